Source: an optimization exercise on an open RTL-to-GDS flow (aim: small area, a short achievable clock period and few clock cycles). Production flows keep margins and buffers that such runs may drop. Function was checked by simulation only, so behaviour that the tests miss may differ from the original. Runs are listed by start time; runs that overlapped did not see each other's results, and the first one shown may already differ from the original design. The series may have gaps, and a smaller design here may also do less where the tests do not look.

File: run.sh
#!/bin/bash
# synth_recipe.tcl (not shown) runs the flow's synth.tcl, then flattens the netlist and writes it again
# the make line also repeats each setting of config.mk as NAME=value (left out here)
make -C /OpenROAD-flow-scripts/flow DESIGN_CONFIG=/design/flow/config.mk WORK_HOME=/design/flow/orfs CLKGATE_MAP_FILE= SYNTH_SCRIPT=/design/flow/synth_recipe.tcl finish
File: config.mk
export PLATFORM = sky130hd
export DESIGN_NAME = b58_codec
export DESIGN_NICKNAME = b58_codec
export VERILOG_FILES = /design/flow/design.v
export SDC_FILE = /design/flow/constraint.sdc
export NUM_CORES = 4
export LEC_CHECK = 0
export CAP_MARGIN = 20
export CORE_MARGIN = 2
export CORE_UTILIZATION = 40
export SLEW_MARGIN = 20
File: constraint.sdc
create_clock -name core_clock -period 12.0 [get_ports {clk}]
set_input_delay 2.4000 -clock core_clock [delete_from_list [all_inputs] [get_ports {clk}]]
set_output_delay 2.4000 -clock core_clock [all_outputs]
set_load 0.01 [all_outputs]
File: design.v
module b58_digit2char (
  input  wire [5:0] digit,    
  output reg  [7:0] char
);
  always @(*) begin
    if (digit < 6'd9)
      char = 8'h31 + {2'b00, digit};           
    else if (digit < 6'd17)
      char = 8'h41 + {2'b00, digit} - 8'd9;    
    else if (digit < 6'd22)
      char = 8'h4A + {2'b00, digit} - 8'd17;   
    else if (digit < 6'd33)
      char = 8'h50 + {2'b00, digit} - 8'd22;   
    else if (digit < 6'd44)
      char = 8'h61 + {2'b00, digit} - 8'd33;   
    else
      char = 8'h6D + {2'b00, digit} - 8'd44;   
  end
endmodule
module b58_char2digit (
  input  wire [7:0] char,
  output reg        valid,
  output reg  [5:0] digit
);
  reg [7:0] d;
  always @(*) begin
    valid = 1'b1;
    d     = 8'd0;
    if (char >= 8'h31 && char <= 8'h39)
      d = char - 8'h31;                   
    else if (char >= 8'h41 && char <= 8'h48)
      d = char - 8'h41 + 8'd9;            
    else if (char >= 8'h4A && char <= 8'h4E)
      d = char - 8'h4A + 8'd17;           
    else if (char >= 8'h50 && char <= 8'h5A)
      d = char - 8'h50 + 8'd22;           
    else if (char >= 8'h61 && char <= 8'h6B)
      d = char - 8'h61 + 8'd33;           
    else if (char >= 8'h6D && char <= 8'h7A)
      d = char - 8'h6D + 8'd44;           
    else
      valid = 1'b0;
    digit = d[5:0];
  end
endmodule
module b58_codec (
  input  wire       clk,
  input  wire       rst,
  input  wire       cmd_valid,
  output wire       cmd_ready,
  input  wire       cmd_dec,       
  input  wire [5:0] cmd_len,       
  input  wire [5:0] cmd_cap,       
  input  wire       in_valid,
  output wire       in_ready,
  input  wire [7:0] in_data,
  output reg        out_valid,
  output reg  [7:0] out_data,
  output reg        rsp_valid,
  output reg  [1:0] rsp_code,      
  output reg  [5:0] rsp_val        
);
  localparam NBYTES = 33;               
  localparam NBITS  = 8 * NBYTES;       
  localparam NDIG   = 44;               
  localparam [2:0] S_IDLE = 3'd0,
                   S_LOAD = 3'd1,
                   S_DIV  = 3'd2,
                   S_CHK  = 3'd3,
                   S_OUTZ = 3'd4,
                   S_OUTD = 3'd5,
                   S_RSP  = 3'd6;
  reg  [2:0]       state;
  reg              dec;
  reg  [5:0]       len;
  reg  [5:0]       cap;
  reg  [5:0]       cnt;         
  reg  [5:0]       zcnt;        
  reg              zrun;        
  reg              bad;         
  reg  [5:0]       bad_idx;
  reg  [NBITS-1:0] num;
  reg  [5:0]       bcnt;        
  reg  [5:0]       rem;         
  reg  [6*NDIG-1:0] dstk;       
  reg  [5:0]       ndig;        
  reg  [5:0]       ocnt;        
  reg  [1:0]       code_r;
  reg  [5:0]       val_r;
  assign cmd_ready = (state == S_IDLE);
  assign in_ready  = (state == S_LOAD);
  wire       in_dig_ok;
  wire [5:0] in_dig;
  b58_char2digit u_c2d (.char(in_data), .valid(in_dig_ok), .digit(in_dig));
  wire [7:0] top_char;
  b58_digit2char u_d2c (.digit(dstk[5:0]), .char(top_char));
  wire [13:0] div_in  = {rem, 8'h00} + {6'd0, num[NBITS-1 -: 8]};
  wire [7:0]  div_q   = div_in / 14'd58;
  wire [5:0]  div_r   = div_in % 14'd58;
  wire [NBITS-1:0] mac = num * 58 + in_dig;
  reg [5:0] nbytes;
  integer k;
  always @(*) begin
    nbytes = 6'd1;
    for (k = 0; k < NBYTES; k = k + 1)
      if (num[8*k +: 8] != 8'd0)
        nbytes = k + 1;
  end
  wire [5:0] dec_z     = (zcnt == len) ? len - 6'd1 : zcnt;
  wire [6:0] enc_total = {1'b0, zcnt} + {1'b0, ndig};
  wire [6:0] dec_total = {1'b0, dec_z} + {1'b0, nbytes};
  wire [7:0] num_byte = num[8*(ocnt-6'd1) +: 8];
  always @(posedge clk) begin
    out_valid <= 1'b0;
    rsp_valid <= 1'b0;
    if (rst) begin
      state <= S_IDLE;
    end else begin
      case (state)
        S_IDLE: begin
          if (cmd_valid) begin
            dec  <= cmd_dec;
            len  <= cmd_len;
            cap  <= cmd_cap;
            cnt  <= 6'd0;
            zcnt <= 6'd0;
            zrun <= 1'b1;
            bad  <= 1'b0;
            num  <= {NBITS{1'b0}};
            ndig <= 6'd0;
            bcnt <= 6'd0;
            rem  <= 6'd0;
            if (cmd_len == 6'd0) begin
              code_r <= 2'd0;
              val_r  <= 6'd0;
              state  <= S_RSP;
            end else begin
              state <= S_LOAD;
            end
          end
        end
        S_LOAD: begin
          if (in_valid) begin
            cnt <= cnt + 6'd1;
            if (!dec) begin
              num <= {num[NBITS-9:0], in_data};
              if (zrun && in_data == 8'd0)
                zcnt <= zcnt + 6'd1;
              else
                zrun <= 1'b0;
            end else begin
              num <= mac;
              if (!in_dig_ok && !bad) begin
                bad     <= 1'b1;
                bad_idx <= cnt;
              end
              if (zrun && in_dig_ok && in_dig == 6'd0)
                zcnt <= zcnt + 6'd1;
              else
                zrun <= 1'b0;
            end
            if (cnt == len - 6'd1)
              state <= dec ? S_CHK : S_DIV;
          end
        end
        S_DIV: begin
          if (bcnt == 6'd0 && num == {NBITS{1'b0}}) begin
            state <= S_CHK;
          end else begin
            num <= {num[NBITS-9:0], div_q};
            if (bcnt == NBYTES - 1) begin
              dstk <= {dstk[6*NDIG-7:0], div_r};
              ndig <= ndig + 6'd1;
              rem  <= 6'd0;
              bcnt <= 6'd0;
            end else begin
              rem  <= div_r;
              bcnt <= bcnt + 6'd1;
            end
          end
        end
        S_CHK: begin
          if (dec && bad) begin
            code_r <= 2'd1;
            val_r  <= bad_idx;
            state  <= S_RSP;
          end else if (!dec) begin
            if (enc_total > {1'b0, cap}) begin
              code_r <= 2'd2;
              val_r  <= enc_total[5:0];
              state  <= S_RSP;
            end else begin
              code_r <= 2'd0;
              val_r  <= enc_total[5:0];
              ocnt   <= ndig;
              state  <= S_OUTZ;
            end
          end else begin
            if (dec_total > {1'b0, cap}) begin
              code_r <= 2'd2;
              val_r  <= dec_total[5:0];
              state  <= S_RSP;
            end else begin
              code_r <= 2'd0;
              val_r  <= dec_total[5:0];
              zcnt   <= dec_z;
              ocnt   <= nbytes;
              state  <= S_OUTZ;
            end
          end
        end
        S_OUTZ: begin
          if (zcnt != 6'd0) begin
            out_valid <= 1'b1;
            out_data  <= dec ? 8'h00 : 8'h31;
            zcnt      <= zcnt - 6'd1;
          end else begin
            state <= (ocnt == 6'd0) ? S_RSP : S_OUTD;
          end
        end
        S_OUTD: begin
          out_valid <= 1'b1;
          if (!dec) begin
            out_data <= top_char;
            dstk     <= {6'd0, dstk[6*NDIG-1:6]};
          end else begin
            out_data <= num_byte;
          end
          ocnt <= ocnt - 6'd1;
          if (ocnt == 6'd1)
            state <= S_RSP;
        end
        S_RSP: begin
          rsp_valid <= 1'b1;
          rsp_code  <= code_r;
          rsp_val   <= val_r;
          state     <= S_IDLE;
        end
        default: state <= S_IDLE;
      endcase
    end
  end
endmodule
==> notes.md, run 1 <==
status complete, no violations; gr usage total 24.4%; Multi-input gate area 0.0528 mm²; CTS resizes 0; Startpoint Class flip-flop; fin. max-slew vios 0; crit path time final 10.92 ns; Adder-Cell Fraction of Synth Area 24.8%; Core Area 0.195 mm²; post-synthesis simple-gate area fraction 18.0%; Clock transition at path regs 0.06 ns; worst slack, placed 1.34 ns; Yosys reg bits 614; Post-synth ARST share 0%; Compound-Gate Fraction of Synth Area 15.8%; critical path type reg2reg; CTS root buf clkbuf_16; area leader, netlist edfxtp_1; Rel. slew slack 18.2%; post-synthesis mux area share around 2.6%; 1st-pass router iterations 6; CTS Hold Bufs 0; RSZ-0062 raised after global routing false; drt drc 0; Data required, critical path approximately 12 ns; via count 67300; initial core utilization 40.1%; worst slew pin tran 1.21 ns; critical path arrival 11.30 ns; Distinct cells, synth 110; CP peak stage delay about 0.94 ns; htree depth 3; vias per inst 5.69; setup TNS 0 ns; EDFF count, synth 609; die area 0.199 mm²; global placement routability congestion a little over 1; Mapped Area 0.0781 mm²; Setup Skew approximately 0.05 ns; Setup crit end kind flip-flop; commonest non-fill, non-tap cell in the layout inv_1; detailed placement HPWL 198 mm; number of global-route vias before repair 65300; max cap viols 0; most frequent cells in the layout inv_1, nand2_1, ha_1; DIE HEIGHT about 450 µm; syn_nets 10600; share of post-route cells with drive strength above 1 slightly below 4%; Synth area leaders edfxtp_1, fa_1, ha_1; total routed wirelength 247 mm; Slowest cell on crit path a311oi_1; Syn Area/Cell 8.32 µm²; antenna diode count 0; cell family with the largest share of critical-path delay compound AO/OA/AOI/OAI gates; Ports 45; CP max FO 7; row count ~160; initial DRC count 5774; GRT Residual Overflow 0; Fmax 91.6 MHz; WL/cell 20.8 µm; Register Area 0.0184 mm²; Worst Path Buf+Inv 3; clock latency on the worst-skew pair ~0.72 ns; Final ANT Viol Nets 0; largest family of logic cells by synthesized area adder cells; Final period util 91.0%; top cell type's share of synthesized area 23.4%; Synth warnings 3; filler cell count 19400; ys flop type edfxtp_1; Final WS setup ~1.1 ns; Syn-to-layout area delta 7.11%; setup repair bufs after CTS 0; IO Port Bufs 44; largest net degree at the start of global routing 263; initial antenna violation count 7; nets 10500; first-pass GRT wire length 384 mm; TritonCTS buffer count 75; CTS tree done; Die X-Extent around 450 µm; sequential share of the synthesized area 23.5%; worst min path class reg2reg; synthesized instance count ~9400; CTS Buffer Depth 3; Fin. Hold Viols 0; XOR/XNOR Fraction of Synth Area 6.28%; Final setup viols 0; worst hold slack ~0.42 ns; CTS sink cnt 614
[per-stage QoR]
| step | utilization (%) | area [µm²] | instances |
|---|---|---|---|
| 2_1_floorplan | - | 78100 | 9384 |
| 3_3_place_gp | 41.7 | 81100 | 11700 |
| 3_5_place_dp | 41.7 | 81100 | 11700 |
| 4_1_cts | 43.0 | 83600 | 11800 |
| 5_1_grt | 43.0 | 83700 | 11800 |
| 6_report | 43.0 | 83700 | 11800 |
[kinds of logic after synthesis]
kind of cell | count (synthesis)
AND/OR/NAND/NOR | 3036
AO/OA/AOI/OAI | 1980
buffers and inverters | 1858
adder cells (fa/ha/maj) | 1236
flip-flops | 614
XOR/XNOR | 556
multiplexers | 104
[registers in the layout, summed over array words and instances (netlist names), 6 cells and up]
register,count
bad_idx,6
bcnt,6
cap,6
cnt,6
dstk,264
len,6
ndig,6
num,264
ocnt,6
out_data,8
rem,6
rsp_val,6
val_r,6
zcnt,6
[synth_stat cells, drive strengths merged, types with 191 or more instances]
library cell / number
inv: 1500
nand2: 1486
ha: 715
edfxtp: 609
o21ai: 590
a21oi: 565
fa: 520
nor2: 472
xnor2: 338
clkbuf: 331
nand4: 235
xor2: 217
a21o: 191
[metal layers]
layer  track usage [%]  vias to the layer above  share of wire, %
li1                  -                    31500                 -
met1              34.0                    33000                44
met2              38.8                     2369                45
met3              3.39                      428               7.0
met4              8.56                        6               3.7
met5                 0                        -             0.017
[area by class of cell]
type | instances | area share [%]
clock inverter | 47 | 0.609
timing repair buffer | 126 | 1.37
inverter | 1503 | 6.74
clock buffer | 90 | 2.35
multi-input combinational | 6912 | 63.2
tap | 2542 | 3.80
sequential | 614 | 22.0
[worst paths after layout]
| check | from | end | slack, ns | cells past startpoint |
|---|---|---|---|---|
| max | num[3] | num[257] | 1.08 | 31 |
| min | val_r[2] | rsp_val[2] | 0.42 | 0 |
| max reg2reg | num[3] | num[257] | 1.08 | 31 |
| min reg2reg | val_r[2] | rsp_val[2] | 0.42 | 0 |
[worst register-to-register path, delay by kind of cell (launching register included)]
family                     cells  cell delay (ns)
AOI/OAI and AO/OA             12             3.98
and+or+nand+nor               11             3.87
adders and majority gates      4             1.66
DFF                            1             0.64
buffers and inverters          3             0.31
xor gates and xnor gates       1             0.16
Testbench counts, summed over its fixed seeds: cycles 208,595.
Power of run 1 is not shown: default switching activity piles up to over one toggle a cycle in this logic, so the estimate is an artifact.
==> inputs of run 2 (changes only) <==
==> design.v (replaced) <==
module b58_digit2char (
  input  wire [5:0] digit,    
  output reg  [7:0] char
);
  always @(*) begin
    if (digit < 6'd9)
      char = 8'h31 + {2'b00, digit};           
    else if (digit < 6'd17)
      char = 8'h41 + {2'b00, digit} - 8'd9;    
    else if (digit < 6'd22)
      char = 8'h4A + {2'b00, digit} - 8'd17;   
    else if (digit < 6'd33)
      char = 8'h50 + {2'b00, digit} - 8'd22;   
    else if (digit < 6'd44)
      char = 8'h61 + {2'b00, digit} - 8'd33;   
    else
      char = 8'h6D + {2'b00, digit} - 8'd44;   
  end
endmodule
module b58_char2digit (
  input  wire [7:0] char,
  output reg        valid,
  output reg  [5:0] digit
);
  reg [7:0] d;
  always @(*) begin
    valid = 1'b1;
    d     = 8'd0;
    if (char >= 8'h31 && char <= 8'h39)
      d = char - 8'h31;                   
    else if (char >= 8'h41 && char <= 8'h48)
      d = char - 8'h41 + 8'd9;            
    else if (char >= 8'h4A && char <= 8'h4E)
      d = char - 8'h4A + 8'd17;           
    else if (char >= 8'h50 && char <= 8'h5A)
      d = char - 8'h50 + 8'd22;           
    else if (char >= 8'h61 && char <= 8'h6B)
      d = char - 8'h61 + 8'd33;           
    else if (char >= 8'h6D && char <= 8'h7A)
      d = char - 8'h6D + 8'd44;           
    else
      valid = 1'b0;
    digit = d[5:0];
  end
endmodule
module b58_codec (
  input  wire       clk,
  input  wire       rst,
  input  wire       cmd_valid,
  output wire       cmd_ready,
  input  wire       cmd_dec,
  input  wire [5:0] cmd_len,
  input  wire [5:0] cmd_cap,
  input  wire       in_valid,
  output wire       in_ready,
  input  wire [7:0] in_data,
  output reg        out_valid,
  output reg  [7:0] out_data,
  output reg        rsp_valid,
  output reg  [1:0] rsp_code,
  output reg  [5:0] rsp_val
);
  localparam [2:0] S_IDLE = 3'd0,
                   S_LOAD = 3'd1,
                   S_CHK  = 3'd2,
                   S_OUT  = 3'd3,
                   S_RSP  = 3'd4;
  reg  [2:0]  state;
  reg         cmd_rdy_q;
  reg         in_rdy_q;
  reg         dec;
  reg  [5:0]  len;
  reg  [5:0]  cap;
  reg  [5:0]  cnt;         
  reg  [5:0]  zcnt;        
  reg         zrun;
  reg         bad;
  reg  [5:0]  bad_idx;
  reg  [7:0]  ibuf;        
  reg         bfull;
  reg  [1:0]  ptr;         
  reg  [1:0]  act;         
  reg         pass;        
  reg  [5:0]  creg;        
  reg  [95:0] slot0, slot1, slot2;
  reg  [5:0]  ocnt;        
  reg  [5:0]  zleft;       
  reg  [3:0]  opos;        
  reg  [1:0]  code_r;
  reg  [5:0]  val_r;
  assign cmd_ready = cmd_rdy_q;
  assign in_ready  = in_rdy_q;
  wire take_cmd = cmd_valid & cmd_rdy_q;
  wire take_in  = in_valid & in_rdy_q;
  wire [95:0] rwin = (ptr == 2'd0) ? slot0 : (ptr == 2'd1) ? slot1 : slot2;
  wire       c_ok;
  wire [5:0] c_dig;
  b58_char2digit u_c2d (.char(ibuf), .valid(c_ok), .digit(c_dig));
  wire [5:0]   d_cin = (ptr == 2'd0) ? c_dig : creg;
  wire [101:0] d_sum = {rwin, 6'd0} - {4'd0, rwin, 2'd0} - {5'd0, rwin, 1'd0} + {96'd0, d_cin};
  wire [95:0]  d_out = d_sum[95:0];
  wire [5:0]   d_cout = d_sum[101:96];
  wire [3:0]  e_cin = (ptr != 2'd0) ? creg[3:0] : (pass ? ibuf[3:0] : ibuf[7:4]);
  reg  [95:0] e_t;
  reg  [3:0]  e_cout;
  reg  [95:0] e_out;
  reg  [5:0]  ed;
  reg         ec, ege;
  reg  [15:0] ges;
  integer s, j;
  always @(*) begin
    e_t = rwin;
    for (s = 0; s < 4; s = s + 1) begin
      for (j = 0; j < 16; j = j + 1) begin
        ed = e_t[6*j +: 6];
        ges[j] = ed[5] | (ed[4] & ed[3] & ed[2] & (ed[1] | ed[0]));
      end
      e_cout[3-s] = ges[15];
      for (j = 0; j < 16; j = j + 1) begin
        ed  = e_t[6*j +: 6];
        ege = ges[j];
        ec  = (j == 0) ? e_cin[3-s] : ges[j-1];
        e_t[6*j +: 6] = {ed[4] ^ (ege & ed[3] & ed[2] & (ed[1] | ed[0])),
                         ed[3] ^ (ege & ed[2] & (ed[1] | ed[0])),
                         ed[2] ^ (ege & (ed[1] | ed[0])),
                         ed[1] ^ (ege & ~ed[0]),
                         ed[0] ^ ege,
                         ec};
      end
    end
    e_out = e_t;
  end
  wire [95:0] p_out  = dec ? d_out : e_out;
  wire [5:0]  p_cout = dec ? d_cout : {2'b00, e_cout};
  wire proc      = (state == S_LOAD) & bfull;
  wire top       = (ptr == act - 2'd1);
  wire first     = (ptr == 2'd0) & (dec | ~pass);
  wire byte_done = proc & top & (dec | pass);
  wire ext       = proc & top & (p_cout != 6'd0);
  wire all_done  = byte_done & (cnt == len);
  reg  [1:0] ptr_n, act_n;
  reg        pass_n, bfull_n;
  reg  [5:0] cnt_n;
  always @(*) begin
    ptr_n   = ptr;
    pass_n  = pass;
    act_n   = act + {1'b0, ext};
    if (proc) begin
      if (top) begin
        ptr_n  = 2'd0;
        pass_n = ~dec & ~pass;
      end else begin
        ptr_n  = ptr + 2'd1;
      end
    end
    bfull_n = take_in | (bfull & ~byte_done);
    cnt_n   = cnt + {5'd0, take_in};
  end
  wire last_n = (ptr_n == act_n - 2'd1) & (dec | pass_n);
  reg  [3:0] hi_e, hi_d;
  reg        nz_e, nz_d;
  integer k;
  always @(*) begin
    hi_e = 4'd0; nz_e = 1'b0;
    for (k = 0; k < 16; k = k + 1)
      if (rwin[6*k +: 6] != 6'd0) begin hi_e = k; nz_e = 1'b1; end
    hi_d = 4'd0; nz_d = 1'b0;
    for (k = 0; k < 12; k = k + 1)
      if (rwin[8*k +: 8] != 8'd0) begin hi_d = k; nz_d = 1'b1; end
  end
  wire [5:0] actm1   = {4'd0, act - 2'd1};
  wire [6:0] ndig    = nz_e ? ({1'b0, actm1, 4'd0} + {3'd0, hi_e} + 7'd1) : 7'd0;
  wire [6:0] nbyt    = {1'b0, actm1, 3'd0} + {1'b0, actm1, 2'd0} + {3'd0, hi_d} + 7'd1;
  wire [5:0] dec_z   = (zcnt == len) ? len - 6'd1 : zcnt;
  wire [6:0] tot     = dec ? ({1'b0, dec_z} + nbyt) : ({1'b0, zcnt} + ndig);
  wire [5:0] o_dig  = rwin[6*opos +: 6];
  wire [7:0] o_byt  = rwin[8*opos +: 8];
  wire [7:0] o_chr;
  b58_digit2char u_d2c (.digit(o_dig), .char(o_chr));
  wire [1:0] wsel  = ptr;
  wire       clr   = take_cmd;
  always @(posedge clk) begin
    if (clr) begin
      slot0 <= 96'd0; slot1 <= 96'd0; slot2 <= 96'd0;
    end else if (proc) begin
      if (wsel == 2'd0) slot0 <= p_out;
      if (wsel == 2'd1) slot1 <= p_out;
      if (wsel == 2'd2) slot2 <= p_out;
      if (ext && act == 2'd1) slot1[5:0] <= p_cout;
      if (ext && act == 2'd2) slot2[5:0] <= p_cout;
      if (!top) creg <= p_cout;
    end
    if (take_in) ibuf <= in_data;
  end
  always @(posedge clk) begin
    out_valid <= 1'b0;
    rsp_valid <= 1'b0;
    if (rst) begin
      state     <= S_IDLE;
      cmd_rdy_q <= 1'b1;
      in_rdy_q  <= 1'b0;
      bfull     <= 1'b0;
    end else begin
      cmd_rdy_q <= 1'b0;
      in_rdy_q  <= 1'b0;
      case (state)
        S_IDLE: cmd_rdy_q <= 1'b1;
        S_LOAD: begin
          ptr   <= ptr_n;
          pass  <= pass_n;
          act   <= act_n;
          bfull <= bfull_n;
          cnt   <= cnt_n;
          if (proc && first) begin
            if (!dec) begin
              if (zrun && ibuf == 8'd0) zcnt <= zcnt + 6'd1;
              else zrun <= 1'b0;
            end else begin
              if (!c_ok && !bad) begin
                bad     <= 1'b1;
                bad_idx <= cnt - 6'd1;
              end
              if (zrun && c_ok && c_dig == 6'd0) zcnt <= zcnt + 6'd1;
              else zrun <= 1'b0;
            end
          end
          if (all_done) begin
            state <= S_CHK;
            ptr   <= act_n - 2'd1;
          end else begin
            in_rdy_q <= (cnt_n != len) & (~bfull_n | last_n);
          end
        end
        S_CHK: begin
          opos  <= dec ? hi_d : hi_e;
          zleft <= dec ? dec_z : zcnt;
          ocnt  <= tot[5:0];
          val_r <= tot[5:0];
          if (dec && bad) begin
            code_r    <= 2'd1;
            val_r     <= bad_idx;
            state     <= S_RSP;
            cmd_rdy_q <= 1'b1;
          end else if (tot > {1'b0, cap}) begin
            code_r    <= 2'd2;
            state     <= S_RSP;
            cmd_rdy_q <= 1'b1;
          end else begin
            code_r    <= 2'd0;
            state     <= S_OUT;
            cmd_rdy_q <= (tot == 7'd1);
          end
        end
        S_OUT: begin
          out_valid <= 1'b1;
          if (zleft != 6'd0) begin
            out_data <= dec ? 8'h00 : 8'h31;
            zleft    <= zleft - 6'd1;
          end else begin
            out_data <= dec ? o_byt : o_chr;
            if (opos == 4'd0) begin
              opos <= dec ? 4'd11 : 4'd15;
              ptr  <= ptr - 2'd1;
            end else begin
              opos <= opos - 4'd1;
            end
          end
          ocnt <= ocnt - 6'd1;
          cmd_rdy_q <= (ocnt == 6'd2);
          if (ocnt == 6'd1) begin
            rsp_valid <= 1'b1;
            rsp_code  <= code_r;
            rsp_val   <= val_r;
            state     <= S_IDLE;
            cmd_rdy_q <= 1'b1;
          end
        end
        S_RSP: begin
          rsp_valid <= 1'b1;
          rsp_code  <= code_r;
          rsp_val   <= val_r;
          state     <= S_IDLE;
          cmd_rdy_q <= 1'b1;
        end
        default: state <= S_IDLE;
      endcase
      if (take_cmd) begin
        dec       <= cmd_dec;
        len       <= cmd_len;
        cap       <= cmd_cap;
        cnt       <= 6'd0;
        zcnt      <= 6'd0;
        zrun      <= 1'b1;
        bad       <= 1'b0;
        bfull     <= 1'b0;
        ptr       <= 2'd0;
        act       <= 2'd1;
        pass      <= 1'b0;
        cmd_rdy_q <= 1'b0;
        if (cmd_len == 6'd0) begin
          code_r    <= 2'd0;
          val_r     <= 6'd0;
          state     <= S_RSP;
          cmd_rdy_q <= 1'b1;
        end else begin
          state    <= S_LOAD;
          in_rdy_q <= 1'b1;
        end
      end
    end
  end
endmodule
==> run 2 against run 1 <==
  * Clock skew about the same
  * Count of clock-buffer cells in the layout decreased by 23
  * Still clean
  * Maximum frequency increased by 19%
  * Critical path depth decreased by 1
  * Synthesized cell count decreased by 46%
  * Utilization decreased by 0.066 points
  * Critical path type unchanged
  * Non-clock buffer count decreased by 32
  * Sequential share of layout area decreased by 2.0 points
  * Worst hold slack improved by 0.025 ns
  * Register-to-register slack improved by 1.7 ns
==> notes.md, run 2 <==
ys flop type dfxtp_1; worst slew pin tran 1.10 ns; CP max FO 13; Final period util 76.6%; Worst setup startpoint ibuf[1]; RSZ-0062 raised after global routing false; row count 117; critical path arrival 9.73 ns; global placement routability congestion 1.03; WL/cell 23.1 µm; fin. max-slew vios 0; Core Area 0.101 mm²; Non-Filler Instances ~6300; synthesized instance count a little over 5000; Setup crit end kind flip-flop; setup repair bufs after CTS 0; total routed wirelength ~150 mm; vias per inst 6.24; RR Endpoint in_rdy_q; detailed placement HPWL 108 mm; EDFF count, synth 92; CTS Hold Bufs 0; DIE HEIGHT 323 µm; Largest regs slot0: 96 flops, slot1: 96 flops, slot2: 96 flops; Syn-to-layout area delta 6.80%; worst hold slack 0.445 ns; CTS resizes 0; Clock transition at path regs about 0.060 ns; Final ANT Viol Nets 0; RR Startpoint ibuf[1]; gr usage total 27.4%; 1st-pass router iterations 7; nets 5342; Area after DPL around 0.042 mm²; TritonCTS buffer count 49; sequential share of the synthesized area roughly a fifth; htree depth 2; Synth area leaders dfxtp_1, ha_1, edfxtp_1; Fmax about 110 MHz; CTS Buffer Depth 3; commonest non-fill, non-tap cell in the layout nand2_1; Synth warnings 3; worst min path class reg2reg; syn_nets roughly 5500; crit path time final 9.20 ns; initial core utilization 40.2%; Post-synth ARST share 0%; largest net degree at the start of global routing 173; critical path type reg2reg; Setup Skew 0.0502 ns; Worst Setup EP in_rdy_q; area leader, netlist dfxtp_1; status complete, no violations; setup TNS 0 ns; initial DRC count 4073; top cell type's share of synthesized area between 10% and 20%; Die X-Extent 323 µm; IO Port Bufs 44; Fin. Hold Viols 0; Mapped Area 0.0407 mm²; Rel. slew slack 26.7%; CTS sink cnt between 300 and 400; Yosys reg bits 388; Inst Count DP 6246; GRT Residual Overflow 0; CTS tree done; r2r setup slk approximately 2.8 ns; Ports 45; CP peak stage delay 0.83 ns; die area 0.104 mm²; Slowest cell on crit path a21oi_1; Startpoint Class flip-flop; Distinct cells, synth 137; most frequent cells in the layout nand2_1, a21oi_1, nor2_1; Data required, critical path roughly 13 ns; Reg2Reg Depth 30; initial antenna violation count 4; share of post-route cells with drive strength above 1 7.93%; Syn Area/Cell 7.99 µm²; design area 0.0435 mm²; top cells by count, synth nand2_1, a21oi_1, nor2_1; max cap viols 0; CTS root buf clkbuf_16; Final setup viols 0; first-pass GRT wire length 223 mm; via count 39500; clock latency on the worst-skew pair 0.68 ns; number of global-route vias before repair 36500; top-count cell post-synth nand2_1; drt drc 0
run 2: logic make-up (layout without fill, tap and decap cells):
family | count (synthesis) | after routing | share of synthesized area, %
simple gates | 1546 | 1546 | 17.8
compound gates | 1725 | 1725 | 28.4
fa+ha+maj | 392 | 392 | 13.8
flops | 388 | 388 | 21.3
xor+xnor | 227 | 227 | 4.88
mux | 222 | 222 | 7.29
buf+inv | 595 | 469 | 6.44
other cells | 0 | 2 | 0
run 2: worst min-delay path by stage:
stage          slack (ns)  cells past startpoint         to       from
2_1_floorplan        0.42                      2  slot0[14]  slot0[14]
3_5_place_dp         0.44                      2  slot0[32]  slot0[32]
6_report             0.44                      2  slot0[62]  slot0[62]
5_1_grt              0.47                      2  slot0[56]  slot0[56]
3_3_place_gp         0.43                      2  slot0[20]  slot0[20]
4_1_cts              0.45                      2  slot0[83]  slot0[83]
run 2: cell type report:
type                            instances  area (µm²)
Antenna cell                            2        5.00
Clock buffer                           67        1380
Clock inverter                         24         298
Fill cell                           10300       57800
Inverter                              284        1070
Multi-Input combinational cell       4112       29500
Sequential cell                       388        8690
Tap cell                             1368        1710
Timing Repair Buffer                   94         828
run 2: critical path, delay by kind of cell, from the launching register on:
family                     cells  cell delay (ns)
and+or+nand+nor                6             1.46
AOI/OAI and AO/OA             16             4.87
DFF                            1             0.58
adders and majority gates      4             1.36
xor gates and xnor gates       3             0.61
buffers and inverters          1             0.19
run 2: metrics by stage:
stage | util [%] | setup slack, ns
after floorplan | - | 4.65
after detailed placement | 41.3 | 2.93
final | 42.9 | 2.80
after CTS | 42.9 | 2.90
after global routing | 42.9 | 2.08
after global placement | 41.3 | 3.12
run 2: layer usage:
layer	routed length [µm]	global-route usage [%]	part of all wire, %	up-vias
met1	63800	37.4	44	19200
met5	41	0	0.028	-
met4	5970	10.1	4.1	6
li1	-	-	-	18400
met2	65500	43.6	45	1569
met3	11200	4.25	7.6	303
Testbench counts for the RTL of run 2, summed over its fixed seeds: cycles 31,614.
Power of run 2 is not shown: the default activity estimate is doubtful for this run.
==> inputs of run 3 (changes only) <==
==> design.v (replaced) <==
module b58_digit2char (
  input  wire [5:0] digit,    
  output reg  [7:0] char
);
  always @(*) begin
    case (digit)
      6'd0: char = 8'h31;
      6'd1: char = 8'h32;
      6'd2: char = 8'h33;
      6'd3: char = 8'h34;
      6'd4: char = 8'h35;
      6'd5: char = 8'h36;
      6'd6: char = 8'h37;
      6'd7: char = 8'h38;
      6'd8: char = 8'h39;
      6'd9: char = 8'h41;
      6'd10: char = 8'h42;
      6'd11: char = 8'h43;
      6'd12: char = 8'h44;
      6'd13: char = 8'h45;
      6'd14: char = 8'h46;
      6'd15: char = 8'h47;
      6'd16: char = 8'h48;
      6'd17: char = 8'h4a;
      6'd18: char = 8'h4b;
      6'd19: char = 8'h4c;
      6'd20: char = 8'h4d;
      6'd21: char = 8'h4e;
      6'd22: char = 8'h50;
      6'd23: char = 8'h51;
      6'd24: char = 8'h52;
      6'd25: char = 8'h53;
      6'd26: char = 8'h54;
      6'd27: char = 8'h55;
      6'd28: char = 8'h56;
      6'd29: char = 8'h57;
      6'd30: char = 8'h58;
      6'd31: char = 8'h59;
      6'd32: char = 8'h5a;
      6'd33: char = 8'h61;
      6'd34: char = 8'h62;
      6'd35: char = 8'h63;
      6'd36: char = 8'h64;
      6'd37: char = 8'h65;
      6'd38: char = 8'h66;
      6'd39: char = 8'h67;
      6'd40: char = 8'h68;
      6'd41: char = 8'h69;
      6'd42: char = 8'h6a;
      6'd43: char = 8'h6b;
      6'd44: char = 8'h6d;
      6'd45: char = 8'h6e;
      6'd46: char = 8'h6f;
      6'd47: char = 8'h70;
      6'd48: char = 8'h71;
      6'd49: char = 8'h72;
      6'd50: char = 8'h73;
      6'd51: char = 8'h74;
      6'd52: char = 8'h75;
      6'd53: char = 8'h76;
      6'd54: char = 8'h77;
      6'd55: char = 8'h78;
      6'd56: char = 8'h79;
      6'd57: char = 8'h7a;
      default: char = 8'h7a;
    endcase
  end
endmodule
module b58_char2digit (
  input  wire [7:0] char,
  output reg        valid,
  output reg  [5:0] digit
);
  always @(*) begin
    valid = 1'b0;
    digit = 6'd0;
    case (char)
      8'h31: begin valid = 1'b1; digit = 6'd0; end
      8'h32: begin valid = 1'b1; digit = 6'd1; end
      8'h33: begin valid = 1'b1; digit = 6'd2; end
      8'h34: begin valid = 1'b1; digit = 6'd3; end
      8'h35: begin valid = 1'b1; digit = 6'd4; end
      8'h36: begin valid = 1'b1; digit = 6'd5; end
      8'h37: begin valid = 1'b1; digit = 6'd6; end
      8'h38: begin valid = 1'b1; digit = 6'd7; end
      8'h39: begin valid = 1'b1; digit = 6'd8; end
      8'h41: begin valid = 1'b1; digit = 6'd9; end
      8'h42: begin valid = 1'b1; digit = 6'd10; end
      8'h43: begin valid = 1'b1; digit = 6'd11; end
      8'h44: begin valid = 1'b1; digit = 6'd12; end
      8'h45: begin valid = 1'b1; digit = 6'd13; end
      8'h46: begin valid = 1'b1; digit = 6'd14; end
      8'h47: begin valid = 1'b1; digit = 6'd15; end
      8'h48: begin valid = 1'b1; digit = 6'd16; end
      8'h4a: begin valid = 1'b1; digit = 6'd17; end
      8'h4b: begin valid = 1'b1; digit = 6'd18; end
      8'h4c: begin valid = 1'b1; digit = 6'd19; end
      8'h4d: begin valid = 1'b1; digit = 6'd20; end
      8'h4e: begin valid = 1'b1; digit = 6'd21; end
      8'h50: begin valid = 1'b1; digit = 6'd22; end
      8'h51: begin valid = 1'b1; digit = 6'd23; end
      8'h52: begin valid = 1'b1; digit = 6'd24; end
      8'h53: begin valid = 1'b1; digit = 6'd25; end
      8'h54: begin valid = 1'b1; digit = 6'd26; end
      8'h55: begin valid = 1'b1; digit = 6'd27; end
      8'h56: begin valid = 1'b1; digit = 6'd28; end
      8'h57: begin valid = 1'b1; digit = 6'd29; end
      8'h58: begin valid = 1'b1; digit = 6'd30; end
      8'h59: begin valid = 1'b1; digit = 6'd31; end
      8'h5a: begin valid = 1'b1; digit = 6'd32; end
      8'h61: begin valid = 1'b1; digit = 6'd33; end
      8'h62: begin valid = 1'b1; digit = 6'd34; end
      8'h63: begin valid = 1'b1; digit = 6'd35; end
      8'h64: begin valid = 1'b1; digit = 6'd36; end
      8'h65: begin valid = 1'b1; digit = 6'd37; end
      8'h66: begin valid = 1'b1; digit = 6'd38; end
      8'h67: begin valid = 1'b1; digit = 6'd39; end
      8'h68: begin valid = 1'b1; digit = 6'd40; end
      8'h69: begin valid = 1'b1; digit = 6'd41; end
      8'h6a: begin valid = 1'b1; digit = 6'd42; end
      8'h6b: begin valid = 1'b1; digit = 6'd43; end
      8'h6d: begin valid = 1'b1; digit = 6'd44; end
      8'h6e: begin valid = 1'b1; digit = 6'd45; end
      8'h6f: begin valid = 1'b1; digit = 6'd46; end
      8'h70: begin valid = 1'b1; digit = 6'd47; end
      8'h71: begin valid = 1'b1; digit = 6'd48; end
      8'h72: begin valid = 1'b1; digit = 6'd49; end
      8'h73: begin valid = 1'b1; digit = 6'd50; end
      8'h74: begin valid = 1'b1; digit = 6'd51; end
      8'h75: begin valid = 1'b1; digit = 6'd52; end
      8'h76: begin valid = 1'b1; digit = 6'd53; end
      8'h77: begin valid = 1'b1; digit = 6'd54; end
      8'h78: begin valid = 1'b1; digit = 6'd55; end
      8'h79: begin valid = 1'b1; digit = 6'd56; end
      8'h7a: begin valid = 1'b1; digit = 6'd57; end
      default: begin valid = 1'b0; digit = 6'd0; end
    endcase
  end
endmodule
module b58_codec (
  input  wire       clk,
  input  wire       rst,
  input  wire       cmd_valid,
  output wire       cmd_ready,
  input  wire       cmd_dec,
  input  wire [5:0] cmd_len,
  input  wire [5:0] cmd_cap,
  input  wire       in_valid,
  output wire       in_ready,
  input  wire [7:0] in_data,
  output reg        out_valid,
  output reg  [7:0] out_data,
  output reg        rsp_valid,
  output reg  [1:0] rsp_code,
  output reg  [5:0] rsp_val
);
  localparam [2:0] S_IDLE = 3'd0,
                   S_LOAD = 3'd1,
                   S_CHK1 = 3'd2,
                   S_CHK2 = 3'd3,
                   S_CHK3 = 3'd6,
                   S_OUT  = 3'd4,
                   S_RSP  = 3'd5;
  reg  [2:0]   state;
  reg          cmd_rdy_q;
  reg          in_rdy_q;
  reg          dec;
  reg  [5:0]   len;
  reg  [5:0]   cap;
  reg  [5:0]   cnt;         
  reg  [5:0]   zcnt;        
  reg          zrun;
  reg          bad;
  reg  [5:0]   bad_idx;
  reg  [7:0]   ibuf;        
  reg          bfull;
  reg  [1:0]   pass;        
  reg  [5:0]   sel;         
  reg  [5:0]   creg;        
  reg  [287:0] num;
  reg  [5:0]   ocnt;        
  reg  [5:0]   zleft;       
  reg  [2:0]   opos;        
  reg  [6:0]   tot_r;       
  reg  [1:0]   code_r;
  reg  [5:0]   val_r;
  assign cmd_ready = cmd_rdy_q;
  assign in_ready  = in_rdy_q;
  wire take_cmd = cmd_valid & cmd_rdy_q;
  wire take_in  = in_valid & in_rdy_q;
  reg [47:0] rwin;
  integer i;
  always @(*) begin
    rwin = 48'd0;
    for (i = 0; i < 6; i = i + 1)
      rwin = rwin | (num[48*i +: 48] & {48{sel[i]}});
  end
  wire       c_ok;
  wire [5:0] c_dig;
  b58_char2digit u_c2d (.char(ibuf), .valid(c_ok), .digit(c_dig));
  wire [5:0]  d_cin = sel[0] ? c_dig : creg;
  wire [53:0] d_a   = {rwin, d_cin};
  wire [53:0] d_b   = ~{3'd0, rwin, 3'd0};
  wire [53:0] d_c   = {5'd0, rwin, 1'b1};
  wire [53:0] d_s   = d_a ^ d_b ^ d_c;
  wire [53:0] d_y   = {(d_a[52:0] & d_b[52:0]) | (d_a[52:0] & d_c[52:0]) | (d_b[52:0] & d_c[52:0]), 1'b0};
  wire [53:0] d_sum = d_s + d_y;
  wire [47:0] d_out  = d_sum[47:0];
  wire [5:0]  d_cout = d_sum[53:48];
  wire [1:0] e_bits = (pass == 2'd0) ? ibuf[7:6] : (pass == 2'd1) ? ibuf[5:4] :
                      (pass == 2'd2) ? ibuf[3:2] : ibuf[1:0];
  reg  [263:0] e_t;
  reg  [43:0]  ges;
  reg  [5:0]   ed;
  reg          ec, ege;
  integer s, j;
  always @(*) begin
    e_t = num[263:0];
    for (s = 0; s < 2; s = s + 1) begin
      for (j = 0; j < 44; j = j + 1) begin
        ed = e_t[6*j +: 6];
        ges[j] = ed[5] | (ed[4] & ed[3] & ed[2] & (ed[1] | ed[0]));
      end
      for (j = 0; j < 44; j = j + 1) begin
        ed  = e_t[6*j +: 6];
        ege = ges[j];
        ec  = (j == 0) ? e_bits[1-s] : ges[j-1];
        e_t[6*j +: 6] = {ed[4] ^ (ege & ed[3] & ed[2] & (ed[1] | ed[0])),
                         ed[3] ^ (ege & ed[2] & (ed[1] | ed[0])),
                         ed[2] ^ (ege & (ed[1] | ed[0])),
                         ed[1] ^ (ege & ~ed[0]),
                         ed[0] ^ ege,
                         ec};
      end
    end
  end
  wire proc      = (state == S_LOAD) & bfull;
  wire e_proc    = proc & ~dec;
  wire d_proc    = proc & dec;
  reg  [5:0] nz;
  integer n;
  always @(*)
    for (n = 0; n < 6; n = n + 1)
      nz[n] = |num[48*n +: 48];
  wire [5:0] above = {1'b0, nz[5], |nz[5:4], |nz[5:3], |nz[5:2], |nz[5:1]};
  wire top       = |(sel & ~above);
  wire first     = dec ? sel[0] : (pass == 2'd0);
  wire byte_done = proc & (dec ? top : (pass == 2'd3));
  wire all_done  = byte_done & (cnt == len);
  wire ext_maybe = |(num[47:42]);
  wire       bfull_n = take_in | (bfull & ~byte_done);
  wire [5:0] cnt_n   = cnt + {5'd0, take_in};
  reg        last_n;
  always @(*) begin
    if (!dec)
      last_n = proc ? (pass == 2'd2) : 1'b0;      
    else if (proc && !top)
      last_n = |(sel[4:0] & above[4:0] & ~above[5:1]);   
    else
      last_n = ~above[0] & ~(proc & ext_maybe);   
  end
  reg [5:0] tsel;             
  integer k;
  always @(*) begin
    tsel = 6'd1;
    for (k = 1; k < 6; k = k + 1)
      if (nz[k]) tsel = 6'd1 << k;
  end
  reg  [2:0] hi_e, hi_d;
  reg        nz_e;
  always @(*) begin
    hi_e = 3'd0; nz_e = 1'b0;
    for (k = 0; k < 8; k = k + 1)
      if (rwin[6*k +: 6] != 6'd0) begin hi_e = k; nz_e = 1'b1; end
    hi_d = 3'd0;
    for (k = 0; k < 6; k = k + 1)
      if (rwin[8*k +: 8] != 8'd0) hi_d = k;
  end
  reg [2:0] sidx;
  always @(*) begin
    sidx = 3'd0;
    for (k = 0; k < 6; k = k + 1)
      if (sel[k]) sidx = k;
  end
  wire [6:0] ndig  = nz_e ? ({1'b0, sidx, 3'd0} + {4'd0, hi_e} + 7'd1) : 7'd0;
  wire [6:0] nbyt  = {2'b0, sidx, 2'd0} + {3'b0, sidx, 1'd0} + {4'd0, hi_d} + 7'd1;
  wire [5:0] dec_z = (zcnt == len) ? len - 6'd1 : zcnt;
  wire [6:0] tot   = dec ? ({1'b0, dec_z} + nbyt) : ({1'b0, zcnt} + ndig);
  wire [5:0] o_dig = rwin[6*opos +: 6];
  wire [7:0] o_byt = rwin[8*opos +: 8];
  wire [7:0] o_chr;
  b58_digit2char u_d2c (.digit(o_dig), .char(o_chr));
  wire clr = take_cmd;
  integer b;
  always @(posedge clk) begin
    for (b = 0; b < 6; b = b + 1) begin
      if (clr)
        num[48*b +: 48] <= 48'd0;
      else if (e_proc) begin
        if (b < 5) num[48*b +: 48] <= e_t[48*b +: 48];
        else       num[240 +: 24]  <= e_t[240 +: 24];
      end else if (d_proc) begin
        if (sel[b]) num[48*b +: 48] <= d_out;
        if (b > 0 && top && sel[b-1]) num[48*b +: 6] <= d_cout;
      end
    end
    if (d_proc && !top) creg <= d_cout;
    if (take_in) ibuf <= in_data;
  end
  always @(posedge clk) begin
    out_valid <= 1'b0;
    rsp_valid <= 1'b0;
    if (rst) begin
      state     <= S_IDLE;
      cmd_rdy_q <= 1'b1;
      in_rdy_q  <= 1'b0;
      bfull     <= 1'b0;
    end else begin
      cmd_rdy_q <= 1'b0;
      in_rdy_q  <= 1'b0;
      case (state)
        S_IDLE: cmd_rdy_q <= 1'b1;
        S_LOAD: begin
          bfull <= bfull_n;
          cnt   <= cnt_n;
          if (proc) begin
            pass <= pass + 2'd1;
            if (dec) begin
              if (top) sel <= 6'd1;
              else     sel <= {sel[4:0], 1'b0};
            end
          end
          if (proc && first) begin
            if (!dec) begin
              if (zrun && ibuf == 8'd0) zcnt <= zcnt + 6'd1;
              else zrun <= 1'b0;
            end else begin
              if (!c_ok && !bad) begin
                bad     <= 1'b1;
                bad_idx <= cnt - 6'd1;
              end
              if (zrun && c_ok && c_dig == 6'd0) zcnt <= zcnt + 6'd1;
              else zrun <= 1'b0;
            end
          end
          if (all_done)
            state <= S_CHK1;
          else
            in_rdy_q <= (cnt_n != len) & (~bfull_n | last_n);
        end
        S_CHK1: begin
          sel   <= tsel;
          state <= S_CHK2;
        end
        S_CHK2: begin
          opos  <= dec ? hi_d : hi_e;
          zleft <= dec ? dec_z : zcnt;
          tot_r <= tot;
          state <= S_CHK3;
        end
        S_CHK3: begin
          begin
            ocnt  <= tot_r[5:0];
            val_r <= tot_r[5:0];
            if (dec && bad) begin
              code_r    <= 2'd1;
              val_r     <= bad_idx;
              state     <= S_RSP;
              cmd_rdy_q <= 1'b1;
            end else if (tot_r > {1'b0, cap}) begin
              code_r    <= 2'd2;
              state     <= S_RSP;
              cmd_rdy_q <= 1'b1;
            end else begin
              code_r    <= 2'd0;
              state     <= S_OUT;
              cmd_rdy_q <= (tot_r == 7'd1);
            end
          end
        end
        S_OUT: begin
          out_valid <= 1'b1;
          if (zleft != 6'd0) begin
            out_data <= dec ? 8'h00 : 8'h31;
            zleft    <= zleft - 6'd1;
          end else begin
            out_data <= dec ? o_byt : o_chr;
            if (opos == 3'd0) begin
              opos <= dec ? 3'd5 : 3'd7;
              sel  <= {1'b0, sel[5:1]};
            end else begin
              opos <= opos - 3'd1;
            end
          end
          ocnt <= ocnt - 6'd1;
          cmd_rdy_q <= (ocnt == 6'd2);
          if (ocnt == 6'd1) begin
            rsp_valid <= 1'b1;
            rsp_code  <= code_r;
            rsp_val   <= val_r;
            state     <= S_IDLE;
            cmd_rdy_q <= 1'b1;
          end
        end
        S_RSP: begin
          rsp_valid <= 1'b1;
          rsp_code  <= code_r;
          rsp_val   <= val_r;
          state     <= S_IDLE;
          cmd_rdy_q <= 1'b1;
        end
        default: state <= S_IDLE;
      endcase
      if (take_cmd) begin
        dec       <= cmd_dec;
        len       <= cmd_len;
        cap       <= cmd_cap;
        cnt       <= 6'd0;
        zcnt      <= 6'd0;
        zrun      <= 1'b1;
        bad       <= 1'b0;
        bfull     <= 1'b0;
        sel       <= 6'd1;
        pass      <= 2'd0;
        cmd_rdy_q <= 1'b0;
        if (cmd_len == 6'd0) begin
          code_r    <= 2'd0;
          val_r     <= 6'd0;
          state     <= S_RSP;
          cmd_rdy_q <= 1'b1;
        end else begin
          state    <= S_LOAD;
          in_rdy_q <= 1'b1;
        end
      end
    end
  end
endmodule
==> run 3 against run 2 <==
  * Critical path depth shrank 12
  * Via count grew 1.2%
  * Sequential share of layout area grew 2.6 points
  * Global-route usage grew 6.1 points
  * Worst hold slack gained 0.0068 ns
  * Clock skew shrank 0.019 ns
  * Utilization grew 0.47 points
  * Sequential cell count grew 16
  * Synthesized cell count shrank 0.57%
==> notes.md, run 3 <==
M1 GR Usage 45.4%; Worst setup startpoint sel[4]; Startpoint Class flip-flop; synthesized instance count 5066; crit-path cells buf_4, buf_4, a22oi_1, nand3_1, inv_1, fa_1, inv_1, ha_1, nand2_1, nor3_1, nand4_1, o211ai_1, a31oi_1, o22ai_1, a31oi_1, xor2_1, nand3_1, a21oi_1; row count about 110; first-pass GRT wire length 241 mm; initial core utilization 40.3%; max cap viols 0; CP peak stage delay 0.60 ns; nets 5121; CP max FO 30; worst min path class reg2reg; Clock transition at path regs 0.07 ns; worst hold slack 0.451 ns; Mapped Area about 0.037 mm²; worst slew pin tran between 1 and 1.5 ns; Final Util 43.4%; share of post-route cells with drive strength above 1 between 5 and 6%; Synth warnings 4; grt met2 use 49.2%; gr usage total 33.5%; grt met3 use 7.44%; top-count cell post-synth nand2_1; Largest regs num: 288 flops, ibuf: 8 flops, out_data: 8 flops; RR Startpoint sel[4]; Rel. slew slack between 10 and 15%; largest net degree at the start of global routing 127; EDFF count, synth 101; detailed placement HPWL 122 mm; fin. max-slew vios 0; cell family with the largest share of critical-path delay compound AO/OA/AOI/OAI gates; Setup crit end kind flip-flop; CTS resizes 0; area leader, netlist dfxtp_1; ys flop type dfxtp_1; Setup Skew 0.0316 ns; status complete, no violations; RSZ-0062 raised after global routing false; most frequent cells in the layout nand2_1, a21oi_1, nor2_1; CTS Buffer Depth 3; Final setup viols 0; Ports 45; global placement routability congestion 1.07; htree depth 2; Slowest cell on crit path o22ai_1; TritonCTS buffer count 51; commonest non-fill, non-tap cell in the layout nand2_1; Die X-Extent 310 µm; drt drc 0; largest reg by FF count num; WL/cell 27.0 µm; crit path time final 6.35 ns; number of global-route vias before repair 35700; global routing's busiest layer met2; Fin. Hold Viols 0; top cells by count, synth nand2_1, a21oi_1, nor2_1; clock latency on the worst-skew pair 0.66 ns; critical path type reg2reg; top cell type's share of synthesized area 16.2%; GRT Residual Overflow 0; DIE HEIGHT 310 µm; Core Area slightly above 0.09 mm²; Yosys reg bits 404; max FFs per register between 200 and 300; 1st-pass router iterations 6; Final period util a little over half; Syn-to-layout area delta 7.81%; Worst Path Buf+Inv 4; CTS tree done; initial antenna violation count 4; via count 40000; Distinct cells, synth 98; die area approximately 0.096 mm²; sequential share of the synthesized area 24.3%; Fmax between 150 and 200 MHz; Post-synth ARST share 0%; syn_nets 5344; Data required, critical path 12.58 ns; initial DRC count 5267; total routed wirelength 166 mm; Synth area leaders dfxtp_1, edfxtp_1, ha_1; vias per inst 6.52; critical path arrival 6.93 ns; CTS root buf clkbuf_16; setup repair bufs after CTS 0; IO Port Bufs 44; hold_sp val_r[2]; Final ANT Viol Nets 0; setup TNS 0 ns; CTS Hold Bufs 0; CTS sink cnt 404; Syn Area/Cell 7.39 µm²
-- run 3: cell count changes in the layout (fill, tap and decap cells not counted), moves of 41 or more --
cell | previous run | this run
nand4_1 | 91 | 48
inv_1 | 262 | 313
a31oi_1 | 52 | 111
mux2i_1 | 119 | 48
fa_1 | 99 | 53
o22ai_1 | 30 | 82
xnor2_1 | 126 | 169
a22oi_1 | 28 | 168
ha_1 | 287 | 200
mux4_2 | 52 | 11
a211oi_1 | 110 | 62
-- run 3: layout make-up --
class                   instances  area [µm²]
flip-flops and latches        404        9100
clock inverters                25         322
diodes                          2        5.00
repair buffers                111         956
clock buffers                  69        1410
well taps                    1254        1570
inverters                     319        1200
multi-input cells            3956       25800
fillers                      9615       52700
-- run 3: per-stage QoR --
| stage | instances | setup WS [ns] | instance area, µm² |
|---|---|---|---|
| final | 6140 | 5.65 | 40400 |
| after global routing | 6138 | 5.49 | 40400 |
| after CTS | 6138 | 5.89 | 40400 |
| after detailed placement | 6044 | 5.93 | 38600 |
| after global placement | 6044 | 6.08 | 38600 |
| after floorplan | 5066 | 7.24 | 37500 |
-- run 3: routing by layer --
metal  up-vias  share of wire, %
met5         -             0.026
met4         6               6.4
met3       516                11
met2      2427                41
met1     19000                41
li1      18000                 -
-- run 3: cells by family after synthesis --
logic type	after synthesis	synth area share, %
buf+inv	706	7.18
simple gates	1527	18.7
flops	404	24.3
mux	71	2.30
fa+ha+maj	276	10.1
xor+xnor	278	6.50
compound gates	1804	30.9
-- run 3: path summary, 6_finish.rpt --
check,endpoint,slack (ns),cells past startpoint
worst max register to register,num[101],5.65,18
worst max-delay path,num[101],5.65,18
worst min register to register,rsp_val[2],0.45,0
worst min-delay path,rsp_val[2],0.45,0
Testbench counts for the RTL of run 3, summed over its fixed seeds: cycles 40,705.
Power of run 3 is not shown: the default activity estimate is doubtful for this run.
==> inputs of run 4 (changes only) <==
--- a/design.v
+++ b/design.v
@@ -158,9 +158,9 @@
                    S_LOAD = 3'd1,
                    S_CHK1 = 3'd2,
                    S_CHK2 = 3'd3,
-                   S_CHK3 = 3'd6,
-                   S_OUT  = 3'd4,
-                   S_RSP  = 3'd5;
+                   S_CHK3 = 3'd4,
+                   S_OUT  = 3'd5,
+                   S_RSP  = 3'd6;
   reg  [2:0]   state;
   reg          cmd_rdy_q;
   reg          in_rdy_q;
@@ -175,33 +175,32 @@
   reg  [7:0]   ibuf;        
   reg          bfull;
   reg  [1:0]   pass;        
-  reg  [5:0]   sel;         
+  reg  [5:0]   wsel;        
+  reg  [5:0]   actm;        
   reg  [5:0]   creg;        
   reg  [287:0] num;
+  reg  [5:0]   osel;        
   reg  [5:0]   ocnt;        
   reg  [5:0]   zleft;       
   reg  [2:0]   opos;        
-  reg  [6:0]   tot_r;       
+  reg  [7:0]   sym;         
+  reg  [5:0]   base1;       
+  reg  [6:0]   capz;        
+  reg  [5:0]   sz_r;        
   reg  [1:0]   code_r;
   reg  [5:0]   val_r;
   assign cmd_ready = cmd_rdy_q;
   assign in_ready  = in_rdy_q;
   wire take_cmd = cmd_valid & cmd_rdy_q;
   wire take_in  = in_valid & in_rdy_q;
-  reg [47:0] rwin;
-  integer i;
-  always @(*) begin
-    rwin = 48'd0;
-    for (i = 0; i < 6; i = i + 1)
-      rwin = rwin | (num[48*i +: 48] & {48{sel[i]}});
-  end
   wire       c_ok;
   wire [5:0] c_dig;
   b58_char2digit u_c2d (.char(ibuf), .valid(c_ok), .digit(c_dig));
-  wire [5:0]  d_cin = sel[0] ? c_dig : creg;
-  wire [53:0] d_a   = {rwin, d_cin};
-  wire [53:0] d_b   = ~{3'd0, rwin, 3'd0};
-  wire [53:0] d_c   = {5'd0, rwin, 1'b1};
+  wire [47:0] dwin  = num[47:0];
+  wire [5:0]  d_cin = wsel[0] ? c_dig : creg;
+  wire [53:0] d_a   = {dwin, d_cin};
+  wire [53:0] d_b   = ~{3'd0, dwin, 3'd0};
+  wire [53:0] d_c   = {5'd0, dwin, 1'b1};
   wire [53:0] d_s   = d_a ^ d_b ^ d_c;
   wire [53:0] d_y   = {(d_a[52:0] & d_b[52:0]) | (d_a[52:0] & d_c[52:0]) | (d_b[52:0] & d_c[52:0]), 1'b0};
   wire [53:0] d_sum = d_s + d_y;
@@ -237,14 +236,20 @@
   wire proc      = (state == S_LOAD) & bfull;
   wire e_proc    = proc & ~dec;
   wire d_proc    = proc & dec;
-  reg  [5:0] nz;
+  reg  [5:0] up;            
+  reg        pend;
   integer n;
-  always @(*)
-    for (n = 0; n < 6; n = n + 1)
-      nz[n] = |num[48*n +: 48];
-  wire [5:0] above = {1'b0, nz[5], |nz[5:4], |nz[5:3], |nz[5:2], |nz[5:1]};
-  wire top       = |(sel & ~above);
-  wire first     = dec ? sel[0] : (pass == 2'd0);
+  always @(*) begin
+    up   = {actm[4:0], 1'b0};
+    pend = 1'b0;
+    for (n = 1; n < 6; n = n + 1)
+      if (up[n] && num[48*n +: 6] != 6'd0) pend = 1'b1;
+  end
+  wire [5:0] acte  = (wsel[0] & pend) ? up : actm;      
+  wire       top   = |(wsel & acte);
+  wire [5:0] shl = {1'b0, acte[5], |acte[5:4], |acte[5:3], |acte[5:2], |acte[5:1]};
+  wire [5:0] upe = {acte[4:0], 1'b0};
+  wire first     = dec ? wsel[0] : (pass == 2'd0);
   wire byte_done = proc & (dec ? top : (pass == 2'd3));
   wire all_done  = byte_done & (cnt == len);
   wire ext_maybe = |(num[47:42]);
@@ -253,18 +258,26 @@
   reg        last_n;
   always @(*) begin
     if (!dec)
-      last_n = proc ? (pass == 2'd2) : 1'b0;      
+      last_n = proc ? (pass == 2'd2) : 1'b0;       
     else if (proc && !top)
-      last_n = |(sel[4:0] & above[4:0] & ~above[5:1]);   
+      last_n = |({wsel[4:0], 1'b0} & acte);        
+    else if (proc)
+      last_n = acte[0] & ~ext_maybe;               
     else
-      last_n = ~above[0] & ~(proc & ext_maybe);   
+      last_n = actm[0] & ~pend;
   end
   reg [5:0] tsel;             
   integer k;
   always @(*) begin
     tsel = 6'd1;
     for (k = 1; k < 6; k = k + 1)
-      if (nz[k]) tsel = 6'd1 << k;
+      if (|num[48*k +: 48]) tsel = 6'd1 << k;
+  end
+  reg [47:0] rwin;
+  always @(*) begin
+    rwin = 48'd0;
+    for (k = 0; k < 6; k = k + 1)
+      rwin = rwin | (num[48*k +: 48] & {48{osel[k]}});
   end
   reg  [2:0] hi_e, hi_d;
   reg        nz_e;
@@ -276,20 +289,21 @@
     for (k = 0; k < 6; k = k + 1)
       if (rwin[8*k +: 8] != 8'd0) hi_d = k;
   end
-  reg [2:0] sidx;
+  reg [2:0] tidx;
   always @(*) begin
-    sidx = 3'd0;
+    tidx = 3'd0;
     for (k = 0; k < 6; k = k + 1)
-      if (sel[k]) sidx = k;
+      if (tsel[k]) tidx = k;
   end
-  wire [6:0] ndig  = nz_e ? ({1'b0, sidx, 3'd0} + {4'd0, hi_e} + 7'd1) : 7'd0;
-  wire [6:0] nbyt  = {2'b0, sidx, 2'd0} + {3'b0, sidx, 1'd0} + {4'd0, hi_d} + 7'd1;
   wire [5:0] dec_z = (zcnt == len) ? len - 6'd1 : zcnt;
-  wire [6:0] tot   = dec ? ({1'b0, dec_z} + nbyt) : ({1'b0, zcnt} + ndig);
+  wire [5:0] zz    = dec ? dec_z : zcnt;
+  wire [5:0] sz    = (dec | nz_e) ? base1 + {3'd0, (dec ? hi_d : hi_e)} : 6'd0;
+  wire [6:0] tot   = {1'b0, zz} + {1'b0, sz_r};
+  wire       over  = capz[6] | ({1'b0, sz_r} > capz);      
   wire [5:0] o_dig = rwin[6*opos +: 6];
   wire [7:0] o_byt = rwin[8*opos +: 8];
   wire [7:0] o_chr;
-  b58_digit2char u_d2c (.digit(o_dig), .char(o_chr));
+  b58_digit2char u_d2c (.digit(sym[5:0]), .char(o_chr));
   wire clr = take_cmd;
   integer b;
   always @(posedge clk) begin
@@ -300,8 +314,12 @@
         if (b < 5) num[48*b +: 48] <= e_t[48*b +: 48];
         else       num[240 +: 24]  <= e_t[240 +: 24];
       end else if (d_proc) begin
-        if (sel[b]) num[48*b +: 48] <= d_out;
-        if (b > 0 && top && sel[b-1]) num[48*b +: 6] <= d_cout;
+        if (acte[b])
+          num[48*b +: 48] <= d_out;
+        else if (shl[b])
+          num[48*b +: 48] <= num[48*(b+1) +: 48];
+        else if (top && upe[b])
+          num[48*b +: 6] <= d_cout;      
       end
     end
     if (d_proc && !top) creg <= d_cout;
@@ -326,8 +344,9 @@
           if (proc) begin
             pass <= pass + 2'd1;
             if (dec) begin
-              if (top) sel <= 6'd1;
-              else     sel <= {sel[4:0], 1'b0};
+              actm <= acte;
+              if (top) wsel <= 6'd1;
+              else     wsel <= {wsel[4:0], 1'b0};
             end
           end
           if (proc && first) begin
@@ -349,33 +368,40 @@
             in_rdy_q <= (cnt_n != len) & (~bfull_n | last_n);
         end
         S_CHK1: begin
-          sel   <= tsel;
+          osel  <= tsel;
+          base1 <= dec ? {tidx, 2'b00} + {1'b0, tidx, 1'b0} + 6'd1 : {tidx, 3'b001};
+          capz  <= {1'b0, cap} - {1'b0, zz};
           state <= S_CHK2;
         end
         S_CHK2: begin
+          sz_r  <= sz;
           opos  <= dec ? hi_d : hi_e;
-          zleft <= dec ? dec_z : zcnt;
-          tot_r <= tot;
           state <= S_CHK3;
         end
         S_CHK3: begin
-          begin
-            ocnt  <= tot_r[5:0];
-            val_r <= tot_r[5:0];
-            if (dec && bad) begin
-              code_r    <= 2'd1;
-              val_r     <= bad_idx;
-              state     <= S_RSP;
-              cmd_rdy_q <= 1'b1;
-            end else if (tot_r > {1'b0, cap}) begin
-              code_r    <= 2'd2;
-              state     <= S_RSP;
-              cmd_rdy_q <= 1'b1;
-            end else begin
-              code_r    <= 2'd0;
-              state     <= S_OUT;
-              cmd_rdy_q <= (tot_r == 7'd1);
-            end
+          zleft <= zz;
+          ocnt  <= tot[5:0];
+          val_r <= tot[5:0];
+          sym   <= dec ? o_byt : {2'b00, o_dig};
+          if (opos == 3'd0) begin
+            opos <= dec ? 3'd5 : 3'd7;
+            osel <= {1'b0, osel[5:1]};
+          end else begin
+            opos <= opos - 3'd1;
+          end
+          if (dec && bad) begin
+            code_r    <= 2'd1;
+            val_r     <= bad_idx;
+            state     <= S_RSP;
+            cmd_rdy_q <= 1'b1;
+          end else if (over) begin
+            code_r    <= 2'd2;
+            state     <= S_RSP;
+            cmd_rdy_q <= 1'b1;
+          end else begin
+            code_r    <= 2'd0;
+            state     <= S_OUT;
+            cmd_rdy_q <= ((zz == 6'd0) && (sz_r == 6'd1)) || ((zz == 6'd1) && (sz_r == 6'd0));
           end
         end
         S_OUT: begin
@@ -384,10 +410,11 @@
             out_data <= dec ? 8'h00 : 8'h31;
             zleft    <= zleft - 6'd1;
           end else begin
-            out_data <= dec ? o_byt : o_chr;
+            out_data <= dec ? sym : o_chr;
+            sym <= dec ? o_byt : {2'b00, o_dig};
             if (opos == 3'd0) begin
               opos <= dec ? 3'd5 : 3'd7;
-              sel  <= {1'b0, sel[5:1]};
+              osel <= {1'b0, osel[5:1]};
             end else begin
               opos <= opos - 3'd1;
             end
@@ -420,7 +447,8 @@
         zrun      <= 1'b1;
         bad       <= 1'b0;
         bfull     <= 1'b0;
-        sel       <= 6'd1;
+        wsel      <= 6'd1;
+        actm      <= 6'd1;
         pass      <= 2'd0;
         cmd_rdy_q <= 1'b0;
         if (cmd_len == 6'd0) begin
==> run 4 against run 3 <==
  * Clock skew down 0.0041 ns
  * Synthesized cell count up 16%
  * Final cell count up 14%
  * Worst setup slack better by 0.32 ns
  * First-iteration DRC count up 21%
  * Utilization down 0.27 points
  * Area after synthesis up 13%
  * Wire length up 6.0%
  * Critical path depth down 2
  * Global-route usage down 2.2 points
  * Die area up 13%
  * Final area up 12%
==> notes.md, run 4 <==
crit path time final just over 6 ns; worst slack, placed 5.55 ns; Clock transition at path regs 0.06 ns; worst slew pin tran ~1.3 ns; share of post-route cells with drive strength above 1 between 5 and 6%; Worst setup startpoint ibuf[7]; Synth area leaders dfxtp_1, edfxtp_1, a21oi_1; total routed wirelength 176 mm; Final Util 43.1%; Final setup viols 0; status complete, no violations; Final WS setup 5.97 ns; Mapped Area 0.0423 mm²; largest net degree at the start of global routing 165; 1st-pass router iterations 8; global placement routability congestion 0.979; critical path type reg2reg; top cell type's share of synthesized area 14.7%; Data required, critical path 12.51 ns; CTS resizes 0; Fin. Hold Viols 0; initial DRC count 6395; Core Area 0.105 mm²; sequential share of the synthesized area 24.0%; initial antenna violation count 3; top-count cell post-synth nand2_1; filler cell count 10900; detailed placement HPWL 126 mm; Setup crit end kind flip-flop; syn_nets 6146; CTS Hold Bufs 0; die area 0.108 mm²; nets roughly 6000; gr usage total roughly 31%; RR Endpoint num[76]; Post-synth ARST share 0%; Setup Skew 0.0274 ns; most frequent cells in the layout nand2_1, a21oi_1, nor2_1; commonest non-fill, non-tap cell in the layout nand2_1; Yosys reg bits ~440; Distinct cells, synth 105; setup TNS 0 ns; via count around 45000; EDFF count, synth 132; top cells by count, synth nand2_1, a21oi_1, nor2_1; DIE HEIGHT 329 µm; number of global-route vias before repair 40200; worst min path class reg2reg; TritonCTS buffer count 54; WL/cell approximately 25 µm; vias per inst 6.47; synthesized instance count between 5000 and 6000; row count ~120; Startpoint Class flip-flop; largest reg by FF count num; Syn Area/Cell 7.21 µm²; RR Startpoint ibuf[7]; Fmax around 170 MHz; CTS root buf clkbuf_16; Synth warnings 4; RSZ-0062 raised after global routing false; critical path arrival roughly 6.5 ns; Final ANT Viol Nets 0; CTS sink cnt 442; Ports between 40 and 50; CP max FO 6; max FFs per register about 290; Final period util 50.3%; CTS Buffer Depth 3; Syn-to-layout area delta 7.16%; GRT Residual Overflow 0; Reg2Reg Depth 16; setup repair bufs after CTS 0; fin. max-slew vios 0; Die X-Extent between 300 and 400 µm; r2r setup slk 5.97 ns; IO Port Bufs 44; Rel. slew slack 12.1%; ys flop type dfxtp_1; CTS tree done; initial core utilization 40.2%; clock latency on the worst-skew pair 0.67 ns; Worst Setup EP num[76]; area leader, netlist dfxtp_1; drt drc 0; max cap viols 0; htree depth 2; first-pass GRT wire length 261 mm
==> run 4: logic make-up (layout without fill, tap and decap cells) <==
logic type	count (synthesis)	count (layout)	share of synthesized area, %
buffers and inverters	842	567	7.69
adders and majority gates	291	291	9.26
muxes	65	65	1.60
and+or+nand+nor	1938	1938	21.0
DFF	442	442	24.0
AOI/OAI and AO/OA	2023	2023	30.8
other	0	2	0
xor gates and xnor gates	271	271	5.61
==> run 4: stage by stage <==
stage / cell area (µm²) / hold WS [ns] / std cells
2_1_floorplan: 42300 / 0.421 / 5872
3_3_place_gp: 43300 / 0.433 / 6887
3_5_place_dp: 43300 / 0.441 / 6887
4_1_cts: 45300 / 0.456 / 6986
5_1_grt: 45300 / 0.464 / 6988
6_report: 45300 / 0.452 / 6990
==> run 4: cell type report <==
type	instances	area (µm²)	share of cell area [%]
multi-input combinational	4588	29100	64.2
sequential	442	10200	22.4
tap	1391	1740	3.84
clock buffer	67	1470	3.24
inverter	340	1280	2.83
timing repair buffer	128	1120	2.47
clock inverter	32	437	0.963
antenna	2	5.00	0.0110
==> run 4: routing by layer <==
| metal | GRT usage (%) | vias up | routed length [µm] |
|---|---|---|---|
| li1 | - | 20600 | - |
| met4 | 13.8 | 0 | 8440 |
| met5 | 0 | - | 0 |
| met3 | 6.82 | 432 | 20100 |
| met1 | 43.8 | 21600 | 73700 |
| met2 | 45.7 | 2560 | 73600 |
==> run 4: critical path: stages (launching register included) <==
cell      delay [ns]
edfxtp_1        0.42
nor2b_1         0.42
nand2_1         0.11
o21ai_0         0.13
fa_1            0.46
ha_1            0.38
o21a_1          0.22
o31a_1          0.14
o21ai_1         0.30
a211oi_1        0.19
nor3_1          0.83
nand2_1         0.43
a21oi_1         0.27
xor2_1          1.03
o21ai_0         0.30
nand3_1         0.15
o21ai_1         0.08
==> run 4: how the worst min path moves through the flow <==
stage	slack, ns	start	endpoint	cells after the start
2_1_floorplan	0.42	val_r[4]	rsp_val[4]	0
3_3_place_gp	0.43	val_r[0]	rsp_val[0]	0
3_5_place_dp	0.44	val_r[5]	rsp_val[5]	0
4_1_cts	0.46	val_r[5]	rsp_val[5]	0
5_1_grt	0.46	val_r[0]	rsp_val[0]	0
6_report	0.45	val_r[1]	rsp_val[1]	0
Testbench counts for the RTL of run 4, summed over its fixed seeds: cycles 40,705.
Power of run 4 is not shown: the default activity estimate is doubtful for this run.
==> inputs of run 5 (changes only) <==
--- a/config.mk
+++ b/config.mk
@@ -5,6 +5,7 @@
 export SDC_FILE = /design/flow/constraint.sdc
 export NUM_CORES = 4
 export LEC_CHECK = 0
+export ABC_AREA = 1
 export CAP_MARGIN = 20
 export CORE_MARGIN = 2
 export CORE_UTILIZATION = 40
==> run 5 against run 4 <==
  * Die area down 6.5%
  * Final area down 5.1%
  * Wire length down 2.6%
  * Sequential cell count unchanged
  * Worst hold slack better by 0.018 ns
  * Critical path depth down 1
  * First-iteration DRC count down 8.1%
  * Maximum frequency up 8.7%
  * Area after synthesis down 6.6%
  * Critical path type unchanged
  * Highest routed layer unchanged
==> notes.md, run 5 <==
die area 0.101 mm²; share of post-route cells with drive strength above 1 3.91%; Worst Setup EP num[22]; design area 0.0430 mm²; Clock transition at path regs around 0.060 ns; Worst Path Buf+Inv 2; first-pass GRT wire length 255 mm; DIE HEIGHT 318 µm; Ports 45; CTS Buffer Depth 3; IO Port Bufs 44; worst slack, placed 5.90 ns; Rel. slew slack between 10% and 20%; row count 115; drt drc 0; fin. max-slew vios 0; Fmax roughly 180 MHz; crit path time final 5.55 ns; largest net degree at the start of global routing just under 200; cell family with the largest share of critical-path delay compound AO/OA/AOI/OAI gates; critical path's most frequent cell nand2_1; Setup Skew 0.0187 ns; r2r setup slk roughly 6.5 ns; Reg2Reg Depth 15; 1st-pass router iterations 6; vias per inst 5.86; CTS resizes 0; Worst setup startpoint wsel[0]; global placement routability congestion 1.05; Fin. Hold Viols 0; Multi-input gate area 0.0254 mm²; top-count cell post-synth nand2_1; Core Area around 0.1 mm²; crit-path cells inv_1, o21ai_0, fa_1, ha_1, a21o_1, a21oi_1, o21bai_1, nand2_1, nand2_1, xnor2_1, inv_1, o21ai_0, nand2_1, nor2_1, nor2_1; most frequent cells in the layout nand2_1, inv_1, nor2_1; htree depth 2; initial antenna violation count 3; TritonCTS buffer count between 50 and 60; CTS Hold Bufs 0; gr usage total 32.8%; Final Util 43.9%; CP max FO 11; commonest non-fill, non-tap cell in the layout nand2_1; Final setup viols 0; max cap viols 0; Setup crit end kind flip-flop; critical path type reg2reg; CTS tree done; Slowest cell on crit path xnor2_1; Levels on crit path 15; via count 43900; max FFs per register 288; worst min path class reg2reg; Final ANT Viol Nets 0; GRT Residual Overflow 0; area leader, netlist dfxtp_1; status complete, no violations; synthesized instance count 6279; CTS sink cnt around 440; Syn Area/Cell 6.29 µm²; syn_nets around 6600; Synth warnings 4; top cells by count, synth nand2_1, inv_1, nor2_1; critical path arrival 6.12 ns; filler cell count 10500; nets 6442; Yosys reg bits about 440; Final WS setup 6.45 ns; Synth area leaders dfxtp_1, nand2_1, edfxtp_1; initial core utilization 40.3%; number of global-route vias before repair 40000; top cell type's share of synthesized area 15.7%; initial DRC count 5876; total routed wirelength approximately 170 mm; Syn-to-layout area delta 8.91%; CP peak stage delay 0.90 ns; Post-synth ARST share 0%; Distinct cells, synth 61; RR Endpoint num[22]; Die X-Extent ~320 µm; Area after DPL 0.0409 mm²; ys flop type dfxtp_1; Final period util 46.2%; setup repair bufs after CTS 0; largest reg by FF count num; sequential share of the synthesized area 25.7%; detailed placement HPWL between 100 and 150 mm; EDFF count, synth 132; Data required, critical path 12.57 ns; RSZ-0062 raised after global routing false; Startpoint Class flip-flop; WL/cell 22.8 µm; Register Area about 0.010 mm²; RR Startpoint wsel[0]; Mapped Area 0.0395 mm²; setup TNS 0 ns; CTS root buf clkbuf_16; clock latency on the worst-skew pair 0.69 ns; worst slew pin tran 1.22 ns
## run 5: worst min-delay path by stage
stage	start	endpoint	slack, ns	cells past startpoint
2_1_floorplan	val_r[2]	rsp_val[2]	0.42	0
3_3_place_gp	val_r[4]	rsp_val[4]	0.45	0
3_5_place_dp	code_r[1]	rsp_code[1]	0.46	0
4_1_cts	code_r[1]	rsp_code[1]	0.47	0
5_1_grt	val_r[4]	rsp_val[4]	0.48	0
6_report	code_r[1]	rsp_code[1]	0.47	0
## run 5: through the flow
| stage | hold slack [ns] | cells |
|---|---|---|
| 3_3_place_gp | 0.447 | 7397 |
| 4_1_cts | 0.470 | 7503 |
| 6_report | 0.470 | 7505 |
| 2_1_floorplan | 0.421 | 6279 |
| 5_1_grt | 0.481 | 7503 |
| 3_5_place_dp | 0.455 | 7397 |
## run 5: cell families after synthesis
family                   share of synthesized area, %
multiplexers                                   0.0253
AO/OA/AOI/OAI                                    21.4
buffers and inverters                            10.1
AND/OR/NAND/NOR                                  29.7
XOR/XNOR                                         4.17
flip-flops                                       25.7
adder cells (fa/ha/maj)                          8.85
## run 5: routing by layer
layer | GRT usage [%] | routed length [µm] | up-vias
li1 | - | - | 20700
met1 | 46.7 | 73900 | 20600
met2 | 49.2 | 71800 | 2348
met3 | 5.56 | 18300 | 353
met4 | 12.6 | 7400 | 0
met5 | 0 | 0 | -
## run 5: cell type report
cell class,count,share of cell area [%]
clock buffers,71,3.67
well taps,1287,3.74
flip-flops and latches,442,23.6
multi-input cells,4811,59.1
diodes,2,0.0116
inverters,754,6.59
repair buffers,103,2.08
clock inverters,35,1.15
Power of run 5 is not shown: the default activity estimate is doubtful for this run.
==> inputs of run 6 (changes only) <==
--- a/design.v
+++ b/design.v
@@ -164,6 +164,7 @@
   reg  [2:0]   state;
   reg          cmd_rdy_q;
   reg          in_rdy_q;
+  reg          bfull;
   reg          dec;
   reg  [5:0]   len;
   reg  [5:0]   cap;
@@ -173,7 +174,6 @@
   reg          bad;
   reg  [5:0]   bad_idx;
   reg  [7:0]   ibuf;        
-  reg          bfull;
   reg  [1:0]   pass;        
   reg  [5:0]   wsel;        
   reg  [5:0]   actm;        
@@ -193,10 +193,17 @@
   assign in_ready  = in_rdy_q;
   wire take_cmd = cmd_valid & cmd_rdy_q;
   wire take_in  = in_valid & in_rdy_q;
+  wire [47:0] slot [0:5];
+  genvar g;
+  generate
+    for (g = 0; g < 6; g = g + 1) begin : sl
+      assign slot[g] = num[48*g +: 48];
+    end
+  endgenerate
   wire       c_ok;
   wire [5:0] c_dig;
   b58_char2digit u_c2d (.char(ibuf), .valid(c_ok), .digit(c_dig));
-  wire [47:0] dwin  = num[47:0];
+  wire [47:0] dwin  = slot[0];
   wire [5:0]  d_cin = wsel[0] ? c_dig : creg;
   wire [53:0] d_a   = {dwin, d_cin};
   wire [53:0] d_b   = ~{3'd0, dwin, 3'd0};
@@ -236,48 +243,39 @@
   wire proc      = (state == S_LOAD) & bfull;
   wire e_proc    = proc & ~dec;
   wire d_proc    = proc & dec;
-  reg  [5:0] up;            
-  reg        pend;
-  integer n;
-  always @(*) begin
-    up   = {actm[4:0], 1'b0};
-    pend = 1'b0;
-    for (n = 1; n < 6; n = n + 1)
-      if (up[n] && num[48*n +: 6] != 6'd0) pend = 1'b1;
-  end
-  wire [5:0] acte  = (wsel[0] & pend) ? up : actm;      
-  wire       top   = |(wsel & acte);
-  wire [5:0] shl = {1'b0, acte[5], |acte[5:4], |acte[5:3], |acte[5:2], |acte[5:1]};
-  wire [5:0] upe = {acte[4:0], 1'b0};
+  wire [5:0] shl = {1'b0, actm[5], |actm[5:4], |actm[5:3], |actm[5:2], |actm[5:1]};
+  wire [5:0] upm = {actm[4:0], 1'b0};
+  wire       top = |(wsel & actm);
+  wire       ext_maybe = |(dwin[47:42]);
   wire first     = dec ? wsel[0] : (pass == 2'd0);
   wire byte_done = proc & (dec ? top : (pass == 2'd3));
   wire all_done  = byte_done & (cnt == len);
-  wire ext_maybe = |(num[47:42]);
   wire       bfull_n = take_in | (bfull & ~byte_done);
   wire [5:0] cnt_n   = cnt + {5'd0, take_in};
   reg        last_n;
   always @(*) begin
     if (!dec)
-      last_n = proc ? (pass == 2'd2) : 1'b0;       
+      last_n = proc & (pass == 2'd2);              
     else if (proc && !top)
-      last_n = |({wsel[4:0], 1'b0} & acte);        
+      last_n = |({wsel[4:0], 1'b0} & actm);        
     else if (proc)
-      last_n = acte[0] & ~ext_maybe;               
+      last_n = actm[0] & ~ext_maybe;               
     else
-      last_n = actm[0] & ~pend;
+      last_n = actm[0];
   end
   reg [5:0] tsel;             
+  reg [2:0] tidx;
   integer k;
   always @(*) begin
-    tsel = 6'd1;
+    tsel = 6'd1; tidx = 3'd0;
     for (k = 1; k < 6; k = k + 1)
-      if (|num[48*k +: 48]) tsel = 6'd1 << k;
+      if (|slot[k]) begin tsel = 6'd1 << k; tidx = k; end
   end
   reg [47:0] rwin;
   always @(*) begin
     rwin = 48'd0;
     for (k = 0; k < 6; k = k + 1)
-      rwin = rwin | (num[48*k +: 48] & {48{osel[k]}});
+      rwin = rwin | (slot[k] & {48{osel[k]}});
   end
   reg  [2:0] hi_e, hi_d;
   reg        nz_e;
@@ -289,12 +287,6 @@
     for (k = 0; k < 6; k = k + 1)
       if (rwin[8*k +: 8] != 8'd0) hi_d = k;
   end
-  reg [2:0] tidx;
-  always @(*) begin
-    tidx = 3'd0;
-    for (k = 0; k < 6; k = k + 1)
-      if (tsel[k]) tidx = k;
-  end
   wire [5:0] dec_z = (zcnt == len) ? len - 6'd1 : zcnt;
   wire [5:0] zz    = dec ? dec_z : zcnt;
   wire [5:0] sz    = (dec | nz_e) ? base1 + {3'd0, (dec ? hi_d : hi_e)} : 6'd0;
@@ -308,22 +300,113 @@
   integer b;
   always @(posedge clk) begin
     for (b = 0; b < 6; b = b + 1) begin
-      if (clr)
+      if (clr) begin
         num[48*b +: 48] <= 48'd0;
-      else if (e_proc) begin
+      end else if (e_proc) begin
         if (b < 5) num[48*b +: 48] <= e_t[48*b +: 48];
         else       num[240 +: 24]  <= e_t[240 +: 24];
       end else if (d_proc) begin
-        if (acte[b])
+        if (actm[b])
           num[48*b +: 48] <= d_out;
-        else if (shl[b])
-          num[48*b +: 48] <= num[48*(b+1) +: 48];
-        else if (top && upe[b])
+        else if (shl[b]) begin
+          if (b < 5) num[48*b +: 48] <= num[48*(b+1) +: 48];
+        end else if (top && upm[b])
           num[48*b +: 6] <= d_cout;      
       end
     end
-    if (d_proc && !top) creg <= d_cout;
+  end
+  always @(posedge clk) begin
     if (take_in) ibuf <= in_data;
+    if (proc) begin
+      pass <= pass + 2'd1;
+      if (dec) begin
+        if (!top) creg <= d_cout;
+        if (top) begin
+          wsel <= 6'd1;
+          if (ext_maybe && !actm[5]) actm <= upm;
+        end else
+          wsel <= {wsel[4:0], 1'b0};
+      end
+    end
+    if (proc && first) begin
+      if (!dec) begin
+        if (zrun && ibuf == 8'd0) zcnt <= zcnt + 6'd1;
+        else zrun <= 1'b0;
+      end else begin
+        if (!c_ok && !bad) begin
+          bad     <= 1'b1;
+          bad_idx <= cnt - 6'd1;
+        end
+        if (zrun && c_ok && c_dig == 6'd0) zcnt <= zcnt + 6'd1;
+        else zrun <= 1'b0;
+      end
+    end
+    if (state == S_LOAD) cnt <= cnt_n;
+    case (state)
+      S_CHK1: begin
+        osel  <= tsel;
+        base1 <= dec ? {tidx, 2'b00} + {1'b0, tidx, 1'b0} + 6'd1 : {tidx, 3'b001};
+        capz  <= {1'b0, cap} - {1'b0, zz};
+      end
+      S_CHK2: begin
+        sz_r <= sz;
+        opos <= dec ? hi_d : hi_e;
+      end
+      S_CHK3: begin
+        zleft <= zz;
+        ocnt  <= tot[5:0];
+        val_r <= tot[5:0];
+        sym   <= dec ? o_byt : {2'b00, o_dig};
+        if (opos == 3'd0) begin
+          opos <= dec ? 3'd5 : 3'd7;
+          osel <= {1'b0, osel[5:1]};
+        end else begin
+          opos <= opos - 3'd1;
+        end
+        if (dec && bad) begin
+          code_r <= 2'd1;
+          val_r  <= bad_idx;
+        end else if (over)
+          code_r <= 2'd2;
+        else
+          code_r <= 2'd0;
+      end
+      S_OUT: begin
+        if (zleft != 6'd0) begin
+          out_data <= dec ? 8'h00 : 8'h31;
+          zleft    <= zleft - 6'd1;
+        end else begin
+          out_data <= dec ? sym : o_chr;
+          sym <= dec ? o_byt : {2'b00, o_dig};
+          if (opos == 3'd0) begin
+            opos <= dec ? 3'd5 : 3'd7;
+            osel <= {1'b0, osel[5:1]};
+          end else begin
+            opos <= opos - 3'd1;
+          end
+        end
+        ocnt <= ocnt - 6'd1;
+      end
+      default: ;
+    endcase
+    rsp_code <= code_r;
+    rsp_val  <= val_r;
+    if (take_cmd) begin
+      dec  <= cmd_dec;
+      len  <= cmd_len;
+      cap  <= cmd_cap;
+      cnt  <= 6'd0;
+      zcnt <= 6'd0;
+      zrun <= 1'b1;
+      bad  <= 1'b0;
+      wsel <= 6'd1;
+      actm <= 6'd1;
+      pass <= 2'd0;
+      if (cmd_len == 6'd0) begin
+        code_r <= 2'd0;
+        val_r  <= 6'd0;
+      end
+    end
   end
   always @(posedge clk) begin
     out_valid <= 1'b0;
@@ -340,120 +423,42 @@
         S_IDLE: cmd_rdy_q <= 1'b1;
         S_LOAD: begin
           bfull <= bfull_n;
-          cnt   <= cnt_n;
-          if (proc) begin
-            pass <= pass + 2'd1;
-            if (dec) begin
-              actm <= acte;
-              if (top) wsel <= 6'd1;
-              else     wsel <= {wsel[4:0], 1'b0};
-            end
-          end
-          if (proc && first) begin
-            if (!dec) begin
-              if (zrun && ibuf == 8'd0) zcnt <= zcnt + 6'd1;
-              else zrun <= 1'b0;
-            end else begin
-              if (!c_ok && !bad) begin
-                bad     <= 1'b1;
-                bad_idx <= cnt - 6'd1;
-              end
-              if (zrun && c_ok && c_dig == 6'd0) zcnt <= zcnt + 6'd1;
-              else zrun <= 1'b0;
-            end
-          end
           if (all_done)
             state <= S_CHK1;
           else
             in_rdy_q <= (cnt_n != len) & (~bfull_n | last_n);
         end
-        S_CHK1: begin
-          osel  <= tsel;
-          base1 <= dec ? {tidx, 2'b00} + {1'b0, tidx, 1'b0} + 6'd1 : {tidx, 3'b001};
-          capz  <= {1'b0, cap} - {1'b0, zz};
-          state <= S_CHK2;
-        end
-        S_CHK2: begin
-          sz_r  <= sz;
-          opos  <= dec ? hi_d : hi_e;
-          state <= S_CHK3;
-        end
+        S_CHK1: state <= S_CHK2;
+        S_CHK2: state <= S_CHK3;
         S_CHK3: begin
-          zleft <= zz;
-          ocnt  <= tot[5:0];
-          val_r <= tot[5:0];
-          sym   <= dec ? o_byt : {2'b00, o_dig};
-          if (opos == 3'd0) begin
-            opos <= dec ? 3'd5 : 3'd7;
-            osel <= {1'b0, osel[5:1]};
-          end else begin
-            opos <= opos - 3'd1;
-          end
-          if (dec && bad) begin
-            code_r    <= 2'd1;
-            val_r     <= bad_idx;
-            state     <= S_RSP;
-            cmd_rdy_q <= 1'b1;
-          end else if (over) begin
-            code_r    <= 2'd2;
+          if ((dec && bad) || over) begin
             state     <= S_RSP;
             cmd_rdy_q <= 1'b1;
           end else begin
-            code_r    <= 2'd0;
             state     <= S_OUT;
             cmd_rdy_q <= ((zz == 6'd0) && (sz_r == 6'd1)) || ((zz == 6'd1) && (sz_r == 6'd0));
           end
         end
         S_OUT: begin
           out_valid <= 1'b1;
-          if (zleft != 6'd0) begin
-            out_data <= dec ? 8'h00 : 8'h31;
-            zleft    <= zleft - 6'd1;
-          end else begin
-            out_data <= dec ? sym : o_chr;
-            sym <= dec ? o_byt : {2'b00, o_dig};
-            if (opos == 3'd0) begin
-              opos <= dec ? 3'd5 : 3'd7;
-              osel <= {1'b0, osel[5:1]};
-            end else begin
-              opos <= opos - 3'd1;
-            end
-          end
-          ocnt <= ocnt - 6'd1;
           cmd_rdy_q <= (ocnt == 6'd2);
           if (ocnt == 6'd1) begin
             rsp_valid <= 1'b1;
-            rsp_code  <= code_r;
-            rsp_val   <= val_r;
             state     <= S_IDLE;
             cmd_rdy_q <= 1'b1;
           end
         end
         S_RSP: begin
           rsp_valid <= 1'b1;
-          rsp_code  <= code_r;
-          rsp_val   <= val_r;
           state     <= S_IDLE;
           cmd_rdy_q <= 1'b1;
         end
         default: state <= S_IDLE;
       endcase
       if (take_cmd) begin
-        dec       <= cmd_dec;
-        len       <= cmd_len;
-        cap       <= cmd_cap;
-        cnt       <= 6'd0;
-        zcnt      <= 6'd0;
-        zrun      <= 1'b1;
-        bad       <= 1'b0;
         bfull     <= 1'b0;
-        wsel      <= 6'd1;
-        actm      <= 6'd1;
-        pass      <= 2'd0;
         cmd_rdy_q <= 1'b0;
         if (cmd_len == 6'd0) begin
-          code_r    <= 2'd0;
-          val_r     <= 6'd0;
           state     <= S_RSP;
           cmd_rdy_q <= 1'b1;
         end else begin
==> run 6 against run 5 <==
  * Die area up 1.1%
  * Worst hold slack worse by 0.13 ns
  * Wire length fell by 0.19%
  * Count of clock-buffer cells in the layout is 1 higher
  * Highest routed layer is now met5
  * First-iteration DRC count is 18% lower
  * Synthesized cell count increased by 4.0%
  * Global-route usage down 0.41 points
  * Largest cell class unchanged
  * Clock skew up 0.010 ns
==> notes.md, run 6 <==
status complete, no violations; commonest non-fill, non-tap cell in the layout nand2_1; sequential share of the synthesized area between 20% and 30%; Rel. slew slack 13.8%; RR Startpoint wsel[0]; CTS sink cnt about 440; RSZ-0062 raised after global routing false; CTS resizes 0; max FFs per register 288; Final period util about 44%; Fmax 190 MHz; worst slew pin tran 1.29 ns; global placement routability congestion 0.977; Syn Area/Cell 6.12 µm²; synthesized instance count 6530; hold_sp val_r[5]; Worst setup startpoint cmd_valid; area leader, netlist dfxtp_1; Fin. Hold Viols 0; GRT Residual Overflow 0; worst min path class reg2reg; vias per inst 5.75; top cells by count, synth nand2_1, inv_1, a21oi_1; Post-synth ARST share 0%; Final setup viols 0; CTS Hold Bufs 0; row count ~120; WL/cell 22.1 µm; critical path arrival 5.82 ns; Ports 45; 1st-pass router iterations 7; Setup crit end kind flip-flop; Core Area 0.0987 mm²; initial core utilization around two fifths; initial antenna violation count 5; Setup Skew ~0.029 ns; Yosys reg bits 442; Startpoint Class primary input; syn_nets 6804; DIE HEIGHT 320 µm; IO Port Bufs 44; share of post-route cells with drive strength above 1 3.21%; Synth area leaders dfxtp_1, nand2_1, inv_1; max cap viols 0; Data required, critical path 12.55 ns; Die X-Extent 320 µm; EDFF count, synth 88; nets 6683; htree depth 2; hold-critical path endpoint rsp_val[5]; Synth warnings 3; Distinct cells, synth 54; gr usage total ~32%; total routed wirelength 171 mm; TritonCTS buffer count 54; initial DRC count 4811; top-count cell post-synth nand2_1; crit path time final 5.27 ns; most frequent cells in the layout nand2_1, inv_1, a21oi_1; ys flop type dfxtp_1; fin. max-slew vios 0; Clock transition at path regs 0.06 ns; Hold Path Depth 0; clock latency on the worst-skew pair between 0.6 and 0.7 ns; CTS Buffer Depth 3; Final ANT Viol Nets 0; number of global-route vias before repair 40800; detailed placement HPWL approximately 130 mm; top cell type's share of synthesized area between 10% and 20%; die area 0.102 mm²; largest net degree at the start of global routing 78; drt drc 0; r2r setup slk 6.94 ns; CP max FO around 80; setup repair bufs after CTS 0; setup TNS 0 ns; first-pass GRT wire length 256 mm; RR Endpoint num[179]; Mapped Area 0.0400 mm²; Syn-to-layout area delta 8.38%; critical path type in2reg; via count 44500; CTS tree done; largest reg by FF count num; Reg2Reg Depth 15; CTS root buf clkbuf_16
[run 6: worst max path at each step]
stage | endpoint | slack (ns) | cells after the start
2_1_floorplan | flip-flop | 7.61 | 10
3_3_place_gp | num[287] | 6.11 | 8
3_5_place_dp | num[287] | 6.11 | 8
4_1_cts | num[287] | 6.79 | 8
5_1_grt | num[287] | 6.63 | 8
6_report | num[287] | 6.73 | 8
[run 6: layer usage]
layer,up-vias,GRT usage [%],share of wire [%]
li1,21200,-,-
met1,20800,43.5,43
met2,1985,51.0,44
met3,443,4.12,7.9
met4,4,16.5,5.8
met5,-,0,0.019
[run 6: kinds of logic after synthesis]
logic type	count (synthesis)	share of synthesized area [%]
compound gates	1532	21.2
xor+xnor	177	3.88
fa+ha+maj	249	8.75
buf+inv	1199	11.4
flops	442	24.3
mux	1	0.0250
simple gates	2930	30.4
[run 6: critical path, stage by stage]
cell and delay [ns]:
clkdlybuf4s50_1 0.51, nand2_4 0.50, inv_4 0.57, buf_4 0.78, buf_4 0.66, nor2_1 0.11, o21ai_0 0.10, inv_1 0.06
[run 6: cell type report]
class | instances | area, µm²
Antenna cell | 2 | 5.00
Clock buffer | 72 | 1530
Clock inverter | 30 | 347
Fill cell | 10700 | 55400
Inverter | 919 | 3460
Multi-Input combinational cell | 4889 | 25700
Sequential cell | 442 | 9740
Tap cell | 1287 | 1610
Timing Repair Buffer | 103 | 883
[run 6: through the flow]
step | util [%] | cells | hold WS, ns | area (µm²) | worst slack [ns]
3_5_place_dp | 42.0 | 7640 | 0.330 | 41400 | 6.11
5_1_grt | 43.9 | 7742 | 0.354 | 43300 | 6.63
4_1_cts | 43.9 | 7742 | 0.340 | 43300 | 6.79
2_1_floorplan | - | 6530 | 0.326 | 40000 | 7.61
3_3_place_gp | 42.0 | 7640 | 0.338 | 41400 | 6.11
6_report | 43.9 | 7744 | 0.344 | 43300 | 6.73
Testbench counts for the RTL of run 6, summed over its fixed seeds: cycles 40,712.
Power of run 6 is not shown: the default activity estimate is doubtful for this run.
==> inputs of run 7 (changes only) <==
--- a/design.v
+++ b/design.v
@@ -154,14 +154,17 @@
   output reg  [1:0] rsp_code,
   output reg  [5:0] rsp_val
 );
-  localparam [2:0] S_IDLE = 3'd0,
-                   S_LOAD = 3'd1,
-                   S_CHK1 = 3'd2,
-                   S_CHK2 = 3'd3,
-                   S_CHK3 = 3'd4,
-                   S_OUT  = 3'd5,
-                   S_RSP  = 3'd6;
-  reg  [2:0]   state;
+  localparam [1:0] S_IDLE = 2'd0,
+                   S_LOAD = 2'd1,
+                   S_DONE = 2'd2;
+  localparam [2:0] O_IDLE = 3'd0,
+                   O_CHK1 = 3'd1,
+                   O_CHK2 = 3'd2,
+                   O_CHK3 = 3'd3,
+                   O_OUT  = 3'd4,
+                   O_RSP  = 3'd5;
+  reg  [1:0]   state;
+  reg  [2:0]   ostate;
   reg          cmd_rdy_q;
   reg          in_rdy_q;
   reg          bfull;
@@ -179,6 +182,14 @@
   reg  [5:0]   actm;        
   reg  [5:0]   creg;        
   reg  [287:0] num;
+  reg          empty;       
+  reg  [263:0] obuf;
+  reg          o_dec;
+  reg  [5:0]   o_zz;
+  reg  [5:0]   o_cap;
+  reg          o_bad;
+  reg  [5:0]   o_bad_idx;
+  reg          o_empty;
   reg  [5:0]   osel;        
   reg  [5:0]   ocnt;        
   reg  [5:0]   zleft;       
@@ -263,19 +274,26 @@
     else
       last_n = actm[0];
   end
+  wire [47:0] oslot [0:5];
+  generate
+    for (g = 0; g < 5; g = g + 1) begin : osl
+      assign oslot[g] = obuf[48*g +: 48];
+    end
+  endgenerate
+  assign oslot[5] = {24'd0, obuf[263:240]};
   reg [5:0] tsel;             
   reg [2:0] tidx;
   integer k;
   always @(*) begin
     tsel = 6'd1; tidx = 3'd0;
     for (k = 1; k < 6; k = k + 1)
-      if (|slot[k]) begin tsel = 6'd1 << k; tidx = k; end
+      if (|oslot[k]) begin tsel = 6'd1 << k; tidx = k; end
   end
   reg [47:0] rwin;
   always @(*) begin
     rwin = 48'd0;
     for (k = 0; k < 6; k = k + 1)
-      rwin = rwin | (slot[k] & {48{osel[k]}});
+      rwin = rwin | (oslot[k] & {48{osel[k]}});
   end
   reg  [2:0] hi_e, hi_d;
   reg        nz_e;
@@ -289,13 +307,16 @@
   end
   wire [5:0] dec_z = (zcnt == len) ? len - 6'd1 : zcnt;
   wire [5:0] zz    = dec ? dec_z : zcnt;
-  wire [5:0] sz    = (dec | nz_e) ? base1 + {3'd0, (dec ? hi_d : hi_e)} : 6'd0;
-  wire [6:0] tot   = {1'b0, zz} + {1'b0, sz_r};
+  wire [5:0] sz    = (o_dec | nz_e) ? base1 + {3'd0, (o_dec ? hi_d : hi_e)} : 6'd0;
+  wire [6:0] tot   = {1'b0, o_zz} + {1'b0, sz_r};
   wire       over  = capz[6] | ({1'b0, sz_r} > capz);      
   wire [5:0] o_dig = rwin[6*opos +: 6];
   wire [7:0] o_byt = rwin[8*opos +: 8];
   wire [7:0] o_chr;
   b58_digit2char u_d2c (.digit(sym[5:0]), .char(o_chr));
+  wire ofree   = (ostate == O_IDLE) | (ostate == O_RSP) | ((ostate == O_OUT) & (ocnt == 6'd1));
+  wire fin     = (state == S_DONE);
+  wire handoff = fin & ofree;
   wire clr = take_cmd;
   integer b;
   always @(posedge clk) begin
@@ -342,44 +363,44 @@
       end
     end
     if (state == S_LOAD) cnt <= cnt_n;
-    case (state)
-      S_CHK1: begin
+    case (ostate)
+      O_CHK1: begin
         osel  <= tsel;
-        base1 <= dec ? {tidx, 2'b00} + {1'b0, tidx, 1'b0} + 6'd1 : {tidx, 3'b001};
-        capz  <= {1'b0, cap} - {1'b0, zz};
+        base1 <= o_dec ? {tidx, 2'b00} + {1'b0, tidx, 1'b0} + 6'd1 : {tidx, 3'b001};
+        capz  <= {1'b0, o_cap} - {1'b0, o_zz};
       end
-      S_CHK2: begin
+      O_CHK2: begin
         sz_r <= sz;
-        opos <= dec ? hi_d : hi_e;
+        opos <= o_dec ? hi_d : hi_e;
       end
-      S_CHK3: begin
-        zleft <= zz;
+      O_CHK3: begin
+        zleft <= o_zz;
         ocnt  <= tot[5:0];
         val_r <= tot[5:0];
-        sym   <= dec ? o_byt : {2'b00, o_dig};
+        sym   <= o_dec ? o_byt : {2'b00, o_dig};
         if (opos == 3'd0) begin
-          opos <= dec ? 3'd5 : 3'd7;
+          opos <= o_dec ? 3'd5 : 3'd7;
           osel <= {1'b0, osel[5:1]};
         end else begin
           opos <= opos - 3'd1;
         end
-        if (dec && bad) begin
+        if (o_bad) begin
           code_r <= 2'd1;
-          val_r  <= bad_idx;
+          val_r  <= o_bad_idx;
         end else if (over)
           code_r <= 2'd2;
         else
           code_r <= 2'd0;
       end
-      S_OUT: begin
+      O_OUT: begin
         if (zleft != 6'd0) begin
-          out_data <= dec ? 8'h00 : 8'h31;
+          out_data <= o_dec ? 8'h00 : 8'h31;
           zleft    <= zleft - 6'd1;
         end else begin
-          out_data <= dec ? sym : o_chr;
-          sym <= dec ? o_byt : {2'b00, o_dig};
+          out_data <= o_dec ? sym : o_chr;
+          sym <= o_dec ? o_byt : {2'b00, o_dig};
           if (opos == 3'd0) begin
-            opos <= dec ? 3'd5 : 3'd7;
+            opos <= o_dec ? 3'd5 : 3'd7;
             osel <= {1'b0, osel[5:1]};
           end else begin
             opos <= opos - 3'd1;
@@ -391,7 +412,19 @@
     endcase
     rsp_code <= code_r;
     rsp_val  <= val_r;
+    if (handoff) begin
+      obuf      <= num[263:0];
+      o_dec     <= dec;
+      o_zz      <= zz;
+      o_cap     <= cap;
+      o_bad     <= dec & bad;
+      o_bad_idx <= bad_idx;
+      o_empty   <= empty;
+      code_r    <= 2'd0;
+      val_r     <= 6'd0;
+    end
     if (take_cmd) begin
+      empty <= (cmd_len == 6'd0);
       dec  <= cmd_dec;
       len  <= cmd_len;
       cap  <= cmd_cap;
@@ -402,10 +435,6 @@
       wsel <= 6'd1;
       actm <= 6'd1;
       pass <= 2'd0;
-      if (cmd_len == 6'd0) begin
-        code_r <= 2'd0;
-        val_r  <= 6'd0;
-      end
     end
   end
   always @(posedge clk) begin
@@ -413,6 +442,7 @@
     rsp_valid <= 1'b0;
     if (rst) begin
       state     <= S_IDLE;
+      ostate    <= O_IDLE;
       cmd_rdy_q <= 1'b1;
       in_rdy_q  <= 1'b0;
       bfull     <= 1'b0;
@@ -420,52 +450,54 @@
       cmd_rdy_q <= 1'b0;
       in_rdy_q  <= 1'b0;
       case (state)
-        S_IDLE: cmd_rdy_q <= 1'b1;
+        S_IDLE: begin
+          cmd_rdy_q <= 1'b1;
+          if (take_cmd) begin
+            bfull     <= 1'b0;
+            cmd_rdy_q <= 1'b0;
+            if (cmd_len == 6'd0) begin
+              state <= S_DONE;
+            end else begin
+              state    <= S_LOAD;
+              in_rdy_q <= 1'b1;
+            end
+          end
+        end
         S_LOAD: begin
           bfull <= bfull_n;
           if (all_done)
-            state <= S_CHK1;
+            state <= S_DONE;
           else
             in_rdy_q <= (cnt_n != len) & (~bfull_n | last_n);
         end
-        S_CHK1: state <= S_CHK2;
-        S_CHK2: state <= S_CHK3;
-        S_CHK3: begin
-          if ((dec && bad) || over) begin
-            state     <= S_RSP;
-            cmd_rdy_q <= 1'b1;
-          end else begin
-            state     <= S_OUT;
-            cmd_rdy_q <= ((zz == 6'd0) && (sz_r == 6'd1)) || ((zz == 6'd1) && (sz_r == 6'd0));
-          end
+        S_DONE: if (handoff) state <= S_IDLE;
+        default: state <= S_IDLE;
+      endcase
+      if (handoff) cmd_rdy_q <= 1'b1;
+      case (ostate)
+        O_CHK1: ostate <= O_CHK2;
+        O_CHK2: ostate <= O_CHK3;
+        O_CHK3: begin
+          if (o_bad || over)
+            ostate <= O_RSP;
+          else
+            ostate <= O_OUT;
         end
-        S_OUT: begin
+        O_OUT: begin
           out_valid <= 1'b1;
-          cmd_rdy_q <= (ocnt == 6'd2);
           if (ocnt == 6'd1) begin
             rsp_valid <= 1'b1;
-            state     <= S_IDLE;
-            cmd_rdy_q <= 1'b1;
+            ostate    <= O_IDLE;
           end
         end
-        S_RSP: begin
+        O_RSP: begin
           rsp_valid <= 1'b1;
-          state     <= S_IDLE;
-          cmd_rdy_q <= 1'b1;
+          ostate    <= O_IDLE;
         end
-        default: state <= S_IDLE;
+        default: ostate <= O_IDLE;
       endcase
-      if (take_cmd) begin
-        bfull     <= 1'b0;
-        cmd_rdy_q <= 1'b0;
-        if (cmd_len == 6'd0) begin
-          state     <= S_RSP;
-          cmd_rdy_q <= 1'b1;
-        end else begin
-          state    <= S_LOAD;
-          in_rdy_q <= 1'b1;
-        end
-      end
+      if (handoff)
+        ostate <= empty ? O_RSP : O_CHK1;
     end
   end
 endmodule
==> run 7 against run 6 <==
  * Still clean
  * Critical endpoint is now obuf[208]
  * Clock skew increased by 0.0088 ns
  * First-iteration DRC count increased by 11%
  * Critical path type is now reg2reg
  * Register-to-register slack got worse by 0.07 ns
  * Count of clock-buffer cells in the layout increased by 47
  * Maximum frequency increased by 2.8%
  * Non-clock buffer count increased by 3
  * Wire length increased by 9.0%
==> notes.md, run 7 <==
initial DRC count 5343; initial core utilization 40.1%; worst slack, placed 6.34 ns; Mapped Area 0.0487 mm²; Fin. Hold Viols 0; Syn Area/Cell 7.05 µm²; gr usage total about 29%; RSZ-0062 raised after global routing false; total routed wirelength approximately 190 mm; Distinct cells, synth 64; htree depth 3; TritonCTS buffer count 87; Fmax 195 MHz; CTS Hold Bufs 0; CP max FO 101; synthesized instance count ~6900; number of global-route vias before repair between 40000 and 50000; largest reg by FF count num; r2r setup slk ~6.9 ns; EDFF count, synth 373; Rel. slew slack a little under a fifth; nets approximately 7100; worst hold slack 0.349 ns; Non-Filler Instances 8552; critical path's most frequent cell buf_4; CTS tree done; 1st-pass router iterations 6; DIE HEIGHT 353 µm; syn_nets 7188; area leader, netlist edfxtp_1; largest net degree at the start of global routing 166; Setup Skew 0.0377 ns; Ports 45; crit-path cells inv_1, nor2_2, buf_4, inv_1, o22a_1, o21ai_0, nand3_1, inv_8, buf_4, buf_4; die area approximately 0.12 mm²; max cap viols 0; GRT Residual Overflow 0; drt drc 0; most frequent cells in the layout nand2_1, inv_1, a21oi_1; Post-synth ARST share 0%; Inst Count DP 8384; vias per inst 5.60; top-count cell post-synth nand2_1; CTS Buffer Depth 3; Final ANT Viol Nets 0; Synth area leaders edfxtp_1, dfxtp_1, nand2_1; initial antenna violation count 8; setup TNS 0 ns; worst min path class reg2reg; sequential share of the synthesized area a little under two fifths; Slowest cell on crit path buf_4; global placement routability congestion about 0.98; Synth warnings 3; critical path type reg2reg; CTS resizes 0; Core Area roughly 0.12 mm²; CTS root buf clkbuf_16; Final period util between 40% and 50%; filler cell count 12600; worst slew pin tran 1.21 ns; commonest non-fill, non-tap cell in the layout nand2_1; Data required, critical path 12.33 ns; Largest regs num: 288 flops, obuf: 264 flops; critical path arrival 5.46 ns; Die X-Extent 353 µm; IO Port Bufs between 40 and 50; Clock transition at path regs 0.06 ns; Syn-to-layout area delta 10.3%; max FFs per register 288; row count between 100 and 150; CTS sink cnt between 700 and 800; Final setup viols 0; Final WS setup ~6.9 ns; Yosys reg bits roughly 730; detailed placement HPWL 137 mm; share of post-route cells with drive strength above 1 around 4.2%; top cell type's share of synthesized area 23.0%; setup repair bufs after CTS 0; WL/cell 21.8 µm; clock latency on the worst-skew pair 0.73 ns; top cells by count, synth nand2_1, inv_1, a21oi_1; via count ~48000; status complete, no violations; Startpoint Class flip-flop; fin. max-slew vios 0; first-pass GRT wire length 278 mm; CP peak stage delay 0.82 ns; ys flop type edfxtp_1; crit path time final 5.13 ns; Setup crit end kind flip-flop
==> run 7: cell types whose count changed after synthesis, moves of 15 or more <==
cell and change:
clkbuf_1 -56, o21bai_1 -34, edfxtp_1 +285, buf_2 +47, o21ai_0 -27, nand3_1 -79
nand2_1 +112, a21o_1 -16, nor2_1 +21, buf_1 -15, inv_1 +37, a21oi_1 +128
o211ai_1 -52
==> run 7: stage by stage <==
stage | area (µm²) | utilization, %
final | 53700 | 44.3
after global routing | 53700 | 44.3
after CTS | 53700 | 44.2
after detailed placement | 50600 | 41.7
after global placement | 50600 | 41.7
after floorplan | 48700 | -
==> run 7: final timing paths <==
check            start     endpoint  cells past startpoint
min          code_r[0]  rsp_code[0]                      0
max reg2reg  ostate[2]    obuf[208]                     10
max          ostate[2]    obuf[208]                     10
min reg2reg  code_r[0]  rsp_code[0]                      0
==> run 7: per-layer routing <==
layer	share of wire [%]	vias up	GRT usage (%)	routed length [µm]
met5	0.021	-	0	40
met4	4.0	6	11.7	7440
met3	8.6	315	4.18	16000
met2	43	2095	45.2	80900
met1	44	22700	41.1	82000
li1	-	22700	-	-
==> run 7: cell type report <==
cell class                      count  area (µm²)  area share (%)
Inverter                          966        3650            6.78
Tap cell                         1625        2030            3.78
Timing Repair Buffer              106         938            1.75
Antenna cell                        5        12.5          0.0233
Clock buffer                      119        2510            4.68
Sequential cell                   729       18300            34.1
Clock inverter                     43         552            1.03
Multi-Input combinational cell   4959       25700            47.8
==> run 7: kinds of logic (layout without fill, tap and decap cells) <==
group	Yosys count	after routing	share of synthesized area (%)
AND/OR/NAND/NOR	2994	2994	25.4
AO/OA/AOI/OAI	1545	1545	17.1
buffers and inverters	1227	1234	9.71
flip-flops	729	729	37.6
adder cells (fa/ha/maj)	248	248	7.15
XOR/XNOR	172	172	3.09
other	0	5	0
==> run 7: critical path: cells and delay by family, from the launching register on <==
| family | cells | cell delay [ns] |
|---|---|---|
| buffers and inverters | 6 | 2.97 |
| DFF | 1 | 0.38 |
| and+or+nand+nor | 2 | 0.64 |
| AOI/OAI and AO/OA | 2 | 0.56 |
Testbench counts for the RTL of run 7, summed over its fixed seeds: cycles 31,667.
Power of run 7 is not shown: the default activity estimate is doubtful for this run.
==> inputs of run 8 (changes only) <==
--- a/design.v
+++ b/design.v
@@ -154,17 +154,14 @@
   output reg  [1:0] rsp_code,
   output reg  [5:0] rsp_val
 );
-  localparam [1:0] S_IDLE = 2'd0,
-                   S_LOAD = 2'd1,
-                   S_DONE = 2'd2;
-  localparam [2:0] O_IDLE = 3'd0,
-                   O_CHK1 = 3'd1,
-                   O_CHK2 = 3'd2,
-                   O_CHK3 = 3'd3,
-                   O_OUT  = 3'd4,
-                   O_RSP  = 3'd5;
-  reg  [1:0]   state;
-  reg  [2:0]   ostate;
+  localparam [2:0] S_IDLE = 3'd0,
+                   S_LOAD = 3'd1,
+                   S_CHK1 = 3'd2,
+                   S_CHK2 = 3'd3,
+                   S_CHK3 = 3'd4,
+                   S_OUT  = 3'd5,
+                   S_RSP  = 3'd6;
+  reg  [2:0]   state;
   reg          cmd_rdy_q;
   reg          in_rdy_q;
   reg          bfull;
@@ -180,16 +177,9 @@
   reg  [1:0]   pass;        
   reg  [5:0]   wsel;        
   reg  [5:0]   actm;        
-  reg  [5:0]   creg;        
+  reg  [5:0]   cin_r;       
+  reg          clr;         
   reg  [287:0] num;
-  reg          empty;       
-  reg  [263:0] obuf;
-  reg          o_dec;
-  reg  [5:0]   o_zz;
-  reg  [5:0]   o_cap;
-  reg          o_bad;
-  reg  [5:0]   o_bad_idx;
-  reg          o_empty;
   reg  [5:0]   osel;        
   reg  [5:0]   ocnt;        
   reg  [5:0]   zleft;       
@@ -214,8 +204,11 @@
   wire       c_ok;
   wire [5:0] c_dig;
   b58_char2digit u_c2d (.char(ibuf), .valid(c_ok), .digit(c_dig));
+  wire       i_ok;
+  wire [5:0] i_dig;
+  b58_char2digit u_i2d (.char(in_data), .valid(i_ok), .digit(i_dig));
   wire [47:0] dwin  = slot[0];
-  wire [5:0]  d_cin = wsel[0] ? c_dig : creg;
+  wire [5:0]  d_cin = cin_r;
   wire [53:0] d_a   = {dwin, d_cin};
   wire [53:0] d_b   = ~{3'd0, dwin, 3'd0};
   wire [53:0] d_c   = {5'd0, dwin, 1'b1};
@@ -263,6 +256,8 @@
   wire all_done  = byte_done & (cnt == len);
   wire       bfull_n = take_in | (bfull & ~byte_done);
   wire [5:0] cnt_n   = cnt + {5'd0, take_in};
+  wire [5:0] cnt_p1  = cnt + 6'd1;
+  wire       more_n  = take_in ? (cnt_p1 != len) : (cnt != len);
   reg        last_n;
   always @(*) begin
     if (!dec)
@@ -274,26 +269,19 @@
     else
       last_n = actm[0];
   end
-  wire [47:0] oslot [0:5];
-  generate
-    for (g = 0; g < 5; g = g + 1) begin : osl
-      assign oslot[g] = obuf[48*g +: 48];
-    end
-  endgenerate
-  assign oslot[5] = {24'd0, obuf[263:240]};
   reg [5:0] tsel;             
   reg [2:0] tidx;
   integer k;
   always @(*) begin
     tsel = 6'd1; tidx = 3'd0;
     for (k = 1; k < 6; k = k + 1)
-      if (|oslot[k]) begin tsel = 6'd1 << k; tidx = k; end
+      if (|slot[k]) begin tsel = 6'd1 << k; tidx = k; end
   end
   reg [47:0] rwin;
   always @(*) begin
     rwin = 48'd0;
     for (k = 0; k < 6; k = k + 1)
-      rwin = rwin | (oslot[k] & {48{osel[k]}});
+      rwin = rwin | (slot[k] & {48{osel[k]}});
   end
   reg  [2:0] hi_e, hi_d;
   reg        nz_e;
@@ -307,41 +295,50 @@
   end
   wire [5:0] dec_z = (zcnt == len) ? len - 6'd1 : zcnt;
   wire [5:0] zz    = dec ? dec_z : zcnt;
-  wire [5:0] sz    = (o_dec | nz_e) ? base1 + {3'd0, (o_dec ? hi_d : hi_e)} : 6'd0;
-  wire [6:0] tot   = {1'b0, o_zz} + {1'b0, sz_r};
+  wire [5:0] sz    = (dec | nz_e) ? base1 + {3'd0, (dec ? hi_d : hi_e)} : 6'd0;
+  wire [6:0] tot   = {1'b0, zz} + {1'b0, sz_r};
   wire       over  = capz[6] | ({1'b0, sz_r} > capz);      
   wire [5:0] o_dig = rwin[6*opos +: 6];
   wire [7:0] o_byt = rwin[8*opos +: 8];
   wire [7:0] o_chr;
   b58_digit2char u_d2c (.digit(sym[5:0]), .char(o_chr));
-  wire ofree   = (ostate == O_IDLE) | (ostate == O_RSP) | ((ostate == O_OUT) & (ocnt == 6'd1));
-  wire fin     = (state == S_DONE);
-  wire handoff = fin & ofree;
-  wire clr = take_cmd;
+  reg  [47:0] oth [0:5];
+  reg  [5:0]  oen;
   integer b;
-  always @(posedge clk) begin
+  always @(*) begin
     for (b = 0; b < 6; b = b + 1) begin
+      oth[b] = num[48*b +: 48];
+      oen[b] = 1'b0;
       if (clr) begin
-        num[48*b +: 48] <= 48'd0;
-      end else if (e_proc) begin
+        oth[b] = 48'd0; oen[b] = 1'b1;
+      end else if (d_proc && shl[b]) begin
+        oth[b] = (b < 5) ? num[48*(b+1) +: 48] : 48'd0; oen[b] = 1'b1;
+      end
+    end
+  end
+  always @(posedge clk) begin
+    for (b = 0; b < 6; b = b + 1) begin
+      if (e_proc && !clr) begin
         if (b < 5) num[48*b +: 48] <= e_t[48*b +: 48];
         else       num[240 +: 24]  <= e_t[240 +: 24];
-      end else if (d_proc) begin
-        if (actm[b])
-          num[48*b +: 48] <= d_out;
-        else if (shl[b]) begin
-          if (b < 5) num[48*b +: 48] <= num[48*(b+1) +: 48];
-        end else if (top && upm[b])
-          num[48*b +: 6] <= d_cout;      
-      end
+      end else if (d_proc && !clr && actm[b])
+        num[48*b +: 48] <= d_out;
+      else if (d_proc && !clr && top && upm[b])
+        num[48*b +: 6] <= d_cout;        
+      else if (oen[b])
+        num[48*b +: 48] <= oth[b];
     end
   end
   always @(posedge clk) begin
     if (take_in) ibuf <= in_data;
+    clr <= take_cmd;
+    if (take_in)
+      cin_r <= i_dig;
+    else if (d_proc && !top)
+      cin_r <= d_cout;
     if (proc) begin
       pass <= pass + 2'd1;
       if (dec) begin
-        if (!top) creg <= d_cout;
         if (top) begin
           wsel <= 6'd1;
           if (ext_maybe && !actm[5]) actm <= upm;
@@ -363,44 +360,44 @@
       end
     end
     if (state == S_LOAD) cnt <= cnt_n;
-    case (ostate)
-      O_CHK1: begin
+    case (state)
+      S_CHK1: begin
         osel  <= tsel;
-        base1 <= o_dec ? {tidx, 2'b00} + {1'b0, tidx, 1'b0} + 6'd1 : {tidx, 3'b001};
-        capz  <= {1'b0, o_cap} - {1'b0, o_zz};
+        base1 <= dec ? {tidx, 2'b00} + {1'b0, tidx, 1'b0} + 6'd1 : {tidx, 3'b001};
+        capz  <= {1'b0, cap} - {1'b0, zz};
       end
-      O_CHK2: begin
+      S_CHK2: begin
         sz_r <= sz;
-        opos <= o_dec ? hi_d : hi_e;
+        opos <= dec ? hi_d : hi_e;
       end
-      O_CHK3: begin
-        zleft <= o_zz;
+      S_CHK3: begin
+        zleft <= zz;
         ocnt  <= tot[5:0];
         val_r <= tot[5:0];
-        sym   <= o_dec ? o_byt : {2'b00, o_dig};
+        sym   <= dec ? o_byt : {2'b00, o_dig};
         if (opos == 3'd0) begin
-          opos <= o_dec ? 3'd5 : 3'd7;
+          opos <= dec ? 3'd5 : 3'd7;
           osel <= {1'b0, osel[5:1]};
         end else begin
           opos <= opos - 3'd1;
         end
-        if (o_bad) begin
+        if (dec && bad) begin
           code_r <= 2'd1;
-          val_r  <= o_bad_idx;
+          val_r  <= bad_idx;
         end else if (over)
           code_r <= 2'd2;
         else
           code_r <= 2'd0;
       end
-      O_OUT: begin
+      S_OUT: begin
         if (zleft != 6'd0) begin
-          out_data <= o_dec ? 8'h00 : 8'h31;
+          out_data <= dec ? 8'h00 : 8'h31;
           zleft    <= zleft - 6'd1;
         end else begin
-          out_data <= o_dec ? sym : o_chr;
-          sym <= o_dec ? o_byt : {2'b00, o_dig};
+          out_data <= dec ? sym : o_chr;
+          sym <= dec ? o_byt : {2'b00, o_dig};
           if (opos == 3'd0) begin
-            opos <= o_dec ? 3'd5 : 3'd7;
+            opos <= dec ? 3'd5 : 3'd7;
             osel <= {1'b0, osel[5:1]};
           end else begin
             opos <= opos - 3'd1;
@@ -412,19 +409,7 @@
     endcase
     rsp_code <= code_r;
     rsp_val  <= val_r;
-    if (handoff) begin
-      obuf      <= num[263:0];
-      o_dec     <= dec;
-      o_zz      <= zz;
-      o_cap     <= cap;
-      o_bad     <= dec & bad;
-      o_bad_idx <= bad_idx;
-      o_empty   <= empty;
-      code_r    <= 2'd0;
-      val_r     <= 6'd0;
-    end
     if (take_cmd) begin
-      empty <= (cmd_len == 6'd0);
       dec  <= cmd_dec;
       len  <= cmd_len;
       cap  <= cmd_cap;
@@ -435,6 +420,10 @@
       wsel <= 6'd1;
       actm <= 6'd1;
       pass <= 2'd0;
+      if (cmd_len == 6'd0) begin
+        code_r <= 2'd0;
+        val_r  <= 6'd0;
+      end
     end
   end
   always @(posedge clk) begin
@@ -442,7 +431,6 @@
     rsp_valid <= 1'b0;
     if (rst) begin
       state     <= S_IDLE;
-      ostate    <= O_IDLE;
       cmd_rdy_q <= 1'b1;
       in_rdy_q  <= 1'b0;
       bfull     <= 1'b0;
@@ -450,54 +438,52 @@
       cmd_rdy_q <= 1'b0;
       in_rdy_q  <= 1'b0;
       case (state)
-        S_IDLE: begin
-          cmd_rdy_q <= 1'b1;
-          if (take_cmd) begin
-            bfull     <= 1'b0;
-            cmd_rdy_q <= 1'b0;
-            if (cmd_len == 6'd0) begin
-              state <= S_DONE;
-            end else begin
-              state    <= S_LOAD;
-              in_rdy_q <= 1'b1;
-            end
-          end
-        end
+        S_IDLE: cmd_rdy_q <= 1'b1;
         S_LOAD: begin
           bfull <= bfull_n;
           if (all_done)
-            state <= S_DONE;
+            state <= S_CHK1;
           else
-            in_rdy_q <= (cnt_n != len) & (~bfull_n | last_n);
+            in_rdy_q <= more_n & (~bfull_n | last_n);
         end
-        S_DONE: if (handoff) state <= S_IDLE;
-        default: state <= S_IDLE;
-      endcase
-      if (handoff) cmd_rdy_q <= 1'b1;
-      case (ostate)
-        O_CHK1: ostate <= O_CHK2;
-        O_CHK2: ostate <= O_CHK3;
-        O_CHK3: begin
-          if (o_bad || over)
-            ostate <= O_RSP;
-          else
-            ostate <= O_OUT;
+        S_CHK1: state <= S_CHK2;
+        S_CHK2: state <= S_CHK3;
+        S_CHK3: begin
+          if ((dec && bad) || over) begin
+            state     <= S_RSP;
+            cmd_rdy_q <= 1'b1;
+          end else begin
+            state     <= S_OUT;
+            cmd_rdy_q <= ((zz == 6'd0) && (sz_r == 6'd1)) || ((zz == 6'd1) && (sz_r == 6'd0));
+          end
         end
-        O_OUT: begin
+        S_OUT: begin
           out_valid <= 1'b1;
+          cmd_rdy_q <= (ocnt == 6'd2);
           if (ocnt == 6'd1) begin
             rsp_valid <= 1'b1;
-            ostate    <= O_IDLE;
+            state     <= S_IDLE;
+            cmd_rdy_q <= 1'b1;
           end
         end
-        O_RSP: begin
+        S_RSP: begin
           rsp_valid <= 1'b1;
-          ostate    <= O_IDLE;
+          state     <= S_IDLE;
+          cmd_rdy_q <= 1'b1;
         end
-        default: ostate <= O_IDLE;
+        default: state <= S_IDLE;
       endcase
-      if (handoff)
-        ostate <= empty ? O_RSP : O_CHK1;
+      if (take_cmd) begin
+        bfull     <= 1'b0;
+        cmd_rdy_q <= 1'b0;
+        if (cmd_len == 6'd0) begin
+          state     <= S_RSP;
+          cmd_rdy_q <= 1'b1;
+        end else begin
+          state    <= S_LOAD;
+          in_rdy_q <= 1'b1;
+        end
+      end
     end
   end
 endmodule
==> run 8 against run 7 <==
  * Still clean
  * Area after synthesis down 19%
  * Final cell count shrank 18%
  * Die area decreased by 19%
  * Register-to-register slack improved by 0.38 ns
  * Final area shrank 20%
  * Critical path type is now in2reg
  * Highest routed layer unchanged
==> notes.md, run 8 <==
hold-critical path endpoint rsp_code[1]; most frequent cells in the layout nand2_1, inv_1, nor2_1; Setup Skew 0.0282 ns; Fmax around 200 MHz; largest net degree at the start of global routing around 130; Data required, critical path approximately 13 ns; syn_nets 6031; vias per inst 5.84; synthesized instance count 5747; DIE HEIGHT 319 µm; via count approximately 41000; Post-synth ARST share 0%; CTS Buffer Depth 3; largest reg by FF count num; filler cell count 10300; Die X-Extent 319 µm; top-count cell post-synth nand2_1; CTS resizes 0; hold_sp code_r[1]; setup TNS 0 ns; RSZ-0062 raised after global routing false; share of post-route cells with drive strength above 1 3.77%; die area around 0.10 mm²; Synth area leaders edfxtp_1, nand2_1, inv_1; Synth warnings 4; CTS root buf clkbuf_16; CTS tree done; Ports 45; number of global-route vias before repair 37800; Distinct cells, synth 66; Syn-to-layout area delta 8.98%; EDFF count, synth 376; IO Port Bufs 44; area leader, netlist edfxtp_1; worst min path class reg2reg; crit path time final 5.02 ns; Mapped Area ~0.04 mm²; Syn Area/Cell 6.89 µm²; Clock transition at path regs ~0.060 ns; TritonCTS buffer count 55; Setup crit end kind flip-flop; sequential share of the synthesized area 31.9%; CP max FO 17; CTS sink cnt 443; gr usage total 31.5%; max cap viols 0; worst slew pin tran 1.26 ns; commonest non-fill, non-tap cell in the layout nand2_1; CTS Hold Bufs 0; setup repair bufs after CTS 0; Yosys reg bits 443; initial core utilization 40.3%; status complete, no violations; Final setup viols 0; max FFs per register 288; fin. max-slew vios 0; drt drc 0; global placement routability congestion 1.02; initial antenna violation count 2; RR Startpoint state[0]; ys flop type edfxtp_1; Fin. Hold Viols 0; htree depth 2; WL/cell 23.4 µm; Hold Path Depth 0; first-pass GRT wire length 243 mm; top cell type's share of synthesized area between 20 and 30%; Reg2Reg Depth 14; r2r setup slk 7.25 ns; critical path arrival about 5.6 ns; RR Endpoint num[214]; initial DRC count approximately 5500; critical path type in2reg; 1st-pass router iterations 6; top cells by count, synth nand2_1, inv_1, nor2_1; Final period util 41.8%; Final ANT Viol Nets 0; Rel. slew slack 15.3%; clock latency on the worst-skew pair 0.66 ns; total routed wirelength 165 mm; detailed placement HPWL 125 mm; GRT Residual Overflow 0; nets 5991; Startpoint Class primary input; row count 115; Core Area 0.0983 mm²
==> run 8: worst max path at each step <==
stage	start	end	slack (ns)	cells after the start
after global routing	in_valid	flip-flop	6.73	12
final	in_data[3]	flip-flop	6.98	10
after CTS	in_valid	flip-flop	7.07	10
after global placement	in_data[3]	flip-flop	6.21	10
after detailed placement	in_valid	flip-flop	6.41	10
after floorplan	state[0]	num[102]	6.44	14
==> run 8: per-stage QoR <==
| step | worst slack [ns] | cell area, µm² | hold WS (ns) | cells | util [%] |
|---|---|---|---|---|---|
| 6_report | 6.98 | 43200 | 0.355 | 7041 | 43.9 |
| 5_1_grt | 6.73 | 43200 | 0.355 | 7040 | 43.9 |
| 4_1_cts | 7.07 | 43100 | 0.353 | 7039 | 43.9 |
| 3_5_place_dp | 6.41 | 41300 | 0.338 | 6936 | 42.0 |
| 3_3_place_gp | 6.21 | 41300 | 0.345 | 6936 | 42.0 |
| 2_1_floorplan | 6.44 | 39600 | 0.326 | 5747 | - |
==> run 8: worst max-delay path, stage by stage <==
cell and delay (ns):
clkdlybuf4s50_1 0.81, inv_1 0.32, o21ai_1 0.61, inv_1 0.41, nor2_1 0.33, nor3_1 0.07
o21ai_0 0.22, o311ai_0 0.17, nand2_1 0.11, o21ai_0 0.10
==> run 8: layout make-up <==
| class | instances | area (µm²) | area share, % |
|---|---|---|---|
| inverter | 794 | 2990 | 6.92 |
| clock buffer | 72 | 1510 | 3.49 |
| multi-input combinational | 4316 | 23200 | 53.8 |
| tap | 1287 | 1610 | 3.73 |
| antenna | 1 | 2.50 | 0.00580 |
| timing repair buffer | 97 | 848 | 1.97 |
| sequential | 443 | 12600 | 29.3 |
| clock inverter | 31 | 342 | 0.792 |
==> run 8: cell families (layout without fill, tap and decap cells) <==
family | count (synthesis) | count (layout) | share of synthesized area [%]
simple gates | 2764 | 2764 | 29.1
compound gates | 1100 | 1100 | 15.9
buf+inv | 988 | 994 | 9.65
flops | 443 | 443 | 31.9
fa+ha+maj | 259 | 259 | 9.15
xor+xnor | 192 | 192 | 4.25
mux | 1 | 1 | 0.0253
other cells | 0 | 1 | 0
==> run 8: per-layer routing <==
metal / vias to the layer above / global-route usage [%] / wire length, µm
li1: 19100 / - / -
met1: 19200 / 43.6 / 68100
met2: 2417 / 45.6 / 66700
met3: 409 / 7.74 / 20400
met4: 2 / 15.8 / 9480
met5: - / 0 / 12
Testbench counts for the RTL of run 8, summed over its fixed seeds: cycles 40,712.
Power of run 8 is not shown: the default activity estimate is doubtful for this run.
==> inputs of run 9 (changes only) <==
--- a/design.v
+++ b/design.v
@@ -154,14 +154,17 @@
   output reg  [1:0] rsp_code,
   output reg  [5:0] rsp_val
 );
-  localparam [2:0] S_IDLE = 3'd0,
-                   S_LOAD = 3'd1,
-                   S_CHK1 = 3'd2,
-                   S_CHK2 = 3'd3,
-                   S_CHK3 = 3'd4,
-                   S_OUT  = 3'd5,
-                   S_RSP  = 3'd6;
-  reg  [2:0]   state;
+  localparam [1:0] S_IDLE = 2'd0,
+                   S_LOAD = 2'd1,
+                   S_DONE = 2'd2;
+  localparam [2:0] O_IDLE = 3'd0,
+                   O_CHK1 = 3'd1,
+                   O_CHK2 = 3'd2,
+                   O_CHK3 = 3'd3,
+                   O_OUT  = 3'd4,
+                   O_RSP  = 3'd5;
+  reg  [1:0]   state;
+  reg  [2:0]   ostate;
   reg          cmd_rdy_q;
   reg          in_rdy_q;
   reg          bfull;
@@ -180,6 +183,13 @@
   reg  [5:0]   cin_r;       
   reg          clr;         
   reg  [287:0] num;
+  reg          empty;       
+  reg  [263:0] obuf;
+  reg          o_dec;
+  reg  [5:0]   o_zz;
+  reg  [5:0]   o_cap;
+  reg          o_bad;
+  reg  [5:0]   o_bad_idx;
   reg  [5:0]   osel;        
   reg  [5:0]   ocnt;        
   reg  [5:0]   zleft;       
@@ -269,19 +279,26 @@
     else
       last_n = actm[0];
   end
+  wire [47:0] oslot [0:5];
+  generate
+    for (g = 0; g < 5; g = g + 1) begin : osl
+      assign oslot[g] = obuf[48*g +: 48];
+    end
+  endgenerate
+  assign oslot[5] = {24'd0, obuf[263:240]};
   reg [5:0] tsel;             
   reg [2:0] tidx;
   integer k;
   always @(*) begin
     tsel = 6'd1; tidx = 3'd0;
     for (k = 1; k < 6; k = k + 1)
-      if (|slot[k]) begin tsel = 6'd1 << k; tidx = k; end
+      if (|oslot[k]) begin tsel = 6'd1 << k; tidx = k; end
   end
   reg [47:0] rwin;
   always @(*) begin
     rwin = 48'd0;
     for (k = 0; k < 6; k = k + 1)
-      rwin = rwin | (slot[k] & {48{osel[k]}});
+      rwin = rwin | (oslot[k] & {48{osel[k]}});
   end
   reg  [2:0] hi_e, hi_d;
   reg        nz_e;
@@ -295,13 +312,15 @@
   end
   wire [5:0] dec_z = (zcnt == len) ? len - 6'd1 : zcnt;
   wire [5:0] zz    = dec ? dec_z : zcnt;
-  wire [5:0] sz    = (dec | nz_e) ? base1 + {3'd0, (dec ? hi_d : hi_e)} : 6'd0;
-  wire [6:0] tot   = {1'b0, zz} + {1'b0, sz_r};
+  wire [5:0] sz    = (o_dec | nz_e) ? base1 + {3'd0, (o_dec ? hi_d : hi_e)} : 6'd0;
+  wire [6:0] tot   = {1'b0, o_zz} + {1'b0, sz_r};
   wire       over  = capz[6] | ({1'b0, sz_r} > capz);      
   wire [5:0] o_dig = rwin[6*opos +: 6];
   wire [7:0] o_byt = rwin[8*opos +: 8];
   wire [7:0] o_chr;
   b58_digit2char u_d2c (.digit(sym[5:0]), .char(o_chr));
+  wire ofree   = (ostate == O_IDLE) | (ostate == O_RSP) | ((ostate == O_OUT) & (ocnt == 6'd1));
+  wire handoff = (state == S_DONE) & ofree;
   reg  [47:0] oth [0:5];
   reg  [5:0]  oen;
   integer b;
@@ -359,45 +378,45 @@
         else zrun <= 1'b0;
       end
     end
-    if (state == S_LOAD) cnt <= cnt_n;
-    case (state)
-      S_CHK1: begin
+    if (take_in) cnt <= cnt_p1;
+    case (ostate)
+      O_CHK1: begin
         osel  <= tsel;
-        base1 <= dec ? {tidx, 2'b00} + {1'b0, tidx, 1'b0} + 6'd1 : {tidx, 3'b001};
-        capz  <= {1'b0, cap} - {1'b0, zz};
+        base1 <= o_dec ? {tidx, 2'b00} + {1'b0, tidx, 1'b0} + 6'd1 : {tidx, 3'b001};
+        capz  <= {1'b0, o_cap} - {1'b0, o_zz};
       end
-      S_CHK2: begin
+      O_CHK2: begin
         sz_r <= sz;
-        opos <= dec ? hi_d : hi_e;
+        opos <= o_dec ? hi_d : hi_e;
       end
-      S_CHK3: begin
-        zleft <= zz;
+      O_CHK3: begin
+        zleft <= o_zz;
         ocnt  <= tot[5:0];
         val_r <= tot[5:0];
-        sym   <= dec ? o_byt : {2'b00, o_dig};
+        sym   <= o_dec ? o_byt : {2'b00, o_dig};
         if (opos == 3'd0) begin
-          opos <= dec ? 3'd5 : 3'd7;
+          opos <= o_dec ? 3'd5 : 3'd7;
           osel <= {1'b0, osel[5:1]};
         end else begin
           opos <= opos - 3'd1;
         end
-        if (dec && bad) begin
+        if (o_bad) begin
           code_r <= 2'd1;
-          val_r  <= bad_idx;
+          val_r  <= o_bad_idx;
         end else if (over)
           code_r <= 2'd2;
         else
           code_r <= 2'd0;
       end
-      S_OUT: begin
+      O_OUT: begin
         if (zleft != 6'd0) begin
-          out_data <= dec ? 8'h00 : 8'h31;
+          out_data <= o_dec ? 8'h00 : 8'h31;
           zleft    <= zleft - 6'd1;
         end else begin
-          out_data <= dec ? sym : o_chr;
-          sym <= dec ? o_byt : {2'b00, o_dig};
+          out_data <= o_dec ? sym : o_chr;
+          sym <= o_dec ? o_byt : {2'b00, o_dig};
           if (opos == 3'd0) begin
-            opos <= dec ? 3'd5 : 3'd7;
+            opos <= o_dec ? 3'd5 : 3'd7;
             osel <= {1'b0, osel[5:1]};
           end else begin
             opos <= opos - 3'd1;
@@ -409,7 +428,18 @@
     endcase
     rsp_code <= code_r;
     rsp_val  <= val_r;
+    if (handoff) begin
+      obuf      <= num[263:0];
+      o_dec     <= dec;
+      o_zz      <= zz;
+      o_cap     <= cap;
+      o_bad     <= dec & bad;
+      o_bad_idx <= bad_idx;
+      code_r    <= 2'd0;
+      val_r     <= 6'd0;
+    end
     if (take_cmd) begin
+      empty <= (cmd_len == 6'd0);
       dec  <= cmd_dec;
       len  <= cmd_len;
       cap  <= cmd_cap;
@@ -420,10 +450,6 @@
       wsel <= 6'd1;
       actm <= 6'd1;
       pass <= 2'd0;
-      if (cmd_len == 6'd0) begin
-        code_r <= 2'd0;
-        val_r  <= 6'd0;
-      end
     end
   end
   always @(posedge clk) begin
@@ -431,6 +457,7 @@
     rsp_valid <= 1'b0;
     if (rst) begin
       state     <= S_IDLE;
+      ostate    <= O_IDLE;
       cmd_rdy_q <= 1'b1;
       in_rdy_q  <= 1'b0;
       bfull     <= 1'b0;
@@ -438,52 +465,54 @@
       cmd_rdy_q <= 1'b0;
       in_rdy_q  <= 1'b0;
       case (state)
-        S_IDLE: cmd_rdy_q <= 1'b1;
+        S_IDLE: begin
+          cmd_rdy_q <= 1'b1;
+          if (take_cmd) begin
+            bfull     <= 1'b0;
+            cmd_rdy_q <= 1'b0;
+            if (cmd_len == 6'd0) begin
+              state <= S_DONE;
+            end else begin
+              state    <= S_LOAD;
+              in_rdy_q <= 1'b1;
+            end
+          end
+        end
         S_LOAD: begin
           bfull <= bfull_n;
           if (all_done)
-            state <= S_CHK1;
+            state <= S_DONE;
           else
             in_rdy_q <= more_n & (~bfull_n | last_n);
         end
-        S_CHK1: state <= S_CHK2;
-        S_CHK2: state <= S_CHK3;
-        S_CHK3: begin
-          if ((dec && bad) || over) begin
-            state     <= S_RSP;
-            cmd_rdy_q <= 1'b1;
-          end else begin
-            state     <= S_OUT;
-            cmd_rdy_q <= ((zz == 6'd0) && (sz_r == 6'd1)) || ((zz == 6'd1) && (sz_r == 6'd0));
-          end
+        S_DONE: if (handoff) state <= S_IDLE;
+        default: state <= S_IDLE;
+      endcase
+      if (handoff) cmd_rdy_q <= 1'b1;
+      case (ostate)
+        O_CHK1: ostate <= O_CHK2;
+        O_CHK2: ostate <= O_CHK3;
+        O_CHK3: begin
+          if (o_bad || over)
+            ostate <= O_RSP;
+          else
+            ostate <= O_OUT;
         end
-        S_OUT: begin
+        O_OUT: begin
           out_valid <= 1'b1;
-          cmd_rdy_q <= (ocnt == 6'd2);
           if (ocnt == 6'd1) begin
             rsp_valid <= 1'b1;
-            state     <= S_IDLE;
-            cmd_rdy_q <= 1'b1;
+            ostate    <= O_IDLE;
           end
         end
-        S_RSP: begin
+        O_RSP: begin
           rsp_valid <= 1'b1;
-          state     <= S_IDLE;
-          cmd_rdy_q <= 1'b1;
+          ostate    <= O_IDLE;
         end
-        default: state <= S_IDLE;
+        default: ostate <= O_IDLE;
       endcase
-      if (take_cmd) begin
-        bfull     <= 1'b0;
-        cmd_rdy_q <= 1'b0;
-        if (cmd_len == 6'd0) begin
-          state     <= S_RSP;
-          cmd_rdy_q <= 1'b1;
-        end else begin
-          state    <= S_LOAD;
-          in_rdy_q <= 1'b1;
-        end
-      end
+      if (handoff)
+        ostate <= empty ? O_RSP : O_CHK1;
     end
   end
 endmodule
==> run 9 against run 8 <==
  * Sequential share of layout area increased by 11 points
  * Utilization increased by 0.40 points
  * Final area up 23%
  * Sequential cell count increased by 287
  * Clock skew up 0.014 ns
  * Maximum frequency fell by 1.3%
  * Highest routed layer unchanged
  * Global-route usage fell by 3.7 points
  * Critical path depth increased by 1
  * Final cell count up 8.6%
  * Count of clock-buffer cells in the layout is 27 higher
  * First-iteration DRC count rose by 0.27%
  * Register-to-register slack got worse by 0.04 ns
==> notes.md, run 9 <==
CP max FO 28; Syn-to-layout area delta 10.3%; RR Startpoint state[0]; crit-path cells clkdlybuf4s50_1, nand2_1, o21ai_0, inv_1, ha_1, o21ai_0, inv_1, nand3_1, o311ai_0, nand2_1, o21ai_0; die area 0.123 mm²; filler cell count 12000; share of post-route cells with drive strength above 1 a little over 5%; design area 0.0529 mm²; number of global-route vias before repair 39400; synthesized instance count 5966; max FFs per register 288; Yosys reg bits 730; worst min path class reg2reg; r2r setup slk around 7.2 ns; max cap viols 0; worst slack, placed 6.22 ns; setup TNS 0 ns; initial DRC count 5494; top-count cell post-synth nand2_1; CTS root buf clkbuf_16; TritonCTS buffer count a little over 80; CP peak stage delay 0.78 ns; worst hold slack 0.355 ns; status complete, no violations; CTS Buffer Depth 3; Largest regs num: 288 flops, obuf: 264 flops; critical path's most frequent cell o21ai_0; RR Endpoint num[79]; Startpoint Class primary input; critical path arrival 5.60 ns; clock latency on the worst-skew pair 0.68 ns; Rel. slew slack 16.5%; top cells by count, synth nand2_1, inv_1, edfxtp_1; vias per inst 5.66; Data required, critical path 12.52 ns; hold_sp val_r[0]; RSZ-0062 raised after global routing false; Synth area leaders edfxtp_1, nand2_1, inv_1; most frequent cells in the layout nand2_1, inv_1, edfxtp_1; row count 127; critical path type in2reg; worst slew pin tran 1.25 ns; syn_nets 6247; ys flop type edfxtp_1; gr usage total around 28%; sequential share of the synthesized area 44.2%; CTS tree done; Final ANT Viol Nets 0; Multi-input gate area roughly 0.023 mm²; total routed wirelength 173 mm; Register Area 0.0212 mm²; Final period util ~42%; IO Port Bufs 44; antenna diode count 0; 1st-pass router iterations 8; Mapped Area a little under 0.05 mm²; commonest non-fill, non-tap cell in the layout nand2_1; CTS Hold Bufs 0; GRT Residual Overflow 0; Syn Area/Cell about 8.0 µm²; crit path time final 5.09 ns; CTS resizes 0; global placement routability congestion 0.989; Area after DPL 0.0501 mm²; Worst setup startpoint in_valid; Post-synth ARST share 0%; EDFF count, synth 661; Fmax 197 MHz; Ports 45; initial core utilization around two fifths; nets 6254; Clock transition at path regs 0.06 ns; htree depth 3; Reg2Reg Depth 15; first-pass GRT wire length 255 mm; Setup crit end kind flip-flop; fin. max-slew vios 0; largest reg by FF count num; setup repair bufs after CTS 0; Core Area ~0.12 mm²; initial antenna violation count 5; via count between 40000 and 50000; Distinct cells, synth 67; Die X-Extent 350 µm; top cell type's share of synthesized area 41.3%; drt drc 0; WL/cell 22.7 µm; Fin. Hold Viols 0; detailed placement HPWL 129 mm; CTS sink cnt between 700 and 800; largest net degree at the start of global routing 98; Final WS setup 6.91 ns; Slowest cell on crit path o21ai_0; Synth warnings 4; area leader, netlist edfxtp_1; DIE HEIGHT 350 µm; Setup Skew 0.0425 ns; Final setup viols 0
run 9: how the worst min path moves through the flow:
stage                     cells past startpoint     endpoint
after detailed placement                      0   rsp_val[0]
after floorplan                               0  rsp_code[0]
final                                         0   rsp_val[0]
after global placement                        0   rsp_val[2]
after global routing                          0   rsp_val[0]
after CTS                                     0   rsp_val[0]
run 9: logic make-up (layout without fill, tap and decap cells):
group,after synthesis,count (layout),share of synthesized area (%)
AO/OA/AOI/OAI,1095,1095,13.1
XOR/XNOR,188,188,3.43
adder cells (fa/ha/maj),256,256,7.47
buffers and inverters,937,1009,7.65
flip-flops,730,730,44.2
AND/OR/NAND/NOR,2760,2760,24.1
run 9: stage by stage:
step	cells	util, %
floorplan	5966	-
global placement	7500	42.0
detailed placement	7500	42.0
CTS	7650	44.3
global route	7650	44.3
finish	7650	44.3
run 9: routing by layer:
metal | vias up | part of all wire [%] | GRT usage (%)
li1 | 20100 | - | -
met3 | 295 | 11 | 4.96
met1 | 20600 | 43 | 40.3
met5 | - | 0.014 | 0
met2 | 2283 | 43 | 42.0
met4 | 4 | 3.2 | 9.02
run 9: layout make-up:
cell class | count | share of cell area [%]
Multi-Input combinational cell | 4299 | 43.8
Clock buffer | 99 | 4.17
Clock inverter | 51 | 1.12
Timing Repair Buffer | 96 | 1.57
Tap cell | 1612 | 3.81
Inverter | 763 | 5.43
Sequential cell | 730 | 40.1
run 9: critical path: cells and delay by family:
| kind | cells | cell delay, ns |
|---|---|---|
| AOI/OAI and AO/OA | 4 | 1.28 |
| adders and majority gates | 1 | 0.26 |
| buffers and inverters | 3 | 0.90 |
| and+or+nand+nor | 3 | 0.75 |
Testbench counts for the RTL of run 9, summed over its fixed seeds: cycles 31,667.
Power of run 9 is not shown: the default activity estimate is doubtful for this run.
==> inputs of run 10 (changes only) <==
--- a/design.v
+++ b/design.v
@@ -319,8 +319,12 @@
   wire [7:0] o_byt = rwin[8*opos +: 8];
   wire [7:0] o_chr;
   b58_digit2char u_d2c (.digit(sym[5:0]), .char(o_chr));
-  wire ofree   = (ostate == O_IDLE) | (ostate == O_RSP) | ((ostate == O_OUT) & (ocnt == 6'd1));
-  wire handoff = (state == S_DONE) & ofree;
+  reg  handoff;
+  wire done_n  = ((state == S_LOAD) & all_done) | ((state == S_DONE) & ~handoff);
+  wire ofree_n = handoff ? empty :
+                 (ostate == O_IDLE) | (ostate == O_RSP) |
+                 ((ostate == O_OUT) & ((ocnt == 6'd1) | (ocnt == 6'd2))) |
+                 ((ostate == O_CHK3) & (o_bad | over));
   reg  [47:0] oth [0:5];
   reg  [5:0]  oen;
   integer b;
@@ -458,10 +462,12 @@
     if (rst) begin
       state     <= S_IDLE;
       ostate    <= O_IDLE;
+      handoff   <= 1'b0;
       cmd_rdy_q <= 1'b1;
       in_rdy_q  <= 1'b0;
       bfull     <= 1'b0;
     end else begin
+      handoff <= done_n & ofree_n;
       cmd_rdy_q <= 1'b0;
       in_rdy_q  <= 1'b0;
       case (state)
==> run 10 against run 9 <==
  * Critical path type unchanged
  * Count of clock-buffer cells in the layout increased by 3
  * Critical path depth increased by 3
  * Die area about the same
  * Sequential share of layout area decreased by 0.078 points
  * Maximum frequency increased by 2.4%
  * Sequential cell count increased by 1
  * First-iteration DRC count decreased by 9.8%
  * Highest routed layer unchanged
  * Utilization increased by 0.14 points
==> notes.md, run 10 <==
Non-Filler Instances 7567; Distinct cells, synth about 80; Syn-to-layout area delta 10.7%; Startpoint Class primary input; clock latency on the worst-skew pair roughly 0.7 ns; setup TNS 0 ns; worst min path class reg2reg; M1 GR Usage 38.5%; Largest regs num: 288 flops, obuf: 264 flops; Register Area between 0.02 and 0.025 mm²; vias per inst 5.60; syn_nets approximately 6100; Area after DPL 0.0502 mm²; Fin. Hold Viols 0; CTS sink cnt ~730; TritonCTS buffer count 83; Multi-input gate area roughly 0.023 mm²; most frequent cells in the layout nand2_1, inv_1, edfxtp_1; Hold Path Depth 0; GRT Residual Overflow 0; status complete, no violations; Syn Area/Cell 8.19 µm²; CP max FO 26; EDFF count, synth 661; filler cell count about 12000; Post-synth ARST share 0%; CTS resizes 0; Yosys reg bits 731; fin. max-slew vios 0; Setup crit end kind flip-flop; WL/cell 22.8 µm; 1st-pass router iterations 7; worst slew pin tran 1.25 ns; Data required, critical path 12.60 ns; Inst Count DP 7412; CTS Hold Bufs 0; sequential share of the synthesized area 44.3%; r2r setup slk 7.38 ns; Die X-Extent 350 µm; total routed wirelength 173 mm; CTS tree done; max cap viols 0; top cell type's share of synthesized area 41.4%; share of post-route cells with drive strength above 1 6.65%; Reg2Reg Depth 9; critical path type in2reg; Mapped Area 0.0480 mm²; row count 127; Synth warnings 4; largest reg by FF count num; Final ANT Viol Nets 0; antenna diode count 0; top cells by count, synth nand2_1, inv_1, edfxtp_1; setup repair bufs after CTS 0; grt met2 use between 40% and 50%; area leader, netlist edfxtp_1; DIE HEIGHT between 300 and 400 µm; gr usage total 27.7%; grt met3 use 5.17%; global routing's busiest layer met2; design area 0.0531 mm²; Core Area 0.119 mm²; initial antenna violation count 1; Clock transition at path regs 0.07 ns; Synth area leaders edfxtp_1, nand2_1, inv_1; CTS Buffer Depth 3; CTS root buf clkbuf_16; number of global-route vias before repair 39000; drt drc 0; RSZ-0062 raised after global routing false; htree depth 3; die area between 0.1 and 0.15 mm²; Final period util 41.4%; top-count cell post-synth nand2_1; ys flop type edfxtp_1; max FFs per register 288; nets approximately 6200; first-pass GRT wire length 252 mm; Fmax 201 MHz; IO Port Bufs 44; Setup Skew 0.0392 ns; commonest non-fill, non-tap cell in the layout nand2_1; initial core utilization 40.2%; Final setup viols 0; Ports 45; initial DRC count 4956; critical path arrival 5.56 ns; via count between 40000 and 50000; crit path time final ~5.0 ns; largest net degree at the start of global routing 160; detailed placement HPWL between 100 and 150 mm; Rel. slew slack between 15 and 20%; global placement routability congestion about 1; synthesized instance count 5859
[run 10: changes by cell type after synthesis, moves of 26 or more]
cell | before | now
a21oi_1 | 344 | 302
o21ai_0 | 390 | 268
nand3_1 | 324 | 403
inv_1 | 730 | 704
nand2_1 | 1514 | 1561
nor2_1 | 642 | 544
[run 10: final timing paths]
kind            start          to
max reg2reg       dec    num[171]
min reg2reg  val_r[4]  rsp_val[4]
min          val_r[4]  rsp_val[4]
max          in_valid   flip-flop
[run 10: layout make-up]
class / instances / area share, %
inverter: 752 / 5.36
clock inverter: 52 / 1.19
clock buffer: 102 / 4.24
timing repair buffer: 97 / 1.63
tap: 1612 / 3.80
multi-input combinational: 4221 / 43.8
sequential: 731 / 40.0
[run 10: per-layer routing]
metal  part of all wire [%]  routed length (µm)
met3                     11               18700
met5                  0.012                  21
met2                     44               75300
met4                    4.3                7520
met1                     41               71400
[run 10: cells by family (layout without fill, tap and decap cells)]
kind of cell             after synthesis  in the layout  share of synthesized area [%]
multiplexers                           1              1                         0.0209
AO/OA/AOI/OAI                        966            966                           12.0
adder cells (fa/ha/maj)              257            257                           7.50
AND/OR/NAND/NOR                     2804           2804                           25.1
buffers and inverters                907           1003                           7.50
XOR/XNOR                             193            193                           3.63
flip-flops                           731            731                           44.3
[run 10: worst max-delay path, stage by stage]
cell             delay [ns]
clkdlybuf4s50_1        0.41
nand2_2                0.41
inv_1                  0.41
or2_2                  0.39
o21ai_0                0.09
buf_4                  0.20
inv_1                  0.08
ha_1                   0.21
or2_2                  0.31
nand2_1                0.09
nand2_1                0.10
nand2_1                0.10
nor2_1                 0.06
o32ai_1                0.27
[run 10: stage by stage]
stage                     hold slack, ns  setup slack [ns]  utilization, %
final                              0.346              7.03            44.4
after global routing               0.353              6.77            44.4
after CTS                          0.347              7.02            44.4
after detailed placement           0.336              6.30            42.0
after global placement             0.338              6.24            42.0
after floorplan                    0.326              4.48               -
Testbench counts for the RTL of run 10, summed over its fixed seeds: cycles 31,667.
Power of run 10 is not shown: the default activity estimate is doubtful for this run.
==> inputs of run 11 (changes only) <==
--- a/design.v
+++ b/design.v
@@ -154,20 +154,23 @@
   output reg  [1:0] rsp_code,
   output reg  [5:0] rsp_val
 );
-  localparam [1:0] S_IDLE = 2'd0,
-                   S_LOAD = 2'd1,
-                   S_DONE = 2'd2;
-  localparam [2:0] O_IDLE = 3'd0,
-                   O_CHK1 = 3'd1,
-                   O_CHK2 = 3'd2,
-                   O_CHK3 = 3'd3,
-                   O_OUT  = 3'd4,
-                   O_RSP  = 3'd5;
-  reg  [1:0]   state;
-  reg  [2:0]   ostate;
+  localparam SI = 0, SL = 1, SD = 2;
+  localparam [2:0] S_IDLE = 3'b001,
+                   S_LOAD = 3'b010,
+                   S_DONE = 3'b100;
+  localparam OI = 0, O1 = 1, O2 = 2, O3 = 3, OO = 4, OR = 5;
+  localparam [5:0] O_IDLE = 6'b000001,
+                   O_CHK1 = 6'b000010,
+                   O_CHK2 = 6'b000100,
+                   O_CHK3 = 6'b001000,
+                   O_OUT  = 6'b010000,
+                   O_RSP  = 6'b100000;
+  reg  [2:0]   state;
+  reg  [5:0]   ostate;
   reg          cmd_rdy_q;
   reg          in_rdy_q;
-  reg          bfull;
+  reg          bfull;       
+  reg          afull;       
   reg          dec;
   reg  [5:0]   len;
   reg  [5:0]   cap;
@@ -176,7 +179,10 @@
   reg          zrun;
   reg          bad;
   reg  [5:0]   bad_idx;
+  reg  [7:0]   abuf;        
   reg  [7:0]   ibuf;        
+  reg          dok_r;       
+  reg  [5:0]   pcnt;        
   reg  [1:0]   pass;        
   reg  [5:0]   wsel;        
   reg  [5:0]   actm;        
@@ -211,12 +217,9 @@
       assign slot[g] = num[48*g +: 48];
     end
   endgenerate
-  wire       c_ok;
-  wire [5:0] c_dig;
-  b58_char2digit u_c2d (.char(ibuf), .valid(c_ok), .digit(c_dig));
-  wire       i_ok;
-  wire [5:0] i_dig;
-  b58_char2digit u_i2d (.char(in_data), .valid(i_ok), .digit(i_dig));
+  wire       a_ok;
+  wire [5:0] a_dig;
+  b58_char2digit u_c2d (.char(abuf), .valid(a_ok), .digit(a_dig));
   wire [47:0] dwin  = slot[0];
   wire [5:0]  d_cin = cin_r;
   wire [53:0] d_a   = {dwin, d_cin};
@@ -254,7 +257,7 @@
       end
     end
   end
-  wire proc      = (state == S_LOAD) & bfull;
+  wire proc      = state[SL] & bfull;
   wire e_proc    = proc & ~dec;
   wire d_proc    = proc & dec;
   wire [5:0] shl = {1'b0, actm[5], |actm[5:4], |actm[5:3], |actm[5:2], |actm[5:1]};
@@ -263,8 +266,11 @@
   wire       ext_maybe = |(dwin[47:42]);
   wire first     = dec ? wsel[0] : (pass == 2'd0);
   wire byte_done = proc & (dec ? top : (pass == 2'd3));
-  wire all_done  = byte_done & (cnt == len);
-  wire       bfull_n = take_in | (bfull & ~byte_done);
+  wire all_done  = byte_done & (pcnt == len);
+  wire xfer      = afull & (~bfull | byte_done);
+  wire       bfull_n = xfer | (bfull & ~byte_done);
+  wire       afull_n = take_in | (afull & ~xfer);
+  wire       xfer_n  = afull_n & (~bfull_n | last_n);
   wire [5:0] cnt_n   = cnt + {5'd0, take_in};
   wire [5:0] cnt_p1  = cnt + 6'd1;
   wire       more_n  = take_in ? (cnt_p1 != len) : (cnt != len);
@@ -294,6 +300,12 @@
     for (k = 1; k < 6; k = k + 1)
       if (|oslot[k]) begin tsel = 6'd1 << k; tidx = k; end
   end
+  reg [5:0] b1;
+  always @(*) begin
+    b1 = 6'd0;
+    for (k = 0; k < 6; k = k + 1)
+      if (tsel[k]) b1 = b1 | (o_dec ? 6*k + 1 : 8*k + 1);
+  end
   reg [47:0] rwin;
   always @(*) begin
     rwin = 48'd0;
@@ -320,11 +332,11 @@
   wire [7:0] o_chr;
   b58_digit2char u_d2c (.digit(sym[5:0]), .char(o_chr));
   reg  handoff;
-  wire done_n  = ((state == S_LOAD) & all_done) | ((state == S_DONE) & ~handoff);
+  wire done_n  = (state[SL] & all_done) | (state[SD] & ~handoff);
   wire ofree_n = handoff ? empty :
-                 (ostate == O_IDLE) | (ostate == O_RSP) |
-                 ((ostate == O_OUT) & ((ocnt == 6'd1) | (ocnt == 6'd2))) |
-                 ((ostate == O_CHK3) & (o_bad | over));
+                 ostate[OI] | ostate[OR] |
+                 (ostate[OO] & ((ocnt == 6'd1) | (ocnt == 6'd2))) |
+                 (ostate[O3] & (o_bad | over));
   reg  [47:0] oth [0:5];
   reg  [5:0]  oen;
   integer b;
@@ -353,11 +365,14 @@
     end
   end
   always @(posedge clk) begin
-    if (take_in) ibuf <= in_data;
+    if (take_in) abuf <= in_data;
     clr <= take_cmd;
-    if (take_in)
-      cin_r <= i_dig;
-    else if (d_proc && !top)
+    if (xfer) begin
+      ibuf  <= abuf;
+      cin_r <= a_dig;
+      dok_r <= a_ok;
+      pcnt  <= pcnt + 6'd1;
+    end else if (d_proc && !top)
       cin_r <= d_cout;
     if (proc) begin
       pass <= pass + 2'd1;
@@ -374,62 +389,59 @@
         if (zrun && ibuf == 8'd0) zcnt <= zcnt + 6'd1;
         else zrun <= 1'b0;
       end else begin
-        if (!c_ok && !bad) begin
+        if (!dok_r && !bad) begin
           bad     <= 1'b1;
-          bad_idx <= cnt - 6'd1;
+          bad_idx <= pcnt - 6'd1;
         end
-        if (zrun && c_ok && c_dig == 6'd0) zcnt <= zcnt + 6'd1;
+        if (zrun && dok_r && cin_r == 6'd0) zcnt <= zcnt + 6'd1;
         else zrun <= 1'b0;
       end
     end
     if (take_in) cnt <= cnt_p1;
-    case (ostate)
-      O_CHK1: begin
-        osel  <= tsel;
-        base1 <= o_dec ? {tidx, 2'b00} + {1'b0, tidx, 1'b0} + 6'd1 : {tidx, 3'b001};
-        capz  <= {1'b0, o_cap} - {1'b0, o_zz};
-      end
-      O_CHK2: begin
-        sz_r <= sz;
-        opos <= o_dec ? hi_d : hi_e;
-      end
-      O_CHK3: begin
-        zleft <= o_zz;
-        ocnt  <= tot[5:0];
-        val_r <= tot[5:0];
-        sym   <= o_dec ? o_byt : {2'b00, o_dig};
+    if (ostate[O1]) begin
+      osel  <= tsel;
+      base1 <= b1;
+      capz  <= {1'b0, o_cap} - {1'b0, o_zz};
+    end
+    if (ostate[O2]) begin
+      sz_r <= sz;
+      opos <= o_dec ? hi_d : hi_e;
+    end
+    if (ostate[O3]) begin
+      zleft <= o_zz;
+      ocnt  <= tot[5:0];
+      val_r <= tot[5:0];
+      sym   <= o_dec ? o_byt : {2'b00, o_dig};
+      if (opos == 3'd0) begin
+        opos <= o_dec ? 3'd5 : 3'd7;
+        osel <= {1'b0, osel[5:1]};
+      end else begin
+        opos <= opos - 3'd1;
+      end
+      if (o_bad) begin
+        code_r <= 2'd1;
+        val_r  <= o_bad_idx;
+      end else if (over)
+        code_r <= 2'd2;
+      else
+        code_r <= 2'd0;
+    end
+    if (ostate[OO]) begin
+      if (zleft != 6'd0) begin
+        out_data <= o_dec ? 8'h00 : 8'h31;
+        zleft    <= zleft - 6'd1;
+      end else begin
+        out_data <= o_dec ? sym : o_chr;
+        sym <= o_dec ? o_byt : {2'b00, o_dig};
         if (opos == 3'd0) begin
           opos <= o_dec ? 3'd5 : 3'd7;
           osel <= {1'b0, osel[5:1]};
         end else begin
           opos <= opos - 3'd1;
         end
-        if (o_bad) begin
-          code_r <= 2'd1;
-          val_r  <= o_bad_idx;
-        end else if (over)
-          code_r <= 2'd2;
-        else
-          code_r <= 2'd0;
       end
-      O_OUT: begin
-        if (zleft != 6'd0) begin
-          out_data <= o_dec ? 8'h00 : 8'h31;
-          zleft    <= zleft - 6'd1;
-        end else begin
-          out_data <= o_dec ? sym : o_chr;
-          sym <= o_dec ? o_byt : {2'b00, o_dig};
-          if (opos == 3'd0) begin
-            opos <= o_dec ? 3'd5 : 3'd7;
-            osel <= {1'b0, osel[5:1]};
-          end else begin
-            opos <= opos - 3'd1;
-          end
-        end
-        ocnt <= ocnt - 6'd1;
-      end
-      default: ;
-    endcase
+      ocnt <= ocnt - 6'd1;
+    end
     rsp_code <= code_r;
     rsp_val  <= val_r;
     if (handoff) begin
@@ -448,6 +460,7 @@
       len  <= cmd_len;
       cap  <= cmd_cap;
       cnt  <= 6'd0;
+      pcnt <= 6'd0;
       zcnt <= 6'd0;
       zrun <= 1'b1;
       bad  <= 1'b0;
@@ -466,57 +479,47 @@
       cmd_rdy_q <= 1'b1;
       in_rdy_q  <= 1'b0;
       bfull     <= 1'b0;
+      afull     <= 1'b0;
     end else begin
       handoff <= done_n & ofree_n;
       cmd_rdy_q <= 1'b0;
       in_rdy_q  <= 1'b0;
-      case (state)
-        S_IDLE: begin
-          cmd_rdy_q <= 1'b1;
-          if (take_cmd) begin
-            bfull     <= 1'b0;
-            cmd_rdy_q <= 1'b0;
-            if (cmd_len == 6'd0) begin
-              state <= S_DONE;
-            end else begin
-              state    <= S_LOAD;
-              in_rdy_q <= 1'b1;
-            end
-          end
-        end
-        S_LOAD: begin
-          bfull <= bfull_n;
-          if (all_done)
-            state <= S_DONE;
-          else
-            in_rdy_q <= more_n & (~bfull_n | last_n);
-        end
-        S_DONE: if (handoff) state <= S_IDLE;
-        default: state <= S_IDLE;
-      endcase
-      if (handoff) cmd_rdy_q <= 1'b1;
-      case (ostate)
-        O_CHK1: ostate <= O_CHK2;
-        O_CHK2: ostate <= O_CHK3;
-        O_CHK3: begin
-          if (o_bad || over)
-            ostate <= O_RSP;
-          else
-            ostate <= O_OUT;
-        end
-        O_OUT: begin
-          out_valid <= 1'b1;
-          if (ocnt == 6'd1) begin
-            rsp_valid <= 1'b1;
-            ostate    <= O_IDLE;
-          end
+      if (state[SI]) cmd_rdy_q <= 1'b1;
+      if (state[SL]) begin
+        bfull <= bfull_n;
+        afull <= afull_n;
+        if (all_done)
+          state <= S_DONE;
+        else
+          in_rdy_q <= more_n & (~afull_n | xfer_n);
+      end
+      if (state[SD] && handoff) state <= S_IDLE;
+      if (done_n && ofree_n) cmd_rdy_q <= 1'b1;
+      if (take_cmd) begin
+        bfull     <= 1'b0;
+        afull     <= 1'b0;
+        cmd_rdy_q <= 1'b0;
+        if (cmd_len == 6'd0) begin
+          state <= S_DONE;
+        end else begin
+          state    <= S_LOAD;
+          in_rdy_q <= 1'b1;
         end
-        O_RSP: begin
+      end
+      if (ostate[O1]) ostate <= O_CHK2;
+      if (ostate[O2]) ostate <= O_CHK3;
+      if (ostate[O3]) ostate <= (o_bad || over) ? O_RSP : O_OUT;
+      if (ostate[OO]) begin
+        out_valid <= 1'b1;
+        if (ocnt == 6'd1) begin
           rsp_valid <= 1'b1;
           ostate    <= O_IDLE;
         end
-        default: ostate <= O_IDLE;
-      endcase
+      end
+      if (ostate[OR]) begin
+        rsp_valid <= 1'b1;
+        ostate    <= O_IDLE;
+      end
       if (handoff)
         ostate <= empty ? O_RSP : O_CHK1;
     end
--- a/config.mk
+++ b/config.mk
@@ -8,5 +8,5 @@
 export ABC_AREA = 1
 export CAP_MARGIN = 20
 export CORE_MARGIN = 2
-export CORE_UTILIZATION = 40
+export CORE_UTILIZATION = 60
 export SLEW_MARGIN = 20
==> run 11 against run 10 <==
  * Global-route usage is 12 points higher
  * Maximum frequency is 5.1% higher
  * Worst hold slack better by 0.0065 ns
  * Sequential share of layout area is 0.89 points higher
  * Critical path type unchanged
  * Via count is 4.9% higher
  * Worst setup slack better by 0.24 ns
  * Non-clock buffer count is 1 higher
  * Area after synthesis is 1.2% higher
  * Critical path depth is 1 higher
  * Register-to-register slack better by 0.30 ns
==> notes.md, run 11 <==
DIE HEIGHT 288 µm; Fin. Hold Viols 0; WL/cell ~23 µm; Final ANT Viol Nets 0; critical path arrival 5.25 ns; Setup Skew 0.0338 ns; die area 0.0832 mm²; largest reg by FF count num; TritonCTS buffer count 83; clock latency on the worst-skew pair 0.65 ns; ys flop type edfxtp_1; CP max FO 16; Worst Path Buf+Inv 5; detailed placement HPWL 126 mm; Syn-to-layout area delta 8.48%; crit path time final 4.72 ns; total routed wirelength 169 mm; worst min path class reg2reg; Fmax 212 MHz; Die X-Extent slightly below 300 µm; Multi-input gate area 0.0233 mm²; top cell type's share of synthesized area 40.1%; top cells by count, synth nand2_1, inv_1, edfxtp_1; drt drc 0; GRT Residual Overflow 0; CTS tree done; EDFF count, synth 648; worst slew pin tran 1.26 ns; Met2 Wirelength 70.6 mm; max cap viols 0; gr usage total 40.1%; DR top layer met5; CTS Hold Bufs 0; Largest regs num: 288 flops, obuf: 264 flops; met1 WL 64.8 mm; Slowest cell on crit path clkdlybuf4s50_1; area leader, netlist edfxtp_1; Syn Area/Cell 7.96 µm²; Ports 45; share of post-route cells with drive strength above 1 5.22%; status complete, no violations; CTS Buffer Depth 3; CTS resizes 0; Rel. slew slack 15.1%; Register Area 0.0216 mm²; number of global-route vias before repair slightly above 40000; most frequent cells in the layout nand2_1, inv_1, edfxtp_1; commonest non-fill, non-tap cell in the layout nand2_1; top-count cell post-synth nand2_1; initial DRC count 6223; synthesized instance count slightly above 6000; syn_nets 6373; Data required, critical path 12.52 ns; met3 wire length 25.2 mm; setup repair bufs after CTS 0; Synth area leaders edfxtp_1, nand2_1, inv_1; Yosys reg bits 752; crit-path cells clkdlybuf4s50_1, nand2_1, inv_2, or2_2, o21ai_0, buf_4, inv_1, ha_1, inv_1, nor2_1, a21oi_1, o211ai_1, nand2_1, o21ai_0, a22o_1; cell family with the largest share of critical-path delay buffers and inverters; critical path type in2reg; max FFs per register 288; Post-synth ARST share 0%; Setup crit end kind flip-flop; Startpoint Class primary input; sequential share of the synthesized area 44.4%; Clock transition at path regs 0.06 ns; initial core utilization 60.5%; Distinct cells, synth between 70 and 80; largest net degree at the start of global routing 75; setup TNS 0 ns; row count 104; CTS sink cnt 752; RSZ-0062 raised after global routing false; Final setup viols 0; 1st-pass router iterations 9; htree depth 3; vias per inst 6.14; global placement routability congestion between 1 and 1.5; first-pass GRT wire length 249 mm; fin. max-slew vios 0; Core Area roughly 0.08 mm²; Mapped Area 0.0486 mm²; CTS root buf clkbuf_16; CP peak stage delay around 0.39 ns; IO Port Bufs 44; nets ~6400; via count 44400; initial antenna violation count 6; Final period util between 30% and 40%; filler cell count 6913; Synth warnings 4
run 11: cell types whose count changed in the layout (fill, tap and decap cells not counted), moves of 22 or more:
cell and change:
nand2_1 +36, a21oi_1 +30, inv_1 +51, dfxtp_1 +30, o221ai_1 -25, nor2_1 +91
o21ai_0 +123, o211ai_1 -22, o22ai_1 +22, nor4_1 -26
run 11: cell type report:
class | instances | share of cell area [%]
timing repair buffer | 98 | 1.61
antenna | 3 | 0.0143
clock inverter | 40 | 0.803
multi-input combinational | 4388 | 44.2
inverter | 785 | 5.60
sequential | 752 | 40.9
tap | 1060 | 2.52
clock buffer | 110 | 4.33
run 11: final timing paths:
path	slack, ns	to	cells after the start	start
worst max-delay path	7.28	flip-flop	15	in_valid
worst min-delay path	0.35	rsp_val[5]	0	val_r[5]
worst max register to register	7.68	num[43]	14	num[22]
worst min register to register	0.35	rsp_val[5]	0	val_r[5]
run 11: kinds of logic (layout without fill, tap and decap cells):
kind of cell	count (synthesis)	count (layout)	synth area share [%]
flip-flops	752	752	44.4
adder cells (fa/ha/maj)	246	246	7.11
AND/OR/NAND/NOR	2917	2917	25.3
buffers and inverters	962	1033	7.80
AO/OA/AOI/OAI	1041	1041	12.1
XOR/XNOR	183	183	3.36
other	1	4	0.00772
run 11: routing by layer:
metal / up-vias / GRT usage [%]
met5: - / 0
met4: 8 / 17.2
met3: 468 / 11.8
met2: 2849 / 58.9
met1: 20700 / 55.3
li1: 20400 / -
run 11: per-stage QoR:
stage               util [%]  std cells  cell area, µm²  hold slack [ns]  setup slack (ns)
floorplan                  -       6102           48600            0.326              4.39
finish                  65.6       7236           52700            0.353              7.28
detailed placement      62.2       7083           50000            0.337              6.63
global placement        62.2       7082           50000            0.339              6.35
CTS                     65.6       7233           52700            0.351              7.28
global route            65.6       7234           52700            0.360              7.06
run 11: worst register-to-register path, delay by kind of cell, from the launching register on:
family | cells | cell delay (ns)
buffers and inverters | 2 | 0.26
AO/OA/AOI/OAI | 4 | 0.87
AND/OR/NAND/NOR | 5 | 0.50
flip-flops | 1 | 0.54
XOR/XNOR | 1 | 0.93
adder cells (fa/ha/maj) | 2 | 0.92
Testbench counts for the RTL of run 11, summed over its fixed seeds: cycles 31,675.
Power of run 11 is not shown: the default activity estimate is doubtful for this run.
==> inputs of run 12 (changes only) <==
--- a/design.v
+++ b/design.v
@@ -171,6 +171,7 @@
   reg          in_rdy_q;
   reg          bfull;       
   reg          afull;       
+  reg          took;        
   reg          dec;
   reg  [5:0]   len;
   reg  [5:0]   cap;
@@ -184,8 +185,8 @@
   reg          dok_r;       
   reg  [5:0]   pcnt;        
   reg  [1:0]   pass;        
-  reg  [5:0]   wsel;        
-  reg  [5:0]   actm;        
+  reg  [2:0]   wsel;        
+  reg  [2:0]   actm;        
   reg  [5:0]   cin_r;       
   reg          clr;         
   reg  [287:0] num;
@@ -210,26 +211,20 @@
   assign in_ready  = in_rdy_q;
   wire take_cmd = cmd_valid & cmd_rdy_q;
   wire take_in  = in_valid & in_rdy_q;
-  wire [47:0] slot [0:5];
   genvar g;
-  generate
-    for (g = 0; g < 6; g = g + 1) begin : sl
-      assign slot[g] = num[48*g +: 48];
-    end
-  endgenerate
   wire       a_ok;
   wire [5:0] a_dig;
   b58_char2digit u_c2d (.char(abuf), .valid(a_ok), .digit(a_dig));
-  wire [47:0] dwin  = slot[0];
+  wire [95:0] dwin  = num[95:0];
   wire [5:0]  d_cin = cin_r;
-  wire [53:0] d_a   = {dwin, d_cin};
-  wire [53:0] d_b   = ~{3'd0, dwin, 3'd0};
-  wire [53:0] d_c   = {5'd0, dwin, 1'b1};
-  wire [53:0] d_s   = d_a ^ d_b ^ d_c;
-  wire [53:0] d_y   = {(d_a[52:0] & d_b[52:0]) | (d_a[52:0] & d_c[52:0]) | (d_b[52:0] & d_c[52:0]), 1'b0};
-  wire [53:0] d_sum = d_s + d_y;
-  wire [47:0] d_out  = d_sum[47:0];
-  wire [5:0]  d_cout = d_sum[53:48];
+  wire [101:0] d_a   = {dwin, d_cin};
+  wire [101:0] d_b   = ~{3'd0, dwin, 3'd0};
+  wire [101:0] d_c   = {5'd0, dwin, 1'b1};
+  wire [101:0] d_s   = d_a ^ d_b ^ d_c;
+  wire [101:0] d_y   = {(d_a[100:0] & d_b[100:0]) | (d_a[100:0] & d_c[100:0]) | (d_b[100:0] & d_c[100:0]), 1'b0};
+  wire [101:0] d_sum = d_s + d_y;
+  wire [95:0]  d_out  = d_sum[95:0];
+  wire [5:0]   d_cout = d_sum[101:96];
   wire [1:0] e_bits = (pass == 2'd0) ? ibuf[7:6] : (pass == 2'd1) ? ibuf[5:4] :
                       (pass == 2'd2) ? ibuf[3:2] : ibuf[1:0];
   reg  [263:0] e_t;
@@ -260,26 +255,29 @@
   wire proc      = state[SL] & bfull;
   wire e_proc    = proc & ~dec;
   wire d_proc    = proc & dec;
-  wire [5:0] shl = {1'b0, actm[5], |actm[5:4], |actm[5:3], |actm[5:2], |actm[5:1]};
-  wire [5:0] upm = {actm[4:0], 1'b0};
+  wire [2:0] shl = {1'b0, actm[2], |actm[2:1]};
+  wire [2:0] upm = {actm[1:0], 1'b0};
   wire       top = |(wsel & actm);
-  wire       ext_maybe = |(dwin[47:42]);
+  wire       ext_maybe = |(dwin[95:90]);
   wire first     = dec ? wsel[0] : (pass == 2'd0);
   wire byte_done = proc & (dec ? top : (pass == 2'd3));
   wire all_done  = byte_done & (pcnt == len);
-  wire xfer      = afull & (~bfull | byte_done);
+  wire av        = afull | took;
+  wire xfer      = av & (~bfull | byte_done);
   wire       bfull_n = xfer | (bfull & ~byte_done);
-  wire       afull_n = take_in | (afull & ~xfer);
-  wire       xfer_n  = afull_n & (~bfull_n | last_n);
-  wire [5:0] cnt_n   = cnt + {5'd0, take_in};
+  wire       av_n0   = av & ~xfer;               
+  wire       ready1  = ~bfull_n | last_n;        
   wire [5:0] cnt_p1  = cnt + 6'd1;
-  wire       more_n  = take_in ? (cnt_p1 != len) : (cnt != len);
+  wire [5:0] cnt_p2  = cnt + 6'd2;
+  wire       more0   = took ? (cnt_p1 != len) : (cnt != len);
+  wire       more1   = took ? (cnt_p2 != len) : (cnt_p1 != len);
+  wire       rdy_n   = take_in ? (more1 & ready1) : (more0 & (~av_n0 | ready1));
   reg        last_n;
   always @(*) begin
     if (!dec)
       last_n = proc & (pass == 2'd2);              
     else if (proc && !top)
-      last_n = |({wsel[4:0], 1'b0} & actm);        
+      last_n = |({wsel[1:0], 1'b0} & actm);        
     else if (proc)
       last_n = actm[0] & ~ext_maybe;               
     else
@@ -337,31 +335,31 @@
                  ostate[OI] | ostate[OR] |
                  (ostate[OO] & ((ocnt == 6'd1) | (ocnt == 6'd2))) |
                  (ostate[O3] & (o_bad | over));
-  reg  [47:0] oth [0:5];
-  reg  [5:0]  oen;
+  reg  [95:0] oth [0:2];
+  reg  [2:0]  oen;
   integer b;
   always @(*) begin
-    for (b = 0; b < 6; b = b + 1) begin
-      oth[b] = num[48*b +: 48];
+    for (b = 0; b < 3; b = b + 1) begin
+      oth[b] = num[96*b +: 96];
       oen[b] = 1'b0;
       if (clr) begin
-        oth[b] = 48'd0; oen[b] = 1'b1;
+        oth[b] = 96'd0; oen[b] = 1'b1;
       end else if (d_proc && shl[b]) begin
-        oth[b] = (b < 5) ? num[48*(b+1) +: 48] : 48'd0; oen[b] = 1'b1;
+        oth[b] = (b < 2) ? num[96*(b+1) +: 96] : 96'd0; oen[b] = 1'b1;
       end
     end
   end
   always @(posedge clk) begin
-    for (b = 0; b < 6; b = b + 1) begin
+    for (b = 0; b < 3; b = b + 1) begin
       if (e_proc && !clr) begin
-        if (b < 5) num[48*b +: 48] <= e_t[48*b +: 48];
-        else       num[240 +: 24]  <= e_t[240 +: 24];
+        if (b < 2) num[96*b +: 96] <= e_t[96*b +: 96];
+        else       num[192 +: 72]  <= e_t[192 +: 72];
       end else if (d_proc && !clr && actm[b])
-        num[48*b +: 48] <= d_out;
+        num[96*b +: 96] <= d_out;
       else if (d_proc && !clr && top && upm[b])
-        num[48*b +: 6] <= d_cout;        
+        num[96*b +: 6] <= d_cout;        
       else if (oen[b])
-        num[48*b +: 48] <= oth[b];
+        num[96*b +: 96] <= oth[b];
     end
   end
   always @(posedge clk) begin
@@ -378,10 +376,10 @@
       pass <= pass + 2'd1;
       if (dec) begin
         if (top) begin
-          wsel <= 6'd1;
-          if (ext_maybe && !actm[5]) actm <= upm;
+          wsel <= 3'd1;
+          if (ext_maybe && !actm[2]) actm <= upm;
         end else
-          wsel <= {wsel[4:0], 1'b0};
+          wsel <= {wsel[1:0], 1'b0};
       end
     end
     if (proc && first) begin
@@ -397,7 +395,8 @@
         else zrun <= 1'b0;
       end
     end
-    if (take_in) cnt <= cnt_p1;
+    if (take_cmd)  cnt <= 6'd0;
+    else if (took) cnt <= cnt_p1;
     if (ostate[O1]) begin
       osel  <= tsel;
       base1 <= b1;
@@ -459,13 +458,14 @@
       dec  <= cmd_dec;
       len  <= cmd_len;
       cap  <= cmd_cap;
-      cnt  <= 6'd0;
+    end
+    if (clr) begin
       pcnt <= 6'd0;
       zcnt <= 6'd0;
       zrun <= 1'b1;
       bad  <= 1'b0;
-      wsel <= 6'd1;
-      actm <= 6'd1;
+      wsel <= 3'd1;
+      actm <= 3'd1;
       pass <= 2'd0;
     end
   end
@@ -480,24 +480,24 @@
       in_rdy_q  <= 1'b0;
       bfull     <= 1'b0;
       afull     <= 1'b0;
+      took      <= 1'b0;
     end else begin
       handoff <= done_n & ofree_n;
+      took    <= take_in;
       cmd_rdy_q <= 1'b0;
       in_rdy_q  <= 1'b0;
       if (state[SI]) cmd_rdy_q <= 1'b1;
       if (state[SL]) begin
         bfull <= bfull_n;
-        afull <= afull_n;
+        afull <= av_n0;
         if (all_done)
           state <= S_DONE;
         else
-          in_rdy_q <= more_n & (~afull_n | xfer_n);
+          in_rdy_q <= rdy_n;
       end
       if (state[SD] && handoff) state <= S_IDLE;
       if (done_n && ofree_n) cmd_rdy_q <= 1'b1;
       if (take_cmd) begin
-        bfull     <= 1'b0;
-        afull     <= 1'b0;
         cmd_rdy_q <= 1'b0;
         if (cmd_len == 6'd0) begin
           state <= S_DONE;
--- a/config.mk
+++ b/config.mk
@@ -8,5 +8,5 @@
 export ABC_AREA = 1
 export CAP_MARGIN = 20
 export CORE_MARGIN = 2
-export CORE_UTILIZATION = 60
+export CORE_UTILIZATION = 40
 export SLEW_MARGIN = 20
==> run 12 against run 11 <==
  * Final area is 12% higher
  * Global-route usage is 8.2 points lower
  * Worst hold slack better by 0.0016 ns
  * Count of clock-buffer cells in the layout is 6 lower
  * Non-clock buffer count is 1 higher
  * First-iteration DRC count is 3.1% higher
  * Still clean
  * Sequential cell count is 5 lower
  * Area after synthesis is 11% higher
  * Final cell count is 24% higher
  * Die area is 65% higher
==> notes.md, run 12 <==
Mapped Area 0.0538 mm²; gr usage total 31.9%; TritonCTS buffer count 89; max FFs per register 288; setup TNS 0 ns; sequential share of the synthesized area 39.9%; worst hold slack roughly 0.35 ns; top-count cell post-synth nand2_1; Synth warnings 4; drt drc 0; critical path type in2reg; Core Area between 0.1 and 0.15 mm²; CTS Buffer Depth 3; top cell type's share of synthesized area 36.2%; most frequent cells in the layout nand2_1, inv_1, nor2_1; Fin. Hold Viols 0; Ports 45; area leader, netlist edfxtp_1; critical path's most frequent cell nand2_1; critical path arrival 5.64 ns; CP peak stage delay ~0.4 ns; IO Port Bufs between 40 and 50; GRT Residual Overflow 0; htree depth 3; Fmax 200 MHz; clock latency on the worst-skew pair approximately 0.76 ns; Largest regs num: 288 flops, obuf: 264 flops; max cap viols 0; Reg2Reg Depth 15; largest reg by FF count num; worst slew pin tran 1.11 ns; initial antenna violation count 14; EDFF count, synth around 650; top cells by count, synth nand2_1, inv_1, nor2_1; Distinct cells, synth 73; largest net degree at the start of global routing 88; Startpoint Class primary input; Die X-Extent around 370 µm; commonest non-fill, non-tap cell in the layout nand2_1; worst min path class reg2reg; Clock transition at path regs 0.06 ns; DIE HEIGHT 371 µm; Syn Area/Cell around 7.6 µm²; Final period util 41.8%; detailed placement HPWL between 150 and 200 mm; Yosys reg bits 747; row count 134; global placement routability congestion 1.07; Final Util 44.3%; Setup Skew 0.0643 ns; Rel. slew slack 25.8%; Setup crit end kind flip-flop; Synth area leaders edfxtp_1, nand2_1, inv_1; synthesized instance count 7104; initial core utilization 40.3%; Hold Path Depth 0; filler cell count roughly 14000; RSZ-0062 raised after global routing false; Syn-to-layout area delta 9.93%; Slowest cell on crit path clkdlybuf4s50_1; nets 7488; CTS sink cnt 747; total routed wirelength between 200 and 250 mm; 1st-pass router iterations 6; first-pass GRT wire length 319 mm; Final ANT Viol Nets 0; ys flop type edfxtp_1; status complete, no violations; CTS resizes 0; vias per inst between 5 and 6; WL/cell 24.8 µm; Post-synth ARST share 0%; die area 0.137 mm²; CP max FO 16; crit-path cells clkdlybuf4s50_1, nand2_1, inv_1, or2_2, o21ai_1, inv_1, ha_1, o21ai_0, nand2_1, nand2_1, a31oi_1, o21ai_0, nand2_1, o31ai_1; initial DRC count 6415; Data required, critical path 12.63 ns; CTS root buf clkbuf_16; CTS tree done; share of post-route cells with drive strength above 1 4.48%; setup repair bufs after CTS 0; via count 50400; CTS Hold Bufs 0; crit path time final 5.01 ns; fin. max-slew vios 0; syn_nets 7472; Final setup viols 0; number of global-route vias before repair around 47000
## run 12: metal layers
metal,share of wire [%],global-route usage [%],vias to the layer above,routed length [µm]
met5,0.022,0,-,49
met4,5.4,14.9,8,12000
met3,10,6.63,479,23200
met2,42,47.8,2492,93600
met1,42,43.9,23900,93700
li1,-,-,23500,-
## run 12: metrics by stage
| stage | instances | instance area (µm²) | setup WS (ns) |
|---|---|---|---|
| after floorplan | 7104 | 53800 | 3.59 |
| after global placement | 8796 | 56100 | 6.13 |
| after detailed placement | 8797 | 56100 | 6.12 |
| after CTS | 8963 | 59100 | 6.86 |
| after global routing | 8963 | 59100 | 6.59 |
| final | 8967 | 59100 | 6.99 |
## run 12: worst paths after layout
path	from	endpoint	slack, ns
setup / recovery	in_valid	flip-flop	6.99
hold / removal	val_r[2]	rsp_val[2]	0.35
hold reg to reg	val_r[2]	rsp_val[2]	0.35
setup reg to reg	num[32]	num[71]	7.20
## run 12: logic make-up (layout without fill, tap and decap cells)
family | after synthesis | count (layout) | synth area share (%)
adders and majority gates | 343 | 343 | 9.35
AOI/OAI and AO/OA | 1234 | 1234 | 12.5
other | 1 | 5 | 0.00698
buffers and inverters | 1229 | 1320 | 8.90
and+or+nand+nor | 3333 | 3333 | 25.8
muxes | 2 | 2 | 0.0372
DFF | 747 | 747 | 39.9
xor gates and xnor gates | 215 | 215 | 3.50
## run 12: layout make-up
cell class	instances	area, µm²	area share (%)
antenna	4	10.0	0.0169
clock buffer	104	2340	3.96
clock inverter	62	679	1.15
inverter	1055	3970	6.71
multi-input combinational	5128	27600	46.7
sequential	747	21400	36.3
tap	1768	2210	3.74
timing repair buffer	99	853	1.44
## run 12: critical path, delay by kind of cell
kind                     cells  cell delay, ns
AND/OR/NAND/NOR              5            1.02
AO/OA/AOI/OAI                5            0.97
buffers and inverters        3            0.93
adder cells (fa/ha/maj)      1            0.30
Testbench counts for the RTL of run 12, summed over its fixed seeds: cycles 26,941.
Power of run 12 is not shown: the default activity estimate is doubtful for this run.
==> inputs of run 13 (changes only) <==
--- a/config.mk
+++ b/config.mk
@@ -8,5 +8,5 @@
 export ABC_AREA = 1
 export CAP_MARGIN = 20
 export CORE_MARGIN = 2
-export CORE_UTILIZATION = 40
+export CORE_UTILIZATION = 60
 export SLEW_MARGIN = 20
==> run 13 against run 12 <==
  * Largest cell class unchanged
  * Final area is 1.7% lower
  * Final cell count is 6.8% lower
  * First-iteration DRC count is 30% higher
  * Still clean
==> notes.md, run 13 <==
status complete, no violations; 1st-pass router iterations 9; share of post-route cells with drive strength above 1 4.12%; vias per inst 6.35; largest reg by FF count num; Synth warnings 4; TritonCTS buffer count 82; IO Port Bufs 44; Final period util approximately two fifths; drt drc 0; Data required, critical path 12.60 ns; Syn Area/Cell 7.57 µm²; Mapped Area 0.0538 mm²; Fmax 200 MHz; detailed placement HPWL 171 mm; Setup crit end kind flip-flop; clock latency on the worst-skew pair 0.71 ns; r2r setup slk roughly 7 ns; EDFF count, synth 648; global placement routability congestion 1.12; WL/cell 26.3 µm; filler cell count 7326; setup repair bufs after CTS 0; Largest regs num: 288 flops, obuf: 264 flops; max FFs per register approximately 290; syn_nets 7472; top-count cell post-synth nand2_1; Fin. Hold Viols 0; Post-synth ARST share 0%; CTS Buffer Depth 3; nets 7475; Setup Skew 0.0585 ns; total routed wirelength 219 mm; CTS sink cnt 747; Core Area between 0.08 and 0.09 mm²; initial core utilization 60.6%; synthesized instance count 7104; RR Startpoint num[27]; Ports 45; initial DRC count 8371; gr usage total 47.1%; most frequent cells in the layout nand2_1, inv_1, nor2_1; critical path arrival 5.60 ns; top cell type's share of synthesized area 36.2%; Syn-to-layout area delta 8.10%; Yosys reg bits 747; max cap viols 0; initial antenna violation count 14; DIE HEIGHT 303 µm; CTS tree done; top cells by count, synth nand2_1, inv_1, nor2_1; CTS Hold Bufs 0; Reg2Reg Depth 14; first-pass GRT wire length between 300 and 400 mm; Final setup viols 0; Worst setup startpoint in_valid; critical path type in2reg; CP max FO 16; worst slew pin tran 1.15 ns; htree depth 3; crit path time final 5.00 ns; row count 109; RSZ-0062 raised after global routing false; setup TNS 0 ns; Die X-Extent 303 µm; largest net degree at the start of global routing 165; sequential share of the synthesized area roughly two fifths; Final ANT Viol Nets 0; CTS resizes 0; Rel. slew slack 23.5%; Startpoint Class primary input; area leader, netlist edfxtp_1; fin. max-slew vios 0; die area 0.0920 mm²; ys flop type edfxtp_1; CTS root buf clkbuf_16; number of global-route vias before repair 49600; via count 53000; RR Endpoint num[33]; commonest non-fill, non-tap cell in the layout nand2_1; GRT Residual Overflow 0; Synth area leaders edfxtp_1, nand2_1, inv_1; Clock transition at path regs approximately 0.060 ns; worst min path class reg2reg; Distinct cells, synth between 70 and 80
## run 13: cell counts after synthesis
No cell type changed its count.
## run 13: final cells by class
cell class / instances / area, µm² / share of cell area (%)
multi-input combinational: 5128 / 27600 / 47.5
clock inverter: 49 / 573 / 0.986
timing repair buffer: 93 / 853 / 1.47
clock buffer: 104 / 2200 / 3.78
tap: 1165 / 1460 / 2.51
sequential: 747 / 21400 / 36.9
inverter: 1055 / 3970 / 6.83
antenna: 13 / 32.5 / 0.0560
## run 13: cells by family (layout without fill, tap and decap cells)
logic type,Yosys count,in the layout,synth area share [%]
XOR/XNOR,215,215,3.50
AND/OR/NAND/NOR,3333,3333,25.8
AO/OA/AOI/OAI,1234,1234,12.5
multiplexers,2,2,0.0372
flip-flops,747,747,39.9
other,1,14,0.00698
buffers and inverters,1229,1301,8.90
adder cells (fa/ha/maj),343,343,9.35
## run 13: routing by layer
metal / vias to the layer above / share of wire (%) / global-route usage, %
met3: 854 / 16 / 18.6
met5: - / 0.050 / 0
li1: 23500 / - / -
met2: 4199 / 42 / 69.7
met4: 12 / 7.5 / 28.2
met1: 24500 / 35 / 58.2
## run 13: worst max-delay path: stages
cell and delay [ns]:
clkdlybuf4s50_1 0.40, nand2_1 0.39, inv_1 0.38, or2_2 0.38, o21ai_1 0.34, inv_1 0.14, ha_1 0.28, o21ai_0 0.31
nand2_1 0.11, nand2_1 0.09, o21ai_0 0.11, o21ai_0 0.10, nand2_1 0.09, o31ai_1 0.07
## run 13: worst min path at each step
| stage | from | endpoint | slack, ns | depth (start not counted) |
|---|---|---|---|---|
| after floorplan | code_r[0] | rsp_code[0] | 0.33 | 0 |
| after global placement | code_r[1] | rsp_code[1] | 0.34 | 0 |
| after detailed placement | val_r[5] | rsp_val[5] | 0.34 | 0 |
| after CTS | val_r[5] | rsp_val[5] | 0.35 | 0 |
| after global routing | val_r[5] | rsp_val[5] | 0.36 | 0 |
| final | val_r[2] | rsp_val[2] | 0.35 | 0 |
## run 13: through the flow
step	util [%]	instance area [µm²]	cells	worst slack [ns]	hold slack, ns
2_1_floorplan	-	53800	7104	3.59	0.326
3_3_place_gp	62.4	55300	8187	6.25	0.337
3_5_place_dp	62.4	55300	8188	6.31	0.335
4_1_cts	65.5	58100	8341	7.01	0.352
5_1_grt	65.5	58100	8341	6.60	0.358
6_report	65.6	58100	8354	7.00	0.352
Power of run 13 is not shown: the default activity estimate is doubtful for this run.
==> inputs of run 14 (changes only) <==
--- a/design.v
+++ b/design.v
@@ -1,141 +1,43 @@
 module b58_digit2char (
   input  wire [5:0] digit,    
-  output reg  [7:0] char
+  output wire [7:0] char
 );
-  always @(*) begin
-    case (digit)
-      6'd0: char = 8'h31;
-      6'd1: char = 8'h32;
-      6'd2: char = 8'h33;
-      6'd3: char = 8'h34;
-      6'd4: char = 8'h35;
-      6'd5: char = 8'h36;
-      6'd6: char = 8'h37;
-      6'd7: char = 8'h38;
-      6'd8: char = 8'h39;
-      6'd9: char = 8'h41;
-      6'd10: char = 8'h42;
-      6'd11: char = 8'h43;
-      6'd12: char = 8'h44;
-      6'd13: char = 8'h45;
-      6'd14: char = 8'h46;
-      6'd15: char = 8'h47;
-      6'd16: char = 8'h48;
-      6'd17: char = 8'h4a;
-      6'd18: char = 8'h4b;
-      6'd19: char = 8'h4c;
-      6'd20: char = 8'h4d;
-      6'd21: char = 8'h4e;
-      6'd22: char = 8'h50;
-      6'd23: char = 8'h51;
-      6'd24: char = 8'h52;
-      6'd25: char = 8'h53;
-      6'd26: char = 8'h54;
-      6'd27: char = 8'h55;
-      6'd28: char = 8'h56;
-      6'd29: char = 8'h57;
-      6'd30: char = 8'h58;
-      6'd31: char = 8'h59;
-      6'd32: char = 8'h5a;
-      6'd33: char = 8'h61;
-      6'd34: char = 8'h62;
-      6'd35: char = 8'h63;
-      6'd36: char = 8'h64;
-      6'd37: char = 8'h65;
-      6'd38: char = 8'h66;
-      6'd39: char = 8'h67;
-      6'd40: char = 8'h68;
-      6'd41: char = 8'h69;
-      6'd42: char = 8'h6a;
-      6'd43: char = 8'h6b;
-      6'd44: char = 8'h6d;
-      6'd45: char = 8'h6e;
-      6'd46: char = 8'h6f;
-      6'd47: char = 8'h70;
-      6'd48: char = 8'h71;
-      6'd49: char = 8'h72;
-      6'd50: char = 8'h73;
-      6'd51: char = 8'h74;
-      6'd52: char = 8'h75;
-      6'd53: char = 8'h76;
-      6'd54: char = 8'h77;
-      6'd55: char = 8'h78;
-      6'd56: char = 8'h79;
-      6'd57: char = 8'h7a;
-      default: char = 8'h7a;
-    endcase
-  end
+  wire [57:0] m;
+  genvar i;
+  generate
+    for (i = 0; i < 58; i = i + 1) begin : dm
+      assign m[i] = (digit == i);
+    end
+  endgenerate
+  assign char[0] = m[0] | m[2] | m[4] | m[6] | m[8] | m[9] | m[11] | m[13] | m[15] | m[18] | m[20] | m[23] | m[25] | m[27] | m[29] | m[31] | m[33] | m[35] | m[37] | m[39] | m[41] | m[43] | m[44] | m[46] | m[48] | m[50] | m[52] | m[54] | m[56];
+  assign char[1] = m[1] | m[2] | m[5] | m[6] | m[10] | m[11] | m[14] | m[15] | m[17] | m[18] | m[21] | m[24] | m[25] | m[28] | m[29] | m[32] | m[34] | m[35] | m[38] | m[39] | m[42] | m[43] | m[45] | m[46] | m[49] | m[50] | m[53] | m[54] | m[57];
+  assign char[2] = m[3] | m[4] | m[5] | m[6] | m[12] | m[13] | m[14] | m[15] | m[19] | m[20] | m[21] | m[26] | m[27] | m[28] | m[29] | m[36] | m[37] | m[38] | m[39] | m[44] | m[45] | m[46] | m[51] | m[52] | m[53] | m[54];
+  assign char[3] = m[7] | m[8] | m[16] | m[17] | m[18] | m[19] | m[20] | m[21] | m[30] | m[31] | m[32] | m[40] | m[41] | m[42] | m[43] | m[44] | m[45] | m[46] | m[55] | m[56] | m[57];
+  assign char[4] = m[0] | m[1] | m[2] | m[3] | m[4] | m[5] | m[6] | m[7] | m[8] | m[22] | m[23] | m[24] | m[25] | m[26] | m[27] | m[28] | m[29] | m[30] | m[31] | m[32] | m[47] | m[48] | m[49] | m[50] | m[51] | m[52] | m[53] | m[54] | m[55] | m[56] | m[57];
+  assign char[5] = m[0] | m[1] | m[2] | m[3] | m[4] | m[5] | m[6] | m[7] | m[8] | m[33] | m[34] | m[35] | m[36] | m[37] | m[38] | m[39] | m[40] | m[41] | m[42] | m[43] | m[44] | m[45] | m[46] | m[47] | m[48] | m[49] | m[50] | m[51] | m[52] | m[53] | m[54] | m[55] | m[56] | m[57];
+  assign char[6] = m[9] | m[10] | m[11] | m[12] | m[13] | m[14] | m[15] | m[16] | m[17] | m[18] | m[19] | m[20] | m[21] | m[22] | m[23] | m[24] | m[25] | m[26] | m[27] | m[28] | m[29] | m[30] | m[31] | m[32] | m[33] | m[34] | m[35] | m[36] | m[37] | m[38] | m[39] | m[40] | m[41] | m[42] | m[43] | m[44] | m[45] | m[46] | m[47] | m[48] | m[49] | m[50] | m[51] | m[52] | m[53] | m[54] | m[55] | m[56] | m[57];
+  assign char[7] = 1'b0;
 endmodule
 module b58_char2digit (
   input  wire [7:0] char,
-  output reg        valid,
-  output reg  [5:0] digit
+  output wire       valid,
+  output wire [5:0] digit
 );
-  always @(*) begin
-    valid = 1'b0;
-    digit = 6'd0;
-    case (char)
-      8'h31: begin valid = 1'b1; digit = 6'd0; end
-      8'h32: begin valid = 1'b1; digit = 6'd1; end
-      8'h33: begin valid = 1'b1; digit = 6'd2; end
-      8'h34: begin valid = 1'b1; digit = 6'd3; end
-      8'h35: begin valid = 1'b1; digit = 6'd4; end
-      8'h36: begin valid = 1'b1; digit = 6'd5; end
-      8'h37: begin valid = 1'b1; digit = 6'd6; end
-      8'h38: begin valid = 1'b1; digit = 6'd7; end
-      8'h39: begin valid = 1'b1; digit = 6'd8; end
-      8'h41: begin valid = 1'b1; digit = 6'd9; end
-      8'h42: begin valid = 1'b1; digit = 6'd10; end
-      8'h43: begin valid = 1'b1; digit = 6'd11; end
-      8'h44: begin valid = 1'b1; digit = 6'd12; end
-      8'h45: begin valid = 1'b1; digit = 6'd13; end
-      8'h46: begin valid = 1'b1; digit = 6'd14; end
-      8'h47: begin valid = 1'b1; digit = 6'd15; end
-      8'h48: begin valid = 1'b1; digit = 6'd16; end
-      8'h4a: begin valid = 1'b1; digit = 6'd17; end
-      8'h4b: begin valid = 1'b1; digit = 6'd18; end
-      8'h4c: begin valid = 1'b1; digit = 6'd19; end
-      8'h4d: begin valid = 1'b1; digit = 6'd20; end
-      8'h4e: begin valid = 1'b1; digit = 6'd21; end
-      8'h50: begin valid = 1'b1; digit = 6'd22; end
-      8'h51: begin valid = 1'b1; digit = 6'd23; end
-      8'h52: begin valid = 1'b1; digit = 6'd24; end
-      8'h53: begin valid = 1'b1; digit = 6'd25; end
-      8'h54: begin valid = 1'b1; digit = 6'd26; end
-      8'h55: begin valid = 1'b1; digit = 6'd27; end
-      8'h56: begin valid = 1'b1; digit = 6'd28; end
-      8'h57: begin valid = 1'b1; digit = 6'd29; end
-      8'h58: begin valid = 1'b1; digit = 6'd30; end
-      8'h59: begin valid = 1'b1; digit = 6'd31; end
-      8'h5a: begin valid = 1'b1; digit = 6'd32; end
-      8'h61: begin valid = 1'b1; digit = 6'd33; end
-      8'h62: begin valid = 1'b1; digit = 6'd34; end
-      8'h63: begin valid = 1'b1; digit = 6'd35; end
-      8'h64: begin valid = 1'b1; digit = 6'd36; end
-      8'h65: begin valid = 1'b1; digit = 6'd37; end
-      8'h66: begin valid = 1'b1; digit = 6'd38; end
-      8'h67: begin valid = 1'b1; digit = 6'd39; end
-      8'h68: begin valid = 1'b1; digit = 6'd40; end
-      8'h69: begin valid = 1'b1; digit = 6'd41; end
-      8'h6a: begin valid = 1'b1; digit = 6'd42; end
-      8'h6b: begin valid = 1'b1; digit = 6'd43; end
-      8'h6d: begin valid = 1'b1; digit = 6'd44; end
-      8'h6e: begin valid = 1'b1; digit = 6'd45; end
-      8'h6f: begin valid = 1'b1; digit = 6'd46; end
-      8'h70: begin valid = 1'b1; digit = 6'd47; end
-      8'h71: begin valid = 1'b1; digit = 6'd48; end
-      8'h72: begin valid = 1'b1; digit = 6'd49; end
-      8'h73: begin valid = 1'b1; digit = 6'd50; end
-      8'h74: begin valid = 1'b1; digit = 6'd51; end
-      8'h75: begin valid = 1'b1; digit = 6'd52; end
-      8'h76: begin valid = 1'b1; digit = 6'd53; end
-      8'h77: begin valid = 1'b1; digit = 6'd54; end
-      8'h78: begin valid = 1'b1; digit = 6'd55; end
-      8'h79: begin valid = 1'b1; digit = 6'd56; end
-      8'h7a: begin valid = 1'b1; digit = 6'd57; end
-      default: begin valid = 1'b0; digit = 6'd0; end
-    endcase
-  end
+  wire [57:0] m;
+  genvar i;
+  localparam [463:0] ALPHA = 464'h7a797877767574737271706f6e6d6b6a6968676665646362615a595857565554535251504e4d4c4b4a4847464544434241393837363534333231;
+  generate
+    for (i = 0; i < 58; i = i + 1) begin : cm
+      assign m[i] = (char == ALPHA[8*i +: 8]);
+    end
+  endgenerate
+  assign valid = |m;
+  assign digit[0] = m[1] | m[3] | m[5] | m[7] | m[9] | m[11] | m[13] | m[15] | m[17] | m[19] | m[21] | m[23] | m[25] | m[27] | m[29] | m[31] | m[33] | m[35] | m[37] | m[39] | m[41] | m[43] | m[45] | m[47] | m[49] | m[51] | m[53] | m[55] | m[57];
+  assign digit[1] = m[2] | m[3] | m[6] | m[7] | m[10] | m[11] | m[14] | m[15] | m[18] | m[19] | m[22] | m[23] | m[26] | m[27] | m[30] | m[31] | m[34] | m[35] | m[38] | m[39] | m[42] | m[43] | m[46] | m[47] | m[50] | m[51] | m[54] | m[55];
+  assign digit[2] = m[4] | m[5] | m[6] | m[7] | m[12] | m[13] | m[14] | m[15] | m[20] | m[21] | m[22] | m[23] | m[28] | m[29] | m[30] | m[31] | m[36] | m[37] | m[38] | m[39] | m[44] | m[45] | m[46] | m[47] | m[52] | m[53] | m[54] | m[55];
+  assign digit[3] = m[8] | m[9] | m[10] | m[11] | m[12] | m[13] | m[14] | m[15] | m[24] | m[25] | m[26] | m[27] | m[28] | m[29] | m[30] | m[31] | m[40] | m[41] | m[42] | m[43] | m[44] | m[45] | m[46] | m[47] | m[56] | m[57];
+  assign digit[4] = m[16] | m[17] | m[18] | m[19] | m[20] | m[21] | m[22] | m[23] | m[24] | m[25] | m[26] | m[27] | m[28] | m[29] | m[30] | m[31] | m[48] | m[49] | m[50] | m[51] | m[52] | m[53] | m[54] | m[55] | m[56] | m[57];
+  assign digit[5] = m[32] | m[33] | m[34] | m[35] | m[36] | m[37] | m[38] | m[39] | m[40] | m[41] | m[42] | m[43] | m[44] | m[45] | m[46] | m[47] | m[48] | m[49] | m[50] | m[51] | m[52] | m[53] | m[54] | m[55] | m[56] | m[57];
 endmodule
 module b58_codec (
   input  wire       clk,
==> run 14 against run 13 <==
  * Still clean
  * Register-to-register slack improved by 0.23 ns
  * Global-route usage increased by 0.97 points
  * Maximum frequency increased by 6.7%
  * Sequential cell count decreased by 14
  * Worst hold slack improved by 0.00082 ns
  * Largest cell class unchanged
  * Highest routed layer unchanged
==> notes.md, run 14 <==
status complete, no violations; Synth area leaders edfxtp_1, nand2_1, inv_1; critical path type reg2reg; Post-synth ARST share 0%; WL/cell 26.2 µm; commonest non-fill, non-tap cell in the layout nand2_1; Fin. Hold Viols 0; share of post-route cells with drive strength above 1 4.75%; total routed wirelength 232 mm; CTS tree done; RSZ-0062 raised after global routing false; syn_nets approximately 7900; EDFF count, synth 648; initial DRC count 8880; synthesized instance count roughly 7600; Syn Area/Cell 7.30 µm²; CTS resizes 0; htree depth 3; CP max FO 6; worst hold slack 0.353 ns; top cell type's share of synthesized area 35.2%; nets 7926; Ports 45; via count 55600; hold_sp val_r[2]; Yosys reg bits about 730; Startpoint Class flip-flop; Final period util 39.0%; Syn-to-layout area delta 7.84%; Setup Skew 0.0328 ns; row count around 110; filler cell count 7996; worst slew pin tran 1.26 ns; Reg2Reg Depth 15; Data required, critical path roughly 12 ns; Distinct cells, synth 74; Hold Path Depth 0; Final setup viols 0; Setup crit end kind flip-flop; initial core utilization 60.4%; Largest regs num: 288 flops, obuf: 264 flops; hold-critical path endpoint rsp_val[2]; Final ANT Viol Nets 0; worst min path class reg2reg; fin. max-slew vios 0; 1st-pass router iterations 10; max cap viols 0; setup TNS 0 ns; initial antenna violation count 12; Clock transition at path regs 0.06 ns; area leader, netlist edfxtp_1; CTS root buf clkbuf_16; top-count cell post-synth nand2_1; detailed placement HPWL between 150 and 200 mm; largest reg by FF count num; global placement routability congestion ~1.2; CTS Hold Bufs 0; setup repair bufs after CTS 0; drt drc 0; RR Endpoint num[148]; CTS sink cnt ~730; top cells by count, synth nand2_1, inv_1, nor2_1; Rel. slew slack 15.8%; GRT Residual Overflow 0; CTS Buffer Depth 3; ys flop type edfxtp_1; Inst Count DP around 8700; largest net degree at the start of global routing 159; crit path time final 4.68 ns; first-pass GRT wire length roughly 330 mm; number of global-route vias before repair 51400; IO Port Bufs 44; vias per inst approximately 6.3; RR Startpoint num[20]; sequential share of the synthesized area 38.3%; clock latency on the worst-skew pair 0.69 ns; Die X-Extent between 300 and 400 µm; die area 0.0946 mm²; TritonCTS buffer count 82; Core Area 0.0915 mm²; gr usage total between 40% and 50%; Mapped Area 0.0553 mm²; Non-Filler Instances 8831; max FFs per register 288; most frequent cells in the layout nand2_1, inv_1, nor2_1; r2r setup slk 7.32 ns; critical path arrival 5.12 ns; Fmax 214 MHz; DIE HEIGHT approximately 310 µm; Synth warnings 2
-- run 14: how the worst max path moves through the flow --
stage             from        to  slack [ns]  cells past startpoint
2_1_floorplan      dec  num[102]        3.69                      9
3_3_place_gp       dec  num[180]        7.60                     11
3_5_place_dp       dec  num[176]        7.56                     11
4_1_cts            dec  num[141]        7.52                     11
5_1_grt        num[20]  num[148]        7.32                     15
6_report       num[20]  num[148]        7.32                     15
-- run 14: cells by family (layout without fill, tap and decap cells) --
kind of cell | count (synthesis) | count (layout) | share of synthesized area (%)
compound gates | 1093 | 1093 | 11.3
other cells | 1 | 5 | 0.00678
simple gates | 3827 | 3827 | 28.8
fa+ha+maj | 327 | 327 | 8.73
flops | 733 | 733 | 38.3
xor+xnor | 197 | 197 | 3.12
mux | 4 | 4 | 0.0724
buf+inv | 1389 | 1459 | 9.73
-- run 14: routing by layer --
layer,vias to the layer above,wire length [µm],global-route usage (%)
met5,-,241,0.930
met4,20,22300,37.3
met3,1043,34900,17.3
met2,4500,95200,70.0
met1,25400,78900,57.8
li1,24700,-,-
-- run 14: layout make-up --
class                   count  area (µm²)  share of cell area [%]
clock buffers              93        2130                    3.57
inverters                1224        4600                    7.72
multi-input cells        5449       28800                    48.3
clock inverters            58         683                    1.15
repair buffers             84         753                    1.26
diodes                      4        10.0                  0.0168
flip-flops and latches    733       21200                    35.5
well taps                1186        1480                    2.49
-- run 14: per-stage QoR --
step | util (%) | cell area, µm² | setup slack, ns
after CTS | 65.2 | 59600 | 7.52
after global placement | 62.1 | 56800 | 7.60
after global routing | 65.2 | 59600 | 7.32
after floorplan | - | 55300 | 3.69
after detailed placement | 62.1 | 56800 | 7.56
final | 65.2 | 59600 | 7.32
-- run 14: critical path: stages, from the launching register on --
cell      delay, ns
edfxtp_1       0.53
inv_1          0.18
fa_1           0.57
inv_1          0.05
ha_1           0.34
nand2_1        0.16
inv_1          0.06
a21oi_1        0.28
nand2_1        0.19
a21oi_1        0.55
o21bai_1       0.17
a21oi_1        0.65
or2_1          0.27
nand3_1        0.19
nand2_1        0.17
nand2_1        0.06
Testbench counts for the RTL of run 14, summed over its fixed seeds: cycles 26,941.
Power of run 14 is not shown: the default activity estimate is doubtful for this run.
==> inputs of run 15 (changes only) <==
--- a/design.v
+++ b/design.v
@@ -87,8 +87,8 @@
   reg          dok_r;       
   reg  [5:0]   pcnt;        
   reg  [1:0]   pass;        
-  reg  [2:0]   wsel;        
-  reg  [2:0]   actm;        
+  reg  [5:0]   wsel;        
+  reg  [5:0]   actm;        
   reg  [5:0]   cin_r;       
   reg          clr;         
   reg  [287:0] num;
@@ -113,20 +113,26 @@
   assign in_ready  = in_rdy_q;
   wire take_cmd = cmd_valid & cmd_rdy_q;
   wire take_in  = in_valid & in_rdy_q;
+  wire [47:0] slot [0:5];
   genvar g;
+  generate
+    for (g = 0; g < 6; g = g + 1) begin : sl
+      assign slot[g] = num[48*g +: 48];
+    end
+  endgenerate
   wire       a_ok;
   wire [5:0] a_dig;
   b58_char2digit u_c2d (.char(abuf), .valid(a_ok), .digit(a_dig));
-  wire [95:0] dwin  = num[95:0];
+  wire [47:0] dwin  = slot[0];
   wire [5:0]  d_cin = cin_r;
-  wire [101:0] d_a   = {dwin, d_cin};
-  wire [101:0] d_b   = ~{3'd0, dwin, 3'd0};
-  wire [101:0] d_c   = {5'd0, dwin, 1'b1};
-  wire [101:0] d_s   = d_a ^ d_b ^ d_c;
-  wire [101:0] d_y   = {(d_a[100:0] & d_b[100:0]) | (d_a[100:0] & d_c[100:0]) | (d_b[100:0] & d_c[100:0]), 1'b0};
-  wire [101:0] d_sum = d_s + d_y;
-  wire [95:0]  d_out  = d_sum[95:0];
-  wire [5:0]   d_cout = d_sum[101:96];
+  wire [53:0] d_a   = {dwin, d_cin};
+  wire [53:0] d_b   = ~{3'd0, dwin, 3'd0};
+  wire [53:0] d_c   = {5'd0, dwin, 1'b1};
+  wire [53:0] d_s   = d_a ^ d_b ^ d_c;
+  wire [53:0] d_y   = {(d_a[52:0] & d_b[52:0]) | (d_a[52:0] & d_c[52:0]) | (d_b[52:0] & d_c[52:0]), 1'b0};
+  wire [53:0] d_sum = d_s + d_y;
+  wire [47:0] d_out  = d_sum[47:0];
+  wire [5:0]  d_cout = d_sum[53:48];
   wire [1:0] e_bits = (pass == 2'd0) ? ibuf[7:6] : (pass == 2'd1) ? ibuf[5:4] :
                       (pass == 2'd2) ? ibuf[3:2] : ibuf[1:0];
   reg  [263:0] e_t;
@@ -157,10 +163,10 @@
   wire proc      = state[SL] & bfull;
   wire e_proc    = proc & ~dec;
   wire d_proc    = proc & dec;
-  wire [2:0] shl = {1'b0, actm[2], |actm[2:1]};
-  wire [2:0] upm = {actm[1:0], 1'b0};
+  wire [5:0] shl = {1'b0, actm[5], |actm[5:4], |actm[5:3], |actm[5:2], |actm[5:1]};
+  wire [5:0] upm = {actm[4:0], 1'b0};
   wire       top = |(wsel & actm);
-  wire       ext_maybe = |(dwin[95:90]);
+  wire       ext_maybe = |(dwin[47:42]);
   wire first     = dec ? wsel[0] : (pass == 2'd0);
   wire byte_done = proc & (dec ? top : (pass == 2'd3));
   wire all_done  = byte_done & (pcnt == len);
@@ -179,7 +185,7 @@
     if (!dec)
       last_n = proc & (pass == 2'd2);              
     else if (proc && !top)
-      last_n = |({wsel[1:0], 1'b0} & actm);        
+      last_n = |({wsel[4:0], 1'b0} & actm);        
     else if (proc)
       last_n = actm[0] & ~ext_maybe;               
     else
@@ -237,31 +243,31 @@
                  ostate[OI] | ostate[OR] |
                  (ostate[OO] & ((ocnt == 6'd1) | (ocnt == 6'd2))) |
                  (ostate[O3] & (o_bad | over));
-  reg  [95:0] oth [0:2];
-  reg  [2:0]  oen;
+  reg  [47:0] oth [0:5];
+  reg  [5:0]  oen;
   integer b;
   always @(*) begin
-    for (b = 0; b < 3; b = b + 1) begin
-      oth[b] = num[96*b +: 96];
+    for (b = 0; b < 6; b = b + 1) begin
+      oth[b] = num[48*b +: 48];
       oen[b] = 1'b0;
       if (clr) begin
-        oth[b] = 96'd0; oen[b] = 1'b1;
+        oth[b] = 48'd0; oen[b] = 1'b1;
       end else if (d_proc && shl[b]) begin
-        oth[b] = (b < 2) ? num[96*(b+1) +: 96] : 96'd0; oen[b] = 1'b1;
+        oth[b] = (b < 5) ? num[48*(b+1) +: 48] : 48'd0; oen[b] = 1'b1;
       end
     end
   end
   always @(posedge clk) begin
-    for (b = 0; b < 3; b = b + 1) begin
+    for (b = 0; b < 6; b = b + 1) begin
       if (e_proc && !clr) begin
-        if (b < 2) num[96*b +: 96] <= e_t[96*b +: 96];
-        else       num[192 +: 72]  <= e_t[192 +: 72];
+        if (b < 5) num[48*b +: 48] <= e_t[48*b +: 48];
+        else       num[240 +: 24]  <= e_t[240 +: 24];
       end else if (d_proc && !clr && actm[b])
-        num[96*b +: 96] <= d_out;
+        num[48*b +: 48] <= d_out;
       else if (d_proc && !clr && top && upm[b])
-        num[96*b +: 6] <= d_cout;        
+        num[48*b +: 6] <= d_cout;        
       else if (oen[b])
-        num[96*b +: 96] <= oth[b];
+        num[48*b +: 48] <= oth[b];
     end
   end
   always @(posedge clk) begin
@@ -278,10 +284,10 @@
       pass <= pass + 2'd1;
       if (dec) begin
         if (top) begin
-          wsel <= 3'd1;
-          if (ext_maybe && !actm[2]) actm <= upm;
+          wsel <= 6'd1;
+          if (ext_maybe && !actm[5]) actm <= upm;
         end else
-          wsel <= {wsel[1:0], 1'b0};
+          wsel <= {wsel[4:0], 1'b0};
       end
     end
     if (proc && first) begin
@@ -366,8 +372,8 @@
       zcnt <= 6'd0;
       zrun <= 1'b1;
       bad  <= 1'b0;
-      wsel <= 3'd1;
-      actm <= 3'd1;
+      wsel <= 6'd1;
+      actm <= 6'd1;
       pass <= 2'd0;
     end
   end
==> run 15 against run 14 <==
  * Final area fell by 12%
  * Worst hold slack got worse by 0.0017 ns
  * Sequential cell count rose by 6
  * Worst setup slack improved by 0.14 ns
  * Count of clock-buffer cells in the layout rose by 15
  * Sequential share of layout area rose by 5.1 points
==> notes.md, run 15 <==
syn_nets between 6000 and 7000; Data required, critical path 12.51 ns; ys flop type edfxtp_1; filler cell count 6731; number of global-route vias before repair 42300; Final period util 37.9%; RSZ-0062 raised after global routing false; vias per inst 6.31; crit-path cells inv_1, ha_1, inv_1, fa_1, nand2_1, nand2_1, o21ai_1, inv_1, nand2_1, nand2_1, nand2_1, nand2_1, nand2_1, nand2_1, xor2_1, o21ai_0, o21ai_0; critical path type reg2reg; crit path time final ~4.5 ns; status complete, no violations; Synth area leaders edfxtp_1, nand2_1, inv_1; Fin. Hold Viols 0; commonest non-fill, non-tap cell in the layout nand2_1; critical path's most frequent cell nand2_1; top-count cell post-synth nand2_1; CTS tree done; top cells by count, synth nand2_1, inv_1, edfxtp_1; Core Area 0.0793 mm²; fin. max-slew vios 0; largest net degree at the start of global routing 172; total routed wirelength 179 mm; CTS sink cnt 739; Fmax 220 MHz; sequential share of the synthesized area between 40% and 50%; 1st-pass router iterations 8; initial DRC count around 6800; synthesized instance count 6066; gr usage total ~43%; CP max FO 6; Mapped Area 0.0483 mm²; WL/cell roughly 25 µm; setup TNS 0 ns; global placement routability congestion 1.03; row count approximately 100; Reg2Reg Depth 17; detailed placement HPWL roughly 130 mm; share of post-route cells with drive strength above 1 4.97%; nets 6345; Setup Skew 0.0606 ns; Startpoint Class flip-flop; DIE HEIGHT 288 µm; critical path arrival 5.05 ns; initial antenna violation count 4; CTS Hold Bufs 0; Distinct cells, synth 75; EDFF count, synth between 600 and 700; CTS resizes 0; Worst setup startpoint num[0]; Worst Path Buf+Inv 3; Largest regs num: 288 flops, obuf: 264 flops; Syn-to-layout area delta 8.75%; via count about 45000; initial core utilization 60.9%; RR Startpoint num[0]; setup repair bufs after CTS 0; Die X-Extent 288 µm; top cell type's share of synthesized area 40.3%; Final ANT Viol Nets 0; Final setup viols 0; CTS root buf clkbuf_16; htree depth 3; IO Port Bufs 44; Ports 45; Rel. slew slack between 10% and 20%; Yosys reg bits 739; max cap viols 0; Synth warnings 2; Slowest cell on crit path xor2_1; Levels on crit path 17; clock latency on the worst-skew pair 0.66 ns; worst slew pin tran between 1 and 1.5 ns; RR Endpoint num[25]; cell family with the largest share of critical-path delay adder cells; CP peak stage delay 0.77 ns; max FFs per register 288; drt drc 0; Syn Area/Cell around 8.0 µm²; first-pass GRT wire length ~260 mm; GRT Residual Overflow 0; CTS Buffer Depth 3; area leader, netlist edfxtp_1; Setup crit end kind flip-flop; most frequent cells in the layout nand2_1, inv_1, edfxtp_1; largest reg by FF count num; worst min path class reg2reg; Clock transition at path regs approximately 0.060 ns; die area between 0.08 and 0.09 mm²; Post-synth ARST share 0%; Worst Setup EP num[25]; r2r setup slk 7.45 ns; TritonCTS buffer count 83
## run 15: changes by cell type in the layout (fill, tap and decap cells not counted), moves of 24 or more
cell	previous run	this run
nand2_1	2174	1560
a21oi_1	365	327
nand4_1	100	68
ha_1	229	181
nor2_1	831	592
o21ai_0	424	377
o21bai_1	41	17
inv_1	1206	811
o211ai_1	26	72
a31oi_1	31	60
fa_1	98	50
xor2_1	108	68
nor2_2	46	17
o221ai_1	11	43
## run 15: worst min-delay path by stage
stage          startpoint           to  depth (start not counted)
2_1_floorplan   code_r[0]  rsp_code[0]                          0
5_1_grt         code_r[1]  rsp_code[1]                          0
6_report        code_r[1]  rsp_code[1]                          0
3_5_place_dp    code_r[1]  rsp_code[1]                          0
4_1_cts         code_r[1]  rsp_code[1]                          0
3_3_place_gp     val_r[0]   rsp_val[0]                          0
## run 15: routing by layer
layer  part of all wire [%]  vias to the layer above  global-route usage [%]
met3                     15                      537                    13.8
met1                     38                    21200                    57.9
met2                     42                     3208                    62.3
met5                 0.0073                        -                       0
li1                       -                    20500                       -
met4                    5.4                        2                    20.2
## run 15: worst register-to-register path: cells and delay by family (launching register included)
kind | cells | cell delay, ns
buffers and inverters | 3 | 0.53
AO/OA/AOI/OAI | 3 | 0.60
XOR/XNOR | 1 | 0.77
AND/OR/NAND/NOR | 8 | 0.99
adder cells (fa/ha/maj) | 2 | 1.07
flip-flops | 1 | 0.46
## run 15: logic make-up (layout without fill, tap and decap cells)
kind of cell,after synthesis,count (layout),share of synthesized area (%)
adder cells (fa/ha/maj),231,231,6.77
XOR/XNOR,169,169,3.10
AND/OR/NAND/NOR,2865,2865,25.0
buffers and inverters,990,1079,8.01
multiplexers,1,1,0.0207
other,1,2,0.00777
AO/OA/AOI/OAI,1070,1070,13.0
flip-flops,739,739,44.1
## run 15: layout make-up
class / instances / area, µm² / share of cell area, %
antenna: 1 / 2.50 / 0.00477
sequential: 739 / 21300 / 40.6
inverter: 836 / 3150 / 6.00
clock buffer: 108 / 2300 / 4.38
timing repair buffer: 92 / 811 / 1.55
tap: 1050 / 1310 / 2.50
multi-input combinational: 4337 / 23100 / 44.1
clock inverter: 43 / 485 / 0.925
## run 15: metrics by stage
| stage | cell area [µm²] | hold WS [ns] | setup slack (ns) | utilization, % | cells |
|---|---|---|---|---|---|
| finish | 52500 | 0.351 | 7.45 | 66.2 | 7206 |
| detailed placement | 49700 | 0.339 | 7.59 | 62.7 | 7052 |
| CTS | 52400 | 0.349 | 7.57 | 66.2 | 7203 |
| global placement | 49700 | 0.338 | 7.62 | 62.7 | 7052 |
| global route | 52500 | 0.362 | 7.17 | 66.2 | 7205 |
| floorplan | 48300 | 0.326 | 4.38 | - | 6066 |
Testbench counts for the RTL of run 15, summed over its fixed seeds: cycles 31,675.
Power of run 15 is not shown: the default activity estimate is doubtful for this run.

separate check: timing with driven ports:
The flow's constraints put no driver on any port. The routed layouts listed below were extracted and timed again, unchanged, in two steps.
Step 1: set_driving_cell puts a clkbuf_16 on clk and a buf_2 on each other input, an assumption about the parent block.
Step 2 moves the port delays by t, midway between the first and last clock arrival at a register: inputs arrive t later, outputs are due t later. That takes back most of the time a late clock gives input paths.
Slacks: ideal ports / drivers / drivers and shift; pairs: ideal ports / drivers.
run | t, ns | setup slack, ns | cell pins on the clock port's net
run 1 | 0.770 | 1.084 / 1.084 / 1.084 | 1
run 2 | 0.725 | 2.804 / 2.804 / 2.804 | 1
run 3 | 0.723 | 5.651 / 5.651 / 5.651 | 1
run 4 | 0.725 | 5.968 / 5.968 / 5.680 | 1
run 5 | 0.750 | 6.451 / 6.451 / 5.771 | 1
run 6 | 0.730 | 6.726 / 6.774 / 6.043 | 1
run 7 | 0.784 | 6.870 / 6.870 / 6.293 | 1
run 8 | 0.716 | 6.983 / 7.027 / 6.311 | 1
run 9 | 0.731 | 6.915 / 6.967 / 6.236 | 1
run 10 | 0.758 | 7.033 / 7.088 / 6.329 | 1
run 11 | 0.708 | 7.275 / 7.324 / 6.616 | 1
run 12 | 0.791 | 6.989 / 7.027 / 6.235 | 1
run 13 | 0.742 | 7.000 / 7.032 / 6.290 | 1
run 14 | 0.743 | 7.316 / 7.316 / 7.316 | 1
run 15 | 0.699 | 7.453 / 7.453 / 7.453 | 1
After both steps setup and hold are still met in every run listed. The setup slack of run 12, which loses most, moves by +0.038 ns with the drivers and by -0.754 ns with both steps.
